Context: an optimization exercise on an open-source flow, tuned for small area. The choices shown serve that exercise and are no tape-out recipe. RTL that was checked went through simulation tests only; none was proved equivalent to the original. Order is by start time. A run may have started before the one above it ended, and the first run may already hold edits. The series may have gaps, and a smaller design here may also do less where the tests do not look. Function not checked in runs 4 to 6: the RTL went through the layout flow alone. In runs 8 to 18 the design's own scripts or RTL, not TritonCTS, make the clock network. The clock input has no modelled driver; a real chip could not lean on it and would need a root buffer or a full tree. No activity file was given, so power comes from the tool's default toggle rates.

### design/flow/run.sh
#!/bin/bash
# synth_recipe.tcl (not shown) runs the flow's synth.tcl, then flattens the netlist and writes it again
# the make line also repeats each setting of config.mk as NAME=value (left out here)
make -C /OpenROAD-flow-scripts/flow DESIGN_CONFIG=/design/flow/config.mk WORK_HOME=/design/flow/orfs CLKGATE_MAP_FILE= SYNTH_SCRIPT=/design/flow/synth_recipe.tcl finish
### design/flow/config.mk
export PLATFORM = sky130hd
export DESIGN_NAME = stepper_step_sequencer
export DESIGN_NICKNAME = stepper_step_sequencer
export VERILOG_FILES = /design/flow/design.v
export SDC_FILE = /design/flow/constraint.sdc
export NUM_CORES = 4
export LEC_CHECK = 0
export CAP_MARGIN = 20
export CORE_MARGIN = 2
export CORE_UTILIZATION = 40
export SLEW_MARGIN = 20
### design/flow/constraint.sdc
create_clock -name core_clock -period 20.0 [get_ports {clk}]
set_input_delay 4.0000 -clock core_clock [delete_from_list [all_inputs] [get_ports {clk}]]
set_output_delay 4.0000 -clock core_clock [all_outputs]
set_load 0.01 [all_outputs]
### design/flow/design.v
module step_seq (
    input  wire        clk,
    input  wire        rst_n,
    input  wire        len8,       
    input  wire [31:0] pattern,    
    input  wire        step,
    input  wire        dir,
    input  wire        coil_off,
    output reg  [2:0]  idx,
    output reg  [3:0]  coil
);
    wire [2:0] last = len8 ? 3'd7 : 3'd3;
    reg  [2:0] idx_next;
    always @(*) begin
        if (dir == 1'b0)
            idx_next = (idx == last) ? 3'd0 : idx + 3'd1;
        else
            idx_next = (idx == 3'd0) ? last : idx - 3'd1;
    end
    always @(posedge clk) begin
        if (!rst_n) begin
            idx  <= 3'd0;
            coil <= 4'b0000;
        end else if (step) begin
            idx  <= idx_next;
            coil <= pattern[idx_next*4 +: 4];
        end else if (coil_off) begin
            coil <= 4'b0000;
        end
    end
endmodule
module hall_sensor_debouncer (
    input  wire        clk,
    input  wire        rst_n,
    input  wire        start,
    input  wire        hall_in,
    input  wire [15:0] t_sample,
    output reg         done,
    output reg         h
);
    reg        busy;
    reg [2:0]  k;         
    reg [2:0]  sum;       
    reg [15:0] tmr;
    wire [16:0] tmr_inc  = {1'b0, tmr} + 17'd1;
    wire        wait_end = (tmr_inc >= {1'b0, t_sample});
    wire [2:0]  sum_next = sum + {2'b00, hall_in};
    always @(posedge clk) begin
        if (!rst_n) begin
            busy <= 1'b0;
            k    <= 3'd0;
            sum  <= 3'd0;
            tmr  <= 16'd0;
            done <= 1'b0;
            h    <= 1'b1;
        end else begin
            done <= 1'b0;
            if (!busy) begin
                if (start) begin
                    busy <= 1'b1;
                    sum  <= {2'b00, hall_in};
                    k    <= 3'd1;
                    tmr  <= 16'd0;
                end
            end else if (wait_end) begin
                sum <= sum_next;
                k   <= k + 3'd1;
                tmr <= 16'd0;
                if (k == 3'd4) begin
                    busy <= 1'b0;
                    done <= 1'b1;
                    h    <= (sum_next >= 3'd3);
                end
            end else begin
                tmr <= tmr_inc[15:0];
            end
        end
    end
endmodule
module rotary_index_mapper (
    input  wire [7:0] ch,
    output reg        found,
    output reg  [5:0] slot,
    input  wire [5:0] cur,
    input  wire [5:0] tgt,
    output wire [5:0] distance
);
    wire [7:0] u = (ch >= 8'h61 && ch <= 8'h7A) ? ch - 8'h20 : ch;
    always @(*) begin
        found = 1'b0;
        slot  = 6'd0;
        if (u >= 8'h30 && u <= 8'h39) begin
            found = 1'b1;
            slot  = u[5:0] - 6'h30;
        end else if (u >= 8'h41 && u <= 8'h5A) begin
            found = 1'b1;
            slot  = u[5:0] - 6'h01 + 6'd10;
        end
    end
    assign distance = (cur >= tgt) ? cur - tgt : cur + 6'd36 - tgt;
endmodule
module homing_fsm (
    input  wire        clk,
    input  wire        rst_n,
    input  wire        start,
    input  wire        coarse_fine,
    input  wire [14:0] steps_per_rev,
    input  wire [15:0] steps_per_flap,
    input  wire [15:0] backoff_steps,
    input  wire [15:0] home_offset,    
    input  wire [15:0] t_seek_fast,
    input  wire [15:0] t_seek_slow,
    output reg         step,
    output reg         dir,
    output reg         coil_off,
    output reg         hall_start,
    input  wire        hall_done,
    input  wire        hall_h,
    output reg         done,
    output reg         ok,
    output reg  [2:0]  hstate,
    output reg         hfail_phase
);
    localparam [2:0] IDLE = 3'd0, FAST_SEEK = 3'd1, BACK_OFF = 3'd2, SLOW_SEEK = 3'd3,
                     HOMED = 3'd4, FAILED = 3'd5, OFFSET = 3'd6;
    localparam [1:0] S_STEP = 2'd0, S_WAIT = 2'd1, S_READ = 2'd2, S_READ_WAIT = 2'd3;
    reg        running;
    reg [1:0]  sub;
    reg [15:0] hcnt;
    reg [15:0] tmr;
    wire        ofs_neg = home_offset[15];
    wire [15:0] ofs_abs = ofs_neg ? (~home_offset + 16'd1) : home_offset;
    wire [15:0] fast_bound = {steps_per_rev, 1'b0};
    wire [15:0] seek_bound = (hstate == SLOW_SEEK) ? steps_per_flap : fast_bound;
    reg  [15:0] t_wait;
    always @(*) begin
        case (hstate)
            FAST_SEEK: t_wait = t_seek_fast;
            OFFSET:    t_wait = coarse_fine ? t_seek_slow : t_seek_fast;
            default:   t_wait = t_seek_slow;
        endcase
    end
    wire [16:0] tmr_inc  = {1'b0, tmr} + 17'd1;
    wire        wait_end = (tmr_inc >= {1'b0, t_wait});
    wire        seeking  = (hstate == FAST_SEEK) || (hstate == SLOW_SEEK);
    always @(*) begin
        step       = 1'b0;
        dir        = 1'b1;
        coil_off    = 1'b0;
        hall_start = 1'b0;
        done       = 1'b0;
        ok         = 1'b0;
        if (running) begin
            case (sub)
                S_STEP: begin
                    case (hstate)
                        BACK_OFF: begin
                            if (hcnt < backoff_steps) begin
                                step = 1'b1;
                                dir  = 1'b0;
                            end
                        end
                        OFFSET: begin
                            if (hcnt < ofs_abs) begin
                                step = 1'b1;
                                dir  = ofs_neg;
                            end else begin
                                coil_off = 1'b1;
                                done    = 1'b1;
                                ok      = 1'b1;
                            end
                        end
                        default: step = 1'b1;
                    endcase
                end
                S_READ: hall_start = 1'b1;
                S_READ_WAIT: begin
                    if (hall_done && hall_h && hcnt >= seek_bound) begin
                        coil_off = 1'b1;
                        done    = 1'b1;
                    end
                end
                default: ;
            endcase
        end
    end
    always @(posedge clk) begin
        if (!rst_n) begin
            running     <= 1'b0;
            sub         <= S_STEP;
            hcnt        <= 16'd0;
            tmr         <= 16'd0;
            hstate      <= IDLE;
            hfail_phase <= 1'b0;
        end else if (!running) begin
            if (start) begin
                running <= 1'b1;
                sub     <= S_STEP;
                hstate  <= FAST_SEEK;
                hcnt    <= 16'd0;
            end
        end else begin
            case (sub)
                S_STEP: begin
                    if (step) begin
                        hcnt <= hcnt + 16'd1;
                        tmr  <= 16'd0;
                        sub  <= S_WAIT;
                    end else if (hstate == BACK_OFF) begin
                        hstate <= SLOW_SEEK;
                        hcnt   <= 16'd0;
                    end else if (hstate == OFFSET) begin
                        hstate  <= HOMED;
                        running <= 1'b0;
                    end
                end
                S_WAIT: begin
                    if (wait_end)
                        sub <= seeking ? S_READ : S_STEP;
                    else
                        tmr <= tmr_inc[15:0];
                end
                S_READ: sub <= S_READ_WAIT;
                S_READ_WAIT: begin
                    if (hall_done) begin
                        if (!hall_h) begin
                            hcnt <= 16'd0;
                            sub  <= S_STEP;
                            if (hstate == FAST_SEEK && coarse_fine)
                                hstate <= BACK_OFF;
                            else
                                hstate <= OFFSET;
                        end else if (hcnt >= seek_bound) begin
                            hstate      <= FAILED;
                            hfail_phase <= (hstate == SLOW_SEEK);
                            running     <= 1'b0;
                        end else begin
                            sub <= S_STEP;
                        end
                    end
                end
            endcase
        end
    end
endmodule
module stepper_step_sequencer (
    input  wire        clk,
    input  wire        rst_n,
    input  wire        cmd_valid,
    input  wire [15:0] cmd,
    output wire        cmd_ready,
    output reg         rsp_valid,
    output reg  [2:0]  rsp_status,
    output wire [3:0]  coil,
    input  wire        hall_in,
    output wire        halted,
    output wire [1:0]  sess_out,
    output wire [2:0]  hstate_out,
    output wire        hfail_phase_out,
    output wire [5:0]  pos_out,
    output wire [2:0]  idx_out,
    input  wire        cfg_len8,
    input  wire [31:0] cfg_pattern,
    input  wire [14:0] cfg_steps_per_rev,
    input  wire [15:0] cfg_steps_per_flap,
    input  wire [5:0]  cfg_home_index,
    input  wire [15:0] cfg_home_offset,
    input  wire [15:0] cfg_backoff_steps,
    input  wire        cfg_coarse_fine,
    input  wire        cfg_offset_calibrated,
    input  wire [15:0] cfg_t_sample,
    input  wire [15:0] cfg_t_move,
    input  wire [15:0] cfg_t_seek_fast,
    input  wire [15:0] cfg_t_seek_slow
);
    localparam [1:0] SESS_BOOT = 2'd0, SESS_READY = 2'd1, SESS_HALTED = 2'd2;
    localparam [2:0] ST_OK = 3'd0, ST_ALREADY = 3'd1, ST_IGNORED = 3'd2, ST_REJECTED = 3'd3,
                     ST_INVALID_CHAR = 3'd4, ST_HOMING_TIMEOUT = 3'd5, ST_STARTUP_FAIL = 3'd6;
    localparam [2:0] O_BOOT = 3'd0, O_HOMING = 3'd1, O_IDLE = 3'd2, O_MOVE_STEP = 3'd3,
                     O_MOVE_WAIT = 3'd4, O_MOVE_RELEASE = 3'd5, O_HALTED = 3'd6;
    reg [2:0]  ostate;
    reg [1:0]  sess;
    reg [5:0]  pos;
    reg [5:0]  move_tgt;
    reg [5:0]  flaps_left;    
    reg [15:0] flap_steps;    
    reg [15:0] tmr;
    wire       accept  = cmd_valid && cmd_ready;
    wire       is_cmd  = (cmd[15] == 1'b0);
    wire [2:0] op      = cmd[14:12];
    wire       ch_found;
    wire [5:0] ch_slot;
    wire [5:0] distance;
    rotary_index_mapper u_map (
        .ch   (cmd[7:0]),
        .found(ch_found),
        .slot (ch_slot),
        .cur  (pos),
        .tgt  (ch_slot),
        .distance (distance)
    );
    wire signed [17:0] home_sum  = $signed({12'd0, cfg_home_index}) + $signed({{2{cfg_home_offset[15]}}, cfg_home_offset});
    wire signed [17:0] home_rem  = home_sum % 18'sd36;
    wire signed [17:0] home_mod  = (home_rem < 0) ? home_rem + 18'sd36 : home_rem;
    wire        [5:0]  home_slot = cfg_offset_calibrated ? home_mod[5:0] : cfg_home_index;
    wire hom_start = (ostate == O_BOOT) || (accept && is_cmd && op == 3'd1);
    wire hom_step, hom_dir, hom_coil_off, hall_start, hall_done, hall_h, hom_done, hom_ok;
    homing_fsm u_home (
        .clk           (clk),
        .rst_n         (rst_n),
        .start         (hom_start),
        .coarse_fine   (cfg_coarse_fine),
        .steps_per_rev (cfg_steps_per_rev),
        .steps_per_flap(cfg_steps_per_flap),
        .backoff_steps (cfg_backoff_steps),
        .home_offset   (cfg_home_offset),
        .t_seek_fast   (cfg_t_seek_fast),
        .t_seek_slow   (cfg_t_seek_slow),
        .step          (hom_step),
        .dir           (hom_dir),
        .coil_off       (hom_coil_off),
        .hall_start    (hall_start),
        .hall_done     (hall_done),
        .hall_h        (hall_h),
        .done          (hom_done),
        .ok            (hom_ok),
        .hstate        (hstate_out),
        .hfail_phase   (hfail_phase_out)
    );
    hall_sensor_debouncer u_hall (
        .clk     (clk),
        .rst_n   (rst_n),
        .start   (hall_start),
        .hall_in (hall_in),
        .t_sample(cfg_t_sample),
        .done    (hall_done),
        .h       (hall_h)
    );
    wire move_step    = (ostate == O_MOVE_STEP);
    wire move_coil_off = (ostate == O_MOVE_RELEASE);
    step_seq u_seq (
        .clk    (clk),
        .rst_n  (rst_n),
        .len8   (cfg_len8),
        .pattern(cfg_pattern),
        .step   (hom_step || move_step),
        .dir    (move_step ? 1'b1 : hom_dir),
        .coil_off(hom_coil_off || move_coil_off),
        .idx    (idx_out),
        .coil   (coil)
    );
    wire [16:0] tmr_inc  = {1'b0, tmr} + 17'd1;
    wire        wait_end = (tmr_inc >= {1'b0, cfg_t_move});
    assign cmd_ready = (ostate == O_IDLE);
    assign halted    = (sess == SESS_HALTED);
    assign sess_out  = sess;
    assign pos_out   = pos;
    always @(posedge clk) begin
        if (!rst_n) begin
            ostate     <= O_BOOT;
            sess       <= SESS_BOOT;
            pos        <= 6'd0;
            move_tgt   <= 6'd0;
            flaps_left <= 6'd0;
            flap_steps <= 16'd0;
            tmr        <= 16'd0;
            rsp_valid  <= 1'b0;
            rsp_status <= ST_OK;
        end else begin
            rsp_valid <= 1'b0;
            case (ostate)
                O_BOOT: ostate <= O_HOMING;
                O_HOMING: begin
                    if (hom_done) begin
                        rsp_valid <= 1'b1;
                        if (hom_ok) begin
                            pos        <= home_slot;
                            rsp_status <= ST_OK;
                            sess       <= SESS_READY;
                            ostate     <= O_IDLE;
                        end else if (sess == SESS_BOOT) begin
                            rsp_status <= ST_STARTUP_FAIL;
                            sess       <= SESS_HALTED;
                            ostate     <= O_HALTED;
                        end else begin
                            rsp_status <= ST_HOMING_TIMEOUT;
                            ostate     <= O_IDLE;
                        end
                    end
                end
                O_IDLE: begin
                    if (accept) begin
                        if (!is_cmd || op >= 3'd3) begin
                            rsp_valid  <= 1'b1;
                            rsp_status <= ST_REJECTED;
                        end else if (op == 3'd0) begin
                            rsp_valid  <= 1'b1;
                            rsp_status <= ST_IGNORED;
                        end else if (op == 3'd1) begin
                            ostate <= O_HOMING;
                        end else if (!ch_found) begin
                            rsp_valid  <= 1'b1;
                            rsp_status <= ST_INVALID_CHAR;
                        end else if (ch_slot == pos) begin
                            rsp_valid  <= 1'b1;
                            rsp_status <= ST_ALREADY;
                        end else begin
                            move_tgt   <= ch_slot;
                            flaps_left <= distance;
                            flap_steps <= 16'd0;
                            ostate     <= O_MOVE_STEP;
                        end
                    end
                end
                O_MOVE_STEP: begin
                    flap_steps <= flap_steps + 16'd1;
                    tmr        <= 16'd0;
                    ostate     <= O_MOVE_WAIT;
                end
                O_MOVE_WAIT: begin
                    if (wait_end) begin
                        if (flap_steps >= cfg_steps_per_flap) begin
                            flap_steps <= 16'd0;
                            flaps_left <= flaps_left - 6'd1;
                            ostate     <= (flaps_left == 6'd1) ? O_MOVE_RELEASE : O_MOVE_STEP;
                        end else begin
                            ostate <= O_MOVE_STEP;
                        end
                    end else begin
                        tmr <= tmr_inc[15:0];
                    end
                end
                O_MOVE_RELEASE: begin
                    pos        <= move_tgt;
                    rsp_valid  <= 1'b1;
                    rsp_status <= ST_OK;
                    ostate     <= O_IDLE;
                end
                default: ;  
            endcase
        end
    end
endmodule
==> impl_results.md, run 1 <==
* Status: timing/DRC/antenna clean
* Power Total at 0.00160 W
* Iter 0 DRT Violations at 761
* Drt wl/cell at 16.5 um
* Average cell area after synthesis at 7.64 sq um
* Reg-to-reg startpoint: u_home.hcnt[1]
* Clock Skew at 14.6 ps
* Reported max-cap violation count at 0
* Slew headroom at 36.0%
* Critical path peak fanout at 12
* Startpoint type of the worst setup path: input port
* Crit share post-route at 72.5%
* Flop-to-flop setup slack at 13,790 ps
* Worst R2R Path Depth at 26
* Final Hold Fails at 0
* FF+latch area at 2600 sq um
* Vias in the first global route at 13,369
* Minimum clock period at 14,490 ps
* Final Max Slew Viols at 0
* Initial Util at 40.6%
* Final TNS setup at 0 ps
* Clock transition at the registers of the reported paths at 60 ps
* # clock sinks at 130
* First-pass GRT wire length at 66,100 um
* Mapped Nets at 2,196
* Fin nets at 2,373
* PwrDens at 92.9 nW/um^2
* Hold-fix buffers at CTS at 0
* CTS tree: built
* Final ANT Viol Nets at 0
* Worst EP arrival at 14,840 ps
* Die X at 192 um
* Mapped Cells at 1,841
* CP max stage cell: xor2_1
* # setup viols final at 0
* Req. time, crit path at 20,350 ps
* Sequential share of the synthesized area at 18.5%
* DRC viols at 0
* Antenna violations before repair at 1
* Gpl congestion at 0.872
* Setup Crit Path Kind: input port to flop
* Synth top area share at 18.5%
* # diodes at 0
* Post-DP HPWL at 32,200 um
* Core area at 34,600 sq um
* Setup crit end kind: flop
* Largest net degree at the start of global routing at 55
* Die ar. at 36,700 sq um
* Async SR Flop Fraction at 0%
* CTS H-tree lvls at 4
* Most instantiated cells after synthesis: nor2_1 (198), ha_1 (161), nand2_1 (138)
* Worst VDD drop at 0.0719 mV
* Clock Latency Late Sink at 420 ps
* Most common cell in the netlist: nor2_1
* PortBufs at 208
* Class of the worst hold path: flop to flop
* Overall Global Routing Usage at 22.0%
* Number of synthesis warnings at 5
* Worst stage delay on the critical path at 640 ps
* Multi-input gate area in the final layout at 10,800 sq um
* Setup Fix Bufs, Post-CTS at 0
* Root Driver: clkbuf_16
* Post-CTS Resized at 0
* Total gr overflow at 0
* Worst r2r dst: u_seq.coil[2]
* Die height at 192 um
* EDFF count, synth at 0
* Worst setup path startpoint: cfg_home_index[0]
* Cell area after synthesis at 14,100 sq um
* CP Capture Point: pos[4]
* Share of layout cells above drive strength 1 at 5.71%
* Synth-to-Final Area Change at 22.4%
* IO Count at 213
* Fillcell total at 3,419
* Vias at 13,970
* Pre-antenna DRT Iters at 5
* Area leader, netlist: dfxtp_1
* RSZ-0062 raised after global routing: false
* Cts bufs inserted at 17
* Yosys reg bits at 130
* Worst path most repeated cell: o211ai_1
* Max Freq at 69.0 MHz
* Placed inst area at 16,600 sq um
* Via density per instance at 5.62
* Final instance area at 17,200 sq um
* Yosys cell types at 96
* Top cells by area, synth: dfxtp_1 (18%), ha_1 (14%), nor2_1 (5.3%)
* Finished Core Util at 49.7%
* Detailed Route WL at 41,000 um
* Hold slack final at 448 ps
* Least-Margin Pin Slew at 953 ps
* Number of placement rows at 68
* Primary FF master, synth: dfxtp_1
* LEAKAGE at 7.38 nW
* CTS Buffer Depth at 2
## layout by cell type (no fill, tap or decap), types with 31 or more instances in the layout
cell             instances
nor2b_1                 31
dfxtp_1                130
nor3_1                  45
xor2_1                  61
o21ai_0                 80
a21o_1                  54
a21oi_1                132
inv_1                  121
ha_1                   161
xnor2_1                 66
mux2i_1                 33
nand2_1                138
nor2_1                 197
nand3_1                 64
clkdlybuf4s50_1        208
nand2b_1                34
## where the power goes
group | internal [W] | switching, W
Combinational | 0.000404 | 0.000548
Clock | 0.000210 | 0.000127
Sequential | 0.000281 | 0.0000304
## per-stage QoR
step / instances / worst slack (ps)
after CTS: 2485 / 5740
after detailed placement: 2454 / 5360
after global placement: 2454 / 5440
after global routing: 2485 / 4690
after floorplan: 1841 / 7530
final: 2485 / 5510
## how the worst min path moves through the flow
stage,startpoint,to,slack (ps),depth (start not counted)
3_5_place_dp,u_seq.coil[0],u_seq.coil[0],440,2
4_1_cts,u_seq.coil[0],u_seq.coil[0],450,2
5_1_grt,u_seq.coil[0],u_seq.coil[0],470,2
3_3_place_gp,flaps_left[1],flaps_left[1],440,2
6_report,u_seq.coil[0],u_seq.coil[0],450,2
2_1_floorplan,flaps_left[1],flaps_left[1],430,2
## state kept, by name, summed over array words and instances (netlist names), 2 cells and up
register / count
sess: 2
u_home.sub: 2
u_hall.sum: 3
rsp_status: 3
ostate: 3
u_seq.idx: 3
u_hall.tmr: 16
move_tgt: 6
u_hall.k: 3
flap_steps: 16
flaps_left: 6
tmr: 16
u_home.tmr: 16
pos: 6
u_seq.coil: 4
u_home.hcnt: 16
u_home.hstate: 3
## kinds of logic after synthesis
family                   Yosys count  share of synthesized area, %
multiplexers                      53                          4.59
buffers and inverters            187                          5.07
AO/OA/AOI/OAI                    509                          24.8
XOR/XNOR                         133                          8.65
AND/OR/NAND/NOR                  660                          23.1
adder cells (fa/ha/maj)          169                          15.3
flip-flops                       130                          18.5
## critical path, delay by kind of cell
kind	cells	cell delay (ps)
adders and majority gates	4	1240
buffers and inverters	2	580
AOI/OAI and AO/OA	18	5910
xor gates and xnor gates	3	1140
and+or+nand+nor	7	1930
## routing by layer
layer  wire length [um]  track usage, %  vias to the layer above
li1                   -               -                     7062
met1              19100            28.9                     6542
met2              19200            37.4                      323
met5                 13               0                        -
met3               2060            3.78                       41
met4                608            5.12                        2
## layout make-up
| cell class | instances | share of cell area, % |
|---|---|---|
| inverters | 122 | 2.66 |
| well taps | 455 | 3.30 |
| clock buffers | 17 | 2.47 |
| clock inverters | 14 | 1.17 |
| multi-input cells | 1524 | 62.6 |
| repair buffers | 223 | 12.7 |
| flip-flops and latches | 130 | 15.1 |
==> inputs of run 2 (changes only) <==
==> design/flow/design.v (replaced) <==
module rotary_index_mapper (
    input  wire [7:0] ch,
    output wire       found,
    output wire [5:0] slot
);
    wire digit  = (ch[7:4] == 4'h3) && (ch[3:0] <= 4'd9);
    wire letter = (ch[7:6] == 2'b01) && (ch[4:0] != 5'd0) && (ch[4:0] <= 5'd26);
    assign found = digit | letter;
    assign slot  = letter ? {1'b0, ch[4:0]} + 6'd9 : {2'b00, ch[3:0]};
endmodule
module stepper_step_sequencer (
    input  wire        clk,
    input  wire        rst_n,
    input  wire        cmd_valid,
    input  wire [15:0] cmd,
    output wire        cmd_ready,
    output reg         rsp_valid,
    output reg  [2:0]  rsp_status,
    output wire [3:0]  coil,
    input  wire        hall_in,
    output wire        halted,
    output wire [1:0]  sess_out,
    output wire [2:0]  hstate_out,
    output wire        hfail_phase_out,
    output wire [5:0]  pos_out,
    output wire [2:0]  idx_out,
    input  wire        cfg_len8,
    input  wire [31:0] cfg_pattern,
    input  wire [14:0] cfg_steps_per_rev,
    input  wire [15:0] cfg_steps_per_flap,
    input  wire [5:0]  cfg_home_index,
    input  wire [15:0] cfg_home_offset,
    input  wire [15:0] cfg_backoff_steps,
    input  wire        cfg_coarse_fine,
    input  wire        cfg_offset_calibrated,
    input  wire [15:0] cfg_t_sample,
    input  wire [15:0] cfg_t_move,
    input  wire [15:0] cfg_t_seek_fast,
    input  wire [15:0] cfg_t_seek_slow
);
    localparam [2:0] IDLE = 3'd0, FAST_SEEK = 3'd1, BACK_OFF = 3'd2, SLOW_SEEK = 3'd3,
                     HOMED = 3'd4, FAILED = 3'd5, OFFSET = 3'd6;
    localparam [2:0] P_STEP = 3'd0, P_WAIT = 3'd1, P_SMP0 = 3'd2, P_DECIDE = 3'd7;
    localparam [2:0] ST_OK = 3'd0, ST_ALREADY = 3'd1, ST_IGNORED = 3'd2, ST_REJECTED = 3'd3,
                     ST_INVALID_CHAR = 3'd4, ST_HOMING_TIMEOUT = 3'd5, ST_STARTUP_FAIL = 3'd6;
    reg [2:0]  hstate;
    reg        hfail;
    reg [1:0]  sess;
    reg        rdy;
    reg        on;         
    reg [2:0]  idx;
    reg [2:0]  phase;
    reg [15:0] tmr;
    reg [15:0] cnt;
    reg [1:0]  ones;       
    reg [5:0]  pos;
    reg [5:0]  cur;
    reg [5:0]  tgt;
    assign cmd_ready       = rdy;
    assign halted          = sess[1];
    assign sess_out        = sess;
    assign hstate_out      = hstate;
    assign hfail_phase_out = hfail;
    assign pos_out         = pos;
    assign idx_out         = idx;
    assign coil            = on ? cfg_pattern[idx*4 +: 4] : 4'b0000;
    wire boot_start = (hstate == IDLE);
    wire homing     = hstate[1] | (hstate[0] & ~hstate[2]);
    wire moving     = ~rdy & hstate[2] & ~hstate[1] & ~sess[1];
    wire seeking    = ~hstate[2] & hstate[0];
    wire in_offset  = (hstate == OFFSET);
    wire in_backoff = (hstate == BACK_OFF);
    wire ofs_neg    = cfg_home_offset[15];
    wire       ch_found;
    wire [5:0] ch_slot;
    rotary_index_mapper u_map (
        .ch   (cmd[7:0]),
        .found(ch_found),
        .slot (ch_slot)
    );
    wire       accept   = cmd_valid & rdy;
    wire       op_bad   = cmd[15] | (cmd[14:12] >= 3'd3);
    wire       op_nop   = ~op_bad & (cmd[13:12] == 2'd0);
    wire       op_home  = ~op_bad & (cmd[13:12] == 2'd1);
    wire       op_goto  = ~op_bad & cmd[13];
    wire       at_tgt   = (ch_slot == pos);
    wire       go_move  = accept & op_goto & ch_found & ~at_tgt;
    wire       go_home  = boot_start | (accept & op_home);
    reg  [15:0] bound;
    always @(*) begin
        case (hstate)
            FAST_SEEK: bound = {cfg_steps_per_rev, 1'b0};
            BACK_OFF:  bound = cfg_backoff_steps;
            OFFSET:    bound = cfg_home_offset ^ {16{ofs_neg}};
            default:   bound = cfg_steps_per_flap;
        endcase
    end
    wire at_bound = (cnt == bound);
    wire smp_phase = (phase != P_STEP) & (phase != P_WAIT) & (phase != P_DECIDE);
    wire timing    = (phase == P_WAIT) | (smp_phase & (phase != P_SMP0));
    reg  [15:0] t_sel;
    always @(*) begin
        if (smp_phase)
            t_sel = cfg_t_sample;
        else if (moving)
            t_sel = cfg_t_move;
        else if (hstate == FAST_SEEK || (in_offset && !cfg_coarse_fine))
            t_sel = cfg_t_seek_fast;
        else
            t_sel = cfg_t_seek_slow;
    end
    wire [15:0] tmr_inc = tmr + 16'd1;
    wire        t_end   = (tmr_inc == t_sel);
    wire p_step   = (phase == P_STEP);
    wire p_decide = (phase == P_DECIDE);
    wire arrived  = (cur == tgt);
    wire h        = ones[1] & ones[0];
    wire hom_step = homing & p_step & ~((in_backoff | in_offset) & at_bound);
    wire mov_step = moving & p_step & ~arrived;
    wire step     = hom_step | mov_step;
    wire dir_up   = in_backoff | (in_offset & ~ofs_neg);    
    wire ok_end   = p_step & ((in_offset & at_bound) | (moving & arrived));
    wire found    = homing & p_decide & ~h;
    wire fail_end = homing & p_decide & h & at_bound;
    wire run_end  = ok_end | fail_end;
    wire bo_end   = p_step & in_backoff & at_bound;
    wire adv = p_step ? step : (timing ? t_end : (homing & ~p_step & ~(phase == P_WAIT)));
    wire flap_end = mov_step & at_bound;
    wire cur_step = flap_end | (hom_step & in_offset & cfg_offset_calibrated);
    wire cur_down = moving | ofs_neg;
    wire [5:0] cur_up_v = (cur == 6'd35) ? 6'd0 : cur + 6'd1;
    wire [5:0] cur_dn_v = (cur == 6'd0) ? 6'd35 : cur - 6'd1;
    wire cnt_ld_neg = found & ~(hstate == FAST_SEEK & cfg_coarse_fine) & ofs_neg;
    wire cnt_ld     = go_home | go_move | found | bo_end | flap_end;
    wire cnt_ld_one = go_move | flap_end;
    always @(posedge clk) begin
        if (timing & ~t_end)
            tmr <= tmr_inc;
        else
            tmr <= 16'd0;
        if (cnt_ld)
            cnt <= {{15{cnt_ld_neg}}, cnt_ld_neg | cnt_ld_one};
        else if (step)
            cnt <= cnt + 16'd1;
        if (phase == P_SMP0)
            ones <= {1'b0, hall_in};
        else if (smp_phase & t_end & ~h)
            ones <= ones + {1'b0, hall_in};
        if (rdy)
            tgt <= ch_slot;
        if (go_move)
            cur <= pos;
        else if (go_home)
            cur <= cfg_home_index;
        else if (cur_step)
            cur <= cur_down ? cur_dn_v : cur_up_v;
        if (ok_end)
            pos <= cur;
        if (!rst_n) begin
            hstate     <= IDLE;
            hfail      <= 1'b0;
            sess       <= 2'd0;
            rdy        <= 1'b0;
            on         <= 1'b0;
            idx        <= 3'd0;
            phase      <= P_STEP;
            rsp_valid  <= 1'b0;
            rsp_status <= ST_OK;
        end else begin
            if (adv)
                phase <= (phase == P_WAIT && !seeking) ? P_STEP : phase + 3'd1;
            if (step) begin
                on <= 1'b1;
                if (dir_up & ~moving)
                    idx <= {cfg_len8 & (idx[2] ^ (idx[1] & idx[0])), idx[1] ^ idx[0], ~idx[0]};
                else
                    idx <= {cfg_len8 & (idx[2] ^ ~(idx[1] | idx[0])), ~(idx[1] ^ idx[0]), ~idx[0]};
            end else if (run_end) begin
                on <= 1'b0;
            end
            if (go_home)
                hstate <= FAST_SEEK;
            else if (found)
                hstate <= (hstate == FAST_SEEK && cfg_coarse_fine) ? BACK_OFF : OFFSET;
            else if (bo_end)
                hstate <= SLOW_SEEK;
            else if (ok_end & in_offset)
                hstate <= HOMED;
            else if (fail_end)
                hstate <= FAILED;
            if (fail_end)
                hfail <= (hstate == SLOW_SEEK);
            rsp_valid <= 1'b0;
            if (accept) begin
                if (op_bad) begin
                    rsp_valid  <= 1'b1;
                    rsp_status <= ST_REJECTED;
                end else if (op_nop) begin
                    rsp_valid  <= 1'b1;
                    rsp_status <= ST_IGNORED;
                end else if (op_home) begin
                    rdy <= 1'b0;
                end else if (!ch_found) begin
                    rsp_valid  <= 1'b1;
                    rsp_status <= ST_INVALID_CHAR;
                end else if (at_tgt) begin
                    rsp_valid  <= 1'b1;
                    rsp_status <= ST_ALREADY;
                end else begin
                    rdy <= 1'b0;
                end
            end
            if (run_end) begin
                rsp_valid <= 1'b1;
                if (ok_end) begin
                    rsp_status <= ST_OK;
                    sess       <= 2'd1;
                    rdy        <= 1'b1;
                end else if (sess == 2'd0) begin
                    rsp_status <= ST_STARTUP_FAIL;
                    sess       <= 2'd2;
                end else begin
                    rsp_status <= ST_HOMING_TIMEOUT;
                    rdy        <= 1'b1;
                end
            end
        end
    end
endmodule
==> run 2 against run 1 <==
  * Still clean
  * Combinational power down 69%
  * Sequential power fell by 37%
  * Utilization is 5.7 points higher
  * Clock-buffer cell count down 8
  * Via count shrank 49%
==> impl_results.md, run 2 <==
* Startpoint type of the worst setup path: input port
* Final Hold Fails at 0
* Reported max-cap violation count at 0
* Worst R2R Path Depth at 9
* Commonest non-fill, non-tap cells in the layout: clkdlybuf4s50_1 (208), o21ai_0 (59), nor2_1 (57)
* Final Max Slew Viols at 0
* Status: timing/DRC/antenna clean
* Cell area after synthesis at 6720 sq um
* Worst setup path startpoint: cfg_pattern[31]
* Most common cell after layout, fill and taps aside: clkdlybuf4s50_1
* Flop-to-flop setup slack at 15,460 ps
* Final ANT Viol Nets at 0
* Synth top area share at 15.6%
* Top Registers: cnt x16, tmr x16
* Least-Margin Pin Slew at 786 ps
* Vias in the first global route at 6,847
* Clock Latency Late Sink at 340 ps
* Share of layout cells above drive strength 1 at 6.59%
* Synth-to-Final Area Change at 36.3%
* Final TNS setup at 0 ps
* Yosys reg bits at 70
* Critical path peak fanout at 1
* Worst r2r dst: cnt[4]
* RSZ-0062 raised after global routing: false
* Crit path buf inv count at 2
* Mapped Cells at 809
* Die X at 134 um
* CTS H-tree lvls at 3
* IO Count at 213
* # setup viols final at 0
* Post-CTS Resized at 0
* CP Cell Sequence: clkdlybuf4s50_1 -> mux4_2 -> mux2i_1 -> nor2b_1 -> clkdlybuf4s50_1
* CTS Buffer Depth at 2
* Total gr overflow at 0
* Worst EP arrival at 5560 ps
* Minimum clock period at 9560 ps
* Overall Global Routing Usage at 25.2%
* Die height at 134 um
* LEAKAGE at 3.17 nW
* Primary FF master, synth: edfxtp_1
* # diodes at 0
* Drt wl/cell at 19.1 um
* Detailed Route WL at 23,000 um
* Area leader, netlist: edfxtp_1
* Placed cell count at 1,191
* Hold-fix buffers at CTS at 0
* Setup crit end kind: output port
* Die ar. at 17,900 sq um
* Largest delay share family, worst path: buffers and inverters
* Reg-to-reg startpoint: hstate[1]
* PortBufs at 208
* First-pass GRT wire length at 35,600 um
* Most common cell in the netlist: o21ai_0
* Crit share post-route at 47.8%
* Slew headroom at 47.4%
* Async SR Flop Fraction at 0%
* EDFF count, synth at 35
* Largest net degree at the start of global routing at 57
* Vias at 7,150
* Initial Util at 40.7%
* Fillcell total at 1,478
* Average cell area after synthesis at 8.31 sq um
* Clock Skew at 7.32 ps
* Sequential share of the synthesized area at 26.1%
* CTS tree: built
* Number of synthesis warnings at 1
* Gpl congestion at 0.875
* Root Driver: clkbuf_16
* Fin nets at 1,187
* Worst VDD drop at 0.0367 mV
* DRC viols at 0
* # clock sinks at 70
* Core area at 16,500 sq um
* Worst stage delay on the critical path at 480 ps
* Setup Fix Bufs, Post-CTS at 0
* PwrDens at 69.8 nW/um^2
* Pre-antenna DRT Iters at 6
* Post-DP HPWL at 17,800 um
* Class of the worst hold path: flop to flop
* Mapped Nets at 1,014
* Post-Layout Cell Count at 1,207
* CP Capture Point: coil[3]
* Clock transition at the registers of the reported paths at 60 ps
* Setup Crit Path Kind: input port to output port
* Cts bufs inserted at 9
* Yosys cell types at 86
* Top cells by area, synth: edfxtp_1 (16%), dfxtp_1 (10%), xnor2_1 (6.5%)
* Levels on crit path at 5
* Worst path most repeated cell: clkdlybuf4s50_1
* Iter 0 DRT Violations at 567
* Number of placement rows at 47
* Via density per instance at 5.92
* CP max stage cell: clkdlybuf4s50_1
* Req. time, crit path at 16,000 ps
* Max Freq at 105 MHz
* Most instantiated cells after synthesis: o21ai_0 (59), nor2_1 (57), nand2_1 (56)
* Antenna violations before repair at 0
==> run 2: cell types whose count changed after synthesis, sizes merged, moves of 26 or more <==
cell,before,now
clkbuf,55,23
a21o,54,2
nand2,139,57
nand3,65,25
a21oi,134,38
edfxtp,0,35
dfxtp,130,35
a22oi,26,0
inv,122,32
ha,161,17
nor2,198,57
==> run 2: worst min-delay path, stage by stage (launching register included) <==
cell and delay (ps):
dfxtp_1 310, nand2_1 50, a21oi_1 50
==> run 2: cell type report <==
type                    count  area (sq um)  share of cell area [%]
clock buffers               9           225                    2.46
clock inverters             7          56.3                   0.615
inverters                  32           120                    1.31
multi-input cells         656          4610                    50.3
flip-flops and latches     70          1750                    19.1
well taps                 220           275                    3.01
repair buffers            213          2120                    23.2
==> run 2: per-layer routing <==
layer	vias to the layer above	track usage, %	routed length (um)	part of all wire (%)
li1	3380	-	-	-
met1	3358	34.0	10000	44
met2	373	40.4	10400	45
met3	39	4.60	1920	8.4
met4	0	9.34	648	2.8
met5	-	0	0	0
==> run 2: through the flow <==
stage          util (%)  hold WS [ps]  worst slack (ps)  total power, W  cell area, sq um
2_1_floorplan         -           424             11350        0.000384              6720
3_3_place_gp       53.7           444             10450        0.000478              8870
3_5_place_dp       53.7           448             10430        0.000487              8870
4_1_cts            55.4           460             10420        0.000640              9160
5_1_grt            55.4           492             10360        0.000678              9160
6_report           55.4           459             10440        0.000639              9160
==> run 2: cell families after synthesis <==
logic type / share of synthesized area (%)
xor+xnor: 11.2
simple gates: 26.9
mux: 4.97
fa+ha+maj: 3.17
buf+inv: 5.38
compound gates: 22.3
flops: 26.1
==> run 2: worst min-delay path by stage <==
stage | slack [ps] | end | start | cells after the start
finish | 460 | hfail | hfail | 2
global route | 490 | hfail | hfail | 2
CTS | 460 | hfail | hfail | 2
detailed placement | 450 | hfail | hfail | 2
global placement | 440 | hfail | hfail | 2
floorplan | 420 | pos[2] | cur[2] | 0
==> run 2: power breakdown <==
group	leakage (nW)	switching, W	internal (W)
sequential	0.636	0.0000262	0.000169
clock	0.139	0.0000659	0.0000856
combinational	2.40	0.000156	0.000136
==> inputs of run 3 (changes only) <==
--- a/design/flow/config.mk
+++ b/design/flow/config.mk
@@ -7,2 +7,3 @@
 export LEC_CHECK = 0
+export ABC_AREA = 1
 export CAP_MARGIN = 20
==> run 3 against run 2 <==
  * Global-route usage is 1.4 points lower
  * Clock power is 6% higher
  * Via count shrank 0.46%
  * Cell count increased by 21%
  * Critical path type unchanged
  * Largest power group unchanged
==> impl_results.md, run 3 <==
* Status: timing/DRC/antenna clean
* Root Driver: clkbuf_16
* CTS H-tree lvls at 3
* Req. time, crit path at 16,000 ps
* Largest net degree at the start of global routing at 37
* Post-DP HPWL at 15,700 um
* Antenna violations before repair at 0
* Total gr overflow at 0
* GR Util met1 at 30.5%
* Worst setup path startpoint: cfg_pattern[27]
* Worst VDD drop at 0.0425 mV
* Final worst slack at 10,470 ps
* Startpoint type of the worst setup path: input port
* Adder-cell share of the synthesized area at 3.29%
* First-pass GRT wire length at 33,700 um
* Critical path peak fanout at 1
* Hold Path Cell Cnt at 2
* IO Count at 213
* # clock sinks at 70
* Hold Path End: hfail
* Most instantiated cells after synthesis: nand2_1 (307), nor2_1 (135), inv_1 (129)
* Fillcell total at 1,606
* Top cells by area, synth: nand2_1 (18%), edfxtp_1 (16%), dfxtp_1 (11%)
* Share of layout cells above drive strength 1 at 4.03%
* Detailed Route WL at 20,400 um
* Final Max Slew Viols at 0
* Number of synthesis warnings at 1
* Worst r2r dst: cnt[9]
* Overall Global Routing Usage at 23.8%
* Final Hold Fails at 0
* Synth-to-Final Area Change at 38.8%
* Setup Fix Bufs, Post-CTS at 0
* Post-CTS Resized at 0
* FF+latch area at 1750 sq um
* Busiest layer in global routing: met2
* Top Registers: cnt x16, tmr x16
* Most common cell after layout, fill and taps aside: nand2_1
* Slew headroom at 24.4%
* Max Freq at 105 MHz
* Power Total at 0.000648 W
* Synth top area share at 17.8%
* Fin nets at 1,441
* Number of placement rows at 46
* Finished Core Util at 56.7%
* Crit share post-route at 47.6%
* Sequential share of the synthesized area at 27.1%
* Simple-gate share of the synthesized area at 39.7%
* Pre-antenna DRT Iters at 5
* CTS Buffer Depth at 2
* Post-Layout Cell Count at 1,457
* LEAKAGE at 4.17 nW
* Final ANT Viol Nets at 0
* Largest family of logic cells by synthesized area: simple AND/OR/NAND/NOR gates
* Clock transition at the registers of the reported paths at 50 ps
* Minimum clock period at 9530 ps
* DRC viols at 0
* Mapped Cells at 1,042
* Via density per instance at 4.88
* Clock Skew at 7.49 ps
* Commonest non-fill, non-tap cells in the layout: nand2_1 (307), clkdlybuf4s50_1 (208), nor2_1 (135)
* Compound-cell area share of the yosys netlist at 11.4%
* Vias in the first global route at 6,851
* Worst stage delay on the critical path at 580 ps
* Drt wl/cell at 14.0 um
* Area leader, netlist: nand2_1
* GR Util met2 at 40.7%
* CTS tree: built
* PwrDens at 72.2 nW/um^2
* Gpl congestion at 0.874
* Reported max-cap violation count at 0
* Xor/xnor share of the synthesized area at 7.85%
* Flop-to-flop setup slack at 16,150 ps
* Met3 Usage GRT at 5.48%
* CP max stage cell: clkdlybuf4s50_1
* Most common cell in the netlist: nand2_1
* Worst EP arrival at 5530 ps
* Cell area after synthesis at 6470 sq um
* Yosys cell types at 42
* PortBufs at 208
* Die ar. at 17,200 sq um
* Core area at 15,800 sq um
* Hold-fix buffers at CTS at 0
* Clock Latency Late Sink at 340 ps
* Vias at 7,117
* Mux share of post-synthesis cell area at 0.155%
* Average cell area after synthesis at 6.21 sq um
* Async SR Flop Fraction at 0%
* Least-Margin Pin Slew at 1120 ps
* Die height at 131 um
* Initial Util at 40.9%
* Iter 0 DRT Violations at 456
* Setup crit end kind: output port
* Final TNS setup at 0 ps
* CP Cell Sequence: clkdlybuf4s50_1 -> o21ai_0 -> o22ai_1 -> o21ai_0 -> a31oi_1 -> clkdlybuf4s50_1
* Yosys reg bits at 70
* Cts bufs inserted at 9
* Multi-input gate area in the final layout at 4040 sq um
* Hold path startpoint: hfail
* Placed cell count at 1,441
* Primary FF master, synth: edfxtp_1
* # setup viols final at 0
* RSZ-0062 raised after global routing: false
* Reg-to-reg startpoint: hstate[1]
* Worst R2R Path Depth at 16
* Setup Crit Path Kind: input port to output port
* # diodes at 0
* Class of the worst hold path: flop to flop
* Mapped Nets at 1,247
* EDFF count, synth at 35
* Die X at 131 um
* Setup Slack @ Placement at 10,490 ps
==> run 3: final cells by class <==
type,instances,share of cell area [%]
Sequential cell,70,19.5
Clock inverter,5,0.557
Tap cell,216,3.01
Multi-Input combinational cell,806,44.9
Clock buffer,11,2.70
Timing Repair Buffer,211,23.4
Inverter,138,5.83
==> run 3: where the power goes <==
| part | internal [W] | leakage (nW) | switching [W] |
|---|---|---|---|
| registers | 0.000173 | 0.634 | 0.0000272 |
| logic | 0.000120 | 3.39 | 0.000166 |
| clock network | 0.0000991 | 0.149 | 0.0000623 |
| total | 0.000392 | 4.17 | 0.000256 |
==> run 3: cells by family (layout without fill, tap and decap cells) <==
family / Yosys count / in the layout
flip-flops: 70 / 70
adder cells (fa/ha/maj): 17 / 17
multiplexers: 1 / 1
XOR/XNOR: 58 / 58
AND/OR/NAND/NOR: 602 / 602
AO/OA/AOI/OAI: 128 / 128
buffers and inverters: 166 / 365
==> run 3: how the worst max path moves through the flow <==
stage          endpoint  slack [ps]  depth (start not counted)
5_1_grt         coil[1]       10350                          6
3_3_place_gp    coil[3]       10500                          6
4_1_cts         coil[3]       10480                          6
2_1_floorplan   coil[0]       11490                          4
3_5_place_dp    coil[3]       10490                          6
6_report        coil[3]       10470                          6
==> run 3: layer usage <==
metal / routed length [um] / up-vias / share of wire, %
met5: 0 / - / 0
met4: 233 / 0 / 1.1
met3: 1260 / 18 / 6.2
met2: 9690 / 210 / 48
met1: 9180 / 3148 / 45
li1: - / 3741 / -
==> run 3: through the flow <==
stage          area [sq um]  hold WS (ps)
6_report               8980           478
5_1_grt                8980           506
4_1_cts                8980           487
3_5_place_dp           8680           479
3_3_place_gp           8680           472
2_1_floorplan          6470           424
==> run 3: critical path: cells and delay by family <==
family | cells | cell delay [ps]
compound gates | 4 | 500
buf+inv | 2 | 1030
==> inputs of run 4 (changes only) <==
--- a/design/flow/design.v
+++ b/design/flow/design.v
@@ -100,15 +100,14 @@
     wire timing    = (phase == P_WAIT) | (smp_phase & (phase != P_SMP0));
-    reg  [15:0] t_sel;
+    reg  [15:0] t_ld;
     always @(*) begin
-        if (smp_phase)
-            t_sel = cfg_t_sample;
+        if (phase != P_STEP)
+            t_ld = cfg_t_sample;
         else if (moving)
-            t_sel = cfg_t_move;
+            t_ld = cfg_t_move;
         else if (hstate == FAST_SEEK || (in_offset && !cfg_coarse_fine))
-            t_sel = cfg_t_seek_fast;
+            t_ld = cfg_t_seek_fast;
         else
-            t_sel = cfg_t_seek_slow;
+            t_ld = cfg_t_seek_slow;
     end
-    wire [15:0] tmr_inc = tmr + 16'd1;
-    wire        t_end   = (tmr_inc == t_sel);
+    wire        t_end   = (tmr == 16'd1);
     wire p_step   = (phase == P_STEP);
@@ -137,5 +136,5 @@
         if (timing & ~t_end)
-            tmr <= tmr_inc;
+            tmr <= tmr - 16'd1;
         else
-            tmr <= 16'd0;
+            tmr <= t_ld;
         if (cnt_ld)
==> design/flow/flow/run.sh (new file) <==
#!/bin/bash
# The standard layout (standard.sh) with changes that only pick smaller cells:
#  - synthesis maps logic with an area-oriented ABC script (flow/synth.tcl);
#  - the port buffers are buf_1 cells;
#  - clock tree synthesis uses clkbuf_4 buffers and no dummy loads.
# make's output goes to standard_flow.log; each ORFS step logs under orfs/logs.
set -euo pipefail
W=$PWD
export AREA_ABC_SCRIPT=$W/flow/area.abc
export FLOW_SYNTH_TCL=$W/synth_recipe.tcl
bash standard.sh \
  SYNTH_SCRIPT=$W/flow/synth.tcl \
  BUFFER_PORTS_ARGS="-buffer_cell sky130_fd_sc_hd__buf_1" \
  CTS_ARGS="-sink_clustering_enable -repair_clock_nets -buf_list sky130_fd_sc_hd__clkbuf_8 -dont_use_dummy_load" \
  finish > standard_flow.log 2>&1
==> design/flow/flow/area.abc (new file) <==
strash
&get -n
&dch -f
&nf -R 1000
&put
==> design/flow/flow/synth.tcl (new file) <==
# The standard synthesis (synth_recipe.tcl), with one change: ABC maps the
# combinational logic with an area-oriented script (area.abc). Flip-flops are
# mapped before ABC runs, so the registers are the standard synthesis's.
proc abc {args} {
  set i [lsearch -exact $args -script]
  if { $i >= 0 } {
    set args [lreplace $args [expr {$i+1}] [expr {$i+1}] $::env(AREA_ABC_SCRIPT)]
  }
  yosys abc {*}$args
}
source $::env(FLOW_SYNTH_TCL)
==> design/flow/standard.sh (new file) <==
#!/bin/bash
# synth_recipe.tcl (not shown) runs the flow's synth.tcl, then flattens the netlist and writes it again
# the make line also repeats each setting of config.mk as NAME=value (left out here)
make -C /OpenROAD-flow-scripts/flow DESIGN_CONFIG=/design/flow/config.mk WORK_HOME=/design/flow/orfs CLKGATE_MAP_FILE= SYNTH_SCRIPT=/design/flow/synth_recipe.tcl "${@:-finish}"
removed: design/flow/run.sh
==> run 4 against run 3 <==
  * Still clean
  * Die area shrank 20%
  * Clock skew grew 7.9 ps
  * Final area shrank 29%
  * Sequential cell count is the same
  * Sequential share of layout area grew 8.1 points
  * Clock power shrank 45%
  * Fmax grew 7.3%
  * Routed wire length shrank 28%
  * Combinational power shrank 7%
  * Critical path depth shrank 1
  * Sequential power grew 18%
  * Critical path type unchanged
==> impl_results.md, run 4 <==
* Yosys reg bits at 70
* Worst path most repeated cell: buf_1
* Critical path peak fanout at 1
* Overall Global Routing Usage at 21.1%
* Average cell area after synthesis at 8.61 sq um
* Switching pwr at 0.000241 W
* Final Max Slew Viols at 0
* CP Cell Sequence: buf_1 -> mux4_2 -> o21ai_0 -> nor2_1 -> buf_1
* # diodes at 0
* CTS Buffer Depth at 2
* # clock sinks at 70
* Drt wl/cell at 14.8 um
* Minimum clock period at 8880 ps
* Vias in the first global route at 5,125
* Clock transition at the registers of the reported paths at 70 ps
* Cell area after synthesis at 5170 sq um
* Startpoint type of the worst setup path: input port
* Number of synthesis warnings at 1
* Status: timing/DRC/antenna clean
* EDFF count, synth at 35
* Vias at 5,248
* Slew headroom at 34.9%
* Yosys cell types at 46
* Final worst slack at 11,120 ps
* Most instantiated cells after synthesis: nor2_1 (72), o21ai_0 (67), nand2_1 (56)
* Post-CTS Resized at 0
* Setup Slack @ Placement at 11,120 ps
* First-pass GRT wire length at 24,000 um
* CTS tree: built
* Largest net degree at the start of global routing at 27
* Comb power frac at 45.1%
* Least-Margin Pin Slew at 974 ps
* Most common cell after layout, fill and taps aside: buf_1
* Placed inst area at 6210 sq um
* Class of the worst hold path: flop to flop
* Async SR Flop Fraction at 0%
* Req. time, crit path at 16,000 ps
* RSZ-0062 raised after global routing: false
* Commonest non-fill, non-tap cells in the layout: buf_1 (208), nor2_1 (70), o21ai_0 (67)
* Via density per instance at 5.28
* Synth-to-Final Area Change at 23.0%
* Setup Fix Bufs, Post-CTS at 0
* Top Registers: cnt x16, tmr x16
* Mapped Cells at 600
* Detailed Route WL at 14,800 um
* Reported max-cap violation count at 0
* Die height at 118 um
* PwrDens at 93.2 nW/um^2
* Core area at 12,600 sq um
* Switching part of the total at 40.6%
* Cts bufs inserted at 9
* Clock Latency Late Sink at 360 ps
* Setup crit end kind: output port
* Antenna violations before repair at 0
* Max Freq at 113 MHz
* Area leader, netlist: edfxtp_1
* Gpl congestion at 0.858
* Fin nets at 1,030
* Die ar. at 13,800 sq um
* Sequential share of the synthesized area at 33.9%
* Root Driver: clkbuf_8
* Iter 0 DRT Violations at 289
* Post-DP HPWL at 11,400 um
* Worst stage delay on the critical path at 450 ps
* Final TNS setup at 0 ps
* Hold-fix buffers at CTS at 0
* Final Hold Fails at 0
* Total gr overflow at 0
* Final instance area at 6350 sq um
* Initial Util at 40.9%
* CP max stage cell: mux4_2
* Pre-antenna DRT Iters at 4
* Most common cell in the netlist: nor2_1
* Setup Crit Path Kind: input port to output port
* Worst EP arrival at 4880 ps
* LEAKAGE at 2.09 nW
* Cell Int Power at 0.000352 W
* Die X at 118 um
* Top cells by area, synth: edfxtp_1 (20%), dfxtp_1 (14%), xnor2_1 (9.3%)
* Final ANT Viol Nets at 0
* Clk pwr share at 14.9%
* Crit share post-route at 44.4%
* Number of placement rows at 41
* Fillcell total at 1,308
* Primary FF master, synth: edfxtp_1
* DRC viols at 0
* Worst VDD drop at 0.0603 mV
* Seq pwr share at 40.0%
* # setup viols final at 0
* Synth top area share at 20.3%
* PortBufs at 208
* CTS H-tree lvls at 3
* Mapped Nets at 806
* Share of layout cells above drive strength 1 at 3.28%
* Clock Skew at 15.4 ps
* IO Count at 213
run 4: cell types whose count changed in the layout (fill, tap and decap cells not counted), moves of 20 or more:
cell | before | now
nand2_1 | 307 | 56
buf_1 | 0 | 208
clkdlybuf4s50_1 | 208 | 0
inv_1 | 129 | 0
nand3_1 | 103 | 15
nor2_1 | 135 | 70
xnor2_1 | 10 | 55
a21oi_1 | 29 | 50
xor2_1 | 48 | 28
run 4: routing by layer:
metal / share of wire (%) / GRT usage, % / vias to the layer above / wire length, um
li1: - / - / 2664 / -
met1: 46 / 27.5 / 2385 / 6810
met2: 46 / 34.9 / 183 / 6770
met3: 6.2 / 4.51 / 16 / 913
met4: 1.8 / 6.63 / 0 / 260
met5: 0 / 0 / - / 0
run 4: logic make-up after synthesis:
| group | Yosys count | synth area share [%] |
|---|---|---|
| muxes | 28 | 7.36 |
| and+or+nand+nor | 213 | 19.2 |
| AOI/OAI and AO/OA | 170 | 19.7 |
| adders and majority gates | 18 | 4.36 |
| DFF | 70 | 33.9 |
| xor gates and xnor gates | 83 | 14.1 |
| buffers and inverters | 18 | 1.38 |
run 4: power groups by stage:
stage | logic, W | clock network [W] | registers, W
floorplan | 0.000199 | 0 | 0.000228
finish | 0.000267 | 0.0000882 | 0.000237
global route | 0.000305 | 0.0000956 | 0.000244
global placement | 0.000262 | 0 | 0.000238
detailed placement | 0.000267 | 0 | 0.000240
CTS | 0.000269 | 0.0000905 | 0.000237
run 4: stage by stage:
step	util, %	power (W)	cells	hold WS [ps]
floorplan	-	0.000428	600	473
global placement	49.2	0.000500	985	456
detailed placement	49.2	0.000507	985	462
CTS	50.2	0.000597	994	474
global route	50.4	0.000644	994	510
finish	50.4	0.000592	994	474
run 4: layout make-up:
| cell class | count | area, sq um | share of cell area [%] |
|---|---|---|---|
| clock buffer | 9 | 124 | 1.95 |
| inverter | 17 | 63.8 | 1.00 |
| multi-input combinational | 512 | 3370 | 53.1 |
| sequential | 70 | 1750 | 27.6 |
| tap | 172 | 215 | 3.39 |
| timing repair buffer | 214 | 826 | 13.0 |
run 4: worst max-delay path, delay by kind of cell:
family | cells | cell delay [ps]
multiplexers | 1 | 450
buffers and inverters | 2 | 200
AO/OA/AOI/OAI | 1 | 170
AND/OR/NAND/NOR | 1 | 50
run 4: final timing paths:
check                   from      end  slack, ps  cells after the start
max          cfg_pattern[31]  coil[3]      11120                      5
max reg2reg        hstate[2]   cnt[4]      15360                     12
min reg2reg            hfail    hfail        470                      2
min                    hfail    hfail        470                      2
==> inputs of run 5 (changes only) <==
==> design/flow/flow/run.sh (replaced) <==
#!/bin/bash
# The standard layout (standard.sh) with changes that only pick smaller cells:
#  - synthesis maps logic with an area-oriented ABC script (flow/synth.tcl,
#    flow/area.abc) and leaves adders to ABC (no ADDER_MAP_FILE);
#  - the port buffers are buf_1 cells;
#  - clock tree synthesis uses larger sink clusters and no dummy loads.
# make's output goes to standard_flow.log; each ORFS step logs under orfs/logs.
set -euo pipefail
W=$PWD
export AREA_ABC_SCRIPT=$W/flow/area.abc
export FLOW_SYNTH_TCL=$W/synth_recipe.tcl
bash standard.sh \
  SYNTH_SCRIPT=$W/flow/synth.tcl \
  ADDER_MAP_FILE= \
  BUFFER_PORTS_ARGS="-buffer_cell sky130_fd_sc_hd__buf_1" \
  CTS_ARGS="-sink_clustering_enable -repair_clock_nets -buf_list sky130_fd_sc_hd__clkbuf_8 -sink_clustering_size 30 -dont_use_dummy_load" \
  finish > standard_flow.log 2>&1
==> design/flow/flow/area.abc (replaced) <==
strash
&get -n
&dch -f
&nf -R 1000
&put
strash
&get -n
&dch -f
&nf -R 1000
&put
==> run 5 against run 4 <==
  * Critical endpoint is now coil[1]
  * Clock power shrank 2%
  * Die area decreased by 8.5%
  * Final area decreased by 8.1%
  * Synthesized area is 8.8% lower
  * Largest power group is now registers
  * Sequential power is 3% lower
  * Via count shrank 3.6%
  * Critical path type unchanged
==> impl_results.md, run 5 <==
* Initial Util at 41.1%
* LEAKAGE at 1.93 nW
* CTS Buffer Depth at 2
* Post-DP HPWL at 10,800 um
* # setup viols final at 0
* Startpoint type of the worst setup path: input port
* Mapped Nets at 736
* # diodes at 0
* Final Hold Fails at 0
* Cell area after synthesis at 4710 sq um
* Area leader, netlist: edfxtp_1
* Async SR Flop Fraction at 0%
* Final instance area at 5840 sq um
* Minimum clock period at 8890 ps
* Mapped Cells at 548
* Final TNS setup at 0 ps
* Fillcell total at 1,166
* Share of layout cells above drive strength 1 at 3.26%
* Hold-fix buffers at CTS at 0
* PortBufs at 208
* CTS H-tree lvls at 3
* Post-CTS Resized at 0
* Max Freq at 112 MHz
* Setup Fix Bufs, Post-CTS at 0
* Synth-to-Final Area Change at 23.9%
* Drt wl/cell at 15.2 um
* Final Max Slew Viols at 0
* Worst VDD drop at 0.0452 mV
* Critical path peak fanout at 1
* Cts bufs inserted at 9
* EDFF count, synth at 35
* Root Driver: clkbuf_8
* RSZ-0062 raised after global routing: false
* Status: timing/DRC/antenna clean
* Iter 0 DRT Violations at 335
* Vias in the first global route at 4,814
* Worst EP arrival at 4890 ps
* Antenna violations before repair at 0
* Placed inst area at 5700 sq um
* Core area at 11,500 sq um
* Sequential share of the synthesized area at 37.2%
* Least-Margin Pin Slew at 1010 ps
* Post-Layout Cell Count at 911
* Most common cell in the netlist: o21ai_0
* Total gr overflow at 0
* Primary FF master, synth: edfxtp_1
* First-pass GRT wire length at 22,400 um
* Placed cell count at 902
* CTS tree: built
* Final ANT Viol Nets at 0
* Via density per instance at 5.55
* Yosys reg bits at 70
* Yosys cell types at 44
* Clock Latency Late Sink at 350 ps
* Synth top area share at 22.3%
* # clock sinks at 70
* Setup Crit Path Kind: input port to output port
* Most instantiated cells after synthesis: o21ai_0 (86), nand2_1 (67), nor2_1 (51), xnor2_1 (51), a21oi_1 (39)
* PwrDens at 86.5 nW/um^2
* Number of placement rows at 39
* Vias at 5,060
* IO Count at 213
* Slew headroom at 32.7%
* Die ar. at 12,700 sq um
* Gpl congestion at 0.824
* Commonest non-fill, non-tap cells in the layout: buf_1 (208), o21ai_0 (86), nand2_1 (67)
* Reported max-cap violation count at 0
* Hold slack final at 486 ps
* Crit share post-route at 44.5%
* Setup crit end kind: output port
* Die X at 113 um
* DRC viols at 0
* Req. time, crit path at 16,000 ps
* Detailed Route WL at 13,900 um
* Most common cell after layout, fill and taps aside: buf_1
* Average cell area after synthesis at 8.60 sq um
* Number of synthesis warnings at 1
* Overall Global Routing Usage at 21.7%
* Top cells by area, synth: edfxtp_1 (22%), dfxtp_1 (15%), xnor2_1 (9.5%)
* Largest net degree at the start of global routing at 32
* Class of the worst hold path: flop to flop
* Die height at 113 um
* Top Registers: cnt x16, tmr x16
* Clock Skew at 14.7 ps
* Fin nets at 958
* Setup Slack @ Placement at 11,090 ps
* Clock transition at the registers of the reported paths at 70 ps
* Final worst slack at 11,110 ps
* Pre-antenna DRT Iters at 9
==> run 5: cell count changes in the layout (fill, tap and decap cells not counted), moves of 5 or more <==
cell	before	now
nor2_1	70	49
a31oi_1	3	19
a221oi_1	15	1
o21ai_0	67	86
ha_1	18	0
clkinv_1	17	6
a21oi_1	50	39
xor2_1	28	23
a222oi_1	1	15
mux2i_1	20	4
nand2_1	56	67
o31ai_1	3	10
nand3_1	15	10
==> run 5: logic make-up after synthesis <==
kind of cell | after synthesis | share of synthesized area, %
compound gates | 195 | 25.1
xor+xnor | 74 | 13.7
buf+inv | 7 | 0.637
flops | 70 | 37.2
mux | 12 | 4.67
simple gates | 190 | 18.7
==> run 5: per-stage QoR <==
step           power (W)  utilization [%]
5_1_grt         0.000548             51.0
2_1_floorplan   0.000361                -
4_1_cts         0.000510             50.8
3_5_place_dp    0.000422             49.7
3_3_place_gp    0.000416             49.7
6_report        0.000506             51.0
==> run 5: critical path, stage by stage <==
cell and delay, ps:
buf_1 90, mux4_2 460, o21ai_0 170, nor2_1 60
buf_1 120
==> run 5: routing by layer <==
metal	wire [um]	vias up	part of all wire [%]	track usage, %
met5	0	-	0	0
met4	230	0	1.7	7.97
met2	6360	237	46	35.4
li1	-	2522	-	-
met1	6140	2283	44	28.3
met3	1160	18	8.4	4.70
==> run 5: power breakdown <==
part,switching (W),internal (W)
combinational,0.000100,0.0000900
sequential,0.0000415,0.000187
clock,0.0000465,0.0000401
total,0.000188,0.000317
==> run 5: layout make-up <==
class,count,area (sq um),area share [%]
clock buffers,9,124,2.12
inverters,6,22.5,0.385
multi-input cells,471,2960,50.6
flip-flops and latches,70,1750,30.0
well taps,143,179,3.06
repair buffers,212,811,13.9
==> run 5: final timing paths <==
check / from / to / slack, ps / depth (start not counted)
worst max-delay path: cfg_pattern[25] / coil[1] / 11110 / 5
worst min-delay path: ones[1] / ones[1] / 490 / 1
worst max register to register: hstate[2] / cnt[7] / 15040 / 13
worst min register to register: ones[1] / ones[1] / 490 / 1
==> inputs of run 6 (changes only) <==
--- a/design/flow/flow/run.sh
+++ b/design/flow/flow/run.sh
@@ -15,3 +15,3 @@
   BUFFER_PORTS_ARGS="-buffer_cell sky130_fd_sc_hd__buf_1" \
-  CTS_ARGS="-sink_clustering_enable -repair_clock_nets -buf_list sky130_fd_sc_hd__clkbuf_8 -sink_clustering_size 30 -dont_use_dummy_load" \
+  CTS_ARGS="-sink_clustering_enable -repair_clock_nets -buf_list sky130_fd_sc_hd__clkbuf_16 -sink_clustering_size 80 -sink_clustering_max_diameter 500 -dont_use_dummy_load" \
   finish > standard_flow.log 2>&1
==> run 6 against run 5 <==
  * Still clean on timing, DRC and antenna
  * Cell count unchanged
  * Clock skew is 4.2 ps lower
  * Worst setup slack did not move
  * Via count is 0.20% higher
  * Sequential share of layout area shrank 0.51 points
  * Clock-buffer cell count is the same
  * First-iteration DRC count is 11% lower
  * Sequential cell count did not move
  * Sequential power is essentially flat
  * Register-to-register slack lost 20 ps
  * Non-clock buffer count did not move
  * Critical path depth is the same
==> impl_results.md, run 6 <==
* CTS tree: built
* Cts bufs inserted at 9
* Sequential share of the synthesized area at 37.2%
* Vias at 5,070
* Initial Util at 41.1%
* Least-Margin Pin Slew at 1030 ps
* Fin nets at 958
* PortBufs at 208
* # setup viols final at 0
* Total gr overflow at 0
* EDFF count, synth at 35
* PwrDens at 92.7 nW/um^2
* RSZ-0062 raised after global routing: false
* First-pass GRT wire length at 22,400 um
* Final ANT Viol Nets at 0
* Hold-fix buffers at CTS at 0
* Iter 0 DRT Violations at 297
* Number of placement rows at 39
* Area leader, netlist: edfxtp_1
* Critical path peak fanout at 1
* Share of layout cells above drive strength 1 at 3.26%
* Hold slack final at 484 ps
* Synth-to-Final Area Change at 26.1%
* CP Capture Point: coil[1]
* Slew headroom at 31.2%
* Average cell area after synthesis at 8.60 sq um
* Most instantiated cells after synthesis: o21ai_0 (86), nand2_1 (67), nor2_1 (51), xnor2_1 (51), a21oi_1 (39)
* Post-CTS Resized at 0
* Mapped Nets at 736
* Max Freq at 112 MHz
* Worst setup path startpoint: cfg_pattern[25]
* Drt wl/cell at 15.3 um
* CTS Buffer Depth at 2
* Overall Global Routing Usage at 21.5%
* Die height at 113 um
* Flop-to-flop setup slack at 15,020 ps
* Via density per instance at 5.57
* Pre-antenna DRT Iters at 6
* Crit share post-route at 44.5%
* Core area at 11,500 sq um
* Worst VDD drop at 0.0462 mV
* Clk pwr share at 23.9%
* DRC viols at 0
* Status: timing/DRC/antenna clean
* Async SR Flop Fraction at 0%
* Comb power frac at 34.6%
* Seq pwr share at 41.5%
* Top Registers: cnt x16, tmr x16
* Setup crit end kind: output port
* Final Max Slew Viols at 0
* Die X at 113 um
* Yosys cell types at 44
* IO Count at 213
* Worst R2R Path Depth at 13
* Primary FF master, synth: edfxtp_1
* Commonest non-fill, non-tap cells in the layout: buf_1 (208), o21ai_0 (86), nand2_1 (67)
* Gpl congestion at 0.824
* Clock Latency Late Sink at 330 ps
* Req. time, crit path at 16,000 ps
* # diodes at 0
* Worst EP arrival at 4890 ps
* Largest net degree at the start of global routing at 32
* Reported max-cap violation count at 0
* Root Driver: clkbuf_16
* Mapped Cells at 548
* Antenna violations before repair at 0
* LEAKAGE at 1.98 nW
* Vias in the first global route at 4,808
* Post-DP HPWL at 10,800 um
* Switching pwr at 0.000195 W
* Clock Skew at 10.5 ps
* Startpoint type of the worst setup path: input port
* Synth top area share at 22.3%
* Final Hold Fails at 0
* Switching part of the total at 35.4%
* Cell Int Power at 0.000356 W
* Setup Crit Path Kind: input port to output port
* CTS H-tree lvls at 3
* Worst r2r dst: cnt[1]
* Setup Fix Bufs, Post-CTS at 0
* Final TNS setup at 0 ps
* Minimum clock period at 8890 ps
* Most common cell in the netlist: o21ai_0
* Die ar. at 12,700 sq um
* Top cells by area, synth: edfxtp_1 (22%), dfxtp_1 (15%), xnor2_1 (9.5%)
* Number of synthesis warnings at 1
* # clock sinks at 70
* Yosys reg bits at 70
* Most common cell after layout, fill and taps aside: buf_1
* Detailed Route WL at 13,900 um
* Clock transition at the registers of the reported paths at 50 ps
* Class of the worst hold path: flop to flop
* Cell area after synthesis at 4710 sq um
* Reg-to-reg startpoint: hstate[2]
==> run 6: worst min-delay path by stage <==
stage                       start       to  slack, ps  depth (start not counted)
final                     ones[1]  ones[1]        480                          1
after global routing      ones[1]  ones[1]        520                          1
after CTS                 ones[1]  ones[1]        490                          1
after detailed placement  ones[1]  ones[1]        480                          1
after global placement    ones[1]  ones[1]        450                          1
after floorplan           ones[1]  ones[1]        440                          1
==> run 6: cell type report <==
cell class / instances / area (sq um)
well taps: 143 / 179
inverters: 6 / 22.5
clock buffers: 9 / 225
multi-input cells: 471 / 2960
flip-flops and latches: 70 / 1750
fillers: 1158 / 5520
repair buffers: 212 / 811
==> run 6: metal layers <==
layer	share of wire, %	wire length, um	track usage [%]	vias to the layer above
met5	0	0	0	-
met4	1.8	257	8.05	0
met3	8.5	1180	4.05	19
met2	45	6260	35.3	249
met1	45	6200	28.3	2275
li1	-	-	-	2527
==> run 6: logic make-up (layout without fill, tap and decap cells) <==
group,after synthesis,after routing,share of synthesized area [%]
compound gates,195,195,25.1
xor+xnor,74,74,13.7
buf+inv,7,227,0.637
flops,70,70,37.2
mux,12,12,4.67
simple gates,190,190,18.7
==> run 6: per-stage QoR <==
stage,setup WS [ps],util [%],std cells,power (W),area (sq um)
2_1_floorplan,11340,-,548,0.000361,4710
3_3_place_gp,11120,49.7,902,0.000416,5700
3_5_place_dp,11090,49.7,902,0.000422,5700
4_1_cts,11100,51.7,911,0.000555,5930
5_1_grt,11000,51.8,911,0.000591,5940
6_report,11110,51.8,911,0.000551,5940
==> run 6: power groups by stage <==
stage / Combinational, W / Sequential [W] / Clock (W)
floorplan: 0.000139 / 0.000221 / 0
global route: 0.000218 / 0.000235 / 0.000138
CTS: 0.000193 / 0.000228 / 0.000134
global placement: 0.000186 / 0.000229 / 0
detailed placement: 0.000191 / 0.000231 / 0
finish: 0.000190 / 0.000229 / 0.000132
==> run 6: critical path: stages <==
cell	delay, ps
buf_1	90
mux4_2	460
o21ai_0	170
nor2_1	60
buf_1	120
==> inputs of run 7 (changes only) <==
--- a/design/flow/design.v
+++ b/design/flow/design.v
@@ -93,3 +93,3 @@
             BACK_OFF:  bound = cfg_backoff_steps;
-            OFFSET:    bound = cfg_home_offset ^ {16{ofs_neg}};
+            OFFSET:    bound = cfg_home_offset;
             default:   bound = cfg_steps_per_flap;
@@ -140,3 +140,3 @@
         if (cnt_ld)
-            cnt <= {{15{cnt_ld_neg}}, cnt_ld_neg | cnt_ld_one};
+            cnt <= {cfg_home_offset[14:0] & {15{cnt_ld_neg}}, cnt_ld_one};
         else if (step)
==> design/flow/flow/run.sh (replaced) <==
#!/bin/bash
# The standard layout (standard.sh) with changes that only pick smaller cells:
#  - synthesis maps logic with an area-oriented ABC script (flow/synth.tcl,
#    flow/area.abc) and leaves adders to ABC (no ADDER_MAP_FILE); flip-flops
#    are mapped before ABC, so the registers are the standard synthesis's;
#  - the port buffers are buf_1 cells;
#  - the clock is buffered by three clkbuf_8 cells, one per band of
#    flip-flops, instead of an H-tree (flow/clock_buffers.tcl).
# make's output goes to standard_flow.log; each ORFS step logs under orfs/logs.
set -euo pipefail
W=$PWD
export AREA_ABC_SCRIPT=$W/flow/area.abc
export FLOW_SYNTH_TCL=$W/synth_recipe.tcl
export MY_CLK_PORT=clk MY_CLK_BUF=sky130_fd_sc_hd__clkbuf_8 MY_CLK_GROUPS=3
bash standard.sh \
  SYNTH_SCRIPT=$W/flow/synth.tcl \
  ADDER_MAP_FILE= \
  BUFFER_PORTS_ARGS="-buffer_cell sky130_fd_sc_hd__buf_1" \
  PRE_CTS_TCL=$W/flow/clock_buffers.tcl \
  finish > standard_flow.log 2>&1
==> design/flow/flow/clock_buffers.tcl (new file) <==
# Used as PRE_CTS_TCL: replaces clock_tree_synthesis for this small design.
# The clock port drives MY_CLK_GROUPS clock buffers (cell MY_CLK_BUF), each
# placed at the centre of the group of flip-flop clock pins it drives; the
# groups split the flip-flops into vertical bands of equal size. Every
# flip-flop gets its clock through exactly one buffer, so skew stays small.
proc my_clock_buffers {} {
  set cell $::env(MY_CLK_BUF)
  set ngroups $::env(MY_CLK_GROUPS)
  set netname [get_name [get_nets -of_objects [get_ports $::env(MY_CLK_PORT)]]]
  set block [ord::get_db_block]
  set clknet [$block findNet $netname]
  set sinks {}
  foreach it [$clknet getITerms] {
    if { [$it isInputSignal] } {
      set inst [$it getInst]
      set loc [$inst getLocation]
      lappend sinks [list [lindex $loc 0] [lindex $loc 1] [$inst getName]/[[$it getMTerm] getName]]
    }
  }
  set sinks [lsort -integer -index 0 $sinks]
  set n [llength $sinks]
  set per [expr {($n + $ngroups - 1) / $ngroups}]
  set dbu [$block getDefUnits]
  for {set g 0} {$g < $ngroups} {incr g} {
    set grp [lrange $sinks [expr {$g * $per}] [expr {($g + 1) * $per - 1}]]
    if { [llength $grp] == 0 } { continue }
    set sx 0; set sy 0; set pins {}
    foreach s $grp {
      set sx [expr {$sx + [lindex $s 0]}]
      set sy [expr {$sy + [lindex $s 1]}]
      lappend pins [get_pins [lindex $s 2]]
    }
    set cx [expr {double($sx) / [llength $grp] / $dbu}]
    set cy [expr {double($sy) / [llength $grp] / $dbu}]
    puts "clock buffer clkbuf_my_$g: [llength $grp] sinks at ($cx, $cy)"
    insert_buffer -buffer_cell $cell -net $netname -load_pins $pins \
      -location [list $cx $cy] -buffer_name clkbuf_my_$g -net_name clknet_my_$g
  }
}

rename clock_tree_synthesis orfs_clock_tree_synthesis
proc clock_tree_synthesis {args} {
  my_clock_buffers
}
==> run 7 against run 6 <==
  * The run now fails in 4_1_cts
  * Synthesized cell count decreased by 1.1%
  * Synthesized area down 2.1%
==> impl_results.md, run 7 <==
* EDFF count, synth at 35
* Mapped Nets at 730
* Average cell area after synthesis at 8.51 sq um
* Die height at 111 um
* Area leader, netlist: edfxtp_1
* Top cells by area, synth: edfxtp_1 (23%), dfxtp_1 (15%), nand2_1 (8.5%)
* Yosys cell types at 45
* Status: stopped before the end
* Exit stage: 4_1_cts
* IO Count at 213
* Mapped Cells at 542
* Number of placement rows at 39
* Placed cell count at 896
* Initial Util at 40.7%
* Sequential share of the synthesized area at 38.0%
* Number of synthesis warnings at 1
* Most instantiated cells after synthesis: nand2_1 (105), o21ai_0 (61), nor2_1 (40)
* Log Error: [ERROR STA-0100] unsupported object type Port.
* Primary FF master, synth: edfxtp_1
* Synth top area share at 22.8%
* Post-DP HPWL at 10,300 um
* PortBufs at 208
* Yosys reg bits at 70
* Most common cell in the netlist: nand2_1
* Die X at 111 um
* Async SR Flop Fraction at 0%
* Gpl congestion at 0.852
* Cell area after synthesis at 4610 sq um
[run 7: cell types whose count changed after synthesis, moves of 4 or more]
| cell | delta |
|---|---|
| nand2_1 | +38 |
| o21ai_0 | -25 |
| xnor2_1 | -18 |
| a22oi_1 | +12 |
| a221o_1 | +11 |
| nor2_1 | -11 |
| a222oi_1 | -7 |
| and3_1 | +6 |
| a211o_1 | -4 |
| or3_1 | -4 |
| xor2_1 | -4 |
[run 7: worst max path at each step]
stage                         end  cells after the start  slack [ps]
after detailed placement  coil[3]                      5       11010
after global placement    coil[3]                      5       11020
after floorplan           coil[0]                      3       11340
[run 7: stage by stage]
stage	instance area, sq um	total power, W	hold slack [ps]	worst slack, ps	util [%]
after floorplan	4610	0.000365	461	11340	-
after global placement	5600	0.000419	488	11020	49.5
after detailed placement	5610	0.000425	489	11010	49.5
[run 7: power groups by stage]
stage / combinational (W) / clock (W) / sequential [W]
detailed placement: 0.000191 / 0 / 0.000234
global placement: 0.000188 / 0 / 0.000231
floorplan: 0.000142 / 0 / 0.000223
[run 7: logic make-up after synthesis]
| group | Yosys count | share of synthesized area (%) |
|---|---|---|
| DFF | 70 | 38.0 |
| buffers and inverters | 7 | 0.651 |
| and+or+nand+nor | 215 | 21.0 |
| xor gates and xnor gates | 52 | 9.87 |
| muxes | 11 | 4.56 |
| AOI/OAI and AO/OA | 187 | 26.0 |
==> inputs of run 8 (changes only) <==
--- a/design/flow/design.v
+++ b/design/flow/design.v
@@ -85,3 +85,4 @@
     wire       op_goto  = ~op_bad & cmd[13];
-    wire       at_tgt   = (ch_slot == pos);
+    wire       cur_eq   = ((rdy ? ch_slot : tgt) == cur);
+    wire       at_tgt   = cur_eq;
     wire       go_move  = accept & op_goto & ch_found & ~at_tgt;
@@ -114,3 +115,3 @@
     wire p_decide = (phase == P_DECIDE);
-    wire arrived  = (cur == tgt);
+    wire arrived  = cur_eq;
     wire h        = ones[1] & ones[0];
@@ -129,5 +130,6 @@
     wire cur_down = moving | ofs_neg;
-    wire [5:0] cur_up_v = (cur == 6'd35) ? 6'd0 : cur + 6'd1;
+    wire [5:0] cur_up_v = (cur[5] & cur[1] & cur[0]) ? 6'd0 : cur + 6'd1;
     wire [5:0] cur_dn_v = (cur == 6'd0) ? 6'd35 : cur - 6'd1;
-    wire cnt_ld_neg = found & ~(hstate == FAST_SEEK & cfg_coarse_fine) & ofs_neg;
+    wire to_offset  = found & ~(hstate == FAST_SEEK & cfg_coarse_fine);
+    wire cnt_ld_neg = to_offset & ofs_neg;
     wire cnt_ld     = go_home | go_move | found | bo_end | flap_end;
@@ -149,5 +151,3 @@
             tgt <= ch_slot;
-        if (go_move)
-            cur <= pos;
-        else if (go_home)
+        if (to_offset)
             cur <= cfg_home_index;
--- a/design/flow/flow/run.sh
+++ b/design/flow/flow/run.sh
@@ -6,3 +6,3 @@
 #  - the port buffers are buf_1 cells;
-#  - the clock is buffered by three clkbuf_8 cells, one per band of
+#  - the clock is buffered by four clkbuf_8 cells, one per band of
 #    flip-flops, instead of an H-tree (flow/clock_buffers.tcl).
@@ -13,3 +13,3 @@
 export FLOW_SYNTH_TCL=$W/synth_recipe.tcl
-export MY_CLK_PORT=clk MY_CLK_BUF=sky130_fd_sc_hd__clkbuf_8 MY_CLK_GROUPS=3
+export MY_CLK_PORT=clk MY_CLK_BUF=sky130_fd_sc_hd__clkbuf_8 MY_CLK_GROUPS=4
 bash standard.sh \
--- a/design/flow/flow/clock_buffers.tcl
+++ b/design/flow/flow/clock_buffers.tcl
@@ -8,5 +8,5 @@
   set ngroups $::env(MY_CLK_GROUPS)
-  set netname [get_name [get_nets -of_objects [get_ports $::env(MY_CLK_PORT)]]]
   set block [ord::get_db_block]
-  set clknet [$block findNet $netname]
+  set clknet [[$block findBTerm $::env(MY_CLK_PORT)] getNet]
+  set netname [$clknet getName]
   set sinks {}
==> run 8 against run 7 <==
  * Now clean on timing, DRC and antenna
  * Synthesized area decreased by 2.9%
  * Synthesized cell count increased by 0.18%
==> impl_results.md, run 8 <==
* Minimum clock period at 8960 ps
* Most instantiated cells after synthesis: nand2_1 (92), o21ai_0 (67), a21oi_1 (61)
* Power Total at 0.000426 W
* Worst path most repeated cell: nand3_1
* Setup crit end kind: flop
* Status: timing/DRC/antenna clean
* Antenna violations before repair at 0
* Average cell area after synthesis at 8.25 sq um
* Fillcell total at 1,107
* LEAKAGE at 1.87 nW
* Mapped Cells at 543
* PortBufs at 208
* Largest net degree at the start of global routing at 34
* Final Hold Fails at 0
* Final Max Slew Viols at 0
* Number of placement rows at 38
* Post-CTS Resized at 0
* Primary FF master, synth: dfxtp_1
* Hold-fix buffers at CTS at 0
* Crit path buf inv count at 1
* Die height at 110 um
* Multi-input gate area in the final layout at 2740 sq um
* Placed inst area at 5470 sq um
* Cell area after synthesis at 4480 sq um
* CP max stage cell: nand4_1
* Sequential share of the synthesized area at 37.8%
* Gpl congestion at 0.847
* Final ANT Viol Nets at 0
* Synth-to-Final Area Change at 23.4%
* Vias in the first global route at 4,599
* # diodes at 0
* Class of the worst hold path: flop to flop
* Max Freq at 112 MHz
* Post-DP HPWL at 10,600 um
* Initial Util at 41.1%
* Reported max-cap violation count at 0
* Synth top area share at 19.4%
* Die X at 110 um
* IO Count at 213
* Final TNS setup at 0 ps
* Overall Global Routing Usage at 21.6%
* Most common cell in the netlist: nand2_1
* Top cells by area, synth: edfxtp_1 (19%), dfxtp_1 (18%), nand2_1 (7.7%)
* Vias at 4,992
* Mapped Nets at 731
* Largest delay share family, worst path: simple AND/OR/NAND/NOR gates
* Startpoint type of the worst setup path: input port
* CP Cell Sequence: buf_1 -> nor2_1 -> nor2b_1 -> nand3_1 -> and3_1 -> nand3_1 -> xor2_1 -> a21oi_1 -> xnor2_1 -> nand3_1 -> nor4_1 -> nor3_1 -> nor2_1 -> nand2_1 -> nand3_1 -> a21boi_0 -> nand4_1
* Iter 0 DRT Violations at 310
* Worst stage delay on the critical path at 840 ps
* Via density per instance at 5.55
* # setup viols final at 0
* Least-Margin Pin Slew at 943 ps
* FF+latch area at 1690 sq um
* Core area at 10,900 sq um
* Most common cell after layout, fill and taps aside: buf_1
* Area leader, netlist: edfxtp_1
* RSZ-0062 raised after global routing: false
* Worst VDD drop at 0.0414 mV
* PwrDens at 77.1 nW/um^2
* Clock Latency Late Sink at 170 ps
* Yosys cell types at 44
* Setup Fix Bufs, Post-CTS at 0
* Async SR Flop Fraction at 0%
* Number of synthesis warnings at 1
* Total gr overflow at 0
* Slew headroom at 36.8%
* Setup Crit Path Kind: input port to flop
* Post-Layout Cell Count at 899
* Critical path peak fanout at 16
* Crit share post-route at 44.8%
* Top Registers: cnt x16, tmr x16
* Fin nets at 949
* Placed cell count at 895
* Pre-antenna DRT Iters at 5
* Commonest non-fill, non-tap cells in the layout: buf_1 (208), nand2_1 (92), o21ai_0 (67)
* Worst EP arrival at 8590 ps
* Clock Skew at 17.6 ps
* Die ar. at 12,100 sq um
* Req. time, crit path at 19,640 ps
* Yosys reg bits at 70
* First-pass GRT wire length at 21,300 um
* Final instance area at 5530 sq um
* Share of layout cells above drive strength 1 at 2.37%
* Drt wl/cell at 15.1 um
* Clock transition at the registers of the reported paths at 110 ps
* EDFF count, synth at 29
* DRC viols at 0
* Detailed Route WL at 13,500 um
==> run 8: changes by cell type after synthesis, sizes merged, moves of 5 or more <==
cell | before | now
nand2 | 105 | 92
xnor2 | 33 | 27
a222oi | 8 | 15
a31oi | 22 | 17
a221o | 13 | 1
a22oi | 12 | 0
a21oi | 37 | 61
edfxtp | 35 | 29
dfxtp | 35 | 41
a21boi | 0 | 6
o21ai | 61 | 67
clkinv | 6 | 11
==> run 8: metrics by stage <==
step                      hold WS, ps  setup slack [ps]  util (%)
after floorplan                   459             11340         -
after global placement            469             10900      50.2
after detailed placement          474             10800      50.2
after CTS                         474             10850      50.7
after global routing              508             10610      50.7
final                             494             11040      50.7
==> run 8: tightest hold or removal path, delay by kind of cell, from the launching register on <==
kind            cells  cell delay [ps]
simple gates        1               80
flops               1              320
compound gates      1               60
==> run 8: layout make-up, without the clock buffers <==
class | count | area share (%)
multi-input cells | 461 | 49.7
well taps | 140 | 3.17
flip-flops and latches | 70 | 30.6
repair buffers | 213 | 14.8
inverters | 11 | 0.747
==> run 8: worst paths after layout <==
kind | slack (ps) | cells after the start | endpoint | startpoint
max | 11040 | 17 | cnt[7] | cmd[1]
max reg2reg | 13780 | 16 | cnt[7] | hstate[1]
min | 490 | 2 | tgt[3] | tgt[3]
min reg2reg | 490 | 2 | tgt[3] | tgt[3]
==> run 8: cell families after synthesis <==
family	count (synthesis)	share of synthesized area (%)
buf+inv	12	1.09
mux	12	4.92
simple gates	206	20.6
xor+xnor	42	8.21
compound gates	201	27.4
flops	70	37.8
==> run 8: layer usage <==
layer / vias up / wire length (um) / GRT usage (%)
li1: 2490 / - / -
met1: 2271 / 5760 / 28.5
met2: 217 / 6540 / 39.6
met3: 14 / 1040 / 1.36
met4: 0 / 198 / 3.07
met5: - / 0 / 0
==> run 8: where the power goes <==
part	switching [W]	total (W)	internal (W)
sequential	0.0000323	0.000212	0.000180
combinational	0.0000869	0.000158	0.0000714
clock	0.0000370	0.0000557	0.0000187
==> inputs of run 9 (changes only) <==
--- a/design/flow/flow/run.sh
+++ b/design/flow/flow/run.sh
@@ -6,3 +6,3 @@
 #  - the port buffers are buf_1 cells;
-#  - the clock is buffered by four clkbuf_8 cells, one per band of
+#  - the clock is buffered by three clkbuf_16 cells, one per band of
 #    flip-flops, instead of an H-tree (flow/clock_buffers.tcl).
@@ -13,3 +13,3 @@
 export FLOW_SYNTH_TCL=$W/synth_recipe.tcl
-export MY_CLK_PORT=clk MY_CLK_BUF=sky130_fd_sc_hd__clkbuf_8 MY_CLK_GROUPS=4
+export MY_CLK_PORT=clk MY_CLK_BUF=sky130_fd_sc_hd__clkbuf_16 MY_CLK_GROUPS=3
 bash standard.sh \
==> run 9 against run 8 <==
  * Hold slack hardly changed
  * Final area up 0.36%
  * First-iteration DRC count shrank 4.8%
  * Critical path type unchanged
  * Largest cell class unchanged
  * Largest power group unchanged
==> impl_results.md, run 9 <==
* Status: timing/DRC/antenna clean
* Post-DP HPWL at 10,600 um
* RSZ-0062 raised after global routing: false
* Top Registers: cnt x16, tmr x16
* Overall Global Routing Usage at 21.5%
* Sequential share of the synthesized area at 37.8%
* Class of the worst hold path: flop to flop
* Hold path startpoint: tgt[3]
* Antenna violations before repair at 0
* Clock transition at the registers of the reported paths at 100 ps
* Vias in the first global route at 4,568
* CP max stage cell: nand4_1
* Largest delay share family, worst path: simple AND/OR/NAND/NOR gates
* Pre-antenna DRT Iters at 7
* Setup Fix Bufs, Post-CTS at 0
* Mapped Nets at 731
* Most common cell after layout, fill and taps aside: buf_1
* Yosys reg bits at 70
* Flop-to-flop setup slack at 13,740 ps
* IO Count at 213
* Placed inst area at 5470 sq um
* Setup Crit Path Kind: input port to flop
* Number of placement rows at 38
* Final instance area at 5550 sq um
* Cell area after synthesis at 4480 sq um
* Seq pwr share at 48.6%
* Switching pwr at 0.000158 W
* CP Cell Sequence: buf_1 -> nor2_1 -> nor2b_1 -> nand3_1 -> and3_1 -> nand3_1 -> xor2_1 -> a21oi_1 -> xnor2_1 -> nand3_1 -> nor4_1 -> nor3_1 -> nor2_1 -> nand2_1 -> nand3_1 -> a21boi_0 -> nand4_1
* Clk pwr share at 15.1%
* Mapped Cells at 543
* Worst path most repeated cell: nand3_1
* Finished Core Util at 50.9%
* Vias at 4,994
* Clock Skew at 14.1 ps
* Top cells by area, synth: edfxtp_1 (19%), dfxtp_1 (18%), nand2_1 (7.7%)
* Worst VDD drop at 0.0585 mV
* Cell Int Power at 0.000279 W
* # setup viols final at 0
* Multi-input gate area in the final layout at 2740 sq um
* Die height at 110 um
* Drt wl/cell at 15.2 um
* Most instantiated cells after synthesis: nand2_1 (92), o21ai_0 (67), a21oi_1 (61)
* Startpoint type of the worst setup path: input port
* Req. time, crit path at 19,630 ps
* Most common cell in the netlist: nand2_1
* Core area at 10,900 sq um
* EDFF count, synth at 29
* Number of synthesis warnings at 1
* Die X at 110 um
* Final Hold Fails at 0
* Primary FF master, synth: dfxtp_1
* Placed cell count at 895
* Hold Path Cell Cnt at 2
* Crit path buf inv count at 1
* DRC viols at 0
* Critical path peak fanout at 16
* Hold Path End: tgt[3]
* Share of layout cells above drive strength 1 at 2.24%
* Via density per instance at 5.56
* Synth-to-Final Area Change at 23.8%
* # diodes at 0
* Switching part of the total at 36.1%
* Total gr overflow at 0
* Final ANT Viol Nets at 0
* Setup crit end kind: flop
* Largest net degree at the start of global routing at 34
* Async SR Flop Fraction at 0%
* Crit share post-route at 45.1%
* Iter 0 DRT Violations at 295
* Die ar. at 12,100 sq um
* Minimum clock period at 9020 ps
* Reg-to-reg startpoint: hstate[1]
* First-pass GRT wire length at 21,200 um
* Slew headroom at 35.8%
* Worst r2r dst: cnt[4]
* Worst R2R Path Depth at 16
* Synth top area share at 19.4%
* Post-Layout Cell Count at 898
* Clock Latency Late Sink at 160 ps
* Final Max Slew Viols at 0
* Reported max-cap violation count at 0
* Comb power frac at 36.3%
* Post-CTS Resized at 0
* Fin nets at 948
* Gpl congestion at 0.847
* Initial Util at 41.1%
* Detailed Route WL at 13,600 um
* PwrDens at 78.7 nW/um^2
* FF+latch area at 1690 sq um
* Worst stage delay on the critical path at 840 ps
* LEAKAGE at 1.88 nW
* Area leader, netlist: edfxtp_1
* Least-Margin Pin Slew at 957 ps
* Fillcell total at 1,098
* Final TNS setup at 0 ps
* PortBufs at 208
* Worst EP arrival at 8640 ps
* Average cell area after synthesis at 8.25 sq um
* Yosys cell types at 44
* Max Freq at 111 MHz
* Commonest non-fill, non-tap cells in the layout: buf_1 (208), nand2_1 (92), o21ai_0 (67)
* Hold-fix buffers at CTS at 0
==> run 9: cell counts after synthesis <==
Identical to the previous run, type by type.
==> run 9: tightest hold or removal path, delay by kind of cell, from the launching register on <==
kind | cells | cell delay, ps
AOI/OAI and AO/OA | 1 | 60
DFF | 1 | 310
and+or+nand+nor | 1 | 80
==> run 9: worst max-delay path by stage <==
stage	start	to	slack, ps	depth (start not counted)
4_1_cts	cmd[1]	cnt[5]	10850	17
5_1_grt	cmd[1]	cnt[10]	10590	17
2_1_floorplan	cfg_pattern[28]	coil[0]	11340	3
3_3_place_gp	cmd[0]	cnt[7]	10900	16
3_5_place_dp	cmd[1]	cnt[7]	10800	17
6_report	cmd[1]	cnt[4]	10980	17
==> run 9: cells by family (layout without fill, tap and decap cells) <==
group | count (synthesis) | in the layout | share of synthesized area, %
buffers and inverters | 12 | 227 | 1.09
xor gates and xnor gates | 42 | 42 | 8.21
and+or+nand+nor | 206 | 206 | 20.6
DFF | 70 | 70 | 37.8
muxes | 12 | 12 | 4.92
AOI/OAI and AO/OA | 201 | 201 | 27.4
==> run 9: metal layers <==
layer	vias to the layer above	GRT usage [%]	wire length (um)	share of wire [%]
met5	-	0	0	0
met4	0	3.16	206	1.5
met3	15	1.36	1050	7.7
met2	212	39.0	6550	48
met1	2274	28.7	5820	43
li1	2493	-	-	-
==> run 9: final cells by class, without the clock buffers <==
cell class / instances / area share [%]
inverters: 11 / 0.745
multi-input cells: 461 / 49.5
flip-flops and latches: 70 / 30.5
well taps: 140 / 3.16
repair buffers: 213 / 14.8
==> run 9: power groups by stage <==
stage	registers [W]	logic, W	clock network [W]
2_1_floorplan	0.000208	0.000112	0
3_3_place_gp	0.000213	0.000156	0
3_5_place_dp	0.000215	0.000159	0
4_1_cts	0.000215	0.000160	0.0000480
5_1_grt	0.000217	0.000182	0.0000723
6_report	0.000212	0.000159	0.0000657
==> run 9: through the flow <==
step / total power (W) / setup slack (ps) / hold slack (ps)
3_3_place_gp: 0.000369 / 10900 / 469
3_5_place_dp: 0.000374 / 10800 / 474
4_1_cts: 0.000424 / 10850 / 478
2_1_floorplan: 0.000320 / 11340 / 459
5_1_grt: 0.000471 / 10590 / 506
6_report: 0.000437 / 10980 / 494
==> inputs of run 10 (changes only) <==
==> design/flow/flow/area.abc (replaced) <==
strash
&get -n
&dch -f
&nf -R 1000
&put
strash
&get -n
&dch -f
&nf -R 1000
&put
strash
&get -n
&dch -f
&nf -R 1000
&put
strash
&get -n
&dch -f
&nf -R 1000
&put
strash
&get -n
&dch -f
&nf -R 1000
&put
==> run 10 against run 9 <==
  * Still clean
  * Final area decreased by 0.36%
  * Register-to-register slack better by 140 ps
  * Power increased by 6.4%
  * Largest power group unchanged
  * Highest routed layer unchanged
==> impl_results.md, run 10 <==
* Switching part of the total at 37.2%
* Synth-to-Final Area Change at 24.4%
* PwrDens at 84.1 nW/um^2
* Startpoint type of the worst setup path: input port
* Setup Crit Path Kind: input port to flop
* Critical path peak fanout at 15
* Primary FF master, synth: dfxtp_1
* Setup Slack @ Placement at 10,700 ps
* Antenna violations before repair at 0
* # diodes at 0
* Top Registers: cnt x16, tmr x16
* Die height at 109 um
* Iter 0 DRT Violations at 428
* Most common cell in the netlist: nand2_1
* # setup viols final at 0
* Post-DP HPWL at 10,000 um
* Least-Margin Pin Slew at 1040 ps
* Vias in the first global route at 4,343
* Clk pwr share at 14.1%
* Post-CTS Resized at 0
* Mapped Nets at 725
* First-pass GRT wire length at 20,200 um
* Die ar. at 12,000 sq um
* Worst VDD drop at 0.0531 mV
* Detailed Route WL at 13,400 um
* Worst EP arrival at 9120 ps
* Final worst slack at 10,860 ps
* Final TNS setup at 0 ps
* Req. time, crit path at 19,980 ps
* Worst setup path startpoint: cmd[1]
* Comb power frac at 39.4%
* Class of the worst hold path: flop to flop
* Most common cell after layout, fill and taps aside: buf_1
* Synth top area share at 19.6%
* Fin nets at 944
* Core area at 10,800 sq um
* Switching pwr at 0.000173 W
* RSZ-0062 raised after global routing: false
* Status: timing/DRC/antenna clean
* Setup crit end kind: flop
* Top cells by area, synth: edfxtp_1 (20%), dfxtp_1 (18%), nand2_1 (8.4%)
* Max Freq at 109 MHz
* Area leader, netlist: edfxtp_1
* Clock Latency Late Sink at 160 ps
* Cell Int Power at 0.000292 W
* Minimum clock period at 9140 ps
* Vias at 4,975
* Seq pwr share at 46.5%
* Async SR Flop Fraction at 0%
* Initial Util at 41.0%
* Reported max-cap violation count at 0
* Drt wl/cell at 14.9 um
* DRC viols at 0
* Setup Fix Bufs, Post-CTS at 0
* Sequential share of the synthesized area at 38.1%
* Slew headroom at 30.0%
* Final Hold Fails at 0
* EDFF count, synth at 29
* LEAKAGE at 1.88 nW
* Pre-antenna DRT Iters at 6
* Hold path startpoint: rsp_status[1]
* Yosys cell types at 44
* Reg-to-reg startpoint: hstate[1]
* Most instantiated cells after synthesis: nand2_1 (99), o21ai_0 (54), a21oi_1 (49)
* PortBufs at 208
* Commonest non-fill, non-tap cells in the layout: buf_1 (208), nand2_1 (99), o21ai_0 (54)
* Largest net degree at the start of global routing at 32
* Via density per instance at 5.56
* Total gr overflow at 0
* Overall Global Routing Usage at 20.5%
* Share of layout cells above drive strength 1 at 1.59%
* Finished Core Util at 51.0%
* Gpl congestion at 0.808
* Number of synthesis warnings at 1
* IO Count at 213
* Mapped Cells at 537
* Clock transition at the registers of the reported paths at 100 ps
* Crit share post-route at 45.7%
* Clock Skew at 15.0 ps
* Average cell area after synthesis at 8.27 sq um
* Hold-fix buffers at CTS at 0
* Cell area after synthesis at 4440 sq um
* Number of placement rows at 38
* Final Max Slew Viols at 0
* Yosys reg bits at 70
* Final ANT Viol Nets at 0
* Die X at 109 um
run 10: cell count changes after synthesis, sizes merged, moves of 7 or more:
cell,before,now
a21oi,61,49
a221o,1,16
mux4,8,0
o21ai,67,54
nand3,13,6
a22oi,0,7
nand2,92,99
nor2,42,33
run 10: through the flow:
| step | instances | hold WS [ps] | cell area, sq um | power [W] |
|---|---|---|---|---|
| 4_1_cts | 894 | 465 | 5520 | 0.000450 |
| 5_1_grt | 894 | 503 | 5530 | 0.000498 |
| 2_1_floorplan | 537 | 459 | 4440 | 0.000341 |
| 3_3_place_gp | 891 | 455 | 5450 | 0.000395 |
| 6_report | 894 | 471 | 5530 | 0.000465 |
| 3_5_place_dp | 891 | 464 | 5450 | 0.000401 |
run 10: cell families (layout without fill, tap and decap cells):
family / after synthesis / count (layout) / share of synthesized area, %
XOR/XNOR: 40 / 40 / 7.89
AND/OR/NAND/NOR: 201 / 201 / 20.4
buffers and inverters: 13 / 230 / 1.18
AO/OA/AOI/OAI: 208 / 208 / 31.2
multiplexers: 5 / 5 / 1.18
flip-flops: 70 / 70 / 38.1
run 10: routing by layer:
| layer | track usage [%] | share of wire [%] |
|---|---|---|
| met4 | 3.25 | 1.3 |
| met2 | 35.1 | 46 |
| met3 | 1.48 | 7.2 |
| met5 | 0 | 0 |
| met1 | 28.8 | 46 |
run 10: cell type report, without the clock buffers:
type,count,area (sq um)
multi-input combinational,454,2710
tap,140,175
fill,1087,5320
timing repair buffer,215,833
sequential,70,1690
inverter,12,45.0
run 10: worst paths after layout:
check,cells after the start,slack (ps),end
worst min register to register,2,470,rsp_status[1]
worst max-delay path,19,10860,cnt[7]
worst min-delay path,2,470,rsp_status[1]
worst max register to register,18,13880,cnt[8]
run 10: critical path, cell delays in order:
cell and delay (ps):
buf_1 230, or4_1 160, nor2_1 30, nor3_1 620, nand3_1 220, xor2_1 190
a21oi_1 220, xor2_1 170, nor3_1 70, nand4_1 170, and3_1 190, or2_0 440
a21o_1 220, and2_0 210, nand2_1 160, a21oi_1 740, and2_0 760, nand2_1 150
o21ai_0 130
run 10: power groups by stage:
stage / Sequential (W) / Clock (W) / Combinational [W]
floorplan: 0.000211 / 0 / 0.000130
global placement: 0.000217 / 0 / 0.000177
detailed placement: 0.000218 / 0 / 0.000183
CTS: 0.000219 / 0.0000480 / 0.000183
global route: 0.000221 / 0.0000715 / 0.000206
finish: 0.000216 / 0.0000654 / 0.000183
==> inputs of run 11 (changes only) <==
--- a/design/flow/design.v
+++ b/design/flow/design.v
@@ -99,17 +99,15 @@
     wire at_bound = (cnt == bound);
+    wire p_step    = (phase == P_STEP);
     wire smp_phase = (phase != P_STEP) & (phase != P_WAIT) & (phase != P_DECIDE);
     wire timing    = (phase == P_WAIT) | (smp_phase & (phase != P_SMP0));
-    reg  [15:0] t_ld;
-    always @(*) begin
-        if (phase != P_STEP)
-            t_ld = cfg_t_sample;
-        else if (moving)
-            t_ld = cfg_t_move;
-        else if (hstate == FAST_SEEK || (in_offset && !cfg_coarse_fine))
-            t_ld = cfg_t_seek_fast;
-        else
-            t_ld = cfg_t_seek_slow;
-    end
+    wire t_cnt  = timing & ~t_end;
+    wire t_smp  = ~t_cnt & ~p_step;
+    wire t_mov  = ~t_cnt & p_step & ~homing;
+    wire t_fst  = ~t_cnt & p_step & ((hstate == FAST_SEEK) | (in_offset & ~cfg_coarse_fine));
+    wire t_slw  = ~t_cnt & p_step & homing & ~((hstate == FAST_SEEK) | (in_offset & ~cfg_coarse_fine));
+    wire [15:0] tmr_dec = tmr - 16'd1;
+    wire [15:0] tmr_nx  = ({16{t_cnt}} & tmr_dec) | ({16{t_smp}} & cfg_t_sample) |
+                          ({16{t_mov}} & cfg_t_move) | ({16{t_fst}} & cfg_t_seek_fast) |
+                          ({16{t_slw}} & cfg_t_seek_slow);
     wire        t_end   = (tmr == 16'd1);
-    wire p_step   = (phase == P_STEP);
     wire p_decide = (phase == P_DECIDE);
@@ -136,11 +134,9 @@
     wire cnt_ld_one = go_move | flap_end;
+    wire c_inc  = step & ~cnt_ld;
+    wire c_hold = ~step & ~cnt_ld;
+    wire [15:0] cnt_nx = ({16{c_inc}} & (cnt + 16'd1)) | ({16{c_hold}} & cnt) |
+                         {cfg_home_offset[14:0] & {15{cnt_ld_neg}}, cnt_ld_one};
     always @(posedge clk) begin
-        if (timing & ~t_end)
-            tmr <= tmr - 16'd1;
-        else
-            tmr <= t_ld;
-        if (cnt_ld)
-            cnt <= {cfg_home_offset[14:0] & {15{cnt_ld_neg}}, cnt_ld_one};
-        else if (step)
-            cnt <= cnt + 16'd1;
+        tmr <= tmr_nx;
+        cnt <= cnt_nx;
         if (phase == P_SMP0)
==> run 11 against run 10 <==
  * Still clean
  * Clock skew up 3.3 ps
  * Sequential share of layout area shrank 1.8 points
  * Critical path depth decreased by 13
  * Utilization is 0.43 points higher
  * Final area down 4.0%
  * Via count down 0.96%
  * Global-route usage rose by 1.0 points
  * Hold slack better by 23 ps
  * Synthesized cell count fell by 0.74%
  * Critical path type is now input port to output port
  * Critical endpoint is now coil[1]
==> impl_results.md, run 11 <==
* Post-CTS Resized at 0
* Iter 0 DRT Violations at 396
* Final TNS setup at 0 ps
* Levels on crit path at 6
* Reg-to-reg startpoint: hstate[0]
* Startpoint type of the worst setup path: input port
* Fin nets at 937
* CP Cell Sequence: buf_1 -> a22oi_1 -> nand4_1 -> nand2_1 -> a21oi_1 -> buf_1
* Area leader, netlist: dfxtp_1
* Synth-to-Final Area Change at 25.1%
* Overall Global Routing Usage at 21.5%
* Die height at 107 um
* Worst R2R Path Depth at 24
* Max Freq at 116 MHz
* Worst stage delay on the critical path at 170 ps
* CP max stage cell: buf_1
* Number of placement rows at 37
* Synth top area share at 26.9%
* Setup crit end kind: output port
* Total gr overflow at 0
* Worst path most repeated cell: buf_1
* Detailed Route WL at 12,900 um
* Vias in the first global route at 4,655
* Antenna violations before repair at 0
* Clock Skew at 18.3 ps
* Yosys cell types at 48
* Drt wl/cell at 14.6 um
* Final Max Slew Viols at 0
* Die X at 107 um
* Commonest non-fill, non-tap cells in the layout: buf_1 (208), nand2_1 (101), dfxtp_1 (57)
* Most common cell in the netlist: nand2_1
* Worst r2r dst: cnt[14]
* Flop-to-flop setup slack at 14,660 ps
* DRC viols at 0
* Setup Fix Bufs, Post-CTS at 0
* Vias at 4,927
* Average cell area after synthesis at 7.96 sq um
* Fillcell total at 1,074
* Async SR Flop Fraction at 0%
* Largest delay share family, worst path: buffers and inverters
* Req. time, crit path at 16,000 ps
* Largest net degree at the start of global routing at 25
* Via density per instance at 5.58
* Top cells by area, synth: dfxtp_1 (27%), edfxtp_1 (9.2%), nand2_1 (8.9%)
* Least-Margin Pin Slew at 1020 ps
* Top Registers: cnt x16, tmr x16
* RSZ-0062 raised after global routing: false
* Clock transition at the registers of the reported paths at 90 ps
* Worst EP arrival at 4640 ps
* Class of the worst hold path: flop to flop
* Final ANT Viol Nets at 0
* Hold Path Cell Cnt at 2
* Hold-fix buffers at CTS at 0
* Primary FF master, synth: dfxtp_1
* Clock Latency Late Sink at 170 ps
* # setup viols final at 0
* Most common cell after layout, fill and taps aside: buf_1
* Yosys reg bits at 70
* EDFF count, synth at 13
* # diodes at 0
* Pre-antenna DRT Iters at 7
* Hold slack final at 494 ps
* Slew headroom at 31.3%
* Minimum clock period at 8640 ps
* Status: timing/DRC/antenna clean
* Mapped Cells at 533
* Hold path startpoint: tgt[3]
* Final Hold Fails at 0
* Critical path peak fanout at 1
* Number of synthesis warnings at 1
* Crit share post-route at 43.2%
* Gpl congestion at 0.870
* LEAKAGE at 1.85 nW
* Power Total at 0.000334 W
* Post-DP HPWL at 10,000 um
* Setup Crit Path Kind: input port to output port
* IO Count at 213
* First-pass GRT wire length at 21,000 um
* Multi-input gate area in the final layout at 2670 sq um
* Reported max-cap violation count at 0
* Finished Core Util at 51.4%
* Share of layout cells above drive strength 1 at 1.47%
* Die ar. at 11,400 sq um
* Worst VDD drop at 0.0588 mV
* Core area at 10,300 sq um
* Sequential share of the synthesized area at 36.1%
* Crit path buf inv count at 2
* Initial Util at 41.1%
* Cell area after synthesis at 4240 sq um
* PortBufs at 208
* PwrDens at 63.0 nW/um^2
* FF+latch area at 1530 sq um
* Mapped Nets at 721
* Final instance area at 5310 sq um
* Most instantiated cells after synthesis: nand2_1 (101), dfxtp_1 (57), a21oi_1 (53)
* Placed inst area at 5230 sq um
* Hold Path End: tgt[3]
==> run 11: cell count changes in the layout (fill, tap and decap cells not counted), moves of 4 or more <==
| cell | previous run | this run |
|---|---|---|
| a21boi_0 | 10 | 3 |
| a221o_1 | 16 | 3 |
| a222oi_1 | 17 | 29 |
| a22o_1 | 3 | 7 |
| a22oi_1 | 7 | 15 |
| a31oi_1 | 17 | 6 |
| dfxtp_1 | 41 | 57 |
| edfxtp_1 | 29 | 13 |
| nor2_1 | 32 | 44 |
| o211ai_1 | 2 | 7 |
| o21ai_0 | 54 | 30 |
| o22ai_1 | 5 | 1 |
| o32a_1 | 4 | 0 |
==> run 11: cell families after synthesis <==
family,share of synthesized area (%)
multiplexers,0.265
buffers and inverters,1.33
AO/OA/AOI/OAI,29.7
XOR/XNOR,8.26
flip-flops,36.1
AND/OR/NAND/NOR,24.3
==> run 11: how the worst max path moves through the flow <==
stage,endpoint,from,slack (ps)
after CTS,coil[1],cfg_pattern[25],11360
after global placement,coil[2],cfg_pattern[30],11380
after floorplan,coil[2],cfg_pattern[30],11570
final,coil[1],cfg_pattern[25],11360
after detailed placement,coil[1],cfg_pattern[25],11360
after global routing,coil[2],cfg_pattern[30],11260
==> run 11: worst register-to-register path, stage by stage, from the launching register on <==
cell	delay [ps]
dfxtp_1	410
clkinv_1	190
nor3_2	210
buf_4	270
a21oi_1	70
buf_4	210
a221oi_1	330
o21ai_0	140
a211oi_1	190
o221ai_1	150
nor4_1	230
nand4_1	140
or4_1	530
nor2_1	130
nor3_1	70
clkinv_1	60
nand2_1	260
and3_1	350
and3_1	240
and3_1	220
and2_0	230
and4_1	270
nor2_1	90
nor2_1	50
a22o_1	200
==> run 11: layout make-up, without the clock buffers <==
| class | instances | share of cell area, % |
|---|---|---|
| Inverter | 13 | 0.920 |
| Sequential cell | 70 | 28.9 |
| Timing Repair Buffer | 212 | 15.3 |
| Tap cell | 136 | 3.21 |
| Multi-Input combinational cell | 449 | 50.3 |
==> run 11: stage by stage <==
step	setup slack, ps	instances
6_report	11360	883
5_1_grt	11260	883
4_1_cts	11360	883
3_5_place_dp	11360	880
3_3_place_gp	11380	880
2_1_floorplan	11570	533
==> run 11: where the power goes <==
| group | total, W | switching (W) | internal (W) |
|---|---|---|---|
| clock network | 0.0000654 | 0.0000377 | 0.0000276 |
| registers | 0.000173 | 0.0000158 | 0.000157 |
| logic | 0.0000958 | 0.0000535 | 0.0000423 |
==> run 11: metal layers <==
metal	up-vias	global-route usage, %	wire [um]
met1	2263	28.1	5680
met2	196	39.9	6200
met4	0	1.39	69
met5	-	0	0
met3	4	2.01	959
li1	2464	-	-
==> inputs of run 12 (changes only) <==
--- a/design/flow/flow/run.sh
+++ b/design/flow/flow/run.sh
@@ -6,3 +6,3 @@
 #  - the port buffers are buf_1 cells;
-#  - the clock is buffered by three clkbuf_16 cells, one per band of
+#  - the clock is buffered by three buf_12 cells, one per band of
 #    flip-flops, instead of an H-tree (flow/clock_buffers.tcl).
@@ -13,3 +13,3 @@
 export FLOW_SYNTH_TCL=$W/synth_recipe.tcl
-export MY_CLK_PORT=clk MY_CLK_BUF=sky130_fd_sc_hd__clkbuf_16 MY_CLK_GROUPS=3
+export MY_CLK_PORT=clk MY_CLK_BUF=sky130_fd_sc_hd__buf_12 MY_CLK_GROUPS=3
 bash standard.sh \
==> run 12 against run 11 <==
  * Cell count stayed put
  * Final area fell by 0.28%
  * Largest power group unchanged
  * Combinational power about the same
  * Power is 1.0% lower
  * Highest routed layer unchanged
  * Worst setup slack barely moved
  * Via count down 0.18%
  * Die area stayed put
  * Global-route usage barely moved
  * Hold slack about the same
  * Clock skew down 0.53 ps
  * Routed wire length shrank 0.33%
  * Synthesized cell count unchanged
==> impl_results.md, run 12 <==
* Setup Crit Path Kind: input port to output port
* Reported max-cap violation count at 0
* Req. time, crit path at 16,000 ps
* Crit share post-route at 43.2%
* PwrDens at 62.5 nW/um^2
* Hold-fix buffers at CTS at 0
* Clock transition at the registers of the reported paths at 90 ps
* CP Cell Sequence: buf_1 -> a22oi_1 -> nand4_1 -> nand2_1 -> a21oi_1 -> buf_1
* Vias at 4,918
* First-pass GRT wire length at 20,900 um
* Most common cell in the netlist: nand2_1
* DRC viols at 0
* Core area at 10,300 sq um
* Gpl congestion at 0.870
* Mapped Nets at 721
* CP max stage cell: buf_1
* Worst path most repeated cell: buf_1
* Most instantiated cells after synthesis: nand2_1 (101), dfxtp_1 (57), a21oi_1 (53)
* Die X at 107 um
* Final Hold Fails at 0
* EDFF count, synth at 13
* Least-Margin Pin Slew at 1020 ps
* Clock Skew at 17.7 ps
* Synth top area share at 26.9%
* LEAKAGE at 1.84 nW
* Critical path peak fanout at 1
* Number of placement rows at 37
* Share of layout cells above drive strength 1 at 1.47%
* Primary FF master, synth: dfxtp_1
* PortBufs at 208
* Post-DP HPWL at 10,000 um
* Yosys reg bits at 70
* Initial Util at 41.1%
* Area leader, netlist: dfxtp_1
* Status: timing/DRC/antenna clean
* Iter 0 DRT Violations at 404
* Sequential share of the synthesized area at 36.1%
* Cell area after synthesis at 4240 sq um
* Top Registers: cnt x16, tmr x16
* Async SR Flop Fraction at 0%
* Setup crit end kind: output port
* Via density per instance at 5.57
* Worst R2R Path Depth at 24
* Antenna violations before repair at 0
* # diodes at 0
* Hold Path Cell Cnt at 2
* Worst stage delay on the critical path at 170 ps
* Detailed Route WL at 12,900 um
* Total gr overflow at 0
* Overall Global Routing Usage at 21.4%
* RSZ-0062 raised after global routing: false
* Number of synthesis warnings at 1
* Startpoint type of the worst setup path: input port
* Max Freq at 116 MHz
* Most common cell after layout, fill and taps aside: buf_1
* Final Max Slew Viols at 0
* Mapped Cells at 533
* Yosys cell types at 48
* Slew headroom at 31.4%
* Average cell area after synthesis at 7.96 sq um
* IO Count at 213
* Final TNS setup at 0 ps
* Worst EP arrival at 4640 ps
* Top cells by area, synth: dfxtp_1 (27%), edfxtp_1 (9.2%), nand2_1 (8.9%)
* Die ar. at 11,400 sq um
* Commonest non-fill, non-tap cells in the layout: buf_1 (208), nand2_1 (101), dfxtp_1 (57)
* Clock Latency Late Sink at 140 ps
* Post-CTS Resized at 0
* Pre-antenna DRT Iters at 6
* Minimum clock period at 8640 ps
* Setup Fix Bufs, Post-CTS at 0
* Largest net degree at the start of global routing at 25
* Synth-to-Final Area Change at 24.7%
* Drt wl/cell at 14.6 um
* Die height at 107 um
* Vias in the first global route at 4,641
* Finished Core Util at 51.3%
* Fin nets at 937
* Class of the worst hold path: flop to flop
* Worst VDD drop at 0.0480 mV
* Final ANT Viol Nets at 0
* # setup viols final at 0
-- run 12: changes by cell type in the layout (fill, tap and decap cells not counted) --
cell	previous run	this run
buf_12	0	3
clkbuf_16	3	0
-- run 12: through the flow --
step | setup WS (ps) | hold slack [ps] | area, sq um | power [W] | std cells
2_1_floorplan | 11570 | 461 | 4240 | 0.000235 | 533
3_3_place_gp | 11380 | 469 | 5230 | 0.000269 | 880
3_5_place_dp | 11360 | 484 | 5230 | 0.000271 | 880
4_1_cts | 11360 | 485 | 5290 | 0.000318 | 883
5_1_grt | 11260 | 512 | 5290 | 0.000354 | 883
6_report | 11360 | 494 | 5290 | 0.000331 | 883
-- run 12: routing by layer --
layer	vias up	share of wire [%]	track usage (%)
met1	2246	44	28.2
met3	5	7.8	1.95
met4	0	0.55	1.30
met5	-	0	0
li1	2466	-	-
met2	201	48	39.7
-- run 12: cell families (layout without fill, tap and decap cells) --
| logic type | after synthesis | in the layout | share of synthesized area [%] |
|---|---|---|---|
| buffers and inverters | 14 | 228 | 1.33 |
| AO/OA/AOI/OAI | 182 | 182 | 29.7 |
| AND/OR/NAND/NOR | 226 | 226 | 24.3 |
| flip-flops | 70 | 70 | 36.1 |
| multiplexers | 1 | 1 | 0.265 |
| XOR/XNOR | 40 | 40 | 8.26 |
-- run 12: worst paths after layout --
path / slack (ps) / startpoint / endpoint
worst min register to register: 490 / tgt[3] / tgt[3]
worst min-delay path: 490 / tgt[3] / tgt[3]
worst max register to register: 14670 / hstate[0] / cnt[14]
worst max-delay path: 11360 / cfg_pattern[25] / coil[1]
-- run 12: cell type report, without the clock buffers --
class,count,area (sq um)
Fill cell,1078,5030
Inverter,13,48.8
Multi-Input combinational cell,449,2670
Sequential cell,70,1530
Tap cell,136,170
Timing Repair Buffer,212,811
-- run 12: power breakdown --
part | internal (W) | switching [W]
Combinational | 0.0000423 | 0.0000536
Sequential | 0.000157 | 0.0000158
Clock | 0.0000245 | 0.0000373
-- run 12: critical path: cells and delay by family --
kind	cells	cell delay [ps]
simple gates	2	190
buf+inv	2	250
compound gates	2	210
==> inputs of run 13 (changes only) <==
--- a/design/flow/design.v
+++ b/design/flow/design.v
@@ -175,12 +175,9 @@
             end
-            if (go_home)
-                hstate <= FAST_SEEK;
-            else if (found)
-                hstate <= (hstate == FAST_SEEK && cfg_coarse_fine) ? BACK_OFF : OFFSET;
-            else if (bo_end)
-                hstate <= SLOW_SEEK;
-            else if (ok_end & in_offset)
-                hstate <= HOMED;
-            else if (fail_end)
-                hstate <= FAILED;
+            hstate <= ({3{~(go_home | found | bo_end | (ok_end & in_offset) | fail_end)}} & hstate) |
+                      ({3{go_home}} & FAST_SEEK) |
+                      ({3{found & ~to_offset}} & BACK_OFF) |
+                      ({3{to_offset}} & OFFSET) |
+                      ({3{bo_end}} & SLOW_SEEK) |
+                      ({3{ok_end & in_offset}} & HOMED) |
+                      ({3{fail_end}} & FAILED);
             if (fail_end)
--- a/design/flow/flow/area.abc
+++ b/design/flow/flow/area.abc
@@ -25 +25,16 @@
 &put
+strash
+&get -n
+&dch -f
+&nf -R 1000
+&put
+strash
+&get -n
+&dch -f
+&nf -R 1000
+&put
+strash
+&get -n
+&dch -f
+&nf -R 1000
+&put
==> run 13 against run 12 <==
  * Still clean on timing, DRC and antenna
  * Final area decreased by 0.47%
  * Sequential cell count is the same
  * First-iteration DRC count grew 15%
  * Global-route usage increased by 0.19 points
  * Via count fell by 1.2%
  * Clock power grew 1%
  * Synthesized area is 0.38% lower
==> impl_results.md, run 13 <==
* Setup Slack @ Placement at 11,190 ps
* Reported max-cap violation count at 0
* Sequential share of the synthesized area at 36.2%
* Worst EP arrival at 4810 ps
* Antenna violations before repair at 0
* Commonest non-fill, non-tap cells in the layout: buf_1 (208), nand2_1 (83), dfxtp_1 (57)
* Async SR Flop Fraction at 0%
* Mapped Nets at 703
* Core area at 10,300 sq um
* Levels on crit path at 6
* Mapped Cells at 515
* IO Count at 213
* Minimum clock period at 8810 ps
* Final ANT Viol Nets at 0
* CP Cell Sequence: buf_1 -> a222oi_1 -> nand3_1 -> nand2_1 -> a21oi_1 -> buf_1
* Die ar. at 11,400 sq um
* Die X at 107 um
* Most instantiated cells after synthesis: nand2_1 (83), dfxtp_1 (57), a21oi_1 (42)
* RSZ-0062 raised after global routing: false
* PortBufs at 208
* Final Hold Fails at 0
* Crit path buf inv count at 2
* Number of placement rows at 37
* Synth-to-Final Area Change at 24.6%
* Clock transition at the registers of the reported paths at 90 ps
* Final Max Slew Viols at 0
* CP max stage cell: a222oi_1
* Hold-fix buffers at CTS at 0
* Met3 wire len at 750 um
* Top Metal Used: met4
* Post-CTS Resized at 0
* Status: timing/DRC/antenna clean
* Top cells by area, synth: dfxtp_1 (27%), edfxtp_1 (9.2%), a222oi_1 (9.0%)
* Drt wl/cell at 14.9 um
* Top Registers: cnt x16, tmr x16
* Via density per instance at 5.62
* DR WL met2 at 6370 um
* Iter 0 DRT Violations at 465
* Total gr overflow at 0
* Pre-antenna DRT Iters at 8
* Setup Crit Path Kind: input port to output port
* Max Freq at 113 MHz
* Least-Margin Pin Slew at 1030 ps
* Worst R2R Path Depth at 20
* # setup viols final at 0
* DRC viols at 0
* Yosys cell types at 48
* Cell area after synthesis at 4230 sq um
* Final worst slack at 11,190 ps
* Setup Fix Bufs, Post-CTS at 0
* Yosys reg bits at 70
* Vias in the first global route at 4,561
* Final instance area at 5270 sq um
* PwrDens at 63.5 nW/um^2
* Power Total at 0.000335 W
* Largest net degree at the start of global routing at 25
* Hold Path Cell Cnt at 1
* Fin nets at 919
* Largest delay share family, worst path: compound AO/OA/AOI/OAI gates
* LEAKAGE at 1.82 nW
* Setup crit end kind: output port
* Most common cell in the netlist: nand2_1
* Share of layout cells above drive strength 1 at 1.23%
* Clock Skew at 14.0 ps
* Overall Global Routing Usage at 21.6%
* Number of synthesis warnings at 1
* Placed inst area at 5200 sq um
* Initial Util at 41.1%
* Critical path peak fanout at 1
* Routed length on met1 at 5690 um
* Post-DP HPWL at 10,000 um
* Primary FF master, synth: dfxtp_1
* First-pass GRT wire length at 20,900 um
* Detailed Route WL at 12,900 um
* Crit share post-route at 44.1%
* Slew headroom at 30.8%
* Worst VDD drop at 0.0403 mV
* Gpl congestion at 0.848
* Final TNS setup at 0 ps
* Clock Latency Late Sink at 140 ps
* Most common cell after layout, fill and taps aside: buf_1
* # diodes at 0
* Req. time, crit path at 16,000 ps
* Fillcell total at 1,095
* Average cell area after synthesis at 8.20 sq um
* Area leader, netlist: dfxtp_1
* Die height at 107 um
* Class of the worst hold path: flop to flop
* EDFF count, synth at 13
* Startpoint type of the worst setup path: input port
* Synth top area share at 27.0%
* Worst stage delay on the critical path at 340 ps
* Vias at 4,857
* Worst path most repeated cell: buf_1
## run 13: changes by cell type in the layout (fill, tap and decap cells not counted), sizes merged, moves of 9 or more
cell and delta:
nand2 -18, a21oi -11, a21boi +10, o21ai +10
a222oi +9
## run 13: metal layers
layer  vias to the layer above  GRT usage, %
li1                       2441             -
met1                      2233          29.0
met2                       175          39.6
met3                         8          1.16
met4                         0          2.23
met5                         -             0
## run 13: power breakdown
part           internal (W)  switching (W)
clock             0.0000245      0.0000379
sequential         0.000158      0.0000165
combinational     0.0000434      0.0000542
total              0.000226       0.000109
## run 13: logic make-up (layout without fill, tap and decap cells)
| family | after synthesis | count (layout) | share of synthesized area (%) |
|---|---|---|---|
| XOR/XNOR | 37 | 37 | 7.67 |
| AO/OA/AOI/OAI | 194 | 194 | 32.1 |
| multiplexers | 1 | 1 | 0.237 |
| flip-flops | 70 | 70 | 36.2 |
| buffers and inverters | 9 | 223 | 0.888 |
| AND/OR/NAND/NOR | 204 | 204 | 22.9 |
## run 13: final cells by class, without the clock buffers
type,count,area [sq um],share of cell area (%)
Tap cell,136,170,3.23
Sequential cell,70,1530,29.1
Timing Repair Buffer,212,811,15.4
Multi-Input combinational cell,436,2660,50.6
Inverter,8,30.0,0.570
## run 13: worst paths after layout
path              slack (ps)      end       startpoint
setup reg to reg       14390  cnt[15]        hstate[1]
hold / removal           480   tgt[2]           tgt[2]
hold reg to reg          480   tgt[2]           tgt[2]
setup / recovery       11190  coil[2]  cfg_pattern[18]
## run 13: per-stage QoR
stage               hold WS [ps]  cells  util (%)
detailed placement           461    862      50.6
global placement             458    861      50.6
CTS                          461    865      51.2
global route                 496    865      51.2
floorplan                    445    515         -
finish                       479    865      51.2
==> inputs of run 14 (changes only) <==
--- a/design/flow/design.v
+++ b/design/flow/design.v
@@ -89,12 +89,7 @@
     wire       go_home  = boot_start | (accept & op_home);
-    reg  [15:0] bound;
-    always @(*) begin
-        case (hstate)
-            FAST_SEEK: bound = {cfg_steps_per_rev, 1'b0};
-            BACK_OFF:  bound = cfg_backoff_steps;
-            OFFSET:    bound = cfg_home_offset;
-            default:   bound = cfg_steps_per_flap;
-        endcase
-    end
-    wire at_bound = (cnt == bound);
+    wire c_hi1    = &cnt[15:1];
+    wire c_ones   = c_hi1 & cnt[0];
+    wire c_fe     = c_hi1 & ~cnt[0];
+    wire c_zero   = ~|cnt;
+    wire at_bound = (in_offset & ofs_neg) ? c_zero : c_ones;
     wire p_step    = (phase == P_STEP);
@@ -125,3 +120,3 @@
     wire adv = p_step ? step : (timing ? t_end : (homing & ~p_step & ~(phase == P_WAIT)));
-    wire flap_end = mov_step & at_bound;
+    wire flap_end = mov_step & c_fe;
     wire cur_step = flap_end | (hom_step & in_offset & cfg_offset_calibrated);
@@ -131,5 +126,8 @@
     wire to_offset  = found & ~(hstate == FAST_SEEK & cfg_coarse_fine);
-    wire cnt_ld_neg = to_offset & ofs_neg;
-    wire cnt_ld     = go_home | go_move | found | bo_end | flap_end;
-    wire cnt_ld_one = go_move | flap_end;
+    wire l_fast = go_home;                           
+    wire l_flap = go_move | flap_end | bo_end;       
+    wire l_back = found & ~to_offset;                
+    wire l_ofsp = to_offset & ~ofs_neg;              
+    wire l_ofsn = to_offset & ofs_neg;               
+    wire cnt_ld = l_fast | l_flap | l_back | to_offset;
     wire c_inc  = step & ~cnt_ld;
@@ -137,3 +135,7 @@
     wire [15:0] cnt_nx = ({16{c_inc}} & (cnt + 16'd1)) | ({16{c_hold}} & cnt) |
-                         {cfg_home_offset[14:0] & {15{cnt_ld_neg}}, cnt_ld_one};
+                         ({16{l_fast}} & ~{cfg_steps_per_rev, 1'b0}) |
+                         ({16{l_flap}} & ~cfg_steps_per_flap) |
+                         ({16{l_back}} & ~cfg_backoff_steps) |
+                         ({16{l_ofsp}} & ~cfg_home_offset) |
+                         ({16{l_ofsn}} & cfg_home_offset);
     always @(posedge clk) begin
--- a/design/flow/flow/run.sh
+++ b/design/flow/flow/run.sh
@@ -5,2 +5,3 @@
 #    are mapped before ABC, so the registers are the standard synthesis's;
+#  - the buffer synthesis puts between two outputs that share a net is buf_1;
 #  - the port buffers are buf_1 cells;
@@ -17,2 +18,3 @@
   ADDER_MAP_FILE= \
+  MIN_BUF_CELL_AND_PORTS="sky130_fd_sc_hd__buf_1 A X" \
   BUFFER_PORTS_ARGS="-buffer_cell sky130_fd_sc_hd__buf_1" \
==> design/flow/flow/area.abc (replaced) <==
strash
&get -n
&dch -f
&nf -R 1000
&put
strash
&get -n
&dch -f
&nf -R 1000
&put
strash
&get -n
&dch -f
&nf -R 1000
&put
strash
&get -n
&dch -f
&nf -R 1000
&put
strash
&get -n
&dch -f
&nf -R 1000
&put
==> run 14 against run 13 <==
  * Still clean on timing, DRC and antenna
  * Clock skew grew 3.7 ps
  * Utilization shrank 0.16 points
  * Clock power shrank 3%
  * Routed wire length shrank 3.4%
  * First-iteration DRC count shrank 2.8%
  * Sequential share of layout area grew 0.36 points
  * Final area shrank 1.2%
  * Largest cell class unchanged
==> impl_results.md, run 14 <==
* Max Freq at 113 MHz
* Most common cell after layout, fill and taps aside: buf_1
* Synth-to-Final Area Change at 25.2%
* Clock transition at the registers of the reported paths at 80 ps
* Flop-to-flop setup slack at 15,620 ps
* Primary FF master, synth: dfxtp_1
* Hold path startpoint: tgt[0]
* Die ar. at 11,200 sq um
* Reported max-cap violation count at 0
* Worst stage delay on the critical path at 350 ps
* Minimum clock period at 8830 ps
* Clock Skew at 17.6 ps
* Most instantiated cells after synthesis: nor2_1 (65), nand2_1 (64), a21oi_1 (60)
* Core area at 10,200 sq um
* PwrDens at 64.2 nW/um^2
* Drt wl/cell at 14.2 um
* Most common cell in the netlist: nor2_1
* Post-DP HPWL at 9550 um
* Detailed Route WL at 12,500 um
* Cell Int Power at 0.000228 W
* LEAKAGE at 1.71 nW
* Final ANT Viol Nets at 0
* Clock Latency Late Sink at 140 ps
* Reg-to-reg startpoint: hstate[1]
* Top cells by area, synth: dfxtp_1 (27%), edfxtp_1 (9.4%), a21oi_1 (7.2%)
* Class of the worst hold path: flop to flop
* EDFF count, synth at 13
* CP max stage cell: a222oi_1
* Top Registers: cnt x16, tmr x16
* DRC viols at 0
* Worst VDD drop at 0.0572 mV
* Worst r2r dst: cnt[15]
* Worst path most repeated cell: buf_1
* Final Hold Fails at 0
* RSZ-0062 raised after global routing: false
* Final TNS setup at 0 ps
* Yosys cell types at 43
* Startpoint type of the worst setup path: input port
* Switching part of the total at 31.8%
* Iter 0 DRT Violations at 452
* Mapped Cells at 528
* Antenna violations before repair at 0
* Worst EP arrival at 4830 ps
* Pre-antenna DRT Iters at 5
* Crit path buf inv count at 2
* Critical path peak fanout at 1
* Number of placement rows at 37
* Comb power frac at 28.3%
* IO Count at 213
* PortBufs at 208
* Largest delay share family, worst path: compound AO/OA/AOI/OAI gates
* Hold slack final at 487 ps
* CP Capture Point: coil[3]
* Vias in the first global route at 4,418
* Area leader, netlist: dfxtp_1
* Vias at 4,862
* Gpl congestion at 0.826
* Fin nets at 930
* Commonest non-fill, non-tap cells in the layout: buf_1 (208), nand2_1 (64), nor2_1 (64)
* Status: timing/DRC/antenna clean
* Hold-fix buffers at CTS at 0
* Total gr overflow at 0
* Mapped Nets at 716
* Largest net degree at the start of global routing at 25
* Yosys reg bits at 70
* Cell area after synthesis at 4150 sq um
* Final Max Slew Viols at 0
* Die height at 106 um
* Sequential share of the synthesized area at 36.9%
* Setup Crit Path Kind: input port to output port
* Switching pwr at 0.000106 W
* Worst R2R Path Depth at 15
* First-pass GRT wire length at 20,100 um
* Synth top area share at 27.5%
* # diodes at 0
* Slew headroom at 28.0%
* Number of synthesis warnings at 1
* Via density per instance at 5.55
* Worst setup path startpoint: cfg_pattern[27]
* Die X at 106 um
* Levels on crit path at 6
* Initial Util at 40.8%
* Setup Fix Bufs, Post-CTS at 0
* # setup viols final at 0
* Least-Margin Pin Slew at 1070 ps
* Async SR Flop Fraction at 0%
* Setup crit end kind: output port
* Req. time, crit path at 16,000 ps
* CP Cell Sequence: buf_1 -> a222oi_1 -> nand3_1 -> nand2_1 -> a21oi_1 -> buf_1
* Post-CTS Resized at 0
* Crit share post-route at 44.1%
* Clk pwr share at 18.2%
* Share of layout cells above drive strength 1 at 1.22%
* Average cell area after synthesis at 7.87 sq um
* Overall Global Routing Usage at 21.0%
* Seq pwr share at 53.5%
-- run 14: area by class of cell, without the clock buffers --
cell class / count / area, sq um
Inverter: 7 / 26.3
Sequential cell: 70 / 1530
Multi-Input combinational cell: 450 / 2620
Tap cell: 136 / 170
Timing Repair Buffer: 210 / 796
Fill cell: 1017 / 4980
-- run 14: cells by family (layout without fill, tap and decap cells) --
kind of cell | count (synthesis) | count (layout) | share of synthesized area, %
buffers and inverters | 8 | 220 | 0.723
flip-flops | 70 | 70 | 36.9
XOR/XNOR | 30 | 30 | 6.33
AND/OR/NAND/NOR | 220 | 220 | 24.5
AO/OA/AOI/OAI | 200 | 200 | 31.6
-- run 14: worst register-to-register path: cells and delay by family (launching register included) --
kind                   cells  cell delay [ps]
AND/OR/NAND/NOR           10             2660
AO/OA/AOI/OAI              4              890
flip-flops                 1              560
buffers and inverters      1              200
-- run 14: power by group through the flow --
stage | clock, W | sequential, W | combinational [W]
6_report | 0.0000608 | 0.000179 | 0.0000947
5_1_grt | 0.0000670 | 0.000182 | 0.000108
4_1_cts | 0.0000453 | 0.000182 | 0.0000944
3_5_place_dp | 0 | 0.000181 | 0.0000939
3_3_place_gp | 0 | 0.000181 | 0.0000913
2_1_floorplan | 0 | 0.000178 | 0.0000620
-- run 14: stage by stage --
stage / cells / worst slack (ps) / cell area, sq um / util (%) / power (W)
after floorplan: 528 / 11480 / 4150 / - / 0.000240
after global placement: 872 / 11260 / 5130 / 50.3 / 0.000272
after detailed placement: 873 / 11200 / 5130 / 50.4 / 0.000275
after CTS: 876 / 11190 / 5190 / 51.0 / 0.000322
after global routing: 876 / 11110 / 5200 / 51.1 / 0.000357
final: 876 / 11170 / 5200 / 51.1 / 0.000334
-- run 14: routing by layer --
layer / vias to the layer above / wire length [um] / track usage [%]
li1: 2484 / - / -
met1: 2185 / 5530 / 28.3
met2: 187 / 6020 / 38.2
met3: 6 / 833 / 1.66
met4: 0 / 79 / 1.79
met5: - / 0 / 0
-- run 14: worst min-delay path by stage --
stage          endpoint  slack, ps  cells past startpoint
6_report         tgt[0]        490                      2
5_1_grt          tgt[1]        510                      2
4_1_cts          tgt[0]        480                      2
3_5_place_dp     tgt[0]        480                      2
3_3_place_gp     tgt[3]        470                      2
2_1_floorplan    tgt[0]        460                      2
==> inputs of run 15 (changes only) <==
--- a/design/flow/design.v
+++ b/design/flow/design.v
@@ -97,2 +97,3 @@
     wire timing    = (phase == P_WAIT) | (smp_phase & (phase != P_SMP0));
+    wire t_end     = (tmr == 16'd1);
     wire t_cnt  = timing & ~t_end;
@@ -106,3 +107,2 @@
                           ({16{t_slw}} & cfg_t_seek_slow);
-    wire        t_end   = (tmr == 16'd1);
     wire p_decide = (phase == P_DECIDE);
@@ -115,7 +115,7 @@
     wire ok_end   = p_step & ((in_offset & at_bound) | (moving & arrived));
-    wire found    = homing & p_decide & ~h;
-    wire fail_end = homing & p_decide & h & at_bound;
+    wire found    = p_decide & ~h;
+    wire fail_end = p_decide & h & at_bound;
     wire run_end  = ok_end | fail_end;
     wire bo_end   = p_step & in_backoff & at_bound;
-    wire adv = p_step ? step : (timing ? t_end : (homing & ~p_step & ~(phase == P_WAIT)));
+    wire adv = p_step ? step : (timing ? t_end : 1'b1);
     wire flap_end = mov_step & c_fe;
==> run 15 against run 14 <==
  * Still clean on timing, DRC and antenna
  * First-iteration DRC count shrank 21%
  * Sequential share of layout area grew 0.26 points
  * Clock power fell by 0.7%
  * Combinational power is 21% higher
  * Critical path depth unchanged
  * Worst setup slack better by 190 ps
  * Hold slack worse by 5.5 ps
  * Cell count fell by 2.3%
  * Final area decreased by 0.89%
  * Synthesized area is 1.2% lower
  * Clock skew decreased by 6.5 ps
  * Critical endpoint is now coil[0]
==> impl_results.md, run 15 <==
* Status: timing/DRC/antenna clean
* Largest net degree at the start of global routing at 25
* Overall Global Routing Usage at 21.3%
* Area leader, netlist: dfxtp_1
* First-pass GRT wire length at 20,500 um
* Fillcell total at 1,039
* Post-CTS Resized at 0
* Cell area after synthesis at 4110 sq um
* Max Freq at 116 MHz
* Clock Skew at 11.1 ps
* Minimum clock period at 8640 ps
* Setup crit end kind: output port
* Setup Fix Bufs, Post-CTS at 0
* Primary FF master, synth: dfxtp_1
* Worst EP arrival at 4640 ps
* Die ar. at 11,100 sq um
* RSZ-0062 raised after global routing: false
* Synth top area share at 27.8%
* Clk pwr share at 16.6%
* Commonest non-fill, non-tap cells in the layout: buf_1 (208), nand2_1 (60), a21oi_1 (59)
* Yosys cell types at 45
* Post-DP HPWL at 9490 um
* Clock Latency Late Sink at 130 ps
* Final Hold Fails at 0
* Fin nets at 913
* Async SR Flop Fraction at 0%
* Mapped Nets at 696
* Synth-to-Final Area Change at 25.6%
* Comb power frac at 31.6%
* Top cells by area, synth: dfxtp_1 (28%), edfxtp_1 (9.5%), a21oi_1 (7.2%)
* Final TNS setup at 0 ps
* Req. time, crit path at 16,000 ps
* Startpoint type of the worst setup path: input port
* Antenna violations before repair at 0
* Placed inst area at 5090 sq um
* LEAKAGE at 1.67 nW
* PwrDens at 70.7 nW/um^2
* Vias at 4,889
* Final Max Slew Viols at 0
* Class of the worst hold path: flop to flop
* IO Count at 213
* Worst VDD drop at 0.0404 mV
* Most common cell in the netlist: nand2_1
* Die height at 105 um
* Yosys reg bits at 70
* Mapped Cells at 508
* # diodes at 0
* Pre-antenna DRT Iters at 8
* Detailed Route WL at 12,500 um
* Setup Crit Path Kind: input port to output port
* Reported max-cap violation count at 0
* Final ANT Viol Nets at 0
* Hold-fix buffers at CTS at 0
* PortBufs at 208
* Sequential share of the synthesized area at 37.3%
* # setup viols final at 0
* Average cell area after synthesis at 8.08 sq um
* Via density per instance at 5.71
* Die X at 105 um
* Switching part of the total at 33.5%
* Number of synthesis warnings at 1
* Slew headroom at 22.9%
* Least-Margin Pin Slew at 1150 ps
* Share of layout cells above drive strength 1 at 1.52%
* Top Registers: cnt x16, tmr x16
* Crit share post-route at 43.2%
* Vias in the first global route at 4,595
* Gpl congestion at 0.877
* Drt wl/cell at 14.6 um
* Core area at 9860 sq um
* Most common cell after layout, fill and taps aside: buf_1
* Initial Util at 41.6%
* Cell Int Power at 0.000242 W
* Iter 0 DRT Violations at 358
* Seq pwr share at 51.8%
* Final instance area at 5160 sq um
* Clock transition at the registers of the reported paths at 90 ps
* Switching pwr at 0.000122 W
* Total gr overflow at 0
* DRC viols at 0
* Most instantiated cells after synthesis: nand2_1 (60), a21oi_1 (59), dfxtp_1 (57)
* Critical path peak fanout at 1
* EDFF count, synth at 13
* Number of placement rows at 36
## run 15: cell types whose count changed after synthesis, sizes merged, moves of 3 or more
cell	change
nor2	-21
nand3	-12
o22ai	+7
a222oi	-6
nand4	+6
nor3	+5
o21ai	-5
nand2	-4
nor2b	-4
a211oi	-3
and3	+3
o21a	+3
or2	-3
or4	+3
## run 15: logic make-up (layout without fill, tap and decap cells)
logic type | Yosys count | count (layout) | share of synthesized area, %
compound gates | 202 | 202 | 32.2
xor+xnor | 30 | 30 | 6.40
buf+inv | 9 | 224 | 0.823
flops | 70 | 70 | 37.3
simple gates | 197 | 197 | 23.3
## run 15: area by class of cell, without the clock buffers
cell class              count  area [sq um]  share of cell area, %
well taps                 133           166                   3.23
repair buffers            213           818                   15.9
inverters                   8          30.0                  0.582
multi-input cells         429          2550                   49.5
flip-flops and latches     70          1530                   29.7
## run 15: per-layer routing
metal | vias up | GRT usage, % | routed length, um
li1 | 2453 | - | -
met1 | 2235 | 28.6 | 5630
met2 | 178 | 37.5 | 5860
met3 | 23 | 1.42 | 751
met4 | 0 | 4.67 | 270
met5 | - | 0 | 0
## run 15: final timing paths
check | slack (ps) | end | depth (start not counted) | startpoint
worst min-delay path | 480 | rsp_status[0] | 1 | rsp_status[0]
worst max register to register | 16170 | cnt[2] | 12 | hstate[1]
worst max-delay path | 11360 | coil[0] | 6 | cfg_pattern[24]
worst min register to register | 480 | rsp_status[0] | 1 | rsp_status[0]
## run 15: critical path, stage by stage
cell and delay [ps]:
buf_1 80, a22oi_1 70, nand4_1 130, nand2_1 50
a21oi_1 140, buf_1 170
## run 15: power by group through the flow
| stage | sequential [W] | clock [W] | combinational (W) |
|---|---|---|---|
| finish | 0.000189 | 0.0000604 | 0.000115 |
| global route | 0.000192 | 0.0000675 | 0.000130 |
| detailed placement | 0.000191 | 0 | 0.000115 |
| global placement | 0.000191 | 0 | 0.000112 |
| CTS | 0.000192 | 0.0000453 | 0.000115 |
| floorplan | 0.000186 | 0 | 0.0000764 |
## run 15: per-stage QoR
step	power [W]	setup WS (ps)	cells	hold WS, ps	util, %
global route	0.000390	11270	856	505	52.3
global placement	0.000303	11380	853	449	51.6
finish	0.000364	11360	856	482	52.3
detailed placement	0.000306	11360	853	465	51.6
floorplan	0.000263	11570	508	456	-
CTS	0.000352	11360	856	465	52.2
==> inputs of run 16 (changes only) <==
--- a/design/flow/config.mk
+++ b/design/flow/config.mk
@@ -11,2 +11,3 @@
 export CORE_UTILIZATION = 40
+export GPL_TIMING_DRIVEN = 0
 export SLEW_MARGIN = 20
==> run 16 against run 15 <==
  * First-iteration DRC count down 12%
  * Largest power group unchanged
  * Synthesized cell count stayed put
  * Power grew 0.11%
  * Largest cell class unchanged
  * Sequential cell count unchanged
==> impl_results.md, run 16 <==
* Hold Path Cell Cnt at 1
* Setup Fix Bufs, Post-CTS at 0
* Worst EP arrival at 4640 ps
* Most instantiated cells after synthesis: nand2_1 (60), a21oi_1 (59), dfxtp_1 (57)
* Switching pwr at 0.000123 W
* Hold-fix buffers at CTS at 0
* Drt wl/cell at 14.7 um
* Synth top area share at 27.8%
* Vias in the first global route at 4,441
* Average cell area after synthesis at 8.08 sq um
* Mapped Cells at 508
* Number of synthesis warnings at 1
* Slew headroom at 38.1%
* Yosys cell types at 45
* Cell Int Power at 0.000242 W
* Post-DP HPWL at 9630 um
* # diodes at 0
* Post-Layout Cell Count at 855
* IO Count at 213
* PwrDens at 70.7 nW/um^2
* Via density per instance at 5.72
* Max Freq at 116 MHz
* Clock Skew at 11.8 ps
* Detailed Route WL at 12,600 um
* Setup Crit Path Kind: input port to output port
* Number of placement rows at 36
* Initial Util at 41.6%
* Final ANT Viol Nets at 0
* Placed inst area at 5100 sq um
* Clock transition at the registers of the reported paths at 90 ps
* Final Hold Fails at 0
* Sequential share of the synthesized area at 37.3%
* Largest net degree at the start of global routing at 25
* Iter 0 DRT Violations at 316
* Req. time, crit path at 16,000 ps
* LEAKAGE at 1.67 nW
* Overall Global Routing Usage at 21.0%
* Post-CTS Resized at 0
* Share of layout cells above drive strength 1 at 1.80%
* Die X at 105 um
* Clock Latency Late Sink at 130 ps
* Core area at 9860 sq um
* Mapped Nets at 696
* Worst VDD drop at 0.0597 mV
* Top Registers: cnt x16, tmr x16
* First-pass GRT wire length at 20,300 um
* Clk pwr share at 16.7%
* Worst R2R Path Depth at 12
* Comb power frac at 31.5%
* Startpoint type of the worst setup path: input port
* Minimum clock period at 8640 ps
* Async SR Flop Fraction at 0%
* Setup crit end kind: output port
* Yosys reg bits at 70
* Total gr overflow at 0
* Most common cell in the netlist: nand2_1
* Die ar. at 11,100 sq um
* DRC viols at 0
* Final TNS setup at 0 ps
* Cell area after synthesis at 4110 sq um
* Power Total at 0.000365 W
* Gpl congestion at 0.873
* Switching part of the total at 33.8%
* Class of the worst hold path: flop to flop
* EDFF count, synth at 13
* Commonest non-fill, non-tap cells in the layout: buf_1 (209), nand2_1 (60), a21oi_1 (57), dfxtp_1 (57), nor2_1 (43)
* PortBufs at 208
* Placed cell count at 852
* Least-Margin Pin Slew at 929 ps
* Critical path peak fanout at 1
* Final instance area at 5160 sq um
* RSZ-0062 raised after global routing: false
* Primary FF master, synth: dfxtp_1
* Crit share post-route at 43.2%
* Most common cell after layout, fill and taps aside: buf_1
* Synth-to-Final Area Change at 25.7%
* Final Max Slew Viols at 0
* # setup viols final at 0
* Status: timing/DRC/antenna clean
* Pre-antenna DRT Iters at 5
* Seq pwr share at 51.7%
* Top cells by area, synth: dfxtp_1 (28%), edfxtp_1 (9.5%), a21oi_1 (7.2%)
* Area leader, netlist: dfxtp_1
* Reported max-cap violation count at 0
* Vias at 4,887
* Fin nets at 912
* Die height at 105 um
* Antenna violations before repair at 0
## run 16: cells by family after synthesis
| logic type | count (synthesis) | share of synthesized area (%) |
|---|---|---|
| AO/OA/AOI/OAI | 202 | 32.2 |
| flip-flops | 70 | 37.3 |
| XOR/XNOR | 30 | 6.40 |
| buffers and inverters | 9 | 0.823 |
| AND/OR/NAND/NOR | 197 | 23.3 |
## run 16: layout make-up, without the clock buffers
type                            instances  area (sq um)
Timing Repair Buffer                  211           805
Tap cell                              133           166
Multi-Input combinational cell        429          2560
Fill cell                            1020          4700
Sequential cell                        70          1530
Buffer                                  1          3.75
Inverter                                8          30.0
## run 16: power by group through the flow
stage / sequential [W] / clock, W / combinational [W]
after floorplan: 0.000186 / 0 / 0.0000764
after global placement: 0.000191 / 0 / 0.000110
after detailed placement: 0.000192 / 0 / 0.000114
after CTS: 0.000192 / 0.0000453 / 0.000115
after global routing: 0.000192 / 0.0000667 / 0.000130
final: 0.000189 / 0.0000610 / 0.000115
## run 16: stage by stage
step	worst slack (ps)	hold WS [ps]	utilization, %
6_report	11360	477	52.3
5_1_grt	10880	507	52.3
4_1_cts	11300	462	52.3
3_5_place_dp	11360	462	51.7
3_3_place_gp	10860	450	51.2
2_1_floorplan	11570	456	-
## run 16: final timing paths
| check | start | end | slack, ps |
|---|---|---|---|
| max | cfg_pattern[25] | coil[1] | 11360 |
| min | rsp_status[0] | rsp_status[0] | 480 |
| max reg2reg | rdy | cnt[3] | 15720 |
| min reg2reg | rsp_status[0] | rsp_status[0] | 480 |
## run 16: worst max-delay path, stage by stage
cell and delay, ps:
buf_1 80, a22oi_1 80, nand4_1 130, nand2_1 50, a21oi_1 120, buf_1 180
## run 16: layer usage
metal	up-vias	wire [um]	GRT usage, %	part of all wire [%]
li1	2440	-	-	-
met1	2261	5680	28.4	45
met2	169	6030	37.6	48
met3	17	664	1.18	5.3
met4	0	204	3.14	1.6
met5	-	0	0	0
==> inputs of run 17 (changes only) <==
--- a/design/flow/config.mk
+++ b/design/flow/config.mk
@@ -8,3 +8,3 @@
 export ABC_AREA = 1
-export CAP_MARGIN = 20
+export CAP_MARGIN = 0
 export CORE_MARGIN = 2
@@ -12,2 +12,2 @@
 export GPL_TIMING_DRIVEN = 0
-export SLEW_MARGIN = 20
+export SLEW_MARGIN = 0
==> run 17 against run 16 <==
  * Combinational power barely moved
  * Synthesized area did not move
  * Sequential cell count did not move
  * Cell count fell by 0.12%
  * Critical path depth did not move
  * Sequential share of layout area rose by 0.12 points
  * Die area did not move
  * Worst setup slack improved by 1.7 ps
  * Critical path type unchanged
  * Largest power group unchanged
  * Highest routed layer unchanged
==> impl_results.md, run 17 <==
* Status: timing/DRC/antenna clean
* Commonest non-fill, non-tap cells in the layout: buf_1 (209), nand2_1 (60), a21oi_1 (57), dfxtp_1 (57), nor2_1 (44)
* Number of synthesis warnings at 1
* Via density per instance at 5.73
* Crit share post-route at 43.2%
* Req. time, crit path at 16,000 ps
* PwrDens at 70.7 nW/um^2
* LEAKAGE at 1.66 nW
* Most common cell after layout, fill and taps aside: buf_1
* Most instantiated cells after synthesis: nand2_1 (60), a21oi_1 (59), dfxtp_1 (57)
* Slew headroom at 6.27%
* Mapped Nets at 696
* EDFF count, synth at 13
* Average cell area after synthesis at 8.08 sq um
* Worst EP arrival at 4640 ps
* Final Max Slew Viols at 0
* Synth-to-Final Area Change at 25.2%
* Post-CTS Resized at 0
* Iter 0 DRT Violations at 337
* Max Freq at 116 MHz
* Gpl congestion at 0.873
* RSZ-0062 raised after global routing: false
* Primary FF master, synth: dfxtp_1
* Top Registers: cnt x16, tmr x16
* Detailed Route WL at 12,500 um
* Clock Latency Late Sink at 130 ps
* Worst VDD drop at 0.0569 mV
* # setup viols final at 0
* Clock Skew at 12.7 ps
* Total gr overflow at 0
* Setup Crit Path Kind: input port to output port
* Initial Util at 41.6%
* Yosys reg bits at 70
* Area leader, netlist: dfxtp_1
* Pre-antenna DRT Iters at 6
* Least-Margin Pin Slew at 1400 ps
* Overall Global Routing Usage at 20.9%
* Vias in the first global route at 4,453
* Class of the worst hold path: flop to flop
* DRC viols at 0
* Final ANT Viol Nets at 0
* Setup crit end kind: output port
* Fillcell total at 967
* Yosys cell types at 45
* Antenna violations before repair at 0
* Core area at 9860 sq um
* CP max stage cell: buf_1
* Worst path most repeated cell: buf_1
* Fin nets at 911
* Sequential share of the synthesized area at 37.3%
* Largest net degree at the start of global routing at 25
* Clock transition at the registers of the reported paths at 90 ps
* # diodes at 0
* Mapped Cells at 508
* Top cells by area, synth: dfxtp_1 (28%), edfxtp_1 (9.5%), a21oi_1 (7.2%)
* Async SR Flop Fraction at 0%
* Largest delay share family, worst path: buffers and inverters
* CP Cell Sequence: buf_1 -> a22oi_1 -> nand4_1 -> nand2_1 -> a21oi_1 -> buf_1
* Synth top area share at 27.8%
* Minimum clock period at 8640 ps
* Share of layout cells above drive strength 1 at 1.11%
* Hold-fix buffers at CTS at 0
* Cell area after synthesis at 4110 sq um
* Final Hold Fails at 0
* Crit path buf inv count at 2
* PortBufs at 208
* Most common cell in the netlist: nand2_1
* First-pass GRT wire length at 20,200 um
* Die ar. at 11,100 sq um
* Reported max-cap violation count at 0
* IO Count at 213
* Drt wl/cell at 14.6 um
* Vias at 4,897
* Finished Core Util at 52.1%
* Critical path peak fanout at 1
* Setup Fix Bufs, Post-CTS at 0
* Startpoint type of the worst setup path: input port
* Power Total at 0.000363 W
* Worst stage delay on the critical path at 180 ps
* Number of placement rows at 36
* Die height at 105 um
* Final TNS setup at 0 ps
* Post-DP HPWL at 9480 um
* Die X at 105 um
[run 17: final timing paths]
path,startpoint,slack [ps],endpoint,depth (start not counted)
worst max-delay path,cfg_pattern[25],11360,coil[1],6
worst max register to register,rdy,15820,cnt[3],12
worst min register to register,rsp_status[0],470,rsp_status[0],1
worst min-delay path,rsp_status[0],470,rsp_status[0],1
[run 17: logic make-up (layout without fill, tap and decap cells)]
kind of cell | count (synthesis) | count (layout) | share of synthesized area, %
buffers and inverters | 9 | 222 | 0.823
DFF | 70 | 70 | 37.3
and+or+nand+nor | 197 | 197 | 23.3
xor gates and xnor gates | 30 | 30 | 6.40
AOI/OAI and AO/OA | 202 | 202 | 32.2
[run 17: layout make-up, without the clock buffers]
class                      instances  area, sq um  area share [%]
timing repair buffer             210          797            15.5
inverter                           8         30.0           0.584
sequential                        70         1530            29.8
multi-input combinational        429         2550            49.6
tap                              133          166            3.24
buffer                             1         3.75          0.0730
[run 17: metal layers]
layer | up-vias | global-route usage (%) | share of wire, %
met5 | - | 0 | 0
met3 | 23 | 1.79 | 6.0
met1 | 2256 | 27.7 | 45
met2 | 185 | 36.9 | 47
met4 | 0 | 4.67 | 2.0
li1 | 2433 | - | -
[run 17: metrics by stage]
stage          hold WS (ps)  setup slack [ps]  instances  area (sq um)
3_5_place_dp            464             10740        851          5080
2_1_floorplan           456             11570        508          4110
6_report                475             11360        854          5140
4_1_cts                 464             10720        854          5140
5_1_grt                 501             10940        854          5140
3_3_place_gp            450             10860        849          5050
[run 17: where the power goes]
part	internal, W	switching [W]
Clock	0.0000244	0.0000364
Combinational	0.0000514	0.0000626
Sequential	0.000165	0.0000232
Total	0.000241	0.000122
[run 17: worst register-to-register path: cells and delay by family (launching register included)]
family           cells  cell delay [ps]
flip-flops           1              640
AO/OA/AOI/OAI        6             1540
XOR/XNOR             1              150
AND/OR/NAND/NOR      5             1780
==> inputs of run 18 (changes only) <==
--- a/design/flow/config.mk
+++ b/design/flow/config.mk
@@ -11,3 +11,2 @@
 export CORE_UTILIZATION = 40
-export GPL_TIMING_DRIVEN = 0
 export SLEW_MARGIN = 0
==> run 18 against run 17 <==
  * Still clean
  * Sequential power barely moved
  * Worst setup slack got worse by 1.2 ps
  * Fmax barely moved
  * Cell count rose by 0.23%
  * Routed wire length rose by 0.27%
  * Register-to-register slack improved by 370 ps
  * Critical endpoint is now coil[0]
  * Largest power group unchanged
==> impl_results.md, run 18 <==
* Crit share post-route at 43.2%
* Post-CTS Resized at 0
* Hold-fix buffers at CTS at 0
* Yosys cell types at 45
* Minimum clock period at 8640 ps
* Final ANT Viol Nets at 0
* Number of synthesis warnings at 1
* Most common cell after layout, fill and taps aside: buf_1
* Fillcell total at 1,037
* Synth-to-Final Area Change at 25.5%
* Drt wl/cell at 14.6 um
* Area leader, netlist: dfxtp_1
* Setup Crit Path Kind: input port to output port
* Pre-antenna DRT Iters at 6
* Final Max Slew Viols at 0
* Largest delay share family, worst path: buffers and inverters
* Sequential share of the synthesized area at 37.3%
* Synth top area share at 27.8%
* First-pass GRT wire length at 20,500 um
* Total gr overflow at 0
* GR Util met2 at 37.5%
* Startpoint type of the worst setup path: input port
* Clock transition at the registers of the reported paths at 90 ps
* CP max stage cell: buf_1
* Mapped Nets at 696
* Worst path most repeated cell: buf_1
* Switching part of the total at 33.5%
* Hold path startpoint: rsp_status[0]
* FF+latch area at 1530 sq um
* DRC viols at 0
* IO Count at 213
* GR Util met1 at 28.6%
* Worst EP arrival at 4640 ps
* Clk pwr share at 16.5%
* Worst R2R Path Depth at 12
* Post-DP HPWL at 9490 um
* Flop-to-flop setup slack at 16,190 ps
* Cell Int Power at 0.000242 W
* Mapped Cells at 508
* Max Freq at 116 MHz
* Largest net degree at the start of global routing at 25
* Core area at 9860 sq um
* Worst r2r dst: cnt[2]
* Share of layout cells above drive strength 1 at 1.24%
* Antenna violations before repair at 0
* LEAKAGE at 1.67 nW
* Commonest non-fill, non-tap cells in the layout: buf_1 (208), nand2_1 (60), a21oi_1 (59)
* Reported max-cap violation count at 0
* Yosys reg bits at 70
* Via density per instance at 5.70
* PortBufs at 208
* Multi-input gate area in the final layout at 2540 sq um
* EDFF count, synth at 13
* Finished Core Util at 52.2%
* Overall Global Routing Usage at 21.3%
* Slew headroom at 18.6%
* Class of the worst hold path: flop to flop
* PwrDens at 70.7 nW/um^2
* Iter 0 DRT Violations at 361
* Most instantiated cells after synthesis: nand2_1 (60), a21oi_1 (59), dfxtp_1 (57)
* Final TNS setup at 0 ps
* Average cell area after synthesis at 8.08 sq um
* Detailed Route WL at 12,500 um
* Crit path buf inv count at 2
* CP Cell Sequence: buf_1 -> a22oi_1 -> nand4_1 -> nand2_1 -> a21oi_1 -> buf_1
* Clock Latency Late Sink at 130 ps
* Met3 Usage GRT at 1.42%
* Hold Path End: rsp_status[0]
* Initial Util at 41.6%
* Fin nets at 913
* Seq pwr share at 51.9%
* Reg-to-reg startpoint: hstate[1]
* Hold slack final at 482 ps
* Switching pwr at 0.000122 W
* Final worst slack at 11,360 ps
* # setup viols final at 0
* Comb power frac at 31.6%
* Top Registers: cnt x16, tmr x16
* Setup crit end kind: output port
* Top cells by area, synth: dfxtp_1 (28%), edfxtp_1 (9.5%), a21oi_1 (7.2%)
* RSZ-0062 raised after global routing: false
* # diodes at 0
* Worst stage delay on the critical path at 170 ps
* Req. time, crit path at 16,000 ps
* Power Total at 0.000364 W
* Setup Fix Bufs, Post-CTS at 0
* Busiest layer in global routing: met2
* Final Hold Fails at 0
* Die height at 105 um
* Vias at 4,882
* Setup Slack @ Placement at 11,360 ps
* Least-Margin Pin Slew at 1220 ps
* Clock Skew at 10.7 ps
* Gpl congestion at 0.877
* Number of placement rows at 36
* Status: timing/DRC/antenna clean
* Cell area after synthesis at 4110 sq um
* Critical path peak fanout at 1
* Primary FF master, synth: dfxtp_1
* Worst VDD drop at 0.0396 mV
* Async SR Flop Fraction at 0%
* Hold Path Cell Cnt at 1
* Die X at 105 um
* Most common cell in the netlist: nand2_1
* Vias in the first global route at 4,595
* Die ar. at 11,100 sq um
[run 18: per-stage QoR]
step	cells	area [sq um]
6_report	856	5150
3_5_place_dp	853	5090
5_1_grt	856	5150
2_1_floorplan	508	4110
3_3_place_gp	853	5090
4_1_cts	856	5150
[run 18: power groups by stage]
| stage | clock, W | combinational (W) | sequential, W |
|---|---|---|---|
| 2_1_floorplan | 0 | 0.0000764 | 0.000186 |
| 3_3_place_gp | 0 | 0.000112 | 0.000191 |
| 3_5_place_dp | 0 | 0.000115 | 0.000191 |
| 4_1_cts | 0.0000453 | 0.000115 | 0.000192 |
| 5_1_grt | 0.0000675 | 0.000130 | 0.000192 |
| 6_report | 0.0000602 | 0.000115 | 0.000189 |
[run 18: worst max-delay path by stage]
stage | start | endpoint | cells after the start
6_report | cfg_pattern[24] | coil[0] | 6
5_1_grt | cfg_pattern[30] | coil[2] | 6
4_1_cts | cfg_pattern[25] | coil[1] | 6
2_1_floorplan | cfg_pattern[30] | coil[2] | 4
3_5_place_dp | cfg_pattern[25] | coil[1] | 6
3_3_place_gp | cfg_pattern[25] | coil[1] | 6
[run 18: logic make-up (layout without fill, tap and decap cells)]
group                  count (synthesis)  after routing  synth area share [%]
buffers and inverters                  9            224                 0.823
AO/OA/AOI/OAI                        202            202                  32.2
XOR/XNOR                              30             30                  6.40
flip-flops                            70             70                  37.3
AND/OR/NAND/NOR                      197            197                  23.3
[run 18: routing by layer]
metal | up-vias | wire length (um)
met1 | 2224 | 5660
met4 | 0 | 273
met2 | 179 | 5880
met3 | 23 | 719
li1 | 2456 | -
met5 | - | 0
[run 18: cell type report, without the clock buffers]
| cell class | count | area share, % |
|---|---|---|
| inverters | 8 | 0.583 |
| flip-flops and latches | 70 | 29.7 |
| well taps | 133 | 3.23 |
| multi-input cells | 429 | 49.4 |
| repair buffers | 213 | 15.9 |

==> afterwards: timing with drivers on the ports <==
No port has a modelled driver above. Below, the same layouts with a new extraction and two added sets of constraints.
Step 1, drivers: a clkbuf_16 drives clk and a buf_2 each remaining input, both assumed.
Step 2 times the ports against the registers' clock, not the clock port: input delays grow and output delays shrink by t, the midpoint of the rising clock arrivals with the driver on.
Slacks: ideal / step 1 / step 2; pairs: ideal / step 1.
run	t (ns)	setup WS [ns]	worst setup path after step 2	pins driven straight from the clock port
run 1	0.464	5.510 / 5.534 / 5.071	input to register	1
run 2	0.382	10.438 / 10.415 / 10.415	input to output	1
run 3	0.384	10.473 / 10.446 / 10.446	input to output	1
run 4	0.382	11.121 / 11.091 / 11.091	input to output	1
run 5	0.376	11.110 / 11.082 / 11.082	input to output	1
run 6	0.364	11.110 / 11.083 / 11.083	input to output	1
run 8	0.223	11.044 / 11.054 / 10.856	input to register	4
run 9	0.221	10.983 / 11.025 / 10.804	input to register	3
run 10	0.224	10.861 / 10.905 / 10.682	input to register	3
run 11	0.224	11.360 / 11.331 / 11.331	input to output	3
run 12	0.200	11.359 / 11.330 / 11.330	input to output	3
run 13	0.202	11.188 / 11.165 / 11.165	input to output	3
run 14	0.199	11.172 / 11.149 / 11.149	input to output	3
run 15	0.196	11.357 / 11.333 / 11.333	input to output	3
run 16	0.197	11.356 / 11.326 / 11.294	input to register	3
run 17	0.197	11.358 / 11.329 / 11.329	input to output	3
run 18	0.195	11.357 / 11.333 / 11.333	input to output	3
After both steps setup and hold are still met in every run listed. For run 1, which loses most, drivers alone change the setup slack by +0.024 ns; drivers and shift together by -0.439 ns.
